Background: an optimization exercise with open tools, aiming at small area. Do not read the settings as production practice.
At most, simulation tests tie the RTL to the original design; equivalence was not proved.
Runs are listed by start time; runs that overlapped did not see each other's results, and the first one shown may already differ from the original design.
Not every run is shown, and edits may drop behaviour that the tests do not exercise.
Function not checked in runs 3 to 6: the RTL went through the layout flow alone.
The flow treats the clock pin as an ideal source. Dropping or thinning the clock tree relies on that and would not hold on a real chip.
Power is estimated from default activity; no workload was simulated.

===== design/flow/run.sh =====
#!/bin/bash
# synth_recipe.tcl (not shown) runs the flow's synth.tcl, then flattens the netlist and writes it again
# the make line also repeats each setting of config.mk as NAME=value (left out here)
make -C /OpenROAD-flow-scripts/flow DESIGN_CONFIG=/design/flow/config.mk WORK_HOME=/design/flow/orfs CLKGATE_MAP_FILE= SYNTH_SCRIPT=/design/flow/synth_recipe.tcl finish

===== design/flow/config.mk =====
export PLATFORM = sky130hd
export DESIGN_NAME = chipemu80_core
export DESIGN_NICKNAME = chipemu80_core
export VERILOG_FILES = /design/flow/design.v
export SDC_FILE = /design/flow/constraint.sdc
export NUM_CORES = 4
export LEC_CHECK = 0
export CAP_MARGIN = 20
export CORE_MARGIN = 2
export CORE_UTILIZATION = 40
export PLACE_DENSITY = 0.6
export SLEW_MARGIN = 20

===== design/flow/design.v =====
module chipemu80_core (
    input  wire        clk,
    input  wire        rst,
    output reg         mem_valid,
    output reg         mem_we,
    output reg  [15:0] mem_addr,
    output wire [7:0]  mem_wdata,
    input  wire        mem_ready,
    input  wire [7:0]  mem_rdata,
    output wire        halted,
    output wire        faulted,
    output wire [17:0] fault_addr,    
    output wire [15:0] fault_pc,
    output wire [7:0]  fault_op,
    output wire        unk_valid,
    output wire [7:0]  unk_op,
    output wire [15:0] unk_pc,
    output wire        render_yield,
    output wire [55:0] state_regs,    
    output wire [15:0] state_pc,
    output wire [15:0] state_sp,
    output wire [5:0]  state_flags    
);
    localparam [4:0]
        S_INIT   = 5'd0,
        S_FETCH  = 5'd1,
        S_FRSP   = 5'd2,
        S_DEC    = 5'd3,
        S_PX     = 5'd4,    
        S_ORD    = 5'd5,    
        S_ORSP   = 5'd6,    
        S_HRD    = 5'd7,    
        S_HWR    = 5'd8,    
        S_RRDH   = 5'd9,    
        S_SPINC  = 5'd10,   
        S_RRDL   = 5'd11,   
        S_RRSPL  = 5'd12,   
        S_RING8  = 5'd13,   
        S_CWLO   = 5'd14,   
        S_CRING2 = 5'd15,   
        S_CWHI   = 5'd16,   
        S_DONE   = 5'd17,
        S_HALT   = 5'd18,
        S_FAULT  = 5'd19;
    reg [4:0]  state;
    reg [3:0]  cnt;
    reg [1:0]  ph;           
    reg        m_j;          
    reg        m_c;          
    reg [3:0]  icount;
    reg [7:0]  rB, rC, rD, rE, rH, rL, rA;
    reg [15:0] pc;
    reg [14:0] sp;           
    reg [7:0]  op, t;
    reg        fz, fs, fc, fh, fn;
    reg        cp, ca;       
    wire st_init  = (state == S_INIT);
    wire st_fetch = (state == S_FETCH);
    wire st_frsp  = (state == S_FRSP);
    wire st_dec   = (state == S_DEC);
    wire st_px    = (state == S_PX);
    wire st_ord   = (state == S_ORD);
    wire st_orsp  = (state == S_ORSP);
    wire st_hrd   = (state == S_HRD);
    wire st_hwr   = (state == S_HWR);
    wire st_rrdh  = (state == S_RRDH);
    wire st_spinc = (state == S_SPINC);
    wire st_rrdl  = (state == S_RRDL);
    wire st_rrspl = (state == S_RRSPL);
    wire st_ring8 = (state == S_RING8);
    wire st_cwlo  = (state == S_CWLO);
    wire st_cring = (state == S_CRING2);
    wire st_cwhi  = (state == S_CWHI);
    wire st_done  = (state == S_DONE);
    assign halted  = (state == S_HALT);
    assign faulted = (state == S_FAULT);
    assign state_regs  = {rA, rB, rC, rD, rE, rH, rL};
    assign state_pc    = pc;
    assign state_sp    = {sp, 1'b0};
    assign state_flags = {fz, fs, 1'b0, fc, fh, fn};
    wire [1:0] g = op[7:6];
    wire [2:0] y = op[5:3];
    wire [2:0] z = op[2:0];
    wire is_ldrn  = (g == 2'd0) && (z == 3'd6) && (y != 3'd6);
    wire is_ld16  = (op == 8'h11) || (op == 8'h21);
    wire is_ldrr  = (g == 2'd1) && (y != 3'd6) && (z != 3'd6);
    wire is_ldrm  = (g == 2'd1) && (y != 3'd6) && (z == 3'd6);
    wire is_ldmr  = (g == 2'd1) && (y == 3'd6) && (z != 3'd6);
    wire is_halt  = (op == 8'h76);
    wire is_add   = (g == 2'd2) && (y == 3'd0) && (z != 3'd6);
    wire is_cpr   = (g == 2'd2) && (y == 3'd7) && (z != 3'd6);
    wire is_cpn   = (op == 8'hFE);
    wire is_jp    = (op == 8'hC3);
    wire is_jpz   = (op == 8'hCA);
    wire is_jpnz  = (op == 8'hC2);
    wire is_call  = (op == 8'hCD);
    wire is_ret   = (op == 8'hC9);
    wire is_retz  = (op == 8'hC8);
    wire is_retnz = (op == 8'hC0);
    wire is_nop   = (op == 8'h00);
    wire known    = is_nop | is_ldrn | is_ld16 | is_ldrr | is_ldrm | is_ldmr |
                    is_halt | is_add | is_cpr | is_cpn | is_jp | is_jpz |
                    is_jpnz | is_call | is_ret | is_retz | is_retnz;
    wire l2 = is_ldrn | is_cpn;
    wire l3 = is_ld16 | is_jp | is_jpz | is_jpnz | is_call;
    wire jp_taken  = is_jp | (is_jpz & fz) | (is_jpnz & ~fz);
    wire ret_taken = is_ret | (is_retz & fz) | (is_retnz & ~fz);
    wire pc_hi = &pc[15:2];
    wire pc_fd = pc_hi & (pc[1] | pc[0]);    
    wire pc_fe = pc_hi & pc[1];              
    wire pc_ff = pc_hi & pc[1] & pc[0];      
    wire sp_lo = ~|sp;                       
    wire sp_top = &sp;                       
    wire fault = (is_call & (pc_fd | sp_lo)) |
                 (ret_taken & sp_top) |
                 (jp_taken & pc_fe) |
                 (l3 & ~jp_taken & ~is_call & pc_fd) |
                 (l2 & pc_fe) |
                 (~l2 & ~l3 & ~is_halt & ~ret_taken & pc_ff);
    assign fault_pc   = pc;
    assign fault_op   = op;
    wire   fa_neg     = is_call & ~pc_fd;
    assign fault_addr = {fa_neg, fa_neg, 1'b1, {16{fa_neg}}};
    assign unk_valid = st_dec & ~known & ~fault;
    assign unk_op    = op;
    assign unk_pc    = pc;
    assign render_yield = (st_done & (&icount)) | (st_dec & is_halt);
    wire [1:0] lenm1   = {l3, l2};
    wire regop_en = ~m_j & ((ph != 2'd0) | (lenm1 == 2'd0));
    wire reg_act  = st_px & cnt[3] & regop_en;
    wire wr_bus   = is_ldrr | is_ldrn | is_ldrm | is_ld16;
    wire use_t    = is_ldrn | is_ldrm | is_ld16 | is_cpn;
    wire rd_z     = is_ldrr | is_add | is_cpr | is_ldmr;
    wire alu_op   = is_add | is_cpr | is_cpn;
    wire [2:0] dest = is_ld16 ? {op[5], ~op[5], ~ph[1]} : y;
    reg rz;
    always @(*) begin
        case (z)
            3'd0: rz = rB[0];
            3'd1: rz = rC[0];
            3'd2: rz = rD[0];
            3'd3: rz = rE[0];
            3'd4: rz = rH[0];
            3'd5: rz = rL[0];
            default: rz = rA[0];
        endcase
    end
    wire bus = ~st_init & (use_t ? t[0] : rz);
    wire sp_op  = st_spinc | st_cring;
    wire alu_a  = sp_op ? sp[0] : rA[0];
    wire alu_b  = sp_op ? (cnt == 4'd0) : bus;
    wire sub    = sp_op ? st_cring : ~is_add;
    wire sum    = alu_a ^ alu_b ^ ca;
    wire cnext  = ((alu_a ^ sub) & alu_b) | ((alu_a ^ sub) & ca) | (alu_b & ca);
    wire alu_run = (reg_act & alu_op) | st_spinc | (st_cring & m_c);
    wire [7:0] sh_en;
    genvar k;
    generate
        for (k = 0; k < 8; k = k + 1) begin : g_sh
            assign sh_en[k] = st_init |
                              (reg_act & ((wr_bus & (dest == k)) | (rd_z & (z == k)) |
                                          ((k == 7) & alu_op)));
        end
    endgenerate
    wire a_in = (reg_act & is_add) ? sum : ((st_init | (wr_bus & (dest == 3'd7))) ? bus : rA[0]);
    wire ring   = st_ring8 | (st_cring & ~cnt[3]);
    wire go_px  = st_dec & ~fault & ~is_halt & ~ret_taken & ~is_ldrm;
    wire pc_sh  = st_init | st_px | go_px | ring;
    wire kb     = (cnt == 4'd0) & (st_px | go_px | (st_ring8 & m_c));
    wire pc_sum = pc[0] ^ kb ^ cp;
    wire pc_in  = ~st_init & (ring ? op[0] : pc_sum);
    wire t_load  = (st_px & (cnt == 4'd0) & ~m_j) | st_orsp | (st_spinc & (cnt == 4'd0));
    wire t_sh    = ring | (reg_act & (use_t | is_ldmr));
    wire t_in    = ring ? pc_sum : bus;
    wire op_load = st_frsp | (st_px & (cnt == 4'd0) & m_j) | st_rrspl;
    wire sp_sh   = st_init | st_spinc | (st_cring & m_c);
    assign mem_wdata = t;
    always @(*) begin
        mem_valid = st_fetch | st_ord | st_hrd | st_hwr | st_rrdh | st_rrdl |
                    ((st_cwlo | st_cwhi) & m_c);
        mem_we    = st_hwr | st_cwlo | st_cwhi;
        if (st_hrd | st_hwr)
            mem_addr = {rH, rL};
        else if (st_rrdh | st_rrdl | st_cwlo | st_cwhi)
            mem_addr = {sp, st_rrdh | st_cwhi};
        else
            mem_addr = pc;
    end
    wire timed = st_init | st_px | go_px | st_spinc | st_ring8 | st_cring;
    reg [4:0] nstate;
    always @(*) begin
        nstate = state;
        case (state)
            S_INIT:   if (cnt == 4'd15) nstate = S_FETCH;
            S_FETCH:  if (mem_ready) nstate = S_FRSP;
            S_FRSP:   nstate = S_DEC;
            S_DEC: begin
                if (fault)          nstate = S_FAULT;
                else if (is_halt)   nstate = S_HALT;
                else if (ret_taken) nstate = S_RRDH;
                else if (is_ldrm)   nstate = S_HRD;
                else                nstate = S_PX;
            end
            S_PX: if (cnt == 4'd15) begin
                if (~m_j & (ph == lenm1)) nstate = is_ldmr ? S_HWR : S_DONE;
                else                      nstate = S_ORD;
            end
            S_ORD:    if (mem_ready) nstate = (m_j & ph[0]) ? S_ORSP : S_PX;
            S_ORSP:   nstate = S_RING8;
            S_HRD:    if (mem_ready) nstate = S_PX;
            S_HWR:    if (mem_ready) nstate = S_DONE;
            S_RRDH:   if (mem_ready) nstate = S_SPINC;
            S_SPINC:  if (cnt == 4'd14) nstate = S_RRDL;
            S_RRDL:   if (mem_ready) nstate = S_RRSPL;
            S_RRSPL:  nstate = S_RING8;
            S_RING8:  if (cnt == 4'd7) nstate = S_CWLO;
            S_CWLO:   if (mem_ready | ~m_c) nstate = S_CRING2;
            S_CRING2: if (cnt == 4'd14) nstate = S_CWHI;
            S_CWHI:   if (mem_ready | ~m_c) nstate = S_DONE;
            S_DONE:   nstate = S_FETCH;
            S_HALT:   ;
            S_FAULT:  ;
            default:  nstate = S_FAULT;
        endcase
    end
    always @(posedge clk) begin
        if (rst) begin
            state <= S_INIT;
            cnt   <= 4'd0;
        end else begin
            state <= nstate;
            cnt   <= (timed & (nstate == state | go_px)) ? cnt + 4'd1 : 4'd0;
        end
    end
    always @(posedge clk) begin
        if (st_dec) begin
            ph  <= 2'd0;
            m_j <= jp_taken | is_call;
            m_c <= is_call;
        end else if (st_ord & mem_ready) begin
            ph <= ph + 2'd1;
        end
    end
    always @(posedge clk) begin
        if (st_init)
            icount <= 4'd0;
        else if (st_done)
            icount <= icount + 4'd1;
    end
    always @(posedge clk) begin
        if (sh_en[0]) rB <= {bus, rB[7:1]};
        if (sh_en[1]) rC <= {bus, rC[7:1]};
        if (sh_en[2]) rD <= {bus, rD[7:1]};
        if (sh_en[3]) rE <= {bus, rE[7:1]};
        if (sh_en[4]) rH <= {bus, rH[7:1]};
        if (sh_en[5]) rL <= {bus, rL[7:1]};
        if (sh_en[7]) rA <= {a_in, rA[7:1]};
    end
    always @(posedge clk) begin
        if (pc_sh) begin
            pc <= {pc_in, pc[15:1]};
            cp <= ~st_init & ((pc[0] & kb) | (pc[0] & cp) | (kb & cp));
        end
        if (sp_sh)
            sp <= {st_init | sum, sp[14:1]};
        ca <= alu_run & cnext;
        if (t_load)    t <= mem_rdata;
        else if (t_sh) t <= {t_in, t[7:1]};
        if (op_load)   op <= mem_rdata;
        else if (ring) op <= {t[0], op[7:1]};
    end
    wire fl_en = reg_act & alu_op;
    always @(posedge clk) begin
        if (st_init) begin
            fz <= 1'b0; fs <= 1'b0; fc <= 1'b0; fh <= 1'b0; fn <= 1'b0;
        end else if (fl_en) begin
            fz <= ~sum & ((cnt[2:0] == 3'd0) | fz);
            fs <= sum;
            fn <= sub;
            if (cnt[2:0] == 3'd3) fh <= cnext;
            if (cnt[2:0] == 3'd7) fc <= cnext;
        end
    end
endmodule

===== design/flow/constraint.sdc =====
create_clock -name core_clock -period 8.0 [get_ports {clk}]
set_input_delay 1.6000 -clock core_clock [delete_from_list [all_inputs] [get_ports {clk}]]
set_output_delay 1.6000 -clock core_clock [all_outputs]
set_load 0.01 [all_outputs]

==> flow_summary.json, run 1 <==
{
  "min_period_over_period": 0.6516,
  "grt_pass1_wl_um": 30950,
  "crit_chain": "or3_1 > a2111oi_1 > nand4b_1 > o221ai_1 > a21oi_2 > and4_1 > clkdlybuf4s50_1",
  "syn_area_sq_um": 7121,
  "critPathSlowestCell": "edfxtp_1",
  "crit_buf_inv": 1,
  "first_pass_iters": 5,
  "initial_utilization": 0.4103,
  "core-area_sq_um": 17360,
  "cp_slowest_stage_delay_ns": 0.69,
  "ys_ff_latch": 127,
  "dp.final_hpwl_um": 15400,
  "grt_pass1_vias": 5491,
  "gp_congestion": 0.9109,
  "cp_data_arrival_time_ns": 3.61,
  "crit_path_start_kind": "register",
  "final_cell_mix": "clkdlybuf4s50_1, edfxtp_1, nand2_1, nor2_1, o21ai_0",
  "path_clk_slew_ns": 0.06,
  "insertion_delay_ns": 0.43,
  "die_y_um": 137.4,
  "hold_viol_final": 0,
  "htreeDepth": 4,
  "hold_path.class": "register to register",
  "crit_fanout": 21,
  "vias": 5786,
  "max_freq_mhz": 191.8,
  "vias_per_cell": 5.580,
  "fin_tns_setup_ns": 0,
  "io_pins": 201,
  "drt_iter0_drc": 470,
  "required_ns": 6.40,
  "status": "finished clean",
  "gr-total-overflow": 0,
  "nNetsFinal": 818,
  "fillCellCount": 1501,
  "drive_above_1_share": 0.08251,
  "grt_start_max_net_pins": 37,
  "post_cts_buffers": 0,
  "drv_slew": 0,
  "yosysUniqueCellTypes": 79,
  "syn_area_per_cell_sq_um": 10.55,
  "antenna_cells": 0,
  "cts_buffers": 17,
  "yosysSeqAreaShare": 0.5061,
  "cts_tree": "built",
  "rsz0062_at_grt": "no",
  "setup_viol": 0,
  "ctsRootBufferMaster": "clkbuf_16",
  "wirelength_um": 20710,
  "port_buffers": 197,
  "ctsHoldBuffers": 0,
  "clock_path_buffers": 2,
  "fp.dieArea_sq_um": 18880,
  "cts.repair.resized": 0,
  "grt_usage": 0.2194,
  "post_drt_wl_per_cell_um": 19.97,
  "worstMarginPinSlew_ns": 0.9031,
  "end_kind": "output port",
  "postRouteAntennaNets": 0,
  "cts_sinks": 127,
  "async_flop_share": 0,
  "synth_edf_count": 106,
  "die_w_um": 137.4,
  "ys.flop_type": "edfxtp_1",
  "synth.yosys.warnings": 1,
  "layout_commonest_cell": "clkdlybuf4s50_1",
  "antenna_found_initial": 0,
  "final_util": 0.5417,
  "fin_crit_ns": 5.213,
  "skew_ns": 0.01174,
  "max_slew_margin": 0.3957,
  "rows": 48,
  "crit_family": "compound AO/OA/AOI/OAI gates",
  "drv_cap": 0,
  "area_delta_synth_final_pct": 32.03,
  "postSynthCellCount": 675,
  "drc": 0,
  "crit_type": "register to output port"
}
==> cell type report <==
cell class / count / area (sq um) / area share
Clock inverter: 15 / 176.4 / 0.01876
Sequential cell: 127 / 3603 / 0.3833
Multi-Input combinational cell: 430 / 2819 / 0.2998
Clock buffer: 17 / 425.4 / 0.04525
Tap cell: 225 / 281.5 / 0.02994
Inverter: 20 / 75.07 / 0.007985
Timing Repair Buffer: 203 / 2021 / 0.2149
==> cells by family (layout without fill, tap and decap cells) <==
logic type / Yosys count / in the layout / synth area share
and+or+nand+nor: 233 / 233 / 0.1745
AOI/OAI and AO/OA: 133 / 133 / 0.1246
DFF: 127 / 127 / 0.5061
buffers and inverters: 119 / 255 / 0.1014
muxes: 40 / 40 / 0.06115
xor gates and xnor gates: 12 / 12 / 0.01476
adders and majority gates: 9 / 9 / 0.01652
other: 2 / 3 / 0.001055
==> metrics by stage <==
stage          worst slack [ns]  area [sq um]  hold slack (ns)  instances
3_3_place_gp              3.195          8781           0.4319       1004
5_1_grt                   2.497          9402           0.4679       1037
6_report                  2.787          9402           0.4476       1037
4_1_cts                   2.578          9383           0.4504       1036
3_5_place_dp              3.039          8781           0.4335       1004
2_1_floorplan             4.178          7124           0.4677        676
==> per-layer routing <==
metal / wire length (um) / vias to the layer above / GRT usage
li1: - / 2691 / -
met1: 9063 / 2790 / 0.2875
met2: 9825 / 270 / 0.3472
met3: 1423 / 35 / 0.06255
met4: 396 / 0 / 0.07847
met5: 0 / - / 0
==> synth_stat cells (3+ instances only) <==
master / instances / share of area
nor3_1: 16 / 0.011
a31oi_1: 10 / 0.0088
buf_6: 3 / 0.0047
ha_1: 7 / 0.012
clkbuf_1: 23 / 0.012
nand4_1: 12 / 0.011
mux2i_1: 24 / 0.034
and2_1: 3 / 0.0026
nand3_1: 20 / 0.014
nand2b_1: 11 / 0.0097
a211oi_1: 3 / 0.0032
nand2_1: 52 / 0.027
nand4b_1: 3 / 0.0037
or4_1: 3 / 0.0032
mux2_2: 15 / 0.024
o211ai_1: 3 / 0.0032
o31ai_1: 4 / 0.0042
o21ai_0: 42 / 0.030
and3b_1: 3 / 0.0037
a22oi_1: 5 / 0.0053
and3_1: 9 / 0.0079
o41ai_1: 4 / 0.0049
xnor2_1: 10 / 0.012
buf_2: 4 / 0.0028
or3_1: 6 / 0.0053
dfxtp_1: 21 / 0.059
o22ai_1: 3 / 0.0026
o221ai_1: 5 / 0.0061
buf_4: 66 / 0.070
nor2_1: 49 / 0.026
edfxtp_1: 106 / 0.45
a21oi_1: 23 / 0.016
nor3b_1: 3 / 0.0032
inv_1: 20 / 0.011
buf_1: 3 / 0.0016
nor4_1: 7 / 0.0061
nand3b_1: 8 / 0.0084
o21a_1: 3 / 0.0032
nor2b_1: 13 / 0.011
==> path summary, 6_finish.rpt <==
kind	startpoint	to	slack [ns]	cells past startpoint
setup / recovery	op[0]	unk_valid	2.79	7
hold / removal	rC[3]	rC[2]	0.45	0
setup reg to reg	op[0]	t[7]	3.90	10
hold reg to reg	rC[3]	rC[2]	0.45	0
==> worst reg2reg max path, cell delays in order, from the launching register on <==
cell,delay (ns)
edfxtp_1,0.69
or3_1,0.46
a2111oi_1,0.66
nand4b_1,0.20
o221ai_1,0.12
a21oi_2,0.26
nand3_1,0.28
a31oi_1,0.30
fa_1,0.52
mux2i_1,0.24
o21ai_0,0.13
==> flip-flops by register name, summed over array words and instances, names as in the netlist, 5 cells and up <==
register and flops:
op 8, rH 8, rC 8, sp 15, pc 16, rB 8
t 8, rA 8, rE 8, state 5, rD 8, rL 8
Power of run 1 is not shown: the default activity estimate is doubtful for this run.
==> inputs of run 2 (changes only) <==
==> design/flow/flow/run.sh (new file) <==
#!/bin/bash
set -euo pipefail
export BUFFER_PORTS_ARGS="-buffer_cell sky130_fd_sc_hd__buf_1"
bash standard.sh > flow.log 2>&1
==> design/flow/standard.sh (new file) <==
#!/bin/bash
# synth_recipe.tcl (not shown) runs the flow's synth.tcl, then flattens the netlist and writes it again
# the make line also repeats each setting of config.mk as NAME=value (left out here)
make -C /OpenROAD-flow-scripts/flow DESIGN_CONFIG=/design/flow/config.mk WORK_HOME=/design/flow/orfs CLKGATE_MAP_FILE= SYNTH_SCRIPT=/design/flow/synth_recipe.tcl "${@:-finish}"
removed: design/flow/run.sh
==> run 2 against run 1 <==
  * Final cell count unchanged
  * Setup slack improved by 0.40 ns
  * First-iteration DRC count increased by 27%
  * Critical endpoint unchanged
==> flow_summary.json, run 2 <==
{
  "synth.yosys.warnings": 1,
  "synth_top_area_frac": 0.4470,
  "max_slew_margin": 0.3937,
  "drc": 0,
  "die_y_um": 137.4,
  "final_util": 0.4696,
  "r2r_cells": 10,
  "post_cts_buffers": 0,
  "fp.dieArea_sq_um": 18880,
  "cp_data_arrival_time_ns": 3.22,
  "rsz0062_at_grt": "no",
  "max_freq_mhz": 207.7,
  "area_delta_synth_final_pct": 14.46,
  "drive_above_1_share": 0.08498,
  "hold_path.class": "register to register",
  "htreeDepth": 4,
  "synth_common_cells": "edfxtp_1, buf_4, nand2_1, nor2_1, o21ai_0",
  "first_pass_iters": 5,
  "top_register": "pc",
  "largest_reg_flops": 16,
  "skew_ns": 0.01919,
  "holdPathEnd": "rE[3]",
  "setup_viol": 0,
  "syn_area_sq_um": 7121,
  "insertion_delay_ns": 0.42,
  "largestRegisters": "pc: 16 flops, sp: 15 flops",
  "gr-total-overflow": 0,
  "synth_edf_count": 106,
  "drv_slew": 0,
  "cts.repair.resized": 0,
  "final_cell_mix": "buf_1, edfxtp_1, nand2_1, nor2_1, o21ai_0",
  "r2r_slack_ns": 3.99,
  "vias_per_cell": 5.487,
  "grt_pass1_wl_um": 28310,
  "end_kind": "output port",
  "grt_pass1_vias": 5137,
  "drv_cap": 0,
  "core-area_sq_um": 17360,
  "ys.flop_type": "edfxtp_1",
  "path_clk_slew_ns": 0.06,
  "fin_crit_ns": 4.816,
  "ctsHoldBuffers": 0,
  "synth_top_cell_by_area": "edfxtp_1",
  "initial_utilization": 0.4103,
  "layout_commonest_cell": "buf_1",
  "placed_cell_area_sq_um": 7553,
  "fin_area_sq_um": 8150,
  "ys_ff_latch": 127,
  "async_flop_share": 0,
  "port_buffers": 197,
  "yosysSeqAreaShare": 0.5061,
  "rr_startpoint": "op[0]",
  "cts_sinks": 127,
  "ctsRootBufferMaster": "clkbuf_16",
  "fin_tns_setup_ns": 0,
  "layout_setup_ws_ns": 3.184,
  "min-delay-start": "rE[4]",
  "antenna_cells": 0,
  "syn_area_per_cell_sq_um": 10.55,
  "yosysUniqueCellTypes": 79,
  "clock_path_buffers": 2,
  "cts_tree": "built",
  "wirelength_um": 18740,
  "vias": 5690,
  "min_path_cells": 0,
  "crit_type": "register to output port",
  "dp_slack_ns": 3.432,
  "hold_viol_final": 0,
  "cts_buffers": 17,
  "nNetsFinal": 818,
  "crit_fanout": 21,
  "rows": 48,
  "die_w_um": 137.4,
  "io_pins": 201,
  "gp_congestion": 0.9005,
  "crit_path_start_kind": "register",
  "min_period_over_period": 0.6020,
  "antenna_found_initial": 0,
  "reg2reg_to": "t[7]",
  "postSynthCellCount": 675,
  "postRouteAntennaNets": 0,
  "grt_usage": 0.1980,
  "yosysMostFrequentCell": "edfxtp_1",
  "drt_iter0_drc": 595,
  "worstMarginPinSlew_ns": 0.9082,
  "post_drt_wl_per_cell_um": 18.07,
  "required_ns": 6.40,
  "grt_start_max_net_pins": 37,
  "dp.final_hpwl_um": 13860,
  "status": "finished clean",
  "ys_top_cells_by_area": "edfxtp_1, buf_4, dfxtp_1, mux2i_1, o21ai_0"
}
-- run 2: metal layers --
| layer | vias to the layer above | track usage | share of wire |
|---|---|---|---|
| met4 | 0 | 0.06186 | 0.012 |
| li1 | 2694 | - | - |
| met5 | - | 0 | 0 |
| met1 | 2724 | 0.2705 | 0.45 |
| met3 | 18 | 0.05298 | 0.073 |
| met2 | 254 | 0.3074 | 0.47 |
-- run 2: cell type report --
cell class	count	area, sq um
clock buffers	17	425.4
clock inverters	15	148.9
fillers	1664	9206
inverters	20	75.07
multi-input cells	430	2824
flip-flops and latches	127	3603
well taps	225	281.5
repair buffers	203	792.0
-- run 2: worst max-delay path, cell delays in order (launching register included) --
cell and delay [ns]:
edfxtp_1 0.67, or3_1 0.44, a2111oi_1 0.66, nand4b_1 0.20
o221ai_1 0.13, a21oi_2 0.27, and4_1 0.23, buf_1 0.20
-- run 2: worst max-delay path by stage --
| stage | startpoint | to | slack [ns] | depth (start not counted) |
|---|---|---|---|---|
| after floorplan | op[0] | unk_valid | 4.18 | 7 |
| after global placement | state[2] | mem_addr[10] | 3.54 | 8 |
| after detailed placement | state[2] | mem_addr[11] | 3.43 | 8 |
| after CTS | state[2] | mem_addr[11] | 2.96 | 8 |
| after global routing | op[0] | unk_valid | 2.89 | 7 |
| final | op[0] | unk_valid | 3.18 | 7 |
-- run 2: cells by family (layout without fill, tap and decap cells) --
logic type / Yosys count / count (layout) / share of synthesized area
and+or+nand+nor: 233 / 233 / 0.1745
AOI/OAI and AO/OA: 133 / 133 / 0.1246
DFF: 127 / 127 / 0.5061
buffers and inverters: 119 / 255 / 0.1014
muxes: 40 / 40 / 0.06115
xor gates and xnor gates: 12 / 12 / 0.01476
adders and majority gates: 9 / 9 / 0.01652
other: 2 / 3 / 0.001055
-- run 2: per-stage QoR --
step / hold WS [ns] / std cells
6_report: 0.4440 / 1037
5_1_grt: 0.4627 / 1037
4_1_cts: 0.4450 / 1036
3_5_place_dp: 0.4308 / 1004
3_3_place_gp: 0.4303 / 1004
2_1_floorplan: 0.4677 / 676
Power of run 2 is not shown: the default activity estimate is doubtful for this run.
==> inputs of run 3 (changes only) <==
--- a/design/flow/design.v
+++ b/design/flow/design.v
@@ -150,3 +150,3 @@
     wire alu_a  = sp_op ? sp[0] : rA[0];
-    wire alu_b  = sp_op ? (cnt == 4'd0) : bus;
+    wire alu_b  = sp_op ? (cnt == 4'd1) : bus;
     wire sub    = sp_op ? st_cring : ~is_add;
@@ -165,9 +165,9 @@
     wire a_in = (reg_act & is_add) ? sum : ((st_init | (wr_bus & (dest == 3'd7))) ? bus : rA[0]);
-    wire ring   = st_ring8 | (st_cring & ~cnt[3]);
+    wire ring   = (st_ring8 | st_cring) & cnt[3];
     wire go_px  = st_dec & ~fault & ~is_halt & ~ret_taken & ~is_ldrm;
     wire pc_sh  = st_init | st_px | go_px | ring;
-    wire kb     = (cnt == 4'd0) & (st_px | go_px | (st_ring8 & m_c));
+    wire kb     = (cnt[2:0] == 3'd0) & ((~cnt[3] & (st_px | go_px)) | (st_ring8 & m_c));
     wire pc_sum = pc[0] ^ kb ^ cp;
     wire pc_in  = ~st_init & (ring ? op[0] : pc_sum);
-    wire t_load  = (st_px & (cnt == 4'd0) & ~m_j) | st_orsp | (st_spinc & (cnt == 4'd0));
+    wire t_load  = (st_px & (cnt == 4'd0) & ~m_j) | st_orsp | (st_spinc & (cnt == 4'd1));
     wire t_sh    = ring | (reg_act & (use_t | is_ldmr));
@@ -189,2 +189,4 @@
     wire timed = st_init | st_px | go_px | st_spinc | st_ring8 | st_cring;
+    wire tdone = &cnt;
+    wire [3:0] preset = {st_orsp | st_rrspl, 2'b00, st_rrdh | st_cwlo};
     reg [4:0] nstate;
@@ -193,3 +195,3 @@
         case (state)
-            S_INIT:   if (cnt == 4'd15) nstate = S_FETCH;
+            S_INIT:   if (tdone) nstate = S_FETCH;
             S_FETCH:  if (mem_ready) nstate = S_FRSP;
@@ -203,3 +205,3 @@
             end
-            S_PX: if (cnt == 4'd15) begin
+            S_PX: if (tdone) begin
                 if (~m_j & (ph == lenm1)) nstate = is_ldmr ? S_HWR : S_DONE;
@@ -212,8 +214,8 @@
             S_RRDH:   if (mem_ready) nstate = S_SPINC;
-            S_SPINC:  if (cnt == 4'd14) nstate = S_RRDL;
+            S_SPINC:  if (tdone) nstate = S_RRDL;
             S_RRDL:   if (mem_ready) nstate = S_RRSPL;
             S_RRSPL:  nstate = S_RING8;
-            S_RING8:  if (cnt == 4'd7) nstate = S_CWLO;
+            S_RING8:  if (tdone) nstate = S_CWLO;
             S_CWLO:   if (mem_ready | ~m_c) nstate = S_CRING2;
-            S_CRING2: if (cnt == 4'd14) nstate = S_CWHI;
+            S_CRING2: if (tdone) nstate = S_CWHI;
             S_CWHI:   if (mem_ready | ~m_c) nstate = S_DONE;
@@ -231,3 +233,3 @@
             state <= nstate;
-            cnt   <= (timed & (nstate == state | go_px)) ? cnt + 4'd1 : 4'd0;
+            cnt   <= timed ? cnt + 4'd1 : preset;
         end
==> design/flow/flow/run.sh (replaced) <==
#!/bin/bash
set -euo pipefail
export BUFFER_PORTS_ARGS="-buffer_cell sky130_fd_sc_hd__buf_1"
export CTS_ARGS="-sink_clustering_enable -repair_clock_nets -dont_use_dummy_load -buf_list sky130_fd_sc_hd__clkbuf_4"
bash standard.sh > flow.log 2>&1
==> run 3 against run 2 <==
  * Still clean
  * Worst hold slack got worse by 0.015 ns
  * Sequential share of layout area rose by 4.5 points
  * Die area fell by 4.0%
  * Synthesized cell count fell by 6.1%
  * Global-route usage rose by 0.92 points
  * Utilization fell by 2.5 points
  * Sequential cell count did not move
  * Largest cell class unchanged
  * Highest routed layer unchanged
==> flow_summary.json, run 3 <==
{
  "async_flop_share": 0,
  "synth_top_cell_by_area": "edfxtp_1",
  "dp.cells": 961,
  "p_per_area_nw_per_um2": 440.4,
  "post_drt_wl_per_cell_um": 19.29,
  "rr_startpoint": "op[3]",
  "p_comb_frac": 0.438,
  "end_kind": "output port",
  "max_freq_mhz": 206.7,
  "ctsRootBufferMaster": "clkbuf_4",
  "p_leak_nw": 2.495,
  "htreeDepth": 4,
  "clock_path_buffers": 2,
  "grt_pass1_wl_um": 28700,
  "r2r_slack_ns": 4.21,
  "vias": 5387,
  "crit_fanout": 18,
  "yosysSeqAreaShare": 0.5277,
  "synth_compound_area_frac": 0.1251,
  "worst_ir_drop_vdd_v": 0.0002247,
  "r2r_cells": 11,
  "yosysMostFrequentCell": "edfxtp_1",
  "synth_common_cells": "edfxtp_1, buf_4, nand2_1, nor2_1, o21ai_0",
  "layout_commonest_cell": "buf_1",
  "hold_viol_final": 0,
  "ys_ff_latch": 127,
  "synth_top_area_frac": 0.4661,
  "grt-busiest-layer": "met2",
  "initial_utilization": 0.4103,
  "cts.repair.resized": 0,
  "crit_type": "register to output port",
  "synth_comb_area_leader": "simple AND/OR/NAND/NOR gates",
  "core-area_sq_um": 16640,
  "ys.flop_type": "edfxtp_1",
  "wirelength_um": 18890,
  "yosysUniqueCellTypes": 69,
  "path_clk_slew_ns": 0.11,
  "synth-simple-area-share": 0.1475,
  "largestRegisters": "pc: 16 flops, sp: 15 flops",
  "grt_start_max_net_pins": 34,
  "grtUsageMet3": 0.04279,
  "io_pins": 201,
  "fin_crit_ns": 4.837,
  "status": "finished clean",
  "synth_fa_ha_area_frac": 0.01741,
  "hold_path.class": "register to register",
  "worstMarginPinSlew_ns": 1.078,
  "rsz0062_at_grt": "no",
  "first_pass_iters": 5,
  "antenna_found_initial": 1,
  "sequentialPowerShare": 0.471,
  "rows": 47,
  "fin_tns_setup_ns": 0,
  "final_cell_mix": "buf_1, edfxtp_1, nand2_1, nor2_1, o21ai_0",
  "synthXorXnorAreaFrac": 0.01924,
  "die_y_um": 134.7,
  "vias_per_cell": 5.503,
  "dp.final_hpwl_um": 14270,
  "cts_buffers": 17,
  "cp_data_arrival_time_ns": 3.24,
  "area_delta_synth_final_pct": 8.336,
  "synth.yosys.warnings": 1,
  "synth_edf_count": 106,
  "synth.area.mux_share": 0.06010,
  "p_int_mw": 1.741,
  "drv_cap": 0,
  "largest_reg_flops": 16,
  "switchingPower_mw": 1.517,
  "die_w_um": 134.7,
  "pwr-share-clk": 0.091,
  "holdPathEnd": "rE[6]",
  "cts_sinks": 127,
  "ys_top_cells_by_area": "edfxtp_1, buf_4, dfxtp_1, mux2i_1, o21ai_0",
  "drive_above_1_share": 0.06728,
  "postSynthCellCount": 634,
  "syn_area_sq_um": 6829,
  "setup_viol": 0,
  "use_met1": 0.2808,
  "cts_tree": "built",
  "drc": 0,
  "post_cts_buffers": 0,
  "gr-total-overflow": 0,
  "min-delay-start": "rE[7]",
  "min_period_over_period": 0.6046,
  "finalNonFillerCells": 979,
  "reg2reg_to": "pc[15]",
  "port_buffers": 197,
  "nNetsFinal": 779,
  "syn_area_per_cell_sq_um": 10.77,
  "top_register": "pc",
  "skew_ns": 0.04574,
  "crit_path_start_kind": "register",
  "use_met2": 0.3223,
  "insertion_delay_ns": 0.55,
  "hold_ws_ns": 0.4289,
  "grt_usage": 0.2073,
  "min_path_cells": 0,
  "max_slew_margin": 0.2811,
  "postRouteAntennaNets": 0,
  "fillCellCount": 1621,
  "grt_pass1_vias": 5016,
  "drt_iter0_drc": 454,
  "fp.dieArea_sq_um": 18130,
  "ctsHoldBuffers": 0,
  "required_ns": 6.40,
  "p_sw_frac": 0.4657,
  "drv_slew": 0,
  "gp_congestion": 0.9823
}
==> run 3: logic make-up (layout without fill, tap and decap cells) <==
logic type                 count (synthesis)  after routing
xor gates and xnor gates                  15             15
muxes                                     39             39
buffers and inverters                    114            237
AOI/OAI and AO/OA                        127            127
and+or+nand+nor                          201            201
adders and majority gates                  9              9
other                                      2              4
DFF                                      127            127
==> run 3: through the flow <==
stage	setup WS, ns	area, sq um	power (mW)	util
2_1_floorplan	4.212	6833	2.452	-
3_3_place_gp	3.819	7261	2.966	0.4363
3_5_place_dp	3.715	7261	2.974	0.4363
4_1_cts	3.178	7388	3.276	0.4440
5_1_grt	2.902	7398	3.482	0.4446
6_report	3.163	7398	3.258	0.4446
==> run 3: layout make-up <==
| type | instances | area [sq um] | share of cell area |
|---|---|---|---|
| multi-input cells | 394 | 2549 | 0.3445 |
| clock buffers | 17 | 127.6 | 0.01725 |
| flip-flops and latches | 127 | 3603 | 0.4871 |
| repair buffers | 201 | 769.5 | 0.1040 |
| diodes | 1 | 2.502 | 0.0003382 |
| inverters | 19 | 71.32 | 0.009640 |
| well taps | 220 | 275.3 | 0.03721 |
==> run 3: power by group through the flow <==
stage / Sequential [mW] / Clock (mW) / Combinational (mW)
final: 1.53 / 0.297 / 1.43
after global routing: 1.59 / 0.333 / 1.56
after CTS: 1.54 / 0.309 / 1.43
after detailed placement: 1.55 / 0 / 1.43
after global placement: 1.54 / 0 / 1.42
after floorplan: 1.53 / 0 / 0.927
==> run 3: metal layers <==
layer,wire (um),part of all wire
met5,0,0
met2,8799,0.47
met4,583,0.031
met3,1217,0.064
met1,8288,0.44
==> run 3: how the worst max path moves through the flow <==
stage / end / startpoint / slack, ns / depth (start not counted)
4_1_cts: mem_addr[5] / state[3] / 3.18 / 7
3_5_place_dp: mem_addr[5] / state[3] / 3.72 / 7
2_1_floorplan: unk_valid / op[3] / 4.21 / 9
5_1_grt: mem_addr[5] / state[3] / 2.90 / 7
6_report: mem_addr[9] / state[4] / 3.16 / 5
3_3_place_gp: unk_valid / op[3] / 3.82 / 9
==> run 3: critical path, cell delays in order, from the launching register on <==
cell,delay [ns]
dfxtp_1,0.81
nor2b_1,0.37
a21oi_2,0.93
mux2i_1,0.22
o21ai_0,0.19
buf_1,0.18
==> inputs of run 4 (changes only) <==
==> design/flow/flow/run.sh (replaced) <==
#!/bin/bash
set -euo pipefail
export BUFFER_PORTS_ARGS="-buffer_cell sky130_fd_sc_hd__buf_1"
export CTS_ARGS="-sink_clustering_enable -repair_clock_nets -dont_use_dummy_load -buf_list {sky130_fd_sc_hd__clkbuf_2 sky130_fd_sc_hd__clkbuf_4}"
bash standard.sh > flow.log 2>&1
==> run 4 against run 3 <==
  * Global-route usage unchanged
  * Register-to-register slack about the same
  * Via count unchanged
  * Non-clock buffer count unchanged
  * Fmax unchanged
  * Clock power about the same
  * Setup slack unchanged
  * Critical endpoint unchanged
  * Largest cell class unchanged
==> flow_summary.json, run 4 <==
{
  "worst_ir_drop_vdd_v": 0.0002247,
  "gp_congestion": 0.9823,
  "grt_pass1_vias": 5016,
  "synth_common_cells": "edfxtp_1, buf_4, nand2_1, nor2_1, o21ai_0",
  "min_period_over_period": 0.6046,
  "wirelength_um": 18890,
  "syn_area_per_cell_sq_um": 10.77,
  "largestRegisters": "pc: 16 flops, sp: 15 flops",
  "fin_tns_setup_ns": 0,
  "crit_fanout": 18,
  "synth.yosys.warnings": 1,
  "synth_edf_count": 106,
  "crit_type": "register to output port",
  "hold_path.class": "register to register",
  "p_per_area_nw_per_um2": 440.4,
  "die_y_um": 134.7,
  "port_buffers": 197,
  "die_w_um": 134.7,
  "vias": 5387,
  "htreeDepth": 4,
  "cts_buffers": 17,
  "yosysUniqueCellTypes": 69,
  "max_freq_mhz": 206.7,
  "synth_top_cell_by_area": "edfxtp_1",
  "layout_commonest_cell": "buf_1",
  "ys_top_cells_by_area": "edfxtp_1, buf_4, dfxtp_1, mux2i_1, o21ai_0",
  "syn_area_sq_um": 6829,
  "crit_path_start_kind": "register",
  "clock_path_buffers": 2,
  "use_met1": 0.2808,
  "ctsHoldBuffers": 0,
  "grtUsageMet3": 0.04279,
  "fin_crit_ns": 4.837,
  "gr-total-overflow": 0,
  "fillCellCount": 1621,
  "path_clk_slew_ns": 0.11,
  "rsz0062_at_grt": "no",
  "hold_viol_final": 0,
  "drv_slew": 0,
  "async_flop_share": 0,
  "core-area_sq_um": 16640,
  "area_delta_synth_final_pct": 8.336,
  "antenna_found_initial": 1,
  "placed_cell_area_sq_um": 7261,
  "final_cell_mix": "buf_1, edfxtp_1, nand2_1, nor2_1, o21ai_0",
  "fp.dieArea_sq_um": 18130,
  "skew_ns": 0.04574,
  "first_pass_iters": 5,
  "grt_start_max_net_pins": 34,
  "initial_utilization": 0.4103,
  "fin_area_sq_um": 7398,
  "nNetsFinal": 779,
  "insertion_delay_ns": 0.55,
  "status": "finished clean",
  "ys.flop_type": "edfxtp_1",
  "worstMarginPinSlew_ns": 1.078,
  "yosysMostFrequentCell": "edfxtp_1",
  "grt-busiest-layer": "met2",
  "cts.repair.resized": 0,
  "setup_viol": 0,
  "required_ns": 6.40,
  "cp_data_arrival_time_ns": 3.24,
  "post_cts_buffers": 0,
  "io_pins": 201,
  "end_kind": "output port",
  "ys_ff_latch": 127,
  "synth_top_area_frac": 0.4661,
  "top_register": "pc",
  "rows": 47,
  "drive_above_1_share": 0.06728,
  "drv_cap": 0,
  "p_leak_nw": 2.495,
  "vias_per_cell": 5.503,
  "use_met2": 0.3223,
  "post_drt_wl_per_cell_um": 19.29,
  "grt_usage": 0.2073,
  "drt_iter0_drc": 454,
  "postRouteAntennaNets": 0,
  "max_slew_margin": 0.2811,
  "postSynthCellCount": 634,
  "cts_tree": "built",
  "ctsRootBufferMaster": "clkbuf_4",
  "drc": 0,
  "grt_pass1_wl_um": 28700,
  "dp.final_hpwl_um": 14270,
  "yosysSeqAreaShare": 0.5277,
  "largest_reg_flops": 16,
  "cts_sinks": 127
}
run 4: cell families (layout without fill, tap and decap cells):
group	after synthesis	after routing	synth area share
adder cells (fa/ha/maj)	9	9	0.01741
other	2	4	0.001100
buffers and inverters	114	237	0.1019
multiplexers	39	39	0.06009
AND/OR/NAND/NOR	201	201	0.1475
AO/OA/AOI/OAI	127	127	0.1251
flip-flops	127	127	0.5277
XOR/XNOR	15	15	0.01924
run 4: critical path, stage by stage (launching register included):
cell and delay [ns]:
dfxtp_1 0.81, nor2b_1 0.37, a21oi_2 0.93, mux2i_1 0.22, o21ai_0 0.19, buf_1 0.18
run 4: per-layer routing:
layer	share of wire	wire, um	up-vias
li1	-	-	2498
met1	0.44	8288	2596
met2	0.47	8799	256
met3	0.064	1217	37
met4	0.031	583	0
met5	0	0	-
run 4: worst paths after layout:
| check | from | endpoint | slack (ns) | depth (start not counted) |
|---|---|---|---|---|
| worst min-delay path | rE[7] | rE[6] | 0.43 | 0 |
| worst max-delay path | state[4] | mem_addr[9] | 3.16 | 5 |
| worst min register to register | rE[7] | rE[6] | 0.43 | 0 |
| worst max register to register | op[3] | pc[15] | 4.21 | 11 |
run 4: cell type report:
| class | count | area [sq um] | area share |
|---|---|---|---|
| diodes | 1 | 2.502 | 0.0003382 |
| clock buffers | 17 | 127.6 | 0.01725 |
| well taps | 220 | 275.3 | 0.03721 |
| multi-input cells | 394 | 2549 | 0.3445 |
| repair buffers | 201 | 769.5 | 0.1040 |
| flip-flops and latches | 127 | 3603 | 0.4871 |
| inverters | 19 | 71.32 | 0.009640 |
run 4: where the power goes:
part / switching (mW) / leakage [nW] / internal, mW
registers: 0.335 / 1.20 / 1.20
clock network: 0.200 / 0.0782 / 0.0969
logic: 0.983 / 1.22 / 0.444
run 4: metrics by stage:
step / instances / power [mW] / utilization / hold WS [ns] / setup WS, ns
floorplan: 635 / 2.452 / - / 0.4322 / 4.212
global placement: 961 / 2.966 / 0.4363 / 0.4327 / 3.819
detailed placement: 961 / 2.974 / 0.4363 / 0.4317 / 3.715
CTS: 978 / 3.276 / 0.4440 / 0.4360 / 3.178
global route: 979 / 3.482 / 0.4446 / 0.4469 / 2.902
finish: 979 / 3.258 / 0.4446 / 0.4289 / 3.163
==> inputs of run 5 (changes only) <==
--- a/design/flow/design.v
+++ b/design/flow/design.v
@@ -24,22 +24,21 @@
     localparam [4:0]
-        S_INIT   = 5'd0,
-        S_FETCH  = 5'd1,
-        S_FRSP   = 5'd2,
-        S_DEC    = 5'd3,
-        S_PX     = 5'd4,    
-        S_ORD    = 5'd5,    
-        S_ORSP   = 5'd6,    
-        S_HRD    = 5'd7,    
-        S_HWR    = 5'd8,    
-        S_RRDH   = 5'd9,    
-        S_SPINC  = 5'd10,   
-        S_RRDL   = 5'd11,   
-        S_RRSPL  = 5'd12,   
-        S_RING8  = 5'd13,   
-        S_CWLO   = 5'd14,   
-        S_CRING2 = 5'd15,   
-        S_CWHI   = 5'd16,   
-        S_DONE   = 5'd17,
-        S_HALT   = 5'd18,
-        S_FAULT  = 5'd19;
+        S_FRSP   = 5'b00001,
+        S_DEC    = 5'b00010,
+        S_RSP2   = 5'b00011,   
+        S_DONE   = 5'b00100,
+        S_HALT   = 5'b00110,
+        S_FAULT  = 5'b00111,
+        S_INIT   = 5'b01000,
+        S_PX     = 5'b01001,   
+        S_SPINC  = 5'b01010,   
+        S_RING8  = 5'b01011,   
+        S_CRING2 = 5'b01100,   
+        S_FETCH  = 5'b10000,
+        S_ORD    = 5'b10001,   
+        S_HRD    = 5'b10010,   
+        S_HWR    = 5'b11010,   
+        S_RRDL   = 5'b10100,   
+        S_RRDH   = 5'b10101,   
+        S_CWLO   = 5'b11100,   
+        S_CWHI   = 5'b11101;   
     reg [4:0]  state;
@@ -62,3 +61,3 @@
     wire st_ord   = (state == S_ORD);
-    wire st_orsp  = (state == S_ORSP);
+    wire st_rsp2  = (state == S_RSP2);
     wire st_hrd   = (state == S_HRD);
@@ -68,3 +67,2 @@
     wire st_rrdl  = (state == S_RRDL);
-    wire st_rrspl = (state == S_RRSPL);
     wire st_ring8 = (state == S_RING8);
@@ -171,6 +169,6 @@
     wire pc_in  = ~st_init & (ring ? op[0] : pc_sum);
-    wire t_load  = (st_px & (cnt == 4'd0) & ~m_j) | st_orsp | (st_spinc & (cnt == 4'd1));
+    wire t_load  = (st_px & (cnt == 4'd0) & ~m_j) | (st_rsp2 & m_j) | (st_spinc & (cnt == 4'd1));
     wire t_sh    = ring | (reg_act & (use_t | is_ldmr));
     wire t_in    = ring ? pc_sum : bus;
-    wire op_load = st_frsp | (st_px & (cnt == 4'd0) & m_j) | st_rrspl;
+    wire op_load = st_frsp | (st_px & (cnt == 4'd0) & m_j) | (st_rsp2 & ~m_j);
     wire sp_sh   = st_init | st_spinc | (st_cring & m_c);
@@ -178,9 +176,8 @@
     always @(*) begin
-        mem_valid = st_fetch | st_ord | st_hrd | st_hwr | st_rrdh | st_rrdl |
-                    ((st_cwlo | st_cwhi) & m_c);
-        mem_we    = st_hwr | st_cwlo | st_cwhi;
-        if (st_hrd | st_hwr)
+        mem_valid = state[4] & (~(state[3] & state[2]) | m_c);
+        mem_we    = state[3];
+        if (state[1])
             mem_addr = {rH, rL};
-        else if (st_rrdh | st_rrdl | st_cwlo | st_cwhi)
-            mem_addr = {sp, st_rrdh | st_cwhi};
+        else if (state[2])
+            mem_addr = {sp, state[0]};
         else
@@ -190,3 +187,3 @@
     wire tdone = &cnt;
-    wire [3:0] preset = {st_orsp | st_rrspl, 2'b00, st_rrdh | st_cwlo};
+    wire [3:0] preset = {st_rsp2, 2'b00, st_rrdh | st_cwlo};
     reg [4:0] nstate;
@@ -209,4 +206,4 @@
             end
-            S_ORD:    if (mem_ready) nstate = (m_j & ph[0]) ? S_ORSP : S_PX;
-            S_ORSP:   nstate = S_RING8;
+            S_ORD:    if (mem_ready) nstate = (m_j & ph[0]) ? S_RSP2 : S_PX;
+            S_RSP2:   nstate = S_RING8;
             S_HRD:    if (mem_ready) nstate = S_PX;
@@ -215,4 +212,3 @@
             S_SPINC:  if (tdone) nstate = S_RRDL;
-            S_RRDL:   if (mem_ready) nstate = S_RRSPL;
-            S_RRSPL:  nstate = S_RING8;
+            S_RRDL:   if (mem_ready) nstate = S_RSP2;
             S_RING8:  if (tdone) nstate = S_CWLO;
==> design/flow/flow/run.sh (replaced) <==
#!/bin/bash
set -euo pipefail
export BUFFER_PORTS_ARGS="-buffer_cell sky130_fd_sc_hd__buf_1"
export CTS_ARGS="-sink_clustering_enable -repair_clock_nets -dont_use_dummy_load -buf_list sky130_fd_sc_hd__clkbuf_8 -sink_clustering_size 20"
bash standard.sh > flow.log 2>&1
==> run 5 against run 4 <==
  * Register-to-register slack got worse by 0.18 ns
  * Setup slack got worse by 0.032 ns
  * Still clean on timing, DRC and antenna
  * Largest cell class unchanged
  * Clock skew fell by 0.011 ns
  * Combinational power barely moved
  * Largest power group unchanged
  * Critical path type unchanged
  * Utilization rose by 0.081 points
  * Via count rose by 2.4%
  * First-iteration DRC count rose by 12%
  * Clock-buffer cell count did not move
==> flow_summary.json, run 5 <==
{
  "status": "finished clean",
  "synth.yosys.warnings": 1,
  "antenna_found_initial": 0,
  "die_w_um": 136.3,
  "min_path_cells": 0,
  "nNetsFinal": 785,
  "holdPathEnd": "rA[5]",
  "min-delay-start": "rA[6]",
  "yosysSeqAreaShare": 0.5146,
  "vias": 5514,
  "cts_buffers": 17,
  "rsz0062_at_grt": "no",
  "insertion_delay_ns": 0.45,
  "end_kind": "output port",
  "p_leak_nw": 2.501,
  "grt_pass1_wl_um": 29130,
  "clock_path_buffers": 2,
  "async_flop_share": 0,
  "synth_common_cells": "edfxtp_1, buf_4, nand2_1, nor2_1, o21ai_0",
  "post_cts_buffers": 0,
  "min_period_over_period": 0.6086,
  "wirelength_um": 19280,
  "ctsRootBufferMaster": "clkbuf_8",
  "postRouteAntennaNets": 0,
  "synth_edf_count": 106,
  "path_clk_slew_ns": 0.07,
  "p_per_area_nw_per_um2": 433.8,
  "r2r_cells": 7,
  "cp_data_arrival_time_ns": 3.27,
  "area_delta_synth_final_pct": 9.237,
  "reg2reg_to": "pc[14]",
  "ys_ff_latch": 127,
  "max_slew_margin": 0.3308,
  "grt_pass1_vias": 5131,
  "rows": 48,
  "layout_commonest_cell": "buf_1",
  "fin_crit_ns": 4.869,
  "ys.flop_type": "edfxtp_1",
  "drc": 0,
  "gp_congestion": 0.9035,
  "cts_sinks": 127,
  "drive_above_1_share": 0.07984,
  "final_cell_mix": "buf_1, edfxtp_1, nand2_1, nor2_1, o21ai_0",
  "largest_reg_flops": 16,
  "core-area_sq_um": 17180,
  "cts.repair.resized": 0,
  "io_pins": 201,
  "initial_utilization": 0.4077,
  "synth_top_cell_by_area": "edfxtp_1",
  "cts_tree": "built",
  "worstMarginPinSlew_ns": 1.001,
  "syn_area_sq_um": 7003,
  "setup_viol": 0,
  "required_ns": 6.40,
  "drv_slew": 0,
  "skew_ns": 0.03493,
  "drt_iter0_drc": 509,
  "crit_type": "register to output port",
  "port_buffers": 197,
  "hold_path.class": "register to register",
  "grt_usage": 0.2076,
  "grt_start_max_net_pins": 59,
  "postSynthCellCount": 642,
  "rr_startpoint": "op[3]",
  "r2r_slack_ns": 4.03,
  "htreeDepth": 4,
  "finalPower_mw": 3.319,
  "gr-total-overflow": 0,
  "dp.final_hpwl_um": 14280,
  "max_freq_mhz": 205.4,
  "crit_fanout": 19,
  "drv_cap": 0,
  "post_drt_wl_per_cell_um": 19.50,
  "vias_per_cell": 5.575,
  "ctsHoldBuffers": 0,
  "synth_top_area_frac": 0.4545,
  "crit_path_start_kind": "register",
  "fin_tns_setup_ns": 0,
  "ys_top_cells_by_area": "edfxtp_1, buf_4, dfxtp_1, mux2i_1, o21ai_0",
  "hold_viol_final": 0,
  "yosysUniqueCellTypes": 76,
  "antenna_cells": 0,
  "yosysMostFrequentCell": "edfxtp_1",
  "syn_area_per_cell_sq_um": 10.91,
  "worst_ir_drop_vdd_v": 0.0002026,
  "fp.dieArea_sq_um": 18580,
  "top_register": "pc",
  "first_pass_iters": 6,
  "die_y_um": 136.3,
  "largestRegisters": "pc: 16 flops, sp: 15 flops"
}
## run 5: final cells by class
| class | instances | area [sq um] |
|---|---|---|
| multi-input combinational | 401 | 2693 |
| sequential | 127 | 3603 |
| timing repair buffer | 202 | 774.5 |
| clock buffer | 17 | 234.0 |
| fill | 1677 | 9527 |
| tap | 225 | 281.5 |
| inverter | 17 | 63.81 |
## run 5: logic make-up after synthesis
family | count (synthesis) | share of synthesized area
flip-flops | 127 | 0.5146
buffers and inverters | 115 | 0.1015
adder cells (fa/ha/maj) | 9 | 0.01679
XOR/XNOR | 13 | 0.01626
multiplexers | 42 | 0.06325
other | 2 | 0.001072
AO/OA/AOI/OAI | 135 | 0.1333
AND/OR/NAND/NOR | 199 | 0.1533
## run 5: power breakdown
group,switching (mW),internal (mW),total (mW)
Combinational,0.973,0.441,1.41
Clock,0.214,0.186,0.400
Sequential,0.315,1.19,1.50
## run 5: layer usage
layer,up-vias,GRT usage,share of wire
li1,2559,-,-
met1,2658,0.2797,0.44
met2,270,0.3230,0.47
met3,27,0.05630,0.073
met4,0,0.07176,0.022
met5,-,0,0
## run 5: how the worst max path moves through the flow
stage                from         to  slack [ns]
CTS                 op[2]  unk_valid        3.12
floorplan           op[2]  unk_valid        4.34
detailed placement  op[2]  unk_valid        3.61
finish              op[2]  unk_valid        3.13
global placement    op[2]  unk_valid        3.73
global route        op[2]  unk_valid        2.93
## run 5: through the flow
stage	setup WS (ns)	util	std cells	area (sq um)	hold WS [ns]
after CTS	3.125	0.4454	989	7650	0.4582
after floorplan	4.343	-	643	7007	0.4351
after detailed placement	3.613	0.4317	972	7416	0.4329
final	3.131	0.4454	989	7650	0.4500
after global placement	3.730	0.4315	971	7411	0.4295
after global routing	2.927	0.4454	989	7650	0.4667
## run 5: worst max-delay path: stages (launching register included)
cell	delay [ns]
edfxtp_1	0.77
and3b_1	0.63
nand2_1	0.22
nor2_1	0.21
nor4bb_1	0.12
a2111oi_4	0.39
nand3_1	0.13
nor2_1	0.20
buf_1	0.18
==> inputs of run 6 (changes only) <==
==> design/flow/flow/run.sh (replaced) <==
#!/bin/bash
set -euo pipefail
export BUFFER_PORTS_ARGS="-buffer_cell sky130_fd_sc_hd__buf_1"
export CTS_ARGS="-sink_clustering_enable -repair_clock_nets -dont_use_dummy_load -buf_list sky130_fd_sc_hd__clkbuf_4 -sink_clustering_size 8"
bash standard.sh > flow.log 2>&1
==> run 6 against run 5 <==
  * Still clean
  * Sequential cell count did not move
  * Worst hold slack worse by 0.0020 ns
  * Synthesized cell count unchanged
  * Clock power is 27% lower
  * Area after synthesis unchanged
  * Utilization is 0.60 points lower
  * First-iteration DRC count up 0.59%
  * Total power fell by 3.3%
  * Setup slack got worse by 0.081 ns
  * Critical endpoint unchanged
  * Largest cell class unchanged
==> flow_summary.json, run 6 <==
{
  "p_per_area_nw_per_um2": 425.4,
  "rows": 48,
  "post_cts_buffers": 0,
  "worst_ir_drop_vdd_v": 0.0002072,
  "area_delta_synth_final_pct": 7.754,
  "worstMarginPinSlew_ns": 0.9850,
  "async_flop_share": 0,
  "synth_fa_ha_area_frac": 0.01679,
  "insertion_delay_ns": 0.54,
  "grt_usage": 0.2071,
  "vias_per_cell": 5.581,
  "fin_tns_setup_ns": 0,
  "synth_comb_area_leader": "simple AND/OR/NAND/NOR gates",
  "r2r_slack_ns": 4.05,
  "drt_iter0_drc": 512,
  "initial_utilization": 0.4077,
  "crit_type": "register to output port",
  "final_util": 0.4393,
  "die_y_um": 136.3,
  "endpoint": "unk_valid",
  "gr-total-overflow": 0,
  "drc": 0,
  "layout_commonest_cell": "buf_1",
  "synth-simple-area-share": 0.1533,
  "io_pins": 201,
  "synth_top_cell_by_area": "edfxtp_1",
  "fin_crit_ns": 4.949,
  "core-area_sq_um": 17180,
  "drv_slew": 0,
  "wirelength_um": 19180,
  "yosysSeqAreaShare": 0.5146,
  "placed_cell_area_sq_um": 7416,
  "cts.repair.resized": 0,
  "required_ns": 6.40,
  "top_register": "pc",
  "largestRegisters": "pc: 16 flops, sp: 15 flops",
  "die_w_um": 136.3,
  "layout_setup_ws_ns": 3.051,
  "first_pass_iters": 5,
  "clock_path_buffers": 2,
  "setup_viol": 0,
  "synth_common_cells": "edfxtp_1, buf_4, nand2_1, nor2_1, o21ai_0",
  "min_period_over_period": 0.6187,
  "grt_start_max_net_pins": 59,
  "synthXorXnorAreaFrac": 0.01626,
  "hold_viol_final": 0,
  "setup.worst_path.start": "op[2]",
  "synth_edf_count": 106,
  "hold_ws_ns": 0.4480,
  "cts_sinks": 127,
  "htreeDepth": 4,
  "p_leak_nw": 2.457,
  "grt_pass1_vias": 5120,
  "path_clk_slew_ns": 0.13,
  "yosysUniqueCellTypes": 76,
  "ys_ff_latch": 127,
  "skew_ns": 0.05429,
  "status": "finished clean",
  "cp_data_arrival_time_ns": 3.35,
  "post_drt_wl_per_cell_um": 19.38,
  "synth.yosys.warnings": 1,
  "cts_tree": "built",
  "yosysMostFrequentCell": "edfxtp_1",
  "nNetsFinal": 785,
  "largest_reg_flops": 16,
  "min_path_cells": 0,
  "rsz0062_at_grt": "no",
  "cts_buffers": 17,
  "drv_cap": 0,
  "finalNonFillerCells": 990,
  "dp.cells": 972,
  "dp_slack_ns": 3.613,
  "antenna_found_initial": 1,
  "fp.dieArea_sq_um": 18580,
  "ys_top_cells_by_area": "edfxtp_1, buf_4, dfxtp_1, mux2i_1, o21ai_0",
  "grt_pass1_wl_um": 29040,
  "vias": 5525,
  "end_kind": "output port",
  "hold_path.class": "register to register",
  "synth.area.mux_share": 0.06325,
  "port_buffers": 197,
  "crit_path_start_kind": "register",
  "ctsHoldBuffers": 0,
  "synth_top_area_frac": 0.4545,
  "postRouteAntennaNets": 0,
  "gp_congestion": 0.9035,
  "max_freq_mhz": 202.0,
  "fin_area_sq_um": 7546,
  "syn_area_per_cell_sq_um": 10.91,
  "postSynthCellCount": 642,
  "final_cell_mix": "buf_1, edfxtp_1, nand2_1, nor2_1, o21ai_0",
  "synth_compound_area_frac": 0.1333,
  "syn_area_sq_um": 7003,
  "reg2reg_to": "cp",
  "crit_fanout": 19,
  "rr_startpoint": "op[3]",
  "ys.flop_type": "edfxtp_1",
  "ctsRootBufferMaster": "clkbuf_4",
  "max_slew_margin": 0.3415,
  "dp.final_hpwl_um": 14280,
  "finalPower_mw": 3.210,
  "drive_above_1_share": 0.07984,
  "r2r_cells": 7
}
run 6: cell count changes in the layout (fill, tap and decap cells not counted), sizes merged:
cell   delta
diode     +1
run 6: where the power goes:
part           internal [mW]  total [mW]  switching [mW]
logic                  0.441        1.41           0.971
clock network         0.0969       0.294           0.197
registers               1.19        1.50           0.316
run 6: worst min path at each step:
stage | startpoint | endpoint | slack (ns)
floorplan | fs | fs | 0.44
global placement | rA[1] | rA[0] | 0.43
detailed placement | rD[7] | rD[6] | 0.43
CTS | rC[3] | rC[2] | 0.45
global route | rC[3] | rC[2] | 0.46
finish | rC[3] | rC[2] | 0.45
run 6: layout make-up:
| class | count | area, sq um |
|---|---|---|
| antenna | 1 | 2.502 |
| inverter | 17 | 63.81 |
| sequential | 127 | 3603 |
| multi-input combinational | 401 | 2693 |
| tap | 225 | 281.5 |
| fill | 1696 | 9630 |
| timing repair buffer | 202 | 774.5 |
| clock buffer | 17 | 127.6 |
run 6: cell families (layout without fill, tap and decap cells):
logic type / Yosys count / after routing
fa+ha+maj: 9 / 9
mux: 42 / 42
other cells: 2 / 4
xor+xnor: 13 / 13
compound gates: 135 / 135
simple gates: 199 / 199
flops: 127 / 127
buf+inv: 115 / 236
run 6: metal layers:
| metal | wire [um] | vias up | track usage |
|---|---|---|---|
| li1 | - | 2558 | - |
| met1 | 8377 | 2707 | 0.2774 |
| met2 | 9219 | 242 | 0.3236 |
| met3 | 1259 | 18 | 0.06525 |
| met4 | 327 | 0 | 0.05903 |
| met5 | 0 | - | 0 |
run 6: critical path: stages, from the launching register on:
cell,delay [ns]
edfxtp_1,0.77
and3b_1,0.63
nand2_1,0.22
nor2_1,0.21
nor4bb_1,0.12
a2111oi_4,0.40
nand3_1,0.13
nor2_1,0.20
buf_1,0.18
==> inputs of run 7 (changes only) <==
--- a/design/flow/design.v
+++ b/design/flow/design.v
@@ -98,5 +98,13 @@
     wire is_nop   = (op == 8'h00);
-    wire known    = is_nop | is_ldrn | is_ld16 | is_ldrr | is_ldrm | is_ldmr |
-                    is_halt | is_add | is_cpr | is_cpn | is_jp | is_jpz |
-                    is_jpnz | is_call | is_ret | is_retz | is_retnz;
+    reg known;
+    always @(*) begin
+        case (g)
+            2'd0: known = (z == 3'd6) ? (y != 3'd6) : (op == 8'h00 || op == 8'h11 || op == 8'h21);
+            2'd1: known = 1'b1;
+            2'd2: known = (z != 3'd6) && (y == 3'd0 || y == 3'd7);
+            default: known = (op == 8'hFE) ||
+                             ((y == 3'd0) && (z == 3'd0 || z == 3'd2 || z == 3'd3)) ||
+                             ((y == 3'd1) && (z == 3'd0 || z == 3'd1 || z == 3'd2 || z == 3'd5));
+        endcase
+    end
     wire l2 = is_ldrn | is_cpn;
@@ -111,8 +119,6 @@
     wire sp_top = &sp;                       
-    wire fault = (is_call & (pc_fd | sp_lo)) |
-                 (ret_taken & sp_top) |
-                 (jp_taken & pc_fe) |
-                 (l3 & ~jp_taken & ~is_call & pc_fd) |
-                 (l2 & pc_fe) |
-                 (~l2 & ~l3 & ~is_halt & ~ret_taken & pc_ff);
+    wire fault = (pc_hi & ((pc[1] & pc[0] & ~is_halt & ~ret_taken) |
+                           (pc[1] & ~pc[0] & (l2 | l3)) |
+                           (~pc[1] & pc[0] & l3 & ~jp_taken))) |
+                 (is_call & sp_lo) | (ret_taken & sp_top);
     assign fault_pc   = pc;
@@ -121,3 +127,3 @@
     assign fault_addr = {fa_neg, fa_neg, 1'b1, {16{fa_neg}}};
-    assign unk_valid = st_dec & ~known & ~fault;
+    assign unk_valid = st_dec & ~known & ~pc_ff;
     assign unk_op    = op;
@@ -188,37 +194,30 @@
     wire [3:0] preset = {st_rsp2, 2'b00, st_rrdh | st_cwlo};
-    reg [4:0] nstate;
-    always @(*) begin
-        nstate = state;
+    wire adv = state[4] ? (mem_ready | (state[3] & state[2] & ~m_c)) :
+               (state[3] ? tdone : 1'b1);
+    reg [4:0] target;
+    always @(*) begin
         case (state)
-            S_INIT:   if (tdone) nstate = S_FETCH;
-            S_FETCH:  if (mem_ready) nstate = S_FRSP;
-            S_FRSP:   nstate = S_DEC;
-            S_DEC: begin
-                if (fault)          nstate = S_FAULT;
-                else if (is_halt)   nstate = S_HALT;
-                else if (ret_taken) nstate = S_RRDH;
-                else if (is_ldrm)   nstate = S_HRD;
-                else                nstate = S_PX;
-            end
-            S_PX: if (tdone) begin
-                if (~m_j & (ph == lenm1)) nstate = is_ldmr ? S_HWR : S_DONE;
-                else                      nstate = S_ORD;
-            end
-            S_ORD:    if (mem_ready) nstate = (m_j & ph[0]) ? S_RSP2 : S_PX;
-            S_RSP2:   nstate = S_RING8;
-            S_HRD:    if (mem_ready) nstate = S_PX;
-            S_HWR:    if (mem_ready) nstate = S_DONE;
-            S_RRDH:   if (mem_ready) nstate = S_SPINC;
-            S_SPINC:  if (tdone) nstate = S_RRDL;
-            S_RRDL:   if (mem_ready) nstate = S_RSP2;
-            S_RING8:  if (tdone) nstate = S_CWLO;
-            S_CWLO:   if (mem_ready | ~m_c) nstate = S_CRING2;
-            S_CRING2: if (tdone) nstate = S_CWHI;
-            S_CWHI:   if (mem_ready | ~m_c) nstate = S_DONE;
-            S_DONE:   nstate = S_FETCH;
-            S_HALT:   ;
-            S_FAULT:  ;
-            default:  nstate = S_FAULT;
+            S_INIT:   target = S_FETCH;
+            S_FETCH:  target = S_FRSP;
+            S_FRSP:   target = S_DEC;
+            S_DEC:    target = fault ? S_FAULT : is_halt ? S_HALT : ret_taken ? S_RRDH :
+                               is_ldrm ? S_HRD : S_PX;
+            S_PX:     target = (m_j | (ph != lenm1)) ? S_ORD : (is_ldmr ? S_HWR : S_DONE);
+            S_ORD:    target = (m_j & ph[0]) ? S_RSP2 : S_PX;
+            S_RSP2:   target = S_RING8;
+            S_HRD:    target = S_PX;
+            S_HWR:    target = S_DONE;
+            S_RRDH:   target = S_SPINC;
+            S_SPINC:  target = S_RRDL;
+            S_RRDL:   target = S_RSP2;
+            S_RING8:  target = S_CWLO;
+            S_CWLO:   target = S_CRING2;
+            S_CRING2: target = S_CWHI;
+            S_CWHI:   target = S_DONE;
+            S_DONE:   target = S_FETCH;
+            S_HALT:   target = S_HALT;
+            default:  target = S_FAULT;
         endcase
     end
+    wire [4:0] nstate = adv ? target : state;
     always @(posedge clk) begin
==> design/flow/flow/run.sh (replaced) <==
#!/bin/bash
set -euo pipefail
export BUFFER_PORTS_ARGS="-buffer_cell sky130_fd_sc_hd__buf_1"
export CTS_ARGS="-sink_clustering_enable -repair_clock_nets -dont_use_dummy_load -root_buf sky130_fd_sc_hd__clkbuf_16 -buf_list sky130_fd_sc_hd__clkbuf_4"
bash standard.sh > flow.log 2>&1
==> run 7 against run 6 <==
  * First-iteration DRC count down 33%
  * Non-clock buffer count up 3
  * Critical path type unchanged
  * Clock skew down 0.0028 ns
  * Area after synthesis down 3.7%
  * Register-to-register slack better by 0.39 ns
==> flow_summary.json, run 7 <==
{
  "status": "finished clean",
  "regArea_sq_um": 3603,
  "cts_tree": "built",
  "drt_iter0_drc": 341,
  "ys_top_cells_by_area": "edfxtp_1, buf_4, dfxtp_1, nand2_1, o21ai_0",
  "drv_slew": 0,
  "cp.depth": 4,
  "synth_top_cell_by_area": "edfxtp_1",
  "antenna_cells": 0,
  "crit_path_start_kind": "register",
  "synth.yosys.warnings": 1,
  "post_drt_wl_per_cell_um": 18.31,
  "synth_comb_area_leader": "simple AND/OR/NAND/NOR gates",
  "r2r_cells": 10,
  "multiInputGateArea_sq_um": 2446,
  "insertion_delay_ns": 0.38,
  "first_pass_iters": 5,
  "cp_slowest_stage_delay_ns": 0.82,
  "gp_congestion": 0.9742,
  "clock_path_buffers": 2,
  "drv_cap": 0,
  "crit_fanout": 17,
  "yosysUniqueCellTypes": 72,
  "layout_commonest_cell": "buf_1",
  "grt_pass1_wl_um": 27160,
  "wirelength_um": 17730,
  "dp.cells": 951,
  "postSynthCellCount": 618,
  "core-area_sq_um": 16520,
  "grt_usage": 0.1972,
  "area_delta_synth_final_pct": 8.944,
  "end_kind": "output port",
  "vias": 5151,
  "initial_utilization": 0.4080,
  "ctsHoldBuffers": 0,
  "ys.flop_type": "edfxtp_1",
  "required_ns": 6.40,
  "die_y_um": 133.8,
  "antenna_found_initial": 0,
  "hold_path.class": "register to register",
  "ctsRootBufferMaster": "clkbuf_16",
  "hold_viol_final": 0,
  "layout_setup_ws_ns": 3.822,
  "critPathSlowestCell": "nor4_1",
  "drc": 0,
  "synth_edf_count": 106,
  "vias_per_cell": 5.321,
  "synth-simple-area-share": 0.1475,
  "synthXorXnorAreaFrac": 0.02078,
  "port_buffers": 197,
  "crit_buf_inv": 1,
  "fillCellCount": 1621,
  "syn_area_sq_um": 6743,
  "p_per_area_nw_per_um2": 418.6,
  "min_period_over_period": 0.5222,
  "rsz0062_at_grt": "no",
  "final_cell_mix": "buf_1, edfxtp_1, nand2_1, nor2_1, o21ai_0",
  "synth.area.mux_share": 0.05827,
  "max_slew_margin": 0.3479,
  "yosysMostFrequentCell": "edfxtp_1",
  "async_flop_share": 0,
  "pwr-share-clk": 0.101,
  "synth_compound_area_frac": 0.1169,
  "htreeDepth": 4,
  "synth_fa_ha_area_frac": 0.01763,
  "grt_pass1_vias": 4896,
  "p_sw_frac": 0.4531,
  "cts_buffers": 17,
  "postRouteAntennaNets": 0,
  "crit_type": "register to output port",
  "largest_reg_flops": 16,
  "fin_crit_ns": 4.178,
  "fin_tns_setup_ns": 0,
  "worst_ir_drop_vdd_v": 0.0001746,
  "crit_family": "simple AND/OR/NAND/NOR gates",
  "sequentialPowerShare": 0.466,
  "nNetsFinal": 769,
  "top_register": "pc",
  "hold_ws_ns": 0.4233,
  "cp_data_arrival_time_ns": 2.58,
  "die_w_um": 133.8,
  "min_path_cells": 0,
  "switchingPower_mw": 1.393,
  "synth_top_area_frac": 0.4721,
  "synth_common_cells": "edfxtp_1, buf_4, nand2_1, o21ai_0, nor2_1",
  "skew_ns": 0.05152,
  "cts.repair.resized": 0,
  "drive_above_1_share": 0.08155,
  "setup_viol": 0,
  "worstMarginPinSlew_ns": 0.9707,
  "rows": 47,
  "grt_start_max_net_pins": 54,
  "crit_chain": "nand4_1 > nor4_1 > a21oi_1 > buf_1",
  "largestRegisters": "pc: 16 flops, sp: 15 flops",
  "syn_area_per_cell_sq_um": 10.91,
  "path_clk_slew_ns": 0.13,
  "ys_ff_latch": 127,
  "finalNonFillerCells": 968,
  "yosysSeqAreaShare": 0.5344,
  "p_int_mw": 1.682,
  "cts_sinks": 127,
  "post_cts_buffers": 0,
  "dp_slack_ns": 4.179,
  "p_leak_nw": 2.476,
  "gr-total-overflow": 0,
  "fp.dieArea_sq_um": 17910,
  "io_pins": 201,
  "finalPower_mw": 3.075,
  "max_freq_mhz": 239.4,
  "p_comb_frac": 0.433,
  "dp.final_hpwl_um": 13280
}
## run 7: cell types whose count changed in the layout (fill, tap and decap cells not counted), moves of 4 or more
cell	previous run	this run
nand2_1	49	60
nand3_1	19	13
o22ai_1	8	2
and3_1	1	6
nand3b_1	7	2
nand4_1	14	9
o21ai_0	34	38
## run 7: per-layer routing
metal,track usage,share of wire
met1,0.2595,0.44
met2,0.3148,0.47
met3,0.04837,0.061
met4,0.07801,0.023
met5,0,0
## run 7: cells by family after synthesis
kind of cell | after synthesis
AND/OR/NAND/NOR | 192
flip-flops | 127
AO/OA/AOI/OAI | 121
buffers and inverters | 114
multiplexers | 37
XOR/XNOR | 16
adder cells (fa/ha/maj) | 9
other | 2
## run 7: area by class of cell
| type | count | share of cell area |
|---|---|---|
| Multi-Input combinational cell | 378 | 0.3330 |
| Clock buffer | 17 | 0.01976 |
| Sequential cell | 127 | 0.4905 |
| Timing Repair Buffer | 205 | 0.1085 |
| Tap cell | 220 | 0.03747 |
| Inverter | 21 | 0.01073 |
## run 7: worst paths after layout
| kind | from | endpoint | slack, ns |
|---|---|---|---|
| worst max register to register | pc[3] | pc[15] | 4.44 |
| worst min register to register | rB[2] | rB[1] | 0.42 |
| worst min-delay path | rB[2] | rB[1] | 0.42 |
| worst max-delay path | pc[3] | fault_addr[3] | 3.82 |
## run 7: power by group through the flow
stage / sequential (mW) / combinational (mW) / clock, mW
finish: 1.43 / 1.33 / 0.312
global route: 1.48 / 1.46 / 0.350
CTS: 1.44 / 1.34 / 0.328
detailed placement: 1.45 / 1.34 / 0
global placement: 1.43 / 1.33 / 0
floorplan: 1.43 / 0.894 / 0
## run 7: per-stage QoR
| step | utilization | instance area, sq um |
|---|---|---|
| global route | 0.4445 | 7346 |
| finish | 0.4445 | 7346 |
| CTS | 0.4445 | 7346 |
| global placement | 0.4355 | 7196 |
| detailed placement | 0.4358 | 7201 |
| floorplan | - | 6746 |
==> inputs of run 8 (changes only) <==
==> design/flow/flow/run.sh (replaced) <==
#!/bin/bash
set -euo pipefail
export BUFFER_PORTS_ARGS="-buffer_cell sky130_fd_sc_hd__buf_1"
export CTS_ARGS="-sink_clustering_enable -repair_clock_nets -dont_use_dummy_load -root_buf sky130_fd_sc_hd__clkbuf_8 -buf_list sky130_fd_sc_hd__clkbuf_4"
bash standard.sh > flow.log 2>&1
==> run 8 against run 7 <==
  * Still clean on timing, DRC and antenna
  * Total power fell by 0.31%
  * Fmax fell by 1.3%
  * Utilization fell by 0.068 points
  * Clock power fell by 4%
  * Sequential cell count did not move
  * Clock skew rose by 0.0029 ns
  * Critical path type unchanged
==> flow_summary.json, run 8 <==
{
  "r2r_cells": 10,
  "cts_tree": "built",
  "ctsRootBufferMaster": "clkbuf_8",
  "area_delta_synth_final_pct": 8.777,
  "drv_cap": 0,
  "drv_slew": 0,
  "p_per_area_nw_per_um2": 418.0,
  "cp_data_arrival_time_ns": 2.63,
  "min-delay-start": "rB[2]",
  "ys_ff_latch": 127,
  "p_comb_frac": 0.435,
  "finalNonFillerCells": 968,
  "grt_pass1_vias": 4896,
  "crit_type": "register to output port",
  "switchingPower_mw": 1.396,
  "largestRegisters": "pc: 16 flops, sp: 15 flops",
  "port_buffers": 197,
  "placed_cell_area_sq_um": 7201,
  "rsz0062_at_grt": "no",
  "cts_sinks": 127,
  "first_pass_iters": 5,
  "end_kind": "output port",
  "core-area_sq_um": 16520,
  "cts_buffers": 17,
  "synth_top_area_frac": 0.4721,
  "post_cts_buffers": 0,
  "fp.dieArea_sq_um": 17910,
  "layout_commonest_cell": "buf_1",
  "max_freq_mhz": 236.1,
  "fin_tns_setup_ns": 0,
  "sequentialPowerShare": 0.467,
  "ctsHoldBuffers": 0,
  "p_sw_frac": 0.4553,
  "setup.worst_path.start": "pc[3]",
  "antenna_found_initial": 0,
  "io_pins": 201,
  "yosysUniqueCellTypes": 72,
  "dp.cells": 951,
  "async_flop_share": 0,
  "dp.final_hpwl_um": 13280,
  "fin_crit_ns": 4.235,
  "syn_area_sq_um": 6743,
  "gr-total-overflow": 0,
  "post_drt_wl_per_cell_um": 18.36,
  "regArea_sq_um": 3603,
  "die_y_um": 133.8,
  "fillCellCount": 1622,
  "reg2reg_to": "pc[15]",
  "nNetsFinal": 769,
  "min_path_cells": 0,
  "vias_per_cell": 5.317,
  "max_slew_margin": 0.3488,
  "required_ns": 6.40,
  "largest_reg_flops": 16,
  "holdPathEnd": "rB[1]",
  "layout_setup_ws_ns": 3.765,
  "crit_fanout": 17,
  "crit_path_start_kind": "register",
  "drt_iter0_drc": 331,
  "gp_congestion": 0.9742,
  "r2r_slack_ns": 4.43,
  "wirelength_um": 17770,
  "synth_common_cells": "edfxtp_1, buf_4, nand2_1, o21ai_0, nor2_1",
  "grt_pass1_wl_um": 27160,
  "grt_start_max_net_pins": 54,
  "postRouteAntennaNets": 0,
  "hold_path.class": "register to register",
  "cts.repair.resized": 0,
  "clock_path_buffers": 2,
  "finalPower_mw": 3.066,
  "worstMarginPinSlew_ns": 0.9694,
  "htreeDepth": 4,
  "die_w_um": 133.8,
  "grt_usage": 0.1972,
  "p_leak_nw": 2.471,
  "initial_utilization": 0.4080,
  "worst_ir_drop_vdd_v": 0.0001745,
  "synth.yosys.warnings": 1,
  "status": "finished clean",
  "path_clk_slew_ns": 0.13,
  "multiInputGateArea_sq_um": 2446,
  "insertion_delay_ns": 0.43,
  "hold_viol_final": 0,
  "drc": 0,
  "setup_viol": 0,
  "fin_area_sq_um": 7335,
  "yosysSeqAreaShare": 0.5344,
  "vias": 5147,
  "synth_top_cell_by_area": "edfxtp_1",
  "syn_area_per_cell_sq_um": 10.91,
  "p_int_mw": 1.670,
  "antenna_cells": 0,
  "postSynthCellCount": 618,
  "dp_slack_ns": 4.179,
  "skew_ns": 0.05442,
  "rr_startpoint": "op[2]",
  "ys.flop_type": "edfxtp_1",
  "final_cell_mix": "buf_1, edfxtp_1, nand2_1, nor2_1, o21ai_0",
  "drive_above_1_share": 0.08155,
  "yosysMostFrequentCell": "edfxtp_1",
  "pwr-share-clk": 0.098,
  "synth_edf_count": 106,
  "min_period_over_period": 0.5293,
  "ys_top_cells_by_area": "edfxtp_1, buf_4, dfxtp_1, nand2_1, o21ai_0",
  "top_register": "pc",
  "rows": 47
}
## run 8: cell counts after synthesis
Identical to the previous run, type by type.
## run 8: worst max-delay path, stage by stage, from the launching register on
cell,delay (ns)
edfxtp_1,0.50
nand4_1,0.12
nor4_1,0.82
a21oi_1,0.51
buf_1,0.24
## run 8: through the flow
step             util  hold WS (ns)
6_report       0.4439        0.4230
2_1_floorplan       -        0.4734
4_1_cts        0.4439        0.4281
5_1_grt        0.4439        0.4400
3_5_place_dp   0.4358        0.4357
3_3_place_gp   0.4355        0.4336
## run 8: cell type report
type                            count  share of cell area
Clock buffer                       17             0.01825
Inverter                           21             0.01075
Multi-Input combinational cell    378              0.3335
Sequential cell                   127              0.4913
Timing Repair Buffer              205              0.1087
Tap cell                          220             0.03753
## run 8: worst max-delay path by stage
stage	depth (start not counted)	end
after floorplan	5	fault_addr[0]
after global placement	5	render_yield
after detailed placement	4	fault_addr[6]
after CTS	4	fault_addr[6]
after global routing	4	fault_addr[5]
final	4	fault_addr[3]
## run 8: per-layer routing
metal	global-route usage	wire (um)	vias up	part of all wire
met5	0	0	-	0
met4	0.07801	399	0	0.022
met3	0.04837	1068	26	0.060
met2	0.3148	8393	212	0.47
met1	0.2595	7906	2472	0.44
li1	-	-	2437	-
## run 8: power groups by stage
stage	sequential, mW	combinational (mW)	clock, mW
after floorplan	1.43	0.894	0
after global placement	1.43	1.33	0
after global routing	1.48	1.46	0.338
after CTS	1.44	1.34	0.316
after detailed placement	1.45	1.34	0
final	1.43	1.33	0.300
## run 8: cell families after synthesis
group,Yosys count,synth area share
AOI/OAI and AO/OA,121,0.1169
xor gates and xnor gates,16,0.02078
adders and majority gates,9,0.01763
buffers and inverters,114,0.1034
DFF,127,0.5344
muxes,37,0.05827
other,2,0.001114
and+or+nand+nor,192,0.1475
==> inputs of run 9 (changes only) <==
==> design/flow/flow/run.sh (replaced) <==
#!/bin/bash
set -euo pipefail
export BUFFER_PORTS_ARGS="-buffer_cell sky130_fd_sc_hd__buf_1"
export CTS_ARGS="-sink_clustering_enable -repair_clock_nets -dont_use_dummy_load -root_buf sky130_fd_sc_hd__clkbuf_8 -buf_list sky130_fd_sc_hd__clkbuf_4 -sink_buffer_max_cap_derate 0.5"
bash standard.sh > flow.log 2>&1
==> run 9 against run 8 <==
  * Still clean on timing, DRC and antenna
  * Fmax unchanged
  * Critical path depth unchanged
  * Global-route usage unchanged
  * Non-clock buffer count unchanged
  * Combinational power about the same
  * Largest cell class unchanged
  * Total power unchanged
  * Final cell count unchanged
  * Clock skew unchanged
  * Area after synthesis unchanged
  * Highest routed layer unchanged
  * Sequential cell count unchanged
  * Largest power group unchanged
  * Worst hold slack unchanged
  * Sequential share of layout area unchanged
==> flow_summary.json, run 9 <==
{
  "synth_edf_count": 106,
  "first_pass_iters": 5,
  "highest_layer": "met4",
  "vias": 5147,
  "synth.yosys.warnings": 1,
  "grt_start_max_net_pins": 54,
  "synth_top_cell_by_area": "edfxtp_1",
  "cp.depth": 4,
  "dp.final_hpwl_um": 13280,
  "p_leak_nw": 2.471,
  "core-area_sq_um": 16520,
  "die_y_um": 133.8,
  "vias_per_cell": 5.317,
  "htreeDepth": 4,
  "yosysSeqAreaShare": 0.5344,
  "yosysUniqueCellTypes": 72,
  "synth_top_area_frac": 0.4721,
  "path_clk_slew_ns": 0.13,
  "synth_compound_area_frac": 0.1169,
  "drv_cap": 0,
  "port_buffers": 197,
  "cp_slowest_stage_delay_ns": 0.82,
  "drc": 0,
  "crit_buf_inv": 1,
  "rows": 47,
  "syn_area_sq_um": 6743,
  "layout_commonest_cell": "buf_1",
  "gp_congestion": 0.9742,
  "drive_above_1_share": 0.08155,
  "cp_data_arrival_time_ns": 2.63,
  "drv_slew": 0,
  "synth_comb_area_leader": "simple AND/OR/NAND/NOR gates",
  "fin_area_sq_um": 7335,
  "critPathSlowestCell": "nor4_1",
  "r2r_cells": 10,
  "grt_usage": 0.1972,
  "synth.area.mux_share": 0.05827,
  "synth_fa_ha_area_frac": 0.01763,
  "cts_buffers": 17,
  "fin_tns_setup_ns": 0,
  "drt_iter0_drc": 331,
  "cts_tree": "built",
  "wirelength_um": 17770,
  "post_drt_wl_per_cell_um": 18.36,
  "rsz0062_at_grt": "no",
  "hold_viol_final": 0,
  "setup_viol": 0,
  "ys_top_cells_by_area": "edfxtp_1, buf_4, dfxtp_1, nand2_1, o21ai_0",
  "largest_reg_flops": 16,
  "wl_met1_um": 7906,
  "async_flop_share": 0,
  "final_cell_mix": "buf_1, edfxtp_1, nand2_1, nor2_1, o21ai_0",
  "yosysMostFrequentCell": "edfxtp_1",
  "antenna_found_initial": 0,
  "gr-total-overflow": 0,
  "worst_ir_drop_vdd_v": 0.0001745,
  "cts.repair.resized": 0,
  "synthXorXnorAreaFrac": 0.02078,
  "crit_path_start_kind": "register",
  "largestRegisters": "pc: 16 flops, sp: 15 flops",
  "fp.dieArea_sq_um": 17910,
  "clock_path_buffers": 2,
  "hold_path.class": "register to register",
  "status": "finished clean",
  "wl_met2_um": 8393,
  "hold_ws_ns": 0.4230,
  "required_ns": 6.40,
  "end_kind": "output port",
  "synth_common_cells": "edfxtp_1, buf_4, nand2_1, o21ai_0, nor2_1",
  "die_w_um": 133.8,
  "ys.flop_type": "edfxtp_1",
  "final_util": 0.4439,
  "worstMarginPinSlew_ns": 0.9694,
  "skew_ns": 0.05442,
  "crit_chain": "nand4_1 > nor4_1 > a21oi_1 > buf_1",
  "placed_cell_area_sq_um": 7201,
  "nNetsFinal": 769,
  "crit_type": "register to output port",
  "grt_pass1_wl_um": 27160,
  "max_slew_margin": 0.3488,
  "initial_utilization": 0.4080,
  "cts_sinks": 127,
  "crit_family": "simple AND/OR/NAND/NOR gates",
  "crit_fanout": 17,
  "top_register": "pc",
  "insertion_delay_ns": 0.43,
  "max_freq_mhz": 236.1,
  "synth-simple-area-share": 0.1475,
  "fin_crit_ns": 4.235,
  "ctsRootBufferMaster": "clkbuf_8",
  "fillCellCount": 1622,
  "grt_pass1_vias": 4896,
  "min_path_cells": 0,
  "postRouteAntennaNets": 0,
  "p_per_area_nw_per_um2": 418.0,
  "syn_area_per_cell_sq_um": 10.91,
  "ctsHoldBuffers": 0,
  "ys_ff_latch": 127,
  "met3_length_um": 1068,
  "io_pins": 201,
  "post_cts_buffers": 0,
  "antenna_cells": 0,
  "area_delta_synth_final_pct": 8.777,
  "min_period_over_period": 0.5293,
  "postSynthCellCount": 618
}
==> run 9: worst register-to-register path: cells and delay by family (launching register included) <==
family / cells / cell delay, ns
simple gates: 6 / 1.43
fa+ha+maj: 1 / 0.49
compound gates: 3 / 0.62
flops: 1 / 0.75
==> run 9: report_power, final <==
group,switching [mW],leakage [nW],total (mW),internal [mW]
registers,0.313,1.16,1.43,1.12
clock network,0.196,0.0808,0.300,0.104
logic,0.887,1.23,1.33,0.445
total,1.40,2.47,3.07,1.67
==> run 9: routing by layer <==
metal,global-route usage,up-vias
met2,0.3148,212
met3,0.04837,26
li1,-,2437
met5,0,-
met1,0.2595,2472
met4,0.07801,0
==> run 9: metrics by stage <==
| step | setup WS, ns | power, mW | std cells |
|---|---|---|---|
| floorplan | 4.460 | 2.322 | 619 |
| finish | 3.765 | 3.066 | 968 |
| global route | 3.463 | 3.278 | 968 |
| detailed placement | 4.179 | 2.784 | 951 |
| global placement | 4.164 | 2.763 | 950 |
| CTS | 3.690 | 3.092 | 968 |
==> run 9: final cells by class <==
class | count | area [sq um] | share of cell area
repair buffers | 205 | 797.0 | 0.1087
clock buffers | 17 | 133.9 | 0.01825
well taps | 220 | 275.3 | 0.03753
inverters | 21 | 78.83 | 0.01075
flip-flops and latches | 127 | 3603 | 0.4913
multi-input cells | 378 | 2446 | 0.3335
==> run 9: path summary, 6_finish.rpt <==
| kind | from | endpoint | slack (ns) |
|---|---|---|---|
| setup / recovery | pc[3] | fault_addr[3] | 3.77 |
| hold / removal | rB[2] | rB[1] | 0.42 |
| setup reg to reg | op[2] | pc[15] | 4.43 |
| hold reg to reg | rB[2] | rB[1] | 0.42 |
==> run 9: cell families (layout without fill, tap and decap cells) <==
| logic type | Yosys count | count (layout) |
|---|---|---|
| muxes | 37 | 37 |
| and+or+nand+nor | 192 | 192 |
| adders and majority gates | 9 | 9 |
| DFF | 127 | 127 |
| AOI/OAI and AO/OA | 121 | 121 |
| other | 2 | 3 |
| buffers and inverters | 114 | 243 |
| xor gates and xnor gates | 16 | 16 |
==> inputs of run 10 (changes only) <==
==> design/flow/flow/run.sh (replaced) <==
#!/bin/bash
set -euo pipefail
export BUFFER_PORTS_ARGS="-buffer_cell sky130_fd_sc_hd__buf_1"
export CTS_ARGS="-sink_clustering_enable -repair_clock_nets -dont_use_dummy_load -root_buf sky130_fd_sc_hd__clkbuf_8 -buf_list sky130_fd_sc_hd__clkbuf_8"
bash standard.sh > flow.log 2>&1
==> run 10 against run 9 <==
  * Clock-buffer cell count unchanged
  * Still clean
  * Setup slack worse by 0.026 ns
  * Non-clock buffer count unchanged
  * Worst hold slack better by 0.016 ns
==> flow_summary.json, run 10 <==
{
  "skew_ns": 0.03482,
  "path_clk_slew_ns": 0.08,
  "hold_path.class": "register to register",
  "io_pins": 201,
  "r2r_cells": 10,
  "post_cts_buffers": 0,
  "die_y_um": 133.8,
  "min_path_cells": 0,
  "htreeDepth": 4,
  "setup_viol": 0,
  "min_period_over_period": 0.5326,
  "required_ns": 6.40,
  "synth_top_area_frac": 0.4721,
  "ctsRootBufferMaster": "clkbuf_8",
  "die_w_um": 133.8,
  "p_leak_nw": 2.513,
  "p_per_area_nw_per_um2": 425.4,
  "cts.repair.resized": 0,
  "yosysSeqAreaShare": 0.5344,
  "hold_viol_final": 0,
  "yosysUniqueCellTypes": 72,
  "drv_cap": 0,
  "antenna_found_initial": 0,
  "crit_chain": "nand4_1 > nor4_1 > a21oi_1 > buf_1",
  "port_buffers": 197,
  "final_cell_mix": "buf_1, edfxtp_1, nand2_1, nor2_1, o21ai_0",
  "yosysMostFrequentCell": "edfxtp_1",
  "syn_area_per_cell_sq_um": 10.91,
  "r2r_slack_ns": 4.44,
  "layout_setup_ws_ns": 3.739,
  "synth.yosys.warnings": 1,
  "vias": 5172,
  "cts_tree": "built",
  "postRouteAntennaNets": 0,
  "grt_start_max_net_pins": 54,
  "vias_per_cell": 5.343,
  "rsz0062_at_grt": "no",
  "hold_ws_ns": 0.4392,
  "max_slew_margin": 0.3454,
  "min-delay-start": "rB[2]",
  "ys.flop_type": "edfxtp_1",
  "dp_slack_ns": 4.179,
  "largest_reg_flops": 16,
  "synth_edf_count": 106,
  "syn_area_sq_um": 6743,
  "grt_pass1_vias": 4899,
  "final_util": 0.4499,
  "core-area_sq_um": 16520,
  "cts_buffers": 17,
  "first_pass_iters": 7,
  "insertion_delay_ns": 0.44,
  "critPathSlowestCell": "nor4_1",
  "crit_fanout": 17,
  "fin_tns_setup_ns": 0,
  "grt_usage": 0.1976,
  "holdPathEnd": "rB[1]",
  "area_delta_synth_final_pct": 10.26,
  "drt_iter0_drc": 314,
  "top_register": "pc",
  "dp.final_hpwl_um": 13280,
  "ctsHoldBuffers": 0,
  "drc": 0,
  "cp_slowest_stage_delay_ns": 0.84,
  "end_kind": "output port",
  "drv_slew": 0,
  "finalPower_mw": 3.162,
  "crit_path_start_kind": "register",
  "post_drt_wl_per_cell_um": 18.35,
  "reg2reg_to": "t[7]",
  "clock_path_buffers": 2,
  "status": "finished clean",
  "worst_ir_drop_vdd_v": 0.0001709,
  "postSynthCellCount": 618,
  "rows": 47,
  "gr-total-overflow": 0,
  "ys_top_cells_by_area": "edfxtp_1, buf_4, dfxtp_1, nand2_1, o21ai_0",
  "worstMarginPinSlew_ns": 0.9729,
  "nNetsFinal": 769,
  "async_flop_share": 0,
  "grt_pass1_wl_um": 27230,
  "wirelength_um": 17760,
  "synth_common_cells": "edfxtp_1, buf_4, nand2_1, o21ai_0, nor2_1",
  "drive_above_1_share": 0.08155,
  "ys_ff_latch": 127,
  "fp.dieArea_sq_um": 17910,
  "gp_congestion": 0.9742,
  "crit_type": "register to output port",
  "antenna_cells": 0,
  "cp_data_arrival_time_ns": 2.66,
  "layout_commonest_cell": "buf_1",
  "cts_sinks": 127,
  "fin_crit_ns": 4.261,
  "initial_utilization": 0.4080,
  "largestRegisters": "pc: 16 flops, sp: 15 flops",
  "rr_startpoint": "pc[2]",
  "max_freq_mhz": 234.7,
  "synth_top_cell_by_area": "edfxtp_1"
}
## run 10: kinds of logic after synthesis
| group | share of synthesized area |
|---|---|
| buf+inv | 0.1034 |
| compound gates | 0.1169 |
| simple gates | 0.1475 |
| mux | 0.05827 |
| fa+ha+maj | 0.01763 |
| flops | 0.5344 |
| xor+xnor | 0.02078 |
| other cells | 0.001114 |
## run 10: final cells by class
cell class	instances	area, sq um
well taps	220	275.3
inverters	21	78.83
clock buffers	17	234.0
repair buffers	205	797.0
multi-input cells	378	2446
fillers	1604	9090
flip-flops and latches	127	3603
## run 10: worst max-delay path by stage
| stage | endpoint | cells past startpoint | startpoint | slack (ns) |
|---|---|---|---|---|
| after CTS | fault_addr[6] | 4 | pc[2] | 3.70 |
| after global routing | fault_addr[5] | 4 | pc[3] | 3.47 |
| after detailed placement | fault_addr[6] | 4 | pc[2] | 4.18 |
| after global placement | render_yield | 5 | state[2] | 4.16 |
| after floorplan | fault_addr[0] | 5 | op[5] | 4.46 |
| final | fault_addr[3] | 4 | pc[2] | 3.74 |
## run 10: where the power goes
| group | total [mW] | switching (mW) | internal, mW |
|---|---|---|---|
| Sequential | 1.43 | 0.311 | 1.12 |
| Clock | 0.396 | 0.210 | 0.186 |
| Combinational | 1.33 | 0.887 | 0.446 |
| Total | 3.16 | 1.41 | 1.75 |
## run 10: stage by stage
step           instance area, sq um  std cells
2_1_floorplan                  6746        619
3_3_place_gp                   7196        950
3_5_place_dp                   7201        951
4_1_cts                        7435        968
5_1_grt                        7435        968
6_report                       7435        968
## run 10: worst max-delay path: cells and delay by family, from the launching register on
family          cells  cell delay, ns
simple gates        2            0.97
compound gates      1            0.52
flops               1            0.49
buf+inv             1            0.25
## run 10: metal layers
metal	global-route usage	up-vias	wire (um)
li1	-	2433	-
met1	0.2612	2479	7829
met2	0.3154	231	8432
met3	0.04762	29	1076
met4	0.07624	0	426
met5	0	-	0
==> inputs of run 11 (changes only) <==
==> design/flow/flow/run.sh (replaced) <==
#!/bin/bash
# Own layout flow. It runs the standard flow with three changes:
#  1. after the standard synthesis, the combinational logic between the
#     registers is re-optimised for area by ABC (the register cells and
#     their names are kept exactly as the standard synthesis made them);
#  2. the port buffers that global placement inserts use buf_1;
#  3. clock tree synthesis uses clkbuf_8 buffers and no dummy loads.
# Each tool writes its full output to a log file in this folder.
set -euo pipefail
export BUFFER_PORTS_ARGS="-buffer_cell sky130_fd_sc_hd__buf_1"
export CTS_ARGS="-sink_clustering_enable -repair_clock_nets -dont_use_dummy_load -root_buf sky130_fd_sc_hd__clkbuf_8 -buf_list sky130_fd_sc_hd__clkbuf_8"

W=$PWD
R=$W/orfs/results/$FLOW_PLATFORM/chipemu80_core/base
LIB=$FLOW_HOME/platforms/$FLOW_PLATFORM/lib/sky130_fd_sc_hd__tt_025C_1v80.lib
YOSYS=$FLOW_HOME/../tools/install/yosys/bin/yosys
[[ -x $YOSYS ]] || YOSYS=yosys

bash standard.sh synth > synth.log 2>&1
cp $R/1_2_yosys.v $W/std_netlist.v

DU=$(sed -n '/DONT_USE_CELLS/,/^$/p' $FLOW_HOME/platforms/$FLOW_PLATFORM/config.mk | tr -d '\\' | tr ' ' '\n' | grep '^sky130' | sed 's/^/-dont_use /' | tr '\n' ' ')
printf 'strash\n&get -n\n&deepsyn -T 60\n&nf -a\n&put\ndnsize\n' > $W/reopt.abc
cat > $W/reopt.ys <<EOT
read_liberty -ignore_miss_func $LIB
read_verilog $W/std_netlist.v
hierarchy -top $FLOW_TOP
setattr -mod -set keep_hierarchy 1 sky130_fd_sc_hd__*df* sky130_fd_sc_hd__conb_1
flatten
opt_clean -purge
abc -liberty $LIB $DU -script $W/reopt.abc
opt_clean -purge
splitnets
opt_clean -purge
hilomap -singleton -hicell sky130_fd_sc_hd__conb_1 HI -locell sky130_fd_sc_hd__conb_1 LO
insbuf -buf sky130_fd_sc_hd__buf_4 A X
opt_clean -purge
select -module $FLOW_TOP
select -clear
blackbox sky130_fd_sc_hd__*
tee -o $W/reopt_stat.txt stat -liberty $LIB
write_verilog -noattr -nohex -nodec $W/reopt_netlist.v
EOT
$YOSYS -s $W/reopt.ys > $W/reopt.log 2>&1
cp $W/reopt_netlist.v $R/1_2_yosys.v
rm -f $R/1_synth.odb $R/1_synth.sdc
bash standard.sh > flow.log 2>&1
==> run 11 against run 10 <==
  * Utilization shrank 2.7 points
  * Die area shrank 1.6%
  * Sequential cell count is the same
  * Design area shrank 6.7%
  * Synthesized cell count shrank 4.2%
  * Clock-buffer cell count is the same
  * Worst hold slack gained 0.0072 ns
==> flow_summary.json, run 11 <==
{
  "area_delta_synth_final_pct": 4.623,
  "max_freq_mhz": 220.0,
  "top_register": "pc",
  "cp_slowest_stage_delay_ns": 0.68,
  "drv_cap": 0,
  "initial_utilization": 0.4042,
  "ctsHoldBuffers": 0,
  "grt_start_max_net_pins": 31,
  "gp_congestion": 0.8656,
  "first_pass_iters": 6,
  "grtUsageMet3": 0.06207,
  "port_buffers": 197,
  "dp.final_hpwl_um": 12590,
  "largest_reg_flops": 16,
  "grt_pass1_vias": 4615,
  "cp_data_arrival_time_ns": 2.94,
  "grt_pass1_wl_um": 25630,
  "fp.dieArea_sq_um": 17620,
  "min_period_over_period": 0.5681,
  "fin_crit_ns": 4.545,
  "insertion_delay_ns": 0.44,
  "cts_sinks": 127,
  "drc": 0,
  "antenna_found_initial": 0,
  "r2r_slack_ns": 3.98,
  "postSynthCellCount": 592,
  "drive_above_1_share": 0.03377,
  "vias_per_cell": 5.432,
  "required_ns": 6.40,
  "hold_path.class": "register to register",
  "drt_iter0_drc": 534,
  "final_cell_mix": "buf_1, edfxtp_1, nand2_1, clkinv_1",
  "core-area_sq_um": 16410,
  "rows": 47,
  "status": "finished clean",
  "clock_path_buffers": 2,
  "crit_type": "register to output port",
  "hold_viol_final": 0,
  "finalNonFillerCells": 901,
  "antenna_cells": 0,
  "grt_usage": 0.1894,
  "use_met2": 0.3037,
  "layout_commonest_cell": "buf_1",
  "worst_ir_drop_vdd_v": 0.0001358,
  "setup_viol": 0,
  "postRouteAntennaNets": 0,
  "dp.cells": 884,
  "die_y_um": 132.8,
  "critPathSlowestCell": "nor4bb_1",
  "io_pins": 201,
  "max_slew_margin": 0.2596,
  "post_cts_buffers": 0,
  "path_clk_slew_ns": 0.07,
  "synth.yosys.warnings": 1,
  "post_drt_wl_per_cell_um": 18.72,
  "p_per_area_nw_per_um2": 423.7,
  "drv_slew": 0,
  "cts.repair.resized": 0,
  "crit_path_start_kind": "register",
  "fin_tns_setup_ns": 0,
  "vias": 4894,
  "wirelength_um": 16870,
  "syn_area_sq_um": 6631,
  "skew_ns": 0.02359,
  "rsz0062_at_grt": "no",
  "end_kind": "output port",
  "cts_buffers": 17,
  "regArea_sq_um": 3603,
  "ctsRootBufferMaster": "clkbuf_8",
  "use_met1": 0.2439,
  "largestRegisters": "pc: 16 flops, sp: 15 flops",
  "multiInputGateArea_sq_um": 1928,
  "htreeDepth": 4,
  "worstMarginPinSlew_ns": 1.109,
  "cts_tree": "built",
  "die_w_um": 132.8,
  "syn_area_per_cell_sq_um": 11.20,
  "crit_fanout": 17,
  "grt-busiest-layer": "met2",
  "gr-total-overflow": 0,
  "fillCellCount": 1627,
  "nNetsFinal": 694,
  "crit_chain": "nor4bb_1 > o211ai_1 > nor2_1 > and2_0 > buf_1",
  "p_leak_nw": 2.244
}
## run 11: changes by cell type in the layout (fill, tap and decap cells not counted), moves of 10 or more
cell,change
clkinv_1,+30
nand2_1,-24
inv_1,-20
mux2i_1,-18
a222oi_1,+16
mux2_2,-15
nor2_1,-14
mux2_1,+12
o21ai_0,-10
## run 11: path summary, 6_finish.rpt
| kind | from | end | depth (start not counted) |
|---|---|---|---|
| setup / recovery | op[4] | fault_addr[5] | 5 |
| hold / removal | rE[5] | rE[4] | 0 |
| setup reg to reg | state[1] | op[6] | 7 |
| hold reg to reg | rE[5] | rE[4] | 0 |
## run 11: power by group
group	switching [mW]	internal (mW)
Clock	0.209	0.186
Combinational	0.743	0.344
Sequential	0.313	1.14
## run 11: final cells by class
class | count | share of cell area
sequential | 127 | 0.5194
multi-input combinational | 304 | 0.2779
timing repair buffer | 203 | 0.1131
tap | 220 | 0.03968
clock buffer | 17 | 0.03372
inverter | 30 | 0.01623
## run 11: through the flow
stage                     power, mW  cell area, sq um  utilization  worst slack [ns]  hold slack [ns]
final                         2.940              6938       0.4229             3.455           0.4464
after global routing          3.121              6938       0.4229             3.220           0.4465
after CTS                     2.963              6938       0.4229             3.463           0.4451
after detailed placement      2.562              6704       0.4086             3.946           0.4319
after global placement        2.532              6704       0.4086             4.013           0.4271
after floorplan               2.294              6635            -             4.270           0.4207
## run 11: critical path, delay by kind of cell, from the launching register on
kind,cells,cell delay [ns]
DFF,1,0.55
and+or+nand+nor,3,1.49
buffers and inverters,1,0.23
AOI/OAI and AO/OA,1,0.26
## run 11: layer usage
| metal | vias to the layer above | share of wire |
|---|---|---|
| li1 | 2245 | - |
| met1 | 2358 | 0.43 |
| met2 | 266 | 0.48 |
| met3 | 25 | 0.083 |
| met4 | 0 | 0.015 |
| met5 | - | 0 |
==> inputs of run 12 (changes only) <==
--- a/design/flow/flow/run.sh
+++ b/design/flow/flow/run.sh
@@ -5,4 +5,7 @@
 #     their names are kept exactly as the standard synthesis made them);
-#  2. the port buffers that global placement inserts use buf_1;
-#  3. clock tree synthesis uses clkbuf_8 buffers and no dummy loads.
+#  2. the buffers synthesis leaves are removed at floorplan, and the port
+#     buffers that global placement inserts use buf_1;
+#  3. clock tree synthesis uses clkbuf_8 buffers and no dummy loads; then
+#     leaf clock buffers are merged with a near leaf up to 16 sinks each,
+#     and leaves with at most 8 sinks are resized to clkbuf_4.
 # Each tool writes its full output to a log file in this folder.
@@ -13,2 +16,6 @@
 W=$PWD
+export POST_CTS_TCL=$W/flow/post_cts.tcl
+export CLK_SMALL_FANOUT=8
+export CLK_MAX_FANOUT=16
+export REMOVE_ABC_BUFFERS=1
 R=$W/orfs/results/$FLOW_PLATFORM/chipemu80_core/base
==> design/flow/flow/post_cts.tcl (new file) <==
# After clock tree synthesis: leaf clock buffers that drive few flip-flops
# are merged with a nearby leaf (up to CLK_MAX_FANOUT sinks per leaf), and
# leaves that drive at most CLK_SMALL_FANOUT sinks are resized to clkbuf_4.
# The placement is then legalised again.
set block [ord::get_db_block]
set maxf $::env(CLK_MAX_FANOUT)

proc leaf_info {block} {
  # leaf clock buffers: CTS buffers whose output drives only flip-flop pins
  set leaves {}
  foreach inst [$block getInsts] {
    set name [$inst getName]
    if {![string match clkbuf_* $name]} { continue }
    set onet ""
    foreach it [$inst getITerms] {
      if {[$it isOutputSignal]} { set onet [$it getNet] }
    }
    if {$onet eq "" || $onet eq "NULL"} { continue }
    set sinks 0
    set isleaf 1
    foreach it [$onet getITerms] {
      if {[$it isOutputSignal]} { continue }
      set m [[[$it getInst] getMaster] getName]
      if {[string match *clkbuf* $m]} { set isleaf 0 }
      incr sinks
    }
    if {$isleaf} { lappend leaves [list $inst $onet $sinks] }
  }
  return $leaves
}

set merged 0
while {1} {
  set leaves [lsort -integer -index 2 [leaf_info $block]]
  set done 1
  foreach a $leaves {
    lassign $a ia na fa
    lassign [$ia getLocation] xa ya
    set best ""; set bd 1e18
    foreach b $leaves {
      lassign $b ib nb fb
      if {$ib eq $ia || $fa + $fb > $maxf} { continue }
      lassign [$ib getLocation] xb yb
      set d [expr {abs($xa - $xb) + abs($ya - $yb)}]
      if {$d < $bd} { set bd $d; set best $b }
    }
    if {$best eq ""} { continue }
    lassign $best ib nb fb
    foreach it [$na getITerms] {
      if {[$it isOutputSignal]} { continue }
      $it disconnect
      $it connect $nb
    }
    foreach it [$ia getITerms] { $it disconnect }
    odb::dbInst_destroy $ia
    odb::dbNet_destroy $na
    incr merged
    set done 0
    break
  }
  if {$done} { break }
}

set small [get_lib_cells sky130_fd_sc_hd__clkbuf_4]
set n 0
foreach l [leaf_info $block] {
  lassign $l inst net sinks
  if {$sinks <= $::env(CLK_SMALL_FANOUT)} {
    replace_cell [get_cells [$inst getName]] $small
    incr n
  }
}
puts "post_cts: merged $merged leaf clock buffers, resized $n to clkbuf_4"
detailed_placement
check_placement -verbose
--- a/design/flow/config.mk
+++ b/design/flow/config.mk
@@ -10,2 +10,3 @@
 export CORE_UTILIZATION = 40
+export GPL_TIMING_DRIVEN = 0
 export PLACE_DENSITY = 0.6
==> run 12 against run 11 <==
  * Still clean on timing, DRC and antenna
  * Synthesized cell count unchanged
  * Utilization down 0.48 points
  * Design area down 1.1%
  * Clock power down 15%
  * Critical path type unchanged
==> flow_summary.json, run 12 <==
{
  "drv_slew": 0,
  "drt_iter0_drc": 484,
  "insertion_delay_ns": 0.42,
  "pwr-share-clk": 0.118,
  "synth.yosys.warnings": 1,
  "top_register": "pc",
  "worstMarginPinSlew_ns": 1.080,
  "switchingPower_mw": 1.247,
  "core-area_sq_um": 16410,
  "postRouteAntennaNets": 0,
  "p_comb_frac": 0.374,
  "max_slew_margin": 0.2710,
  "sequentialPowerShare": 0.508,
  "p_per_area_nw_per_um2": 416.2,
  "initial_utilization": 0.4042,
  "die_w_um": 132.8,
  "fp.dieArea_sq_um": 17620,
  "grt_usage": 0.1851,
  "syn_area_sq_um": 6631,
  "crit_fanout": 14,
  "port_buffers": 197,
  "path_clk_slew_ns": 0.10,
  "hold_viol_final": 0,
  "finalNonFillerCells": 892,
  "hold_path.class": "register to register",
  "gp_congestion": 0.9141,
  "end_kind": "output port",
  "area_delta_synth_final_pct": 3.434,
  "gr-total-overflow": 0,
  "largest_reg_flops": 16,
  "worst_ir_drop_vdd_v": 0.0002062,
  "fin_tns_setup_ns": 0,
  "crit_path_start_kind": "register",
  "postSynthCellCount": 592,
  "fillCellCount": 1652,
  "skew_ns": 0.03351,
  "vias": 4833,
  "io_pins": 201,
  "drc": 0,
  "p_int_mw": 1.608,
  "die_y_um": 132.8,
  "rsz0062_at_grt": "no",
  "post_drt_wl_per_cell_um": 18.54,
  "min_period_over_period": 0.5789,
  "grt_start_max_net_pins": 31,
  "grt_pass1_wl_um": 25190,
  "vias_per_cell": 5.418,
  "rows": 47,
  "grt_pass1_vias": 4321,
  "max_freq_mhz": 215.9,
  "antenna_found_initial": 0,
  "setup_viol": 0,
  "wirelength_um": 16540,
  "layout_commonest_cell": "buf_1",
  "drive_above_1_share": 0.02679,
  "crit_type": "register to output port",
  "syn_area_per_cell_sq_um": 11.20,
  "final_cell_mix": "buf_1, edfxtp_1, nand2_1, clkinv_1, nor2_1",
  "nNetsFinal": 685,
  "status": "finished clean",
  "cts_sinks": 127,
  "fin_crit_ns": 4.631,
  "largestRegisters": "pc: 16 flops, sp: 15 flops",
  "p_sw_frac": 0.4368,
  "dp.cells": 879,
  "first_pass_iters": 7,
  "dp.final_hpwl_um": 12170,
  "p_leak_nw": 2.194,
  "required_ns": 6.40,
  "drv_cap": 0,
  "cp_data_arrival_time_ns": 3.03,
  "antenna_cells": 0
}
-- run 12: power groups by stage --
stage / clock network (mW) / logic [mW] / registers (mW)
floorplan: 0 / 0.457 / 1.53
global placement: 0 / 1.05 / 1.44
detailed placement: 0 / 1.07 / 1.46
global route: 0.372 / 1.17 / 1.50
finish: 0.336 / 1.07 / 1.45
-- run 12: final cells by class --
| cell class | count | area (sq um) | share of cell area |
|---|---|---|---|
| Inverter | 30 | 112.6 | 0.01642 |
| Tap cell | 220 | 275.3 | 0.04013 |
| Sequential cell | 127 | 3605 | 0.5255 |
| Clock buffer | 12 | 165.2 | 0.02408 |
| Timing Repair Buffer | 199 | 762.0 | 0.1111 |
| Multi-Input combinational cell | 304 | 1939 | 0.2827 |
-- run 12: per-stage QoR --
stage / hold WS [ns] / cell area [sq um] / total power, mW / util / setup WS [ns]
finish: 0.4270 / 6859 / 2.855 / 0.4181 / 3.369
global route: 0.4286 / 6859 / 3.037 / 0.4181 / 3.157
detailed placement: 0.4314 / 6679 / 2.534 / 0.4071 / 3.793
global placement: 0.4335 / 6659 / 2.497 / 0.4059 / 2.928
floorplan: 0.4248 / 5644 / 1.987 / - / 3.302
-- run 12: worst max-delay path, stage by stage (launching register included) --
cell,delay [ns]
edfxtp_1,0.63
and3b_1,0.40
or3_1,0.17
nor3b_1,0.37
o21ai_0,0.33
a311oi_1,0.50
buf_1,0.21
-- run 12: per-layer routing --
layer / GRT usage / up-vias / wire (um)
met5: 0 / - / 0
met4: 0.04480 / 0 / 186
met3: 0.05134 / 12 / 1201
met2: 0.2798 / 222 / 7543
met1: 0.2649 / 2365 / 7605
li1: - / 2234 / -
-- run 12: worst paths after layout --
check        start   endpoint  slack (ns)  cells past startpoint
min reg2reg  rE[7]      rE[6]        0.43                      0
max reg2reg  op[1]      rL[0]        3.72                      7
min          rE[7]      rE[6]        0.43                      0
max          op[3]  unk_valid        3.37                      6
==> inputs of run 13 (changes only) <==
--- a/design/flow/flow/run.sh
+++ b/design/flow/flow/run.sh
@@ -5,2 +5,3 @@
 #     their names are kept exactly as the standard synthesis made them);
+#     three ABC runs with different seeds are made and the smallest kept;
 #  2. the buffers synthesis leaves are removed at floorplan, and the port
@@ -8,4 +9,4 @@
 #  3. clock tree synthesis uses clkbuf_8 buffers and no dummy loads; then
-#     leaf clock buffers are merged with a near leaf up to 16 sinks each,
-#     and leaves with at most 8 sinks are resized to clkbuf_4.
+#     leaf clock buffers that drive at most 9 sinks are resized to clkbuf_4
+#     (post_cts.tcl can also merge leaves; CLK_MAX_FANOUT=0 turns that off).
 # Each tool writes its full output to a log file in this folder.
@@ -17,4 +18,4 @@
 export POST_CTS_TCL=$W/flow/post_cts.tcl
-export CLK_SMALL_FANOUT=8
-export CLK_MAX_FANOUT=16
+export CLK_SMALL_FANOUT=9
+export CLK_MAX_FANOUT=0
 export REMOVE_ABC_BUFFERS=1
@@ -29,4 +30,5 @@
 DU=$(sed -n '/DONT_USE_CELLS/,/^$/p' $FLOW_HOME/platforms/$FLOW_PLATFORM/config.mk | tr -d '\\' | tr ' ' '\n' | grep '^sky130' | sed 's/^/-dont_use /' | tr '\n' ' ')
-printf 'strash\n&get -n\n&deepsyn -T 60\n&nf -a\n&put\ndnsize\n' > $W/reopt.abc
-cat > $W/reopt.ys <<EOT
+for S in 0 1 2; do
+  printf 'strash\n&get -n\n&deepsyn -T 60 -S %s\n&nf -a\n&put\ndnsize\n' $S > $W/reopt$S.abc
+  cat > $W/reopt$S.ys <<EOT
 read_liberty -ignore_miss_func $LIB
@@ -37,3 +39,3 @@
 opt_clean -purge
-abc -liberty $LIB $DU -script $W/reopt.abc
+abc -liberty $LIB $DU -script $W/reopt$S.abc
 opt_clean -purge
@@ -44,9 +46,17 @@
 opt_clean -purge
-select -module $FLOW_TOP
-select -clear
 blackbox sky130_fd_sc_hd__*
-tee -o $W/reopt_stat.txt stat -liberty $LIB
-write_verilog -noattr -nohex -nodec $W/reopt_netlist.v
+tee -o $W/reopt${S}_stat.txt stat -liberty $LIB
+write_verilog -noattr -nohex -nodec $W/reopt${S}_netlist.v
 EOT
-$YOSYS -s $W/reopt.ys > $W/reopt.log 2>&1
+  $YOSYS -s $W/reopt$S.ys > $W/reopt$S.log 2>&1 &
+done
+wait
+best=""; besta=1e18
+for S in 0 1 2; do
+  a=$( { grep "Chip area for module" $W/reopt${S}_stat.txt 2>/dev/null | tail -n 1 || echo "none 1e18"; } | awk '{print $NF}')
+  echo "reopt seed $S area $a" >> $W/reopt_choice.log
+  if awk "BEGIN{exit !($a < $besta)}"; then besta=$a; best=$S; fi
+done
+echo "chosen seed $best" >> $W/reopt_choice.log
+cp $W/reopt${best}_netlist.v $W/reopt_netlist.v
 cp $W/reopt_netlist.v $R/1_2_yosys.v
==> run 13 against run 12 <==
  * Wire length up 0.41%
  * Non-clock buffer count unchanged
  * Area after synthesis unchanged
  * Total power is 0.11% lower
  * Register-to-register slack about the same
  * Global-route usage up 0.099 points
  * Clock power barely moved
  * Largest cell class unchanged
==> flow_summary.json, run 13 <==
{
  "postRouteAntennaNets": 0,
  "crit_fanout": 14,
  "multiInputGateArea_sq_um": 1939,
  "end_kind": "output port",
  "crit_chain": "and3b_1 > or3_1 > nor3b_1 > o21ai_0 > a311oi_1 > buf_1",
  "cts_tree": "built",
  "top_register": "pc",
  "post_drt_wl_per_cell_um": 18.51,
  "wirelength_um": 16600,
  "synth.yosys.warnings": 1,
  "insertion_delay_ns": 0.42,
  "switchingPower_mw": 1.248,
  "skew_ns": 0.03242,
  "fin_area_sq_um": 6859,
  "syn_area_sq_um": 6631,
  "required_ns": 6.40,
  "p_int_mw": 1.604,
  "placed_cell_area_sq_um": 6679,
  "final_util": 0.4181,
  "core-area_sq_um": 16410,
  "dp.final_hpwl_um": 12170,
  "critPathSlowestCell": "edfxtp_1",
  "fin_tns_setup_ns": 0,
  "path_clk_slew_ns": 0.09,
  "p_per_area_nw_per_um2": 415.8,
  "grt_start_max_net_pins": 31,
  "gr-total-overflow": 0,
  "sequentialPowerShare": 0.509,
  "crit_type": "register to output port",
  "cp_slowest_stage_delay_ns": 0.62,
  "max_freq_mhz": 215.1,
  "regArea_sq_um": 3605,
  "die_w_um": 132.8,
  "die_y_um": 132.8,
  "syn_area_per_cell_sq_um": 11.20,
  "largestRegisters": "pc: 16 flops, sp: 15 flops",
  "drv_slew": 0,
  "area_delta_synth_final_pct": 3.434,
  "worst_ir_drop_vdd_v": 0.0002063,
  "worstMarginPinSlew_ns": 1.078,
  "grt_usage": 0.1861,
  "p_sw_frac": 0.4375,
  "vias_per_cell": 5.435,
  "min_period_over_period": 0.5811,
  "pwr-share-clk": 0.117,
  "max_slew_margin": 0.2811,
  "nNetsFinal": 690,
  "rsz0062_at_grt": "no",
  "grt_pass1_vias": 4355,
  "drv_cap": 0,
  "hold_path.class": "register to register",
  "p_comb_frac": 0.374,
  "io_pins": 201,
  "hold_viol_final": 0,
  "grt_pass1_wl_um": 25310,
  "p_leak_nw": 2.202,
  "antenna_found_initial": 0,
  "crit_path_start_kind": "register",
  "gp_congestion": 0.9141,
  "fillCellCount": 1653,
  "initial_utilization": 0.4042,
  "hold_ws_ns": 0.4320,
  "port_buffers": 197,
  "drc": 0,
  "fp.dieArea_sq_um": 17620,
  "cts_sinks": 127,
  "fin_crit_ns": 4.649,
  "status": "finished clean",
  "postSynthCellCount": 592,
  "vias": 4875,
  "first_pass_iters": 8,
  "drive_above_1_share": 0.03397,
  "cp_data_arrival_time_ns": 3.05,
  "antenna_cells": 0,
  "final_cell_mix": "buf_1, edfxtp_1, nand2_1, clkinv_1, nor2_1",
  "setup_viol": 0,
  "layout_commonest_cell": "buf_1",
  "drt_iter0_drc": 527,
  "rows": 47,
  "largest_reg_flops": 16
}
[run 13: routing by layer]
layer	routed length (um)	part of all wire	GRT usage
met1	7553	0.45	0.2646
met5	0	0	0
met3	1196	0.072	0.04789
met4	231	0.014	0.05376
met2	7623	0.46	0.2818
[run 13: power by group through the flow]
stage | clock, mW | sequential (mW) | combinational (mW)
2_1_floorplan | 0 | 1.53 | 0.457
3_3_place_gp | 0 | 1.44 | 1.05
3_5_place_dp | 0 | 1.46 | 1.07
5_1_grt | 0.373 | 1.50 | 1.17
6_report | 0.334 | 1.45 | 1.07
[run 13: final timing paths]
kind,startpoint,endpoint,slack (ns),depth (start not counted)
hold reg to reg,rE[7],rE[6],0.43,0
setup / recovery,op[3],unk_valid,3.35,6
hold / removal,rE[7],rE[6],0.43,0
setup reg to reg,op[1],rL[0],3.71,7
[run 13: final cells by class]
type                    count  area share
well taps                 220     0.04013
flip-flops and latches    127      0.5255
repair buffers            199      0.1111
clock buffers              17     0.02408
inverters                  30     0.01642
multi-input cells         304      0.2827
[run 13: metrics by stage]
stage,std cells,power [mW],setup slack (ns)
final,897,2.852,3.351
after global routing,897,3.037,3.159
after detailed placement,879,2.534,3.793
after global placement,878,2.497,2.928
after floorplan,461,1.987,3.302
[run 13: critical path, delay by kind of cell, from the launching register on]
kind                   cells  cell delay (ns)
AND/OR/NAND/NOR            3             0.93
buffers and inverters      1             0.22
flip-flops                 1             0.62
AO/OA/AOI/OAI              2             0.87
==> inputs of run 14 (changes only) <==
==> design/flow/flow/run.sh (replaced) <==
#!/bin/bash
# Own layout flow. It runs the standard flow with three changes:
#  1. after the standard synthesis, the combinational logic between the
#     registers is re-optimised for area by ABC (the register cells and
#     their names are kept exactly as the standard synthesis made them);
#  2. the port buffers that global placement inserts use buf_1;
#  3. clock tree synthesis uses clkbuf_8 buffers and no dummy loads; leaf
#     clock buffers with at most 9 sinks are then resized to clkbuf_4.
# Each tool writes its full output to a log file in this folder.
set -euo pipefail
export BUFFER_PORTS_ARGS="-buffer_cell sky130_fd_sc_hd__buf_1"
export CTS_ARGS="-sink_clustering_enable -repair_clock_nets -dont_use_dummy_load -root_buf sky130_fd_sc_hd__clkbuf_8 -buf_list sky130_fd_sc_hd__clkbuf_8"

W=$PWD
export POST_CTS_TCL=$W/flow/post_cts.tcl
export CLK_SMALL_FANOUT=9
R=$W/orfs/results/$FLOW_PLATFORM/chipemu80_core/base
LIB=$FLOW_HOME/platforms/$FLOW_PLATFORM/lib/sky130_fd_sc_hd__tt_025C_1v80.lib
YOSYS=$FLOW_HOME/../tools/install/yosys/bin/yosys
[[ -x $YOSYS ]] || YOSYS=yosys

bash standard.sh synth > synth.log 2>&1
cp $R/1_2_yosys.v $W/std_netlist.v

DU=$(sed -n '/DONT_USE_CELLS/,/^$/p' $FLOW_HOME/platforms/$FLOW_PLATFORM/config.mk | tr -d '\\' | tr ' ' '\n' | grep '^sky130' | sed 's/^/-dont_use /' | tr '\n' ' ')
printf 'strash\n&get -n\n&deepsyn -T 60\n&nf -a\n&put\ndnsize\n' > $W/reopt.abc
cat > $W/reopt.ys <<EOT
read_liberty -ignore_miss_func $LIB
read_verilog $W/std_netlist.v
hierarchy -top $FLOW_TOP
setattr -mod -set keep_hierarchy 1 sky130_fd_sc_hd__*df* sky130_fd_sc_hd__conb_1
flatten
opt_clean -purge
abc -liberty $LIB $DU -script $W/reopt.abc
opt_clean -purge
splitnets
opt_clean -purge
hilomap -singleton -hicell sky130_fd_sc_hd__conb_1 HI -locell sky130_fd_sc_hd__conb_1 LO
insbuf -buf sky130_fd_sc_hd__buf_4 A X
opt_clean -purge
select -module $FLOW_TOP
select -clear
blackbox sky130_fd_sc_hd__*
tee -o $W/reopt_stat.txt stat -liberty $LIB
write_verilog -noattr -nohex -nodec $W/reopt_netlist.v
EOT
$YOSYS -s $W/reopt.ys > $W/reopt.log 2>&1
cp $W/reopt_netlist.v $R/1_2_yosys.v
rm -f $R/1_synth.odb $R/1_synth.sdc
bash standard.sh > flow.log 2>&1
==> design/flow/flow/post_cts.tcl (replaced) <==
# After clock tree synthesis: clock buffers that drive few sinks are
# resized from clkbuf_8 to clkbuf_4, then the placement is legalised again.
set small [get_lib_cells sky130_fd_sc_hd__clkbuf_4]
set n 0
foreach inst [get_cells clkbuf_*] {
  if {[get_property $inst ref_name] ne "sky130_fd_sc_hd__clkbuf_8"} { continue }
  set out [get_pins -of_objects $inst -filter "direction==output"]
  set net [get_nets -of_objects $out]
  set sinks [expr {[llength [get_pins -of_objects $net]] - 1}]
  if {$sinks <= $::env(CLK_SMALL_FANOUT)} {
    replace_cell $inst $small
    incr n
  }
}
puts "post_cts: resized $n clock buffers to clkbuf_4"
detailed_placement
check_placement -verbose
--- a/design/flow/config.mk
+++ b/design/flow/config.mk
@@ -10,3 +10,2 @@
 export CORE_UTILIZATION = 40
-export GPL_TIMING_DRIVEN = 0
 export PLACE_DENSITY = 0.6
==> run 14 against run 13 <==
  * Non-clock buffer count increased by 4
  * Register-to-register slack improved by 0.27 ns
  * Via count decreased by 0.49%
  * Total power about the same
  * Sequential share of layout area about the same
  * Worst hold slack improved by 0.017 ns
  * Critical path type unchanged
==> flow_summary.json, run 14 <==
{
  "placed_cell_area_sq_um": 6704,
  "antenna_found_initial": 0,
  "syn_area_per_cell_sq_um": 11.20,
  "cts_tree": "built",
  "min_period_over_period": 0.5624,
  "skew_ns": 0.02905,
  "status": "finished clean",
  "grt_pass1_wl_um": 25650,
  "worstMarginPinSlew_ns": 1.112,
  "largestRegisters": "pc: 16 flops, sp: 15 flops",
  "layout_commonest_cell": "buf_1",
  "cp_data_arrival_time_ns": 2.90,
  "p_leak_nw": 2.208,
  "rows": 47,
  "vias_per_cell": 5.384,
  "grt_pass1_vias": 4612,
  "vias": 4851,
  "first_pass_iters": 7,
  "io_pins": 201,
  "cts_sinks": 127,
  "layout_setup_ws_ns": 3.501,
  "top_register": "pc",
  "port_buffers": 197,
  "worst_ir_drop_vdd_v": 0.0001354,
  "setup_viol": 0,
  "path_clk_slew_ns": 0.07,
  "postRouteAntennaNets": 0,
  "area_delta_synth_final_pct": 3.302,
  "core-area_sq_um": 16410,
  "drt_iter0_drc": 467,
  "max_slew_margin": 0.2574,
  "post_drt_wl_per_cell_um": 18.73,
  "insertion_delay_ns": 0.42,
  "initial_utilization": 0.4042,
  "final_cell_mix": "buf_1, edfxtp_1, nand2_1, clkinv_1",
  "drv_cap": 0,
  "drive_above_1_share": 0.03377,
  "postSynthCellCount": 592,
  "wirelength_um": 16880,
  "crit_type": "register to output port",
  "crit_path_start_kind": "register",
  "p_per_area_nw_per_um2": 416.3,
  "drv_slew": 0,
  "nNetsFinal": 694,
  "finalPower_mw": 2.852,
  "max_freq_mhz": 222.3,
  "fp.dieArea_sq_um": 17620,
  "hold_viol_final": 0,
  "fin_tns_setup_ns": 0,
  "hold_path.class": "register to register",
  "die_w_um": 132.8,
  "gr-total-overflow": 0,
  "synth.yosys.warnings": 1,
  "fin_crit_ns": 4.499,
  "fin_area_sq_um": 6850,
  "drc": 0,
  "crit_fanout": 17,
  "grt_start_max_net_pins": 31,
  "end_kind": "output port",
  "final_util": 0.4175,
  "required_ns": 6.40,
  "gp_congestion": 0.8656,
  "dp_slack_ns": 3.946,
  "grt_usage": 0.1895,
  "largest_reg_flops": 16,
  "rsz0062_at_grt": "no",
  "dp.final_hpwl_um": 12590,
  "syn_area_sq_um": 6631,
  "die_y_um": 132.8,
  "antenna_cells": 0
}
-- run 14: area by class of cell --
cell class / instances / area, sq um
clock buffer: 17 / 146.4
fill: 1639 / 9557
inverter: 30 / 112.6
multi-input combinational: 304 / 1928
sequential: 127 / 3603
tap: 220 / 275.3
timing repair buffer: 203 / 784.5
-- run 14: worst max-delay path, cell delays in order, from the launching register on --
cell,delay (ns)
edfxtp_1,0.56
nor4bb_1,0.66
o211ai_1,0.25
nor2_1,0.19
and2_0,0.60
buf_1,0.22
-- run 14: worst paths after layout --
path | startpoint | to | slack, ns | cells after the start
max reg2reg | state[1] | op[6] | 3.98 | 7
max | op[4] | fault_addr[5] | 3.50 | 5
min | rD[3] | rD[2] | 0.45 | 0
min reg2reg | rD[3] | rD[2] | 0.45 | 0
-- run 14: report_power, final --
part	switching, mW	internal (mW)	leakage, nW
logic	0.741	0.344	0.890
clock network	0.197	0.115	0.0860
registers	0.313	1.14	1.23
-- run 14: per-layer routing --
| metal | GRT usage | vias to the layer above | part of all wire |
|---|---|---|---|
| li1 | - | 2251 | - |
| met1 | 0.2441 | 2333 | 0.43 |
| met3 | 0.06207 | 23 | 0.081 |
| met5 | 0 | - | 0 |
| met4 | 0.05974 | 0 | 0.014 |
| met2 | 0.3037 | 244 | 0.48 |
-- run 14: stage by stage --
step	hold WS [ns]	cells
2_1_floorplan	0.4207	593
3_3_place_gp	0.4271	884
3_5_place_dp	0.4319	884
5_1_grt	0.4522	901
6_report	0.4488	901
==> inputs of run 15 (changes only) <==
--- a/design/flow/flow/run.sh
+++ b/design/flow/flow/run.sh
@@ -5,5 +5,8 @@
 #     their names are kept exactly as the standard synthesis made them);
-#  2. the port buffers that global placement inserts use buf_1;
-#  3. clock tree synthesis uses clkbuf_8 buffers and no dummy loads; leaf
-#     clock buffers with at most 9 sinks are then resized to clkbuf_4.
+#     two ABC scripts are run and the smaller result kept;
+#  2. the buffers synthesis leaves are removed at floorplan, and the port
+#     buffers that global placement inserts use buf_1;
+#  3. clock tree synthesis uses clkbuf_8 buffers and no dummy loads; then
+#     leaf clock buffers that drive at most 9 sinks are resized to clkbuf_4
+#     (post_cts.tcl can also merge leaves; CLK_MAX_FANOUT=0 turns that off).
 # Each tool writes its full output to a log file in this folder.
@@ -16,2 +19,4 @@
 export CLK_SMALL_FANOUT=9
+export CLK_MAX_FANOUT=0
+export REMOVE_ABC_BUFFERS=1
 R=$W/orfs/results/$FLOW_PLATFORM/chipemu80_core/base
@@ -25,4 +30,7 @@
 DU=$(sed -n '/DONT_USE_CELLS/,/^$/p' $FLOW_HOME/platforms/$FLOW_PLATFORM/config.mk | tr -d '\\' | tr ' ' '\n' | grep '^sky130' | sed 's/^/-dont_use /' | tr '\n' ' ')
-printf 'strash\n&get -n\n&deepsyn -T 60\n&nf -a\n&put\ndnsize\n' > $W/reopt.abc
-cat > $W/reopt.ys <<EOT
+# ABC scripts tried: deepsyn then the area mapper amap, or deepsyn then &nf
+printf 'strash\n&get -n\n&deepsyn -T 60\n&put\namap\ndnsize\n' > $W/reopt0.abc
+printf 'strash\n&get -n\n&deepsyn -T 60\n&nf -a\n&put\ndnsize\n' > $W/reopt1.abc
+for S in 0 1; do
+  cat > $W/reopt$S.ys <<EOT
 read_liberty -ignore_miss_func $LIB
@@ -33,3 +41,3 @@
 opt_clean -purge
-abc -liberty $LIB $DU -script $W/reopt.abc
+abc -liberty $LIB $DU -script $W/reopt$S.abc
 opt_clean -purge
@@ -40,9 +48,17 @@
 opt_clean -purge
-select -module $FLOW_TOP
-select -clear
 blackbox sky130_fd_sc_hd__*
-tee -o $W/reopt_stat.txt stat -liberty $LIB
-write_verilog -noattr -nohex -nodec $W/reopt_netlist.v
+tee -o $W/reopt${S}_stat.txt stat -liberty $LIB
+write_verilog -noattr -nohex -nodec $W/reopt${S}_netlist.v
 EOT
-$YOSYS -s $W/reopt.ys > $W/reopt.log 2>&1
+  $YOSYS -s $W/reopt$S.ys > $W/reopt$S.log 2>&1 &
+done
+wait
+best=""; besta=1e18
+for S in 0 1; do
+  a=$( { grep "Chip area for module" $W/reopt${S}_stat.txt 2>/dev/null | tail -n 1 || echo "none 1e18"; } | awk '{print $NF}')
+  echo "reopt seed $S area $a" >> $W/reopt_choice.log
+  if awk "BEGIN{exit !($a < $besta)}"; then besta=$a; best=$S; fi
+done
+echo "chosen seed $best" >> $W/reopt_choice.log
+cp $W/reopt${best}_netlist.v $W/reopt_netlist.v
 cp $W/reopt_netlist.v $R/1_2_yosys.v
==> design/flow/flow/post_cts.tcl (replaced) <==
# After clock tree synthesis: leaf clock buffers that drive few flip-flops
# are merged with a nearby leaf (up to CLK_MAX_FANOUT sinks per leaf), and
# leaves that drive at most CLK_SMALL_FANOUT sinks are resized to clkbuf_4.
# The placement is then legalised again.
set block [ord::get_db_block]
set maxf $::env(CLK_MAX_FANOUT)

proc leaf_info {block} {
  # leaf clock buffers: CTS buffers whose output drives only flip-flop pins
  set leaves {}
  foreach inst [$block getInsts] {
    set name [$inst getName]
    if {![string match clkbuf_* $name]} { continue }
    set onet ""
    foreach it [$inst getITerms] {
      if {[$it isOutputSignal]} { set onet [$it getNet] }
    }
    if {$onet eq "" || $onet eq "NULL"} { continue }
    set sinks 0
    set isleaf 1
    foreach it [$onet getITerms] {
      if {[$it isOutputSignal]} { continue }
      set m [[[$it getInst] getMaster] getName]
      if {[string match *clkbuf* $m]} { set isleaf 0 }
      incr sinks
    }
    if {$isleaf} { lappend leaves [list $inst $onet $sinks] }
  }
  return $leaves
}

set merged 0
while {1} {
  set leaves [lsort -integer -index 2 [leaf_info $block]]
  set done 1
  foreach a $leaves {
    lassign $a ia na fa
    lassign [$ia getLocation] xa ya
    set best ""; set bd 1e18
    foreach b $leaves {
      lassign $b ib nb fb
      if {$ib eq $ia || $fa + $fb > $maxf} { continue }
      lassign [$ib getLocation] xb yb
      set d [expr {abs($xa - $xb) + abs($ya - $yb)}]
      if {$d < $bd} { set bd $d; set best $b }
    }
    if {$best eq ""} { continue }
    lassign $best ib nb fb
    foreach it [$na getITerms] {
      if {[$it isOutputSignal]} { continue }
      $it disconnect
      $it connect $nb
    }
    foreach it [$ia getITerms] { $it disconnect }
    odb::dbInst_destroy $ia
    odb::dbNet_destroy $na
    incr merged
    set done 0
    break
  }
  if {$done} { break }
}

set small [get_lib_cells sky130_fd_sc_hd__clkbuf_4]
set n 0
foreach l [leaf_info $block] {
  lassign $l inst net sinks
  if {$sinks <= $::env(CLK_SMALL_FANOUT)} {
    replace_cell [get_cells [$inst getName]] $small
    incr n
  }
}
puts "post_cts: merged $merged leaf clock buffers, resized $n to clkbuf_4"
detailed_placement
check_placement -verbose
--- a/design/flow/config.mk
+++ b/design/flow/config.mk
@@ -10,2 +10,3 @@
 export CORE_UTILIZATION = 40
+export GPL_TIMING_DRIVEN = 0
 export PLACE_DENSITY = 0.6
==> run 15 against run 14 <==
  * Still clean
  * Wire length rose by 7.0%
  * Setup slack worse by 0.63 ns
  * Area after synthesis fell by 1.8%
  * Synthesized cell count rose by 6.4%
  * Utilization rose by 0.59 points
  * First-iteration DRC count decreased by 20%
  * Final cell count is 3.4% higher
  * Worst hold slack got worse by 0.0050 ns
  * Global-route usage grew 1.8 points
  * Via count up 4.0%
  * Die area shrank 1.8%
  * Clock skew is 0.0031 ns higher
  * Largest cell class unchanged
  * Highest routed layer unchanged
==> flow_summary.json, run 15 <==
{
  "largest_reg_flops": 16,
  "drive_above_1_share": 0.03352,
  "grtUsageMet3": 0.05247,
  "core-area_sq_um": 15890,
  "io_pins": 201,
  "end_kind": "register",
  "synth.yosys.warnings": 1,
  "gr-total-overflow": 0,
  "gp_congestion": 0.9151,
  "port_buffers": 197,
  "r2r_cells": 9,
  "min_period_over_period": 0.6411,
  "p_leak_nw": 2.132,
  "multiInputGateArea_sq_um": 1665,
  "dp.final_hpwl_um": 13900,
  "drc": 0,
  "syn_area_per_cell_sq_um": 10.33,
  "crit_chain": "nor2_2 > clkinv_1 > nor2_1 > clkinv_1 > nor3_1 > o311ai_0 > or2_0 > or4_1 > o221ai_1",
  "drt_iter0_drc": 372,
  "setup_viol": 0,
  "rsz0062_at_grt": "no",
  "largestRegisters": "pc: 16 flops, sp: 15 flops",
  "cts_sinks": 127,
  "grt_usage": 0.2076,
  "initial_utilization": 0.4097,
  "drv_slew": 0,
  "crit_family": "simple AND/OR/NAND/NOR gates",
  "hold_path.class": "register to register",
  "final_cell_mix": "buf_1, edfxtp_1, nor2_1, clkinv_1, nand2_1",
  "grt_start_max_net_pins": 26,
  "worst_ir_drop_vdd_v": 0.0001461,
  "critPathSlowestCell": "nor2_2",
  "crit_fanout": 25,
  "die_w_um": 131.6,
  "grt_pass1_wl_um": 27740,
  "vias_per_cell": 5.415,
  "crit_buf_inv": 2,
  "path_clk_slew_ns": 0.09,
  "skew_ns": 0.03218,
  "max_freq_mhz": 195.0,
  "max_slew_margin": 0.2845,
  "antenna_cells": 0,
  "cp.depth": 9,
  "syn_area_sq_um": 6509,
  "status": "finished clean",
  "finalPower_mw": 2.879,
  "fillCellCount": 1604,
  "fin_tns_setup_ns": 0,
  "regArea_sq_um": 3603,
  "worstMarginPinSlew_ns": 1.072,
  "area_delta_synth_final_pct": 3.345,
  "crit_path_start_kind": "register",
  "top_register": "pc",
  "postRouteAntennaNets": 0,
  "wirelength_um": 18060,
  "grt-busiest-layer": "met2",
  "use_met1": 0.2609,
  "use_met2": 0.3447,
  "layout_commonest_cell": "buf_1",
  "grt_pass1_vias": 4733,
  "vias": 5047,
  "p_per_area_nw_per_um2": 428.1,
  "insertion_delay_ns": 0.43,
  "r2r_slack_ns": 2.87,
  "postSynthCellCount": 630,
  "drv_cap": 0,
  "post_drt_wl_per_cell_um": 19.38,
  "cp_data_arrival_time_ns": 5.17,
  "cp_common_cell": "clkinv_1",
  "fp.dieArea_sq_um": 17310,
  "cp_slowest_stage_delay_ns": 0.81,
  "hold_viol_final": 0,
  "rows": 46,
  "die_y_um": 131.6,
  "antenna_found_initial": 0,
  "nNetsFinal": 729,
  "first_pass_iters": 6,
  "crit_type": "register to register",
  "fin_crit_ns": 5.129,
  "min_path_cells": 0,
  "required_ns": 8.04,
  "cts_tree": "built"
}
==> run 15: per-layer routing <==
layer  up-vias  share of wire
met4         0          0.021
met5         -              0
li1       2302              -
met2       287           0.49
met1      2434           0.41
met3        24          0.077
==> run 15: worst paths after layout <==
path / to / from
min: rA[0] / rA[1]
max reg2reg: rD[7] / state[1]
max: rD[7] / state[1]
min reg2reg: rA[0] / rA[1]
==> run 15: through the flow <==
| step | hold slack, ns | cell area [sq um] | setup WS, ns | instances | utilization |
|---|---|---|---|---|---|
| floorplan | 0.4260 | 5522 | 2.960 | 499 | - |
| global placement | 0.4307 | 6531 | 2.291 | 912 | 0.4112 |
| detailed placement | 0.4317 | 6545 | 2.838 | 913 | 0.4120 |
| global route | 0.4601 | 6726 | 2.527 | 932 | 0.4234 |
| finish | 0.4439 | 6726 | 2.871 | 932 | 0.4234 |
==> run 15: cell type report <==
type                    instances  share of cell area
clock buffers                  17             0.02362
inverters                      71             0.03962
multi-input cells             301              0.2476
flip-flops and latches        127              0.5357
well taps                     216             0.04018
repair buffers                200              0.1133
==> run 15: report_power, final <==
part	switching, mW	internal (mW)
sequential	0.305	1.15
clock	0.202	0.125
combinational	0.778	0.321
==> run 15: worst register-to-register path: stages (launching register included) <==
cell	delay, ns
dfxtp_1	0.67
nor2_2	0.82
clkinv_1	0.47
nor2_1	0.40
clkinv_1	0.24
nor3_1	0.30
o311ai_0	0.31
or2_0	0.32
or4_1	0.50
o221ai_1	0.72
==> inputs of run 16 (changes only) <==
--- a/design/flow/flow/run.sh
+++ b/design/flow/flow/run.sh
@@ -5,3 +5,3 @@
 #     their names are kept exactly as the standard synthesis made them);
-#     two ABC scripts are run and the smaller result kept;
+#     ABC runs with four seeds and the smallest result is kept;
 #  2. the buffers synthesis leaves are removed at floorplan, and the port
@@ -30,6 +30,7 @@
 DU=$(sed -n '/DONT_USE_CELLS/,/^$/p' $FLOW_HOME/platforms/$FLOW_PLATFORM/config.mk | tr -d '\\' | tr ' ' '\n' | grep '^sky130' | sed 's/^/-dont_use /' | tr '\n' ' ')
-# ABC scripts tried: deepsyn then the area mapper amap, or deepsyn then &nf
-printf 'strash\n&get -n\n&deepsyn -T 60\n&put\namap\ndnsize\n' > $W/reopt0.abc
-printf 'strash\n&get -n\n&deepsyn -T 60\n&nf -a\n&put\ndnsize\n' > $W/reopt1.abc
-for S in 0 1; do
+# ABC script: deepsyn (four random seeds) then the area mapper amap
+for S in 0 1 2 3; do
+  printf 'strash\n&get -n\n&deepsyn -T 60 -S %s\n&put\namap\ndnsize\n' $S > $W/reopt$S.abc
+done
+for S in 0 1 2 3; do
   cat > $W/reopt$S.ys <<EOT
@@ -43,2 +44,3 @@
 opt_clean -purge
+tee -o $W/reopt${S}_stat.txt stat -liberty $LIB
 splitnets
@@ -49,3 +51,2 @@
 blackbox sky130_fd_sc_hd__*
-tee -o $W/reopt${S}_stat.txt stat -liberty $LIB
 write_verilog -noattr -nohex -nodec $W/reopt${S}_netlist.v
@@ -56,3 +57,3 @@
 best=""; besta=1e18
-for S in 0 1; do
+for S in 0 1 2 3; do
   a=$( { grep "Chip area for module" $W/reopt${S}_stat.txt 2>/dev/null | tail -n 1 || echo "none 1e18"; } | awk '{print $NF}')
==> run 16 against run 15 <==
  * Critical endpoint is now fault_addr[9]
  * Clock power up 2%
  * Clock skew up 0.0016 ns
  * Clock-buffer cell count unchanged
  * Final cell count down 0.75%
  * Critical path depth down 2
  * First-iteration DRC count up 31%
==> flow_summary.json, run 16 <==
{
  "status": "finished clean",
  "synth.yosys.warnings": 1,
  "nNetsFinal": 722,
  "grt_usage": 0.1966,
  "fin_tns_setup_ns": 0,
  "die_w_um": 131.5,
  "finalPower_mw": 2.744,
  "grt_start_max_net_pins": 25,
  "r2r_cells": 17,
  "cp_data_arrival_time_ns": 3.45,
  "rsz0062_at_grt": "no",
  "worstMarginPinSlew_ns": 1.059,
  "min-delay-start": "rD[1]",
  "path_clk_slew_ns": 0.09,
  "area_delta_synth_final_pct": 3.350,
  "largestRegisters": "pc: 16 flops, sp: 15 flops",
  "reg2reg_to": "t[7]",
  "final_cell_mix": "buf_1, edfxtp_1, clkinv_1, nor2_1, nand2_1",
  "regArea_sq_um": 3603,
  "drv_slew": 0,
  "gp_congestion": 0.9039,
  "r2r_slack_ns": 3.30,
  "vias_per_cell": 5.325,
  "antenna_found_initial": 0,
  "post_drt_wl_per_cell_um": 18.75,
  "insertion_delay_ns": 0.43,
  "skew_ns": 0.03377,
  "grt_pass1_wl_um": 26230,
  "rows": 46,
  "layout_commonest_cell": "buf_1",
  "top_register": "pc",
  "setup_viol": 0,
  "syn_area_sq_um": 6499,
  "largest_reg_flops": 16,
  "cts_sinks": 127,
  "crit_type": "register to output port",
  "critPathSlowestCell": "nor2_1",
  "core-area_sq_um": 15890,
  "worst_ir_drop_vdd_v": 0.0001619,
  "vias": 4926,
  "rr_startpoint": "op[3]",
  "fp.dieArea_sq_um": 17280,
  "drc": 0,
  "drv_cap": 0,
  "wirelength_um": 17340,
  "grt_pass1_vias": 4640,
  "fillCellCount": 1618,
  "required_ns": 6.40,
  "fin_crit_ns": 5.054,
  "syn_area_per_cell_sq_um": 10.43,
  "p_leak_nw": 2.136,
  "hold_viol_final": 0,
  "max_freq_mhz": 197.9,
  "antenna_cells": 0,
  "dp.final_hpwl_um": 13340,
  "crit_chain": "clkinv_1 > o32ai_1 > nand4_1 > nor2_1 > clkinv_1 > nor2_1 > buf_1",
  "io_pins": 201,
  "crit_path_start_kind": "register",
  "min_path_cells": 0,
  "cp_slowest_stage_delay_ns": 0.77,
  "first_pass_iters": 6,
  "cts_tree": "built",
  "drt_iter0_drc": 489,
  "holdPathEnd": "rD[0]",
  "port_buffers": 197,
  "placed_cell_area_sq_um": 6539,
  "p_per_area_nw_per_um2": 408.5,
  "gr-total-overflow": 0,
  "die_y_um": 131.5,
  "hold_path.class": "register to register",
  "multiInputGateArea_sq_um": 1640,
  "initial_utilization": 0.4091,
  "drive_above_1_share": 0.03244,
  "crit_fanout": 17,
  "end_kind": "output port",
  "postRouteAntennaNets": 0,
  "min_period_over_period": 0.6317,
  "fin_area_sq_um": 6716,
  "postSynthCellCount": 623,
  "max_slew_margin": 0.2940
}
## run 16: cell types whose count changed in the layout (fill, tap and decap cells not counted), sizes merged, moves of 3 or more
cell	change
nor3	-3
o21ai	+3
a31oi	+5
nand2	+10
clkinv	+3
a22oi	-3
a21oi	-12
nand4	+3
nor2	-20
nand3	+4
## run 16: stage by stage
stage / instances / worst slack (ns) / hold slack [ns] / util
2_1_floorplan: 492 / 2.685 / 0.4260 / -
3_3_place_gp: 905 / 3.460 / 0.4317 / 0.4105
3_5_place_dp: 907 / 3.425 / 0.4317 / 0.4116
5_1_grt: 925 / 2.651 / 0.4370 / 0.4228
6_report: 925 / 2.946 / 0.4280 / 0.4228
## run 16: power by group
part / total [mW] / internal, mW / switching [mW]
logic: 1.00 / 0.299 / 0.704
registers: 1.41 / 1.13 / 0.279
clock network: 0.332 / 0.130 / 0.201
## run 16: per-layer routing
metal,up-vias,wire length (um),GRT usage
met3,31,1255,0.05440
met4,0,415,0.07911
met1,2363,7810,0.2726
li1,2286,-,-
met2,246,7860,0.2914
met5,-,0,0
## run 16: area by class of cell
cell class | count | share of cell area
Clock buffer | 17 | 0.02459
Timing Repair Buffer | 200 | 0.1131
Tap cell | 216 | 0.04024
Sequential cell | 127 | 0.5365
Inverter | 74 | 0.04136
Multi-Input combinational cell | 291 | 0.2442
## run 16: how the worst max path moves through the flow
stage / to / startpoint / slack, ns / cells after the start
after detailed placement: t[7] / op[3] / 3.43 / 17
after global routing: fault_addr[9] / op[3] / 2.65 / 7
final: fault_addr[9] / op[3] / 2.95 / 7
after floorplan: fault_addr[0] / op[3] / 2.68 / 6
after global placement: t[7] / op[3] / 3.46 / 17
## run 16: worst max-delay path: cells and delay by family, from the launching register on
kind                   cells  cell delay (ns)
buffers and inverters      3             0.71
DFF                        1             0.54
and+or+nand+nor            3             1.28
AOI/OAI and AO/OA          1             0.49

re-timing with driven ports:
The flow's constraints put no driver on any port. The routed layouts listed below were extracted and timed again, unchanged, in two steps. Step 1 (the two cells are an assumption about what drives the block):
set clk [get_ports {clk}]
set_driving_cell -lib_cell sky130_fd_sc_hd__clkbuf_16 $clk
set_driving_cell -lib_cell sky130_fd_sc_hd__buf_2 [delete_from_list [all_inputs] $clk]
Step 2 adds t to the input delays and takes it off the output delays; t is the mean of the earliest and latest rising clock arrival at the registers after step 1. Input paths then give back, and output paths get back, about the clock's delay inside the block. Slacks: ideal ports / drivers / drivers and shift; pairs: ideal ports / drivers.
| run | t, ns | slack for setup (ns) | slew at the worst register clock pin (ns) | worst slew at a driven data input, ns | pins driven straight from the clock port |
|---|---|---|---|---|---|
| run 1 | 0.463 | 2.787 / 2.744 / 3.207 | 0.06 / 0.06 | 0.03 | 1 |
| run 2 | 0.454 | 3.184 / 3.145 / 3.598 | 0.07 / 0.07 | 0.04 | 1 |
| run 3 | 0.563 | 3.163 / 3.124 / 3.687 | 0.12 / 0.12 | 0.03 | 1 |
| run 4 | 0.563 | 3.163 / 3.124 / 3.687 | 0.12 / 0.12 | 0.03 | 1 |
| run 5 | 0.472 | 3.131 / 3.091 / 3.562 | 0.08 / 0.08 | 0.03 | 1 |
| run 6 | 0.554 | 3.051 / 3.011 / 3.565 | 0.13 / 0.13 | 0.03 | 1 |
| run 7 | 0.392 | 3.822 / 3.780 / 4.172 | 0.13 / 0.13 | 0.04 | 1 |
| run 8 | 0.438 | 3.765 / 3.728 / 4.166 | 0.13 / 0.13 | 0.04 | 1 |
| run 9 | 0.438 | 3.765 / 3.728 / 4.166 | 0.13 / 0.13 | 0.04 | 1 |
| run 10 | 0.461 | 3.739 / 3.702 / 4.163 | 0.08 / 0.08 | 0.04 | 1 |
| run 11 | 0.468 | 3.455 / 3.417 / 3.885 | 0.08 / 0.08 | 0.03 | 1 |
| run 12 | 0.437 | 3.369 / 3.333 / 3.717 | 0.10 / 0.10 | 0.05 | 1 |
| run 13 | 0.440 | 3.351 / 3.317 / 3.706 | 0.09 / 0.09 | 0.05 | 1 |
| run 14 | 0.444 | 3.501 / 3.463 / 3.907 | 0.10 / 0.10 | 0.04 | 1 |
| run 15 | 0.450 | 2.871 / 2.871 / 2.871 | 0.10 / 0.10 | 0.04 | 1 |
| run 16 | 0.446 | 2.946 / 2.912 / 3.298 | 0.10 / 0.10 | 0.03 | 1 |
After both steps every run listed still meets setup and hold.
